This design comes from an exercise in tuning for small area, a short achievable clock period and few clock cycles per item on the open sky130 flow, not from production work.
Where RTL was checked, it was by simulation tests only, not by an equivalence proof against the original.
The runs stand in the order in which they began. Some may have run side by side, so a run need not build on the results above it, and the first need not be the original design.
Not every run is shown, and edits may drop behaviour that the tests do not exercise.
Function not checked in runs 4 and 5: the RTL went through the layout flow alone.

==> design/flow/design.v <==
module link_parser #(
    parameter CTR_W = 32
) (
    input  wire             clk,
    input  wire             rst,           
    input  wire             in_valid,
    input  wire [7:0]       in_data,
    output wire             in_ready,
    output wire             out_valid,
    input  wire             out_ready,
    output wire [7:0]       out_data,
    output wire             out_last,
    output reg  [CTR_W-1:0] err_framing,
    output reg  [CTR_W-1:0] err_length,
    output reg  [CTR_W-1:0] err_crc
);
    localparam [7:0] START   = 8'hAA;
    localparam [7:0] VERSION = 8'h01;
    localparam [7:0] STOP    = 8'h55;
    localparam [7:0] MAX_LEN = 8'd240;
    localparam [3:0] S_WAIT     = 4'd0,
                     S_HDR0     = 4'd1,
                     S_HDR1     = 4'd2,
                     S_HDR2     = 4'd3,
                     S_HDR3     = 4'd4,
                     S_PAYLOAD  = 4'd5,
                     S_CHECKSUM = 4'd6,
                     S_END      = 4'd7,
                     S_EMIT     = 4'd8;
    reg [3:0] stage;
    reg [7:0] lp_type;
    reg [7:0] lp_seq;
    reg [7:0] lp_len;
    reg [7:0] lp_idx;
    reg [7:0] crc;
    reg [8:0] out_idx;             
    reg [7:0] lp_buf [0:239];
    wire accept = in_valid && in_ready;
    reg [7:0] crc_next;
    integer k;
    always @(*) begin
        crc_next = crc ^ in_data;
        for (k = 0; k < 8; k = k + 1)
            crc_next = crc_next[7] ? ((crc_next << 1) ^ 8'h31) : (crc_next << 1);
    end
    always @(posedge clk) begin
        if (rst) begin
            stage       <= S_WAIT;
            lp_idx      <= 8'd0;
            out_idx     <= 9'd0;
            err_framing <= {CTR_W{1'b0}};
            err_length  <= {CTR_W{1'b0}};
            err_crc     <= {CTR_W{1'b0}};
        end else begin
            case (stage)
                S_WAIT: if (accept) begin
                    crc <= 8'h00;
                    if (in_data == START)
                        stage <= S_HDR0;
                end
                S_HDR0: if (accept) begin
                    crc <= crc_next;
                    stage <= (in_data == VERSION) ? S_HDR1 : S_WAIT;
                end
                S_HDR1: if (accept) begin
                    crc <= crc_next;
                    lp_type <= in_data;
                    stage <= S_HDR2;
                end
                S_HDR2: if (accept) begin
                    crc <= crc_next;
                    lp_seq <= in_data;
                    stage <= S_HDR3;
                end
                S_HDR3: if (accept) begin
                    crc <= crc_next;
                    lp_idx <= 8'd0;
                    if (in_data > MAX_LEN) begin
                        err_length <= err_length + 1'b1;
                        stage <= S_WAIT;
                    end else begin
                        lp_len <= in_data;
                        stage <= (in_data == 8'd0) ? S_CHECKSUM : S_PAYLOAD;
                    end
                end
                S_PAYLOAD: if (accept) begin
                    crc <= crc_next;
                    lp_buf[lp_idx] <= in_data;
                    lp_idx <= lp_idx + 1'b1;
                    if (lp_idx + 1'b1 == lp_len)
                        stage <= S_CHECKSUM;
                end
                S_CHECKSUM: if (accept) begin
                    if (in_data == crc) begin
                        stage <= S_END;
                    end else begin
                        err_crc <= err_crc + 1'b1;
                        lp_idx <= 8'd0;
                        stage <= S_WAIT;
                    end
                end
                S_END: if (accept) begin
                    lp_idx <= 8'd0;
                    if (in_data == STOP) begin
                        out_idx <= 9'd0;
                        stage <= S_EMIT;
                    end else begin
                        err_framing <= err_framing + 1'b1;
                        stage <= S_WAIT;
                    end
                end
                S_EMIT: if (out_ready) begin
                    if (out_last)
                        stage <= S_WAIT;
                    else
                        out_idx <= out_idx + 1'b1;
                end
                default: stage <= S_WAIT;
            endcase
        end
    end
    assign in_ready  = (stage != S_EMIT);
    wire [8:0] pay_idx = out_idx - 9'd3;
    assign out_valid = (stage == S_EMIT);
    assign out_last  = (out_idx == {1'b0, lp_len} + 9'd2);
    assign out_data  = (out_idx == 9'd0) ? lp_type :
                       (out_idx == 9'd1) ? lp_seq  :
                       (out_idx == 9'd2) ? lp_len  :
                                           lp_buf[pay_idx[7:0]];
endmodule
==> design/flow/run.sh <==
#!/bin/bash
# synth_recipe.tcl (not shown) runs the flow's synth.tcl, then flattens the netlist and writes it again
# the make line also repeats each setting of config.mk as NAME=value (left out here)
make -C /OpenROAD-flow-scripts/flow DESIGN_CONFIG=/design/flow/config.mk WORK_HOME=/design/flow/orfs CLKGATE_MAP_FILE= SYNTH_SCRIPT=/design/flow/synth_recipe.tcl finish
==> design/flow/config.mk <==
export PLATFORM = sky130hd
export DESIGN_NAME = link_parser
export DESIGN_NICKNAME = link_parser
export VERILOG_FILES = /design/flow/design.v
export SDC_FILE = /design/flow/constraint.sdc
export NUM_CORES = 4
export LEC_CHECK = 0
export CAP_MARGIN = 20
export CORE_MARGIN = 2
export CORE_UTILIZATION = 40
export PLACE_DENSITY = 0.6
export SLEW_MARGIN = 20
==> design/flow/constraint.sdc <==
create_clock -name core_clock -period 9.0 [get_ports {clk}]
set_input_delay 1.8000 -clock core_clock [delete_from_list [all_inputs] [get_ports {clk}]]
set_output_delay 1.8000 -clock core_clock [all_outputs]
set_load 0.01 [all_outputs]
==> results.toml, run 1 <==
[route]
drt_pass1_iterations = 6
drc = 0
antenna_left = 0
via_per_inst = 5.75
wl_mm = 212
wire_per_inst_um = 28.6
drt-initial-drc-count = 5314
top_layer_used = "met4"
met1_length_mm = 88.0
wl_met2_mm = 101
met3WireLength_mm = 17.1
vias = 42500

[clock_tree]
cts_buffers = 206
cts-root-buf = "clkbuf_16"
numClockSinks = 2069
htree_levels = 4
post_cts_buffers = 0
cts_resized = 0
clk_latency_ns = 0.86
clkTransAtPathRegs_ns = 0.06
clk_path_buf_depth = 3
ctsHoldBuffers = 0
cts_tree = "done"

[outcome]
status = "timing/DRC/antenna clean"

[synthesis]
ys_ff_latch = 2069
synth_area_leaders = "edfxtp_1, mux4_2, dfxtp_1, nor2_1, nand2_1"
synthCells = 4347
synthTopCellsByCount = "edfxtp_1, mux4_2, nor2_1"
yosysTopAreaCellShare_pct = 71.4
yosys.area.top_type = "edfxtp_1"
syn_nets = 4371
yosysSeqAreaShare_pct = 74.3
async_flop_share_pct = 0
synth_ff_type = "edfxtp_1"
synth_warnings = 1
synth_most_common_cell = "edfxtp_1"
synth_area_per_cell_sq_um = 18.9
ys_types = 89
netlist_area_sq_um = 82100
synth_edf_count = 1952

[setup_path]
path_class = "register to primary output"
reg2reg_to = "lp_buf[126][4]$_DFFE_PP_"
r2r-start = "stage[0]$_SDFFE_PP0P_"
startpoint = "out_idx[1]$_SDFFE_PP0P_"
endpoint = "out_data[7]"
reg2reg_slack_ns = 4.73
end_kind = "primary output"
cp.arrival_ns = 6.08
critPathLaunchType = "register"
critPathRequiredTime_ns = 7.20
cp_max_fo = 11
rr_worst_depth = 6

[timing]
rsz0062_at_grt = "no"
fin_crit_ns = 7.88
setup_viol = 0
finalHoldViolCount = 0
max_freq_ghz = 0.127
setup_tns_ns = 0
clock-skew-final_ns = 0.0673
slew_violations = 0
slew_headroom_pct = 24.9
fin_crit_sh_pct = 87.5
worst_pin_slew_ns = 1.12

[grt]
grt_pass1_wl_mm = 305
gr-total-overflow = 0
antenna_found_initial = 7
grt_max_degree = 194
grt_pass1_vias = 42400
grt_use_total_pct = 20.0

[floorplan]
dieArea_sq_um = 209000
fp.dieW_um = 457
dieHeight_um = 457
initial_core_util_pct = 40.2
row_count = 166
pin_count = 119
core_sq_um = 204000

[cells_and_area]
nets = 4539
drive_gt1_share_pct = 20.1
syn2layout_area_growth_pct = 13.7
nFillCells = 17200

[placed_design]
gp_congestion = 0.859
port_buffers = 118
hpwlAfterDp_mm = 126

[hold_path]
hp-class = "register to register"

[run]
cap_violations = 0
## cells by family after synthesis
group,count (synthesis),share of synthesized area (%)
AND/OR/NAND/NOR,1024,5.64
adder cells (fa/ha/maj),12,0.183
flip-flops,2069,74.3
multiplexers,586,14.9
XOR/XNOR,121,1.33
AO/OA/AOI/OAI,263,2.24
buffers and inverters,272,1.50
## critical path: stages, from the launching register on
cell and delay (ns):
dfxtp_1 0.56, ha_1 0.63, or4_1 0.26, and2_1 0.88
nand2_1 0.48, a2111oi_0 0.80, nor4_1 0.28, o211ai_1 0.38
a31o_2 0.37, clkdlybuf4s50_1 0.59
## metal layers
layer	track usage, %	up-vias
li1	-	17900
met3	4.07	288
met1	28.3	22600
met5	0	-
met4	5.96	0
met2	31.5	1716
## state kept, by name (all words and copies together), names as in the netlist, 9 cells and up
name,count
out_idx,9
err_framing,32
err_crc,32
err_length,32
lp_buf,1920
## through the flow
| stage | setup slack [ns] | hold slack [ns] | cells | instance area, sq um | util (%) |
|---|---|---|---|---|---|
| 3_5_place_dp | 2.05 | 0.487 | 6992 | 86500 | 42.3 |
| 5_1_grt | 0.848 | 0.533 | 7383 | 93300 | 45.7 |
| 4_1_cts | 1.14 | 0.496 | 7379 | 93200 | 45.6 |
| 3_3_place_gp | 2.10 | 0.470 | 6990 | 86400 | 42.3 |
| 2_1_floorplan | 2.77 | 0.489 | 4347 | 82100 | - |
| 6_report | 1.12 | 0.500 | 7384 | 93300 | 45.7 |
## worst min-delay path by stage
stage | to | slack [ns] | cells after the start | startpoint
2_1_floorplan | out_idx[8]$_SDFFE_PP0P_ | 0.49 | 2 | out_idx[8]$_SDFFE_PP0P_
3_3_place_gp | err_crc[31]$_SDFFE_PP0P_ | 0.47 | 2 | err_crc[31]$_SDFFE_PP0P_
3_5_place_dp | err_crc[31]$_SDFFE_PP0P_ | 0.49 | 2 | err_crc[31]$_SDFFE_PP0P_
4_1_cts | err_crc[31]$_SDFFE_PP0P_ | 0.50 | 2 | err_crc[31]$_SDFFE_PP0P_
5_1_grt | err_crc[31]$_SDFFE_PP0P_ | 0.53 | 2 | err_crc[31]$_SDFFE_PP0P_
6_report | err_crc[31]$_SDFFE_PP0P_ | 0.50 | 2 | err_crc[31]$_SDFFE_PP0P_
## layout by cell type, fill, tap and decap left out, types with 10 or more instances in the layout
master           count
clkdlybuf4s50_1    109
clkinv_1            57
nand3_1            112
or3_1               31
and4_1              12
nor2b_1             15
a31oi_1             20
xnor2_1             77
mux4_2             505
clkbuf_1            37
bufinv_16           22
nand4_1             40
and3_1              28
inv_1               26
nor4_1              10
clkbuf_16          206
mux2i_1             72
nor2_1             364
a21oi_1             49
ha_1                11
clkinv_2            39
o21ai_0             46
a22oi_1             20
a311oi_1            10
dfxtp_1            116
buf_12              13
edfxtp_1          1952
nor3_1              36
nand2_1            320
buf_4               73
xor2_1              37
a32oi_1             30
## final cells by class
cell class,count,area [sq um],share of cell area (%)
sequential,2069,61000,65.3
timing repair buffer,205,2060,2.21
inverter,27,101,0.109
clock buffer,243,5290,5.67
clock inverter,144,1470,1.58
multi-input combinational,2006,20100,21.5
antenna,2,5.00,0.00536
tap,2688,3360,3.60
Testbench counts, summed over its fixed seeds: cycles 27,912, bytes 15,426.
Power of run 1 is not shown: the default activity estimate is doubtful for this run.
==> run 2: changes to the inputs <==
==> design/flow/design.v (replaced) <==
module link_parser #(
    parameter CTR_W = 32
) (
    input  wire             clk,
    input  wire             rst,           
    input  wire             in_valid,
    input  wire [7:0]       in_data,
    output wire             in_ready,
    output wire             out_valid,
    input  wire             out_ready,
    output wire [7:0]       out_data,
    output wire             out_last,
    output reg  [CTR_W-1:0] err_framing,
    output reg  [CTR_W-1:0] err_length,
    output reg  [CTR_W-1:0] err_crc
);
    localparam [7:0] START   = 8'hAA;
    localparam [7:0] VERSION = 8'h01;
    localparam [7:0] STOP    = 8'h55;
    localparam [7:0] MAX_LEN = 8'd240;
    localparam integer N = 245;
    localparam [2:0] S_WAIT     = 3'd0,
                     S_HDR0     = 3'd1,
                     S_HDR1     = 3'd2,
                     S_HDR2     = 3'd3,
                     S_HDR3     = 3'd4,
                     S_PAYLOAD  = 3'd5,
                     S_CHECKSUM = 3'd6,
                     S_END      = 3'd7;
    reg       in_rdy;
    reg       ir_v;
    reg [7:0] ir_d;
    assign in_ready = in_rdy;
    always @(posedge clk) begin
        ir_d <= in_data;
        if (rst) ir_v <= 1'b0;
        else     ir_v <= in_valid && in_rdy;
    end
    reg [2:0] stage;
    reg [7:0] crc;
    reg [7:0] rem;                 
    reg [7:0] crc_next;
    integer k;
    always @(*) begin
        crc_next = ((stage == S_HDR0) ? 8'h00 : crc) ^ ir_d;
        for (k = 0; k < 8; k = k + 1)
            crc_next = crc_next[7] ? ((crc_next << 1) ^ 8'h31) : (crc_next << 1);
    end
    wire p_wait = ir_v && stage == S_WAIT;
    wire p_hdr0 = ir_v && stage == S_HDR0;
    wire p_hdr3 = ir_v && stage == S_HDR3;
    wire p_pay  = ir_v && stage == S_PAYLOAD;
    wire p_chk  = ir_v && stage == S_CHECKSUM;
    wire p_end  = ir_v && stage == S_END;
    wire len_bad = ir_d > MAX_LEN;
    wire crc_ok  = ir_d == crc;
    wire stop_ok = ir_d == STOP;
    wire wr_en  = ir_v && (stage == S_HDR1 || stage == S_HDR2 ||
                           stage == S_HDR3 || stage == S_PAYLOAD);
    wire commit = p_end && stop_ok;
    wire abort  = (p_hdr3 && len_bad) || (p_chk && !crc_ok) || (p_end && !stop_ok);
    reg ev_fram, ev_len, ev_crc;
    always @(posedge clk) begin
        if (rst) begin
            stage   <= S_WAIT;
            ev_fram <= 1'b0;
            ev_len  <= 1'b0;
            ev_crc  <= 1'b0;
        end else begin
            ev_len  <= p_hdr3 && len_bad;
            ev_crc  <= p_chk && !crc_ok;
            ev_fram <= p_end && !stop_ok;
            if (ir_v) begin
                case (stage)
                    S_WAIT:     if (ir_d == START) stage <= S_HDR0;
                    S_HDR0:     stage <= (ir_d == VERSION) ? S_HDR1 : S_WAIT;
                    S_HDR1:     stage <= S_HDR2;
                    S_HDR2:     stage <= S_HDR3;
                    S_HDR3:     stage <= len_bad ? S_WAIT :
                                         (ir_d == 8'd0) ? S_CHECKSUM : S_PAYLOAD;
                    S_PAYLOAD:  if (rem == 8'd1) stage <= S_CHECKSUM;
                    S_CHECKSUM: stage <= crc_ok ? S_END : S_WAIT;
                    default:    stage <= S_WAIT;
                endcase
            end
        end
    end
    always @(posedge clk) begin
        if (ir_v && stage != S_CHECKSUM && stage != S_END && stage != S_WAIT)
            crc <= crc_next;
        if (p_hdr3)
            rem <= ir_d;
        else if (p_pay)
            rem <= rem - 1'b1;
    end
    always @(posedge clk) begin
        if (rst) begin
            err_framing <= {CTR_W{1'b0}};
            err_length  <= {CTR_W{1'b0}};
            err_crc     <= {CTR_W{1'b0}};
        end else begin
            if (ev_fram) err_framing <= err_framing + 1'b1;
            if (ev_len)  err_length  <= err_length + 1'b1;
            if (ev_crc)  err_crc     <= err_crc + 1'b1;
        end
    end
    reg [7:0] wp, cp, rp;
    reg [7:0] cnt;                 
    reg [7:0] cc;                  
    reg       rd;                  
    reg [7:0] mem [0:N-1];
    always @(posedge clk)
        if (wr_en)
            mem[wp] <= ir_d;
    wire [7:0] wp_inc = (wp == N - 1) ? 8'd0 : wp + 1'b1;
    wire [7:0] rp_inc = (rp == N - 1) ? 8'd0 : rp + 1'b1;
    reg       p_v, o0_v, o1_v;
    reg [7:0] p_d, o0_d, o1_d;
    reg       o0_l, o1_l;
    reg [1:0] rs;                  
    reg [7:0] rrem;
    wire      p_last = (rs == 2'd2 && p_d == 8'd0) || (rs == 2'd3 && rrem == 8'd1);
    wire pop = o0_v && out_ready;
    wire mv  = p_v && !(o1_v && !pop);       
    wire [7:0] cnt_nx = abort  ? cc - rd : cnt + wr_en - rd;
    wire [7:0] cc_nx  = commit ? cnt - rd : cc - rd;
    wire [1:0] t_now  = {1'b0, p_v} + {1'b0, o0_v} + {1'b0, o1_v};
    wire [1:0] t_nx   = t_now + rd - pop;
    wire       rd_nx  = (cc_nx != 8'd0) && (t_nx != 2'd3);
    always @(posedge clk) begin
        if (rst) begin
            wp     <= 8'd0;
            cp     <= 8'd0;
            rp     <= 8'd0;
            cnt    <= 8'd0;
            cc     <= 8'd0;
            rd     <= 1'b0;
            in_rdy <= 1'b0;
            rs     <= 2'd0;
            p_v    <= 1'b0;
            o0_v   <= 1'b0;
            o1_v   <= 1'b0;
        end else begin
            cnt    <= cnt_nx;
            cc     <= cc_nx;
            rd     <= rd_nx;
            in_rdy <= cnt_nx <= N - 2;
            if (abort)      wp <= cp;
            else if (wr_en) wp <= wp_inc;
            if (commit)     cp <= wp;
            if (rd)         rp <= rp_inc;
            if (rd)         p_v <= 1'b1;
            else if (mv)    p_v <= 1'b0;
            if (mv) begin
                case (rs)
                    2'd0: rs <= 2'd1;
                    2'd1: rs <= 2'd2;
                    2'd2: rs <= (p_d == 8'd0) ? 2'd0 : 2'd3;
                    default: if (rrem == 8'd1) rs <= 2'd0;
                endcase
            end
            if (pop) begin
                o0_v <= o1_v || mv;
                o1_v <= o1_v && mv;
            end else if (mv) begin
                if (o0_v) o1_v <= 1'b1;
                else      o0_v <= 1'b1;
            end
        end
        if (rd)
            p_d <= mem[rp];
        if (mv) begin
            if (rs == 2'd2) rrem <= p_d;
            else            rrem <= rrem - 1'b1;
        end
        if (pop) begin
            if (o1_v) begin
                o0_d <= o1_d; o0_l <= o1_l;
                o1_d <= p_d;  o1_l <= p_last;
            end else begin
                o0_d <= p_d;  o0_l <= p_last;
            end
        end else if (mv) begin
            if (o0_v) begin o1_d <= p_d; o1_l <= p_last; end
            else      begin o0_d <= p_d; o0_l <= p_last; end
        end
    end
    assign out_valid = o0_v;
    assign out_data  = o0_d;
    assign out_last  = o0_l;
endmodule
==> results.toml, run 2 <==
[outcome]
status = "timing/DRC/antenna clean"

[placed_design]
hpwlAfterDp_mm = 136
dp_cells = 7314
place_area_sq_um = 90000
gp_congestion = 0.855
port_buffers = 118

[cells_and_area]
final_core_util_pct = 45.4
largest-register = "mem"
largest_register_ffs = 1960
final_common_cell = "edfxtp_1"
final_cell_mix = "edfxtp_1, mux4_2, nor2_1"
drive_gt1_share_pct = 19.6
nets = 4741
instances_no_fill = 7718
fin_area_sq_um = 97100
syn2layout_area_growth_pct = 13.0

[route]
wl_mm = 221
drc = 0
via_per_inst = 5.73
vias = 44200
antenna_left = 0
drt_pass1_iterations = 6
wire_per_inst_um = 28.7
drt-initial-drc-count = 5611

[synthesis]
yosysTopAreaCellShare_pct = 70.3
synth_area_per_cell_sq_um = 19.0
synth.area.mux_share_pct = 14.7
netlist_area_sq_um = 85900
synthAdderAreaFrac_pct = 0.498
synth_edf_count = 2010
synth_comb_area_leader = "multiplexers"
synth_warnings = 1
async_flop_share_pct = 0
yosys.area.top_type = "edfxtp_1"
ys_types = 73
yosysSeqAreaShare_pct = 73.9
synth_most_common_cell = "edfxtp_1"
synth-simple-area-share_pct = 4.57
synthCells = 4531
synth_ff_type = "edfxtp_1"
synth_compound_area_share_pct = 2.93
synthTopCellsByCount = "edfxtp_1, mux4_2, nor2_1"
synthXorXnorAreaFrac_pct = 1.54
ys_ff_latch = 2168
syn_nets = 4576
synth_area_leaders = "edfxtp_1, mux4_2, dfxtp_1, nor2_1, mux2i_1"

[timing]
fin_crit_ns = 4.39
rsz0062_at_grt = "no"
finalHoldViolCount = 0
max_freq_ghz = 0.228
slew_violations = 0
slew_headroom_pct = 16.6
setup_tns_ns = 0
clock-skew-final_ns = 0.0673
fin_crit_sh_pct = 48.8
worst_pin_slew_ns = 1.25
setup_viol = 0

[grt]
grt_max_degree = 211
use_met1_pct = 28.5
globalRouteMet2Util_pct = 31.2
use_met3_pct = 4.06
grt_use_total_pct = 20.1
grt-busiest-layer = "met2"
antenna_found_initial = 14
grt_pass1_vias = 43700
gr-total-overflow = 0
grt_pass1_wl_mm = 318

[setup_path]
cp.arrival_ns = 5.10
end_kind = "register"
max_stage_delay_ns = 1.01
cp_max_fo = 85
path_cells = "buf_12, inv_1, nor3_1, buf_4, a221oi_1, a31oi_1, o21ai_0, a311o_1, o221ai_1"
critPathRequiredTime_ns = 9.71
cp_slowest_cell = "nor3_1"
critPathLaunchType = "register"
path_class = "register to register"

[clock_tree]
cts_resized = 0
cts_tree = "done"
clk_path_buf_depth = 3
htree_levels = 4
cts-root-buf = "clkbuf_16"
clk_latency_ns = 0.89
cts_buffers = 215
clkTransAtPathRegs_ns = 0.06
post_cts_buffers = 0
ctsHoldBuffers = 0
numClockSinks = 2168

[run]
cap_violations = 0

[floorplan]
fp.dieW_um = 467
pin_count = 119
dieHeight_um = 467
dieArea_sq_um = 218000
row_count = 170
core_sq_um = 214000
initial_core_util_pct = 40.1

[hold_path]
hp-class = "register to register"
[run 2: final timing paths]
path / start / to / slack [ns] / cells past startpoint
worst max-delay path: rp[1]$_SDFFE_PP0P_ / p_d[5]$_DFFE_PP_ / 4.61 / 9
worst max register to register: rp[1]$_SDFFE_PP0P_ / p_d[5]$_DFFE_PP_ / 4.61 / 9
worst min-delay path: cp[6]$_SDFFE_PP0P_ / cp[6]$_SDFFE_PP0P_ / 0.45 / 2
worst min register to register: cp[6]$_SDFFE_PP0P_ / cp[6]$_SDFFE_PP0P_ / 0.45 / 2
[run 2: layout make-up]
type                       count  area (sq um)
timing repair buffer         194          1920
tap                         2838          3550
fill                       18000        117000
sequential                  2168         63600
multi-input combinational   2073         20900
inverter                      44           170
clock inverter               136          1400
clock buffer                 262          5580
antenna                        3          7.51
[run 2: cell families after synthesis]
group	Yosys count
AO/OA/AOI/OAI	378
XOR/XNOR	151
adder cells (fa/ha/maj)	33
buffers and inverters	290
flip-flops	2168
multiplexers	635
AND/OR/NAND/NOR	876
[run 2: routing by layer]
metal  up-vias  share of wire (%)
met2      1870                 47
met4         4                3.2
met1     23400                 42
li1      18600                  -
met5         -              0.012
met3       355                8.3
[run 2: worst max-delay path: cells and delay by family (launching register included)]
kind            cells  cell delay, ns
buf+inv             3            1.03
compound gates      5            1.29
simple gates        1            1.01
flops               1            0.82
[run 2: stage by stage]
stage               hold WS (ns)  setup slack [ns]
floorplan                  0.436              3.71
global placement           0.442              4.35
detailed placement         0.450              4.72
CTS                        0.458              4.70
global route               0.480              4.44
finish                     0.455              4.61
Testbench counts for the RTL of run 2, summed over its fixed seeds: cycles 16,396, bytes 15,426.
Power of run 2 is not shown: the default activity estimate is doubtful for this run.
==> run 3: changes to the inputs <==
--- a/design/flow/config.mk
+++ b/design/flow/config.mk
@@ -9,4 +9,5 @@
 export CORE_MARGIN = 2
 export CORE_UTILIZATION = 40
 export PLACE_DENSITY = 0.6
+export SETUP_SLACK_MARGIN = 5
 export SLEW_MARGIN = 20
==> results.toml, run 3 <==
[floorplan]
fp.dieW_um = 467
dieArea_sq_um = 218000
dieHeight_um = 467
pin_count = 119
initial_core_util_pct = 40.1
row_count = 170
core_sq_um = 214000

[route]
wl_mm = 226
drt_pass1_iterations = 6
wire_per_inst_um = 29.3
via_per_inst = 5.77
antenna_left = 0
drt-initial-drc-count = 5278
drc = 0
vias = 44600

[synthesis]
synth_ff_type = "edfxtp_1"
yosysTopAreaCellShare_pct = 70.3
yosysSeqAreaShare_pct = 73.9
synth_area_leaders = "edfxtp_1, mux4_2, dfxtp_1, nor2_1, mux2i_1"
synth_warnings = 1
ys_ff_latch = 2168
synthTopCellsByCount = "edfxtp_1, mux4_2, nor2_1"
yosys.area.top_type = "edfxtp_1"
netlist_area_sq_um = 85900
ys_types = 73
syn_nets = 4576
synth_area_per_cell_sq_um = 19.0
async_flop_share_pct = 0
synthCells = 4531
synth_edf_count = 2010
synth_most_common_cell = "edfxtp_1"

[placed_design]
gp_congestion = 0.901
hpwlAfterDp_mm = 137
port_buffers = 118

[hold_path]
hp-class = "register to register"

[setup_path]
cp_max_fo = 44
cp_slowest_cell = "a2111oi_0"
path_cells = "buf_4, inv_8, buf_12, mux2i_1, nor2_1, a2111oi_0, o21ai_0, o311ai_1, o21bai_1"
end_kind = "register"
path_class = "register to register"
critPathRequiredTime_ns = 9.63
crit_buf_inv = 3
cp_top_family = "compound AO/OA/AOI/OAI gates"
critPathLaunchType = "register"
cp.arrival_ns = 4.70
max_stage_delay_ns = 0.80

[grt]
grt_max_degree = 233
grt_use_total_pct = 20.5
antenna_found_initial = 11
grt_pass1_wl_mm = 324
grt_pass1_vias = 44100
gr-total-overflow = 0

[outcome]
status = "timing/DRC/antenna clean"

[cells_and_area]
drive_gt1_share_pct = 22.5
final_cell_mix = "edfxtp_1, mux4_2, nor2_1"
syn2layout_area_growth_pct = 13.9
largest-register = "mem"
largest_register_ffs = 1960
final_common_cell = "edfxtp_1"
nets = 4749
nFillCells = 18000
final_core_util_pct = 45.7

[clock_tree]
ctsHoldBuffers = 0
htree_levels = 4
cts-root-buf = "clkbuf_16"
clkTransAtPathRegs_ns = 0.06
numClockSinks = 2168
clk_latency_ns = 0.90
cts_tree = "done"
clk_path_buf_depth = 3
cts_buffers = 215

[timing]
worst_pin_slew_ns = 1.25
finalHoldViolCount = 0
slew_violations = 0
setup_tns_ns = 0
fin_crit_sh_pct = 45.2
clock-skew-final_ns = 0.0513
fin_crit_ns = 4.07
slew_headroom_pct = 16.3
rsz0062_at_grt = "yes"
setup_viol = 0
max_freq_ghz = 0.246

[run]
cap_violations = 0
run 3: worst paths after layout:
| path | cells past startpoint | slack [ns] | endpoint | startpoint |
|---|---|---|---|---|
| setup reg to reg | 9 | 4.93 | p_d[2]$_DFFE_PP_ | rp[3]$_SDFFE_PP0P_ |
| setup / recovery | 9 | 4.93 | p_d[2]$_DFFE_PP_ | rp[3]$_SDFFE_PP0P_ |
| hold reg to reg | 2 | 0.46 | cp[5]$_SDFFE_PP0P_ | cp[5]$_SDFFE_PP0P_ |
| hold / removal | 2 | 0.46 | cp[5]$_SDFFE_PP0P_ | cp[5]$_SDFFE_PP0P_ |
run 3: final cells by class:
cell class              instances  area [sq um]  share of cell area (%)
repair inverters                1          5.00                 0.00511
clock inverters               139          1620                    1.65
inverters                      44           176                   0.180
diodes                          3          7.51                 0.00767
multi-input cells            2073         21200                    21.7
flip-flops and latches       2168         63600                    64.9
clock buffers                 261          5610                    5.73
well taps                    2838          3550                    3.63
repair buffers                201          2120                    2.17
run 3: repair_timing:
action	4_1_cts	5_1_grt
pin swaps	0	0
endpoints found under the setup margin	1806	958
endpoints found under the hold margin	0	0
resized for setup	124	10
gates cloned	2	0
setup buffers	6	1
run 3: worst min-delay path, stage by stage, from the launching register on:
cell	delay [ns]
dfxtp_1	0.31
nand2_1	0.05
a21oi_1	0.05
run 3: kinds of logic (layout without fill, tap and decap cells):
logic type      after synthesis  after routing  synth area share, %
mux                         635            635                 14.7
other cells                   0              3                    0
xor+xnor                    151            151                 1.54
buf+inv                     290            646                 1.81
flops                      2168           2168                 73.9
fa+ha+maj                    33             33                0.498
compound gates              378            378                 2.93
simple gates                876            876                 4.57
run 3: metal layers:
| layer | GRT usage, % | part of all wire, % |
|---|---|---|
| met1 | 28.9 | 42 |
| met2 | 31.6 | 46 |
| met3 | 4.53 | 8.6 |
| met4 | 7.10 | 3.2 |
| met5 | 0.351 | 0.059 |
run 3: metrics by stage:
stage,cell area [sq um],hold slack (ns),setup WS (ns),cells
floorplan,85900,0.436,5.13,4531
global placement,90000,0.442,4.13,7313
detailed placement,90000,0.450,4.15,7313
CTS,97700,0.462,4.90,7721
global route,97900,0.481,4.92,7726
finish,97900,0.457,4.93,7728
Power of run 3 is not shown: the default activity estimate is doubtful for this run.
==> run 4: changes to the inputs <==
--- a/design/flow/design.v
+++ b/design/flow/design.v
@@ -55,14 +55,15 @@
     wire len_bad = ir_d > MAX_LEN;
     wire crc_ok  = ir_d == crc;
     wire stop_ok = ir_d == STOP;
-    wire wr_en  = ir_v && (stage == S_HDR1 || stage == S_HDR2 ||
-                           stage == S_HDR3 || stage == S_PAYLOAD);
+    reg  st_store;
+    wire wr_en  = ir_v && st_store;
     wire commit = p_end && stop_ok;
     wire abort  = (p_hdr3 && len_bad) || (p_chk && !crc_ok) || (p_end && !stop_ok);
     reg ev_fram, ev_len, ev_crc;
     always @(posedge clk) begin
         if (rst) begin
             stage   <= S_WAIT;
+            st_store <= 1'b0;
             ev_fram <= 1'b0;
             ev_len  <= 1'b0;
             ev_crc  <= 1'b0;
@@ -82,6 +83,14 @@
                     S_CHECKSUM: stage <= crc_ok ? S_END : S_WAIT;
                     default:    stage <= S_WAIT;
                 endcase
+                case (stage)
+                    S_HDR0:     st_store <= (ir_d == VERSION);
+                    S_HDR1:     st_store <= 1'b1;
+                    S_HDR2:     st_store <= 1'b1;
+                    S_HDR3:     st_store <= !len_bad && (ir_d != 8'd0);
+                    S_PAYLOAD:  st_store <= (rem != 8'd1);
+                    default:    st_store <= 1'b0;
+                endcase
             end
         end
     end
@@ -123,6 +132,7 @@
     wire pop = o0_v && out_ready;
     wire mv  = p_v && !(o1_v && !pop);       
     wire [7:0] cnt_nx = abort  ? cc - rd : cnt + wr_en - rd;
+    wire [7:0] cnt_wr = cnt + wr_en - rd;
     wire [7:0] cc_nx  = commit ? cnt - rd : cc - rd;
     wire [1:0] t_now  = {1'b0, p_v} + {1'b0, o0_v} + {1'b0, o1_v};
     wire [1:0] t_nx   = t_now + rd - pop;
@@ -144,7 +154,7 @@
             cnt    <= cnt_nx;
             cc     <= cc_nx;
             rd     <= rd_nx;
-            in_rdy <= cnt_nx <= N - 2;
+            in_rdy <= cnt_wr <= N - 2;   
             if (abort)      wp <= cp;
             else if (wr_en) wp <= wp_inc;
             if (commit)     cp <= wp;
==> design/flow/flow/run.sh (new file) <==
#!/bin/bash
set -euo pipefail
bash standard.sh SETUP_SLACK_MARGIN=6 finish > flow_make.log 2>&1
==> design/flow/standard.sh (new file) <==
#!/bin/bash
# synth_recipe.tcl (not shown) runs the flow's synth.tcl, then flattens the netlist and writes it again
# the make line also repeats each setting of config.mk as NAME=value (left out here)
make -C /OpenROAD-flow-scripts/flow DESIGN_CONFIG=/design/flow/config.mk WORK_HOME=/design/flow/orfs CLKGATE_MAP_FILE= SYNTH_SCRIPT=/design/flow/synth_recipe.tcl "${@:-finish}"
removed: design/flow/run.sh
==> results.toml, run 4 <==
[timing]
setup_tns_ns = 0
max_freq_ghz = 0.308
worst_pin_slew_ns = 1.25
setup_viol = 0
slew_headroom_pct = 16.7
slew_violations = 0
rsz0062_at_grt = "yes"
clock-skew-final_ns = 0.0466
fin_crit_ns = 3.25
finalHoldViolCount = 0
fin_crit_sh_pct = 36.1

[clock_tree]
clk_latency_ns = 0.90
cts_buffers = 216
numClockSinks = 2169
cts-root-buf = "clkbuf_16"
ctsHoldBuffers = 0
htree_levels = 4
clk_path_buf_depth = 3
clkTransAtPathRegs_ns = 0.06
cts_tree = "done"

[synthesis]
netlist_area_sq_um = 85700
synth_ff_type = "edfxtp_1"
synth_warnings = 1
ys_ff_latch = 2169
yosysSeqAreaShare_pct = 74.1
synthCells = 4620
ys_types = 78
synth_area_leaders = "edfxtp_1, mux4_2, dfxtp_1, nor2_1, mux2i_1"
synth_area_per_cell_sq_um = 18.6
synth_most_common_cell = "edfxtp_1"
synth_edf_count = 2010
synthTopCellsByCount = "edfxtp_1, nor2_1, mux4_2"
async_flop_share_pct = 0
syn_nets = 4668
yosysTopAreaCellShare_pct = 70.4
yosys.area.top_type = "edfxtp_1"

[placed_design]
gp_congestion = 0.828
port_buffers = 118
place_area_sq_um = 89800
dp_cells = 7372
hpwlAfterDp_mm = 129

[route]
drc = 0
vias = 47500
drt-initial-drc-count = 6346
wl_mm = 242
drt_pass1_iterations = 11
antenna_left = 0
wire_per_inst_um = 29.9
via_per_inst = 5.87

[cells_and_area]
final_common_cell = "edfxtp_1"
syn2layout_area_growth_pct = 20.1
seqCellArea_sq_um = 63800
fin_area_sq_um = 103000
largest_register_ffs = 1960
nets = 5139
final_cell_mix = "edfxtp_1, mux4_2, buf_4"
multi_input_area_sq_um = 22400
drive_gt1_share_pct = 33.1
nFillCells = 17400
instances_no_fill = 8093
final_core_util_pct = 48.5
largest-register = "mem"

[outcome]
status = "timing/DRC/antenna clean"

[grt]
grt_max_degree = 247
gr-total-overflow = 0
grt_pass1_vias = 46300
grt_pass1_wl_mm = 341
grt_use_total_pct = 21.7
antenna_found_initial = 7

[setup_path]
cp_max_fo = 16
cp_top_family = "simple AND/OR/NAND/NOR gates"
cp_slowest_cell = "nor2_1"
path_class = "register to register"
crit_buf_inv = 0
max_stage_delay_ns = 0.87
path_cells = "nor2b_1, nand2_1, nor2_1"
reg2reg_slack_ns = 5.75
critPathRequiredTime_ns = 9.49
cp.arrival_ns = 3.74
critPathLaunchType = "register"
end_kind = "register"

[run]
cap_violations = 0

[floorplan]
dieArea_sq_um = 218000
fp.dieW_um = 467
pin_count = 119
core_sq_um = 213000
initial_core_util_pct = 40.3
row_count = 169
dieHeight_um = 467

[hold_path]
hp-class = "register to register"
[run 4: kinds of logic (layout without fill, tap and decap cells)]
group	count (synthesis)	count (layout)	synth area share [%]
AOI/OAI and AO/OA	489	489	4.01
xor gates and xnor gates	155	155	1.58
adders and majority gates	36	36	0.543
buffers and inverters	308	959	1.90
DFF	2169	2169	74.1
muxes	599	599	13.4
other	0	1	0
and+or+nand+nor	864	864	4.44
[run 4: worst paths after layout]
| path | startpoint | endpoint | cells after the start |
|---|---|---|---|
| hold reg to reg | cp[5]$_SDFFE_PP0N_ | wp[5]$_SDFFE_PP0P_ | 2 |
| hold / removal | cp[5]$_SDFFE_PP0N_ | wp[5]$_SDFFE_PP0P_ | 2 |
| setup / recovery | wp[6]$_SDFFE_PP0P_ | mem[89][3]$_DFFE_PP_ | 3 |
| setup reg to reg | wp[6]$_SDFFE_PP0P_ | mem[89][3]$_DFFE_PP_ | 3 |
[run 4: stage by stage]
step / worst slack, ns / hold WS (ns)
6_report: 5.75 / 0.495
5_1_grt: 5.70 / 0.522
4_1_cts: 5.69 / 0.496
3_5_place_dp: 4.12 / 0.483
3_3_place_gp: 4.06 / 0.473
2_1_floorplan: 5.63 / 0.458
[run 4: per-layer routing]
metal  vias up  global-route usage, %  share of wire (%)
met5         -                      0             0.0095
met4         4                   7.37                3.0
met3       398                   4.86                9.9
met2      2462                   33.0                 46
met1     25000                   31.0                 41
li1      19600                      -                  -
[run 4: worst register-to-register path: cells and delay by family (launching register included)]
kind / cells / cell delay, ns
flip-flops: 1 / 0.77
AND/OR/NAND/NOR: 3 / 2.10
[run 4: final cells by class]
cell class | count | area share, %
Sequential cell | 2169 | 61.9
Inverter | 44 | 0.171
Antenna cell | 1 | 0.00243
Clock inverter | 130 | 1.00
Clock buffer | 268 | 5.53
Timing Repair Buffer | 517 | 6.15
Multi-Input combinational cell | 2143 | 21.8
Tap cell | 2821 | 3.43
[run 4: repair_timing]
action | 4_1_cts | 5_1_grt
cloned | 35 | 8
setup buffers | 216 | 62
resized for setup | 1099 | 158
pin swaps | 42 | 31
setup endpoints to repair | 1526 | 941
Power of run 4 is not shown: the default activity estimate is doubtful for this run.
==> run 5: changes to the inputs <==
==> design/flow/run.sh (new file) <==
#!/bin/bash
# synth_recipe.tcl (not shown) runs the flow's synth.tcl, then flattens the netlist and writes it again
# the make line also repeats each setting of config.mk as NAME=value (left out here)
make -C /OpenROAD-flow-scripts/flow DESIGN_CONFIG=/design/flow/config.mk WORK_HOME=/design/flow/orfs CLKGATE_MAP_FILE= SYNTH_SCRIPT=/design/flow/synth_recipe.tcl finish
removed: design/flow/flow/run.sh
removed: design/flow/standard.sh
==> results.toml, run 5 <==
[setup_path]
crit_path_frequent_cell = "o31ai_1"
path_class = "register to register"
reg2reg_to = "p_d[2]$_DFFE_PP_"
cp_max_fo = 96
max_stage_delay_ns = 0.73
rr_worst_depth = 7
critPathRequiredTime_ns = 9.57
cp_slowest_cell = "dfxtp_4"
reg2reg_slack_ns = 4.96
path_cells = "buf_12, mux4_2, a22o_1, a211oi_1, a2111oi_0, o31ai_1, o31ai_1"
critPathLaunchType = "register"
r2r-start = "rp[1]$_SDFFE_PP0P_"
cp.arrival_ns = 4.61
end_kind = "register"

[synthesis]
synth_warnings = 1
synth_most_common_cell = "edfxtp_1"
ys_ff_latch = 2169
ys_types = 78
synth_area_leaders = "edfxtp_1, mux4_2, dfxtp_1, nor2_1, mux2i_1"
syn_nets = 4668
synthTopCellsByCount = "edfxtp_1, nor2_1, mux4_2"
async_flop_share_pct = 0
synthCells = 4620
yosysSeqAreaShare_pct = 74.1
netlist_area_sq_um = 85700
synth_edf_count = 2010
synth_ff_type = "edfxtp_1"
yosysTopAreaCellShare_pct = 70.4
yosys.area.top_type = "edfxtp_1"
synth_area_per_cell_sq_um = 18.6

[route]
vias = 44700
wire_per_inst_um = 28.2
drt-initial-drc-count = 4798
wl_mm = 220
via_per_inst = 5.74
drt_pass1_iterations = 6
drc = 0
antenna_left = 0

[clock_tree]
ctsHoldBuffers = 0
cts-root-buf = "clkbuf_16"
cts_buffers = 217
htree_levels = 4
numClockSinks = 2169
clkTransAtPathRegs_ns = 0.06
clk_latency_ns = 0.88
clk_path_buf_depth = 3
cts_tree = "done"

[timing]
worst_pin_slew_ns = 1.18
finalHoldViolCount = 0
fin_crit_ns = 4.04
slew_violations = 0
rsz0062_at_grt = "no"
fin_crit_sh_pct = 44.9
setup_tns_ns = 0
slew_headroom_pct = 21.2
max_freq_ghz = 0.248
setup_viol = 0
clock-skew-final_ns = 0.0586

[cells_and_area]
drive_gt1_share_pct = 18.2
final_common_cell = "edfxtp_1"
largest_register_ffs = 1960
largest-register = "mem"
syn2layout_area_growth_pct = 13.5
final_cell_mix = "edfxtp_1, nor2_1, mux4_2"
nets = 4832

[outcome]
status = "timing/DRC/antenna clean"

[floorplan]
dieArea_sq_um = 218000
fp.dieW_um = 467
initial_core_util_pct = 40.3
pin_count = 119
core_sq_um = 213000
dieHeight_um = 467
row_count = 169

[grt]
grt_pass1_wl_mm = 316
gr-total-overflow = 0
grt_max_degree = 208
grt_use_total_pct = 19.9
antenna_found_initial = 7
grt_pass1_vias = 44200

[run]
cap_violations = 0

[hold_path]
min_to = "err_framing[31]$_SDFFE_PP0P_"
hp-class = "register to register"
min_path_cells = 2
hp-start = "err_framing[31]$_SDFFE_PP0P_"

[placed_design]
port_buffers = 118
hpwlAfterDp_mm = 127
gp_congestion = 0.827
==> run 5: changes by cell type in the layout (fill, tap and decap cells not counted), sizes merged <==
| cell | delta |
|---|---|
| inv | -3 |
| clkinvlp | -1 |
| diode | +1 |
| bufbuf | -14 |
| clkinv | -3 |
| clkbuf | -9 |
| bufinv | +17 |
| buf | -396 |
| and2 | +1 |
| clkdlybuf4s50 | +108 |
==> run 5: kinds of logic (layout without fill, tap and decap cells) <==
| group | count (synthesis) | count (layout) | synth area share (%) |
|---|---|---|---|
| flops | 2169 | 2169 | 74.1 |
| simple gates | 864 | 865 | 4.44 |
| mux | 599 | 599 | 13.4 |
| compound gates | 489 | 489 | 4.01 |
| buf+inv | 308 | 658 | 1.90 |
| xor+xnor | 155 | 155 | 1.58 |
| fa+ha+maj | 36 | 36 | 0.543 |
| other cells | 0 | 2 | 0 |
==> run 5: metrics by stage <==
step	setup WS (ns)	cell area (sq um)	utilization [%]	std cells	hold slack, ns
6_report	4.96	97300	45.8	7794	0.484
5_1_grt	5.00	97300	45.8	7793	0.524
4_1_cts	4.71	97200	45.7	7784	0.492
3_5_place_dp	4.36	89800	42.3	7371	0.484
3_3_place_gp	4.39	89800	42.2	7371	0.468
2_1_floorplan	5.37	85700	-	4620	0.458
==> run 5: critical path, delay by kind of cell (launching register included) <==
kind                   cells  cell delay (ns)
AO/OA/AOI/OAI              5             1.88
buffers and inverters      1             0.48
flip-flops                 1             0.73
multiplexers               1             0.41
==> run 5: per-layer routing <==
layer	wire length, um	vias to the layer above	GRT usage (%)
met1	94100	23700	28.8
met2	102000	1785	30.6
li1	-	18900	-
met3	17600	323	3.76
met5	20	-	0
met4	6160	2	6.11
==> run 5: layout make-up <==
class	count	area (sq um)
Inverter	44	165
Multi-Input combinational cell	2144	20600
Sequential cell	2169	63600
Clock inverter	140	1520
Tap cell	2821	3530
Antenna cell	2	5.00
Fill cell	17900	115000
Clock buffer	266	5660
Timing Repair Buffer	208	2190
==> run 5: worst max path at each step <==
stage,from,endpoint,slack (ns)
floorplan,ir_d[5]$_DFF_P_,wp[4]$_SDFFE_PP0P_,5.37
detailed placement,rp[0]$_SDFFE_PP0P_,p_d[4]$_DFFE_PP_,4.36
global route,rp[1]$_SDFFE_PP0P_,p_d[2]$_DFFE_PP_,5.00
CTS,wp[3]$_SDFFE_PP0P_,mem[89][4]$_DFFE_PP_,4.71
finish,rp[1]$_SDFFE_PP0P_,p_d[2]$_DFFE_PP_,4.96
global placement,rp[0]$_SDFFE_PP0P_,p_d[4]$_DFFE_PP_,4.39
==> run 5: repair_timing <==
item	4_1_cts	5_1_grt
setup buffers	5	5
endpoints found under the setup margin	136	222
cloned	2	3
pin swaps	1	1
resized for setup	10	5
Power of run 5 is not shown: the default activity estimate is doubtful for this run.
==> run 6: changes to the inputs <==
--- a/design/flow/design.v
+++ b/design/flow/design.v
@@ -113,62 +113,125 @@
             if (ev_crc)  err_crc     <= err_crc + 1'b1;
         end
     end
-    reg [7:0] wp, cp, rp;
-    reg [7:0] cnt;                 
-    reg [7:0] cc;                  
-    reg       rd;                  
-    reg [7:0] mem [0:N-1];
+    localparam integer R = 256;
+    localparam integer D = 12;     
+    reg  [7:0]     T;
+    reg  [7:0]     last;           
+    reg  [8*R-1:0] ring;           
+    wire [7:0] vq = ~T;            
+    reg        ractive;            
+    reg  [7:0] rq;                 
+    reg  [7:0] rtap;               
+    reg  [1:0] rs;                 
+    reg  [7:0] rrem;               
+    reg        room;               
+    reg        in_att;             
+    reg  [7:0] s_cur;              
+    reg        cpend;              
+    reg  [7:0] qm [0:D-1];
+    reg  [3:0] qh, qt;
+    reg  [4:0] qn;
+    reg  [8:0] wb0, wb1;
+    reg  [1:0] wbn;
+    wire       live    = ractive || in_att || (qn != 5'd0);
+    wire [7:0] span    = rq - last;
+    wire [7:0] ahead   = rq - vq;
+    wire       vq_busy = live && (ahead <= span);
+    wire       next_ok = (vq == last - 1'b1);    
+    wire       p_st  = wr_en && !abort;
+    wire       c_v   = (wbn != 2'd0) || p_st;
+    wire [8:0] c     = (wbn != 2'd0) ? wb0 : {stage == S_HDR1, ir_d};
+    wire       wr    = c_v && !vq_busy && (c[8] || next_ok);
+    wire       pop_w = wr && (wbn != 2'd0);
+    wire       psh_w = p_st && !(wr && wbn == 2'd0);
+    wire [1:0] wbn_nx = abort ? 2'd0 : wbn + psh_w - pop_w;
+    wire       t_start = wr && c[8];             
+    wire       push_q  = (commit && wbn_nx == 2'd0) || (cpend && wbn == 2'd0);
+    wire [7:0] tail = ring[8*R-1 -: 8];
+    wire [7:0] inj  = wr ? c[7:0] : tail;
     always @(posedge clk)
-        if (wr_en)
-            mem[wp] <= ir_d;
-    wire [7:0] wp_inc = (wp == N - 1) ? 8'd0 : wp + 1'b1;
-    wire [7:0] rp_inc = (rp == N - 1) ? 8'd0 : rp + 1'b1;
+        ring <= {ring[8*R-9:0], inj};
+    wire [7:0] slot = ring[8*rtap +: 8];
+    wire       over = ractive && rs == 2'd3 && rrem == 8'd0;
+    wire       cap  = ractive && !over && room;      
     reg       p_v, o0_v, o1_v;
     reg [7:0] p_d, o0_d, o1_d;
-    reg       o0_l, o1_l;
-    reg [1:0] rs;                  
-    reg [7:0] rrem;
-    wire      p_last = (rs == 2'd2 && p_d == 8'd0) || (rs == 2'd3 && rrem == 8'd1);
+    reg       p_len, p_l, o0_l, o1_l;
+    wire      p_last = p_len ? (p_d == 8'd0) : p_l;
     wire pop = o0_v && out_ready;
     wire mv  = p_v && !(o1_v && !pop);       
-    wire [7:0] cnt_nx = abort  ? cc - rd : cnt + wr_en - rd;
-    wire [7:0] cnt_wr = cnt + wr_en - rd;
-    wire [7:0] cc_nx  = commit ? cnt - rd : cc - rd;
-    wire [1:0] t_now  = {1'b0, p_v} + {1'b0, o0_v} + {1'b0, o1_v};
-    wire [1:0] t_nx   = t_now + rd - pop;
-    wire       rd_nx  = (cc_nx != 8'd0) && (t_nx != 2'd3);
+    wire [1:0] t_now = {1'b0, p_v} + {1'b0, o0_v} + {1'b0, o1_v};
+    wire [1:0] t_nx  = t_now + cap - pop;
+    wire [7:0] qhead = qm[qh];
+    wire       jump  = (!ractive || over) && qn != 5'd0;
+    reg  [7:0] rq_nx;
+    always @(*) begin
+        if (ractive && !over)
+            rq_nx = cap ? rq - 1'b1 : rq;
+        else if (qn != 5'd0)
+            rq_nx = qhead;
+        else if (in_att)
+            rq_nx = s_cur;
+        else
+            rq_nx = t_start ? vq : last;
+    end
+    integer i;
     always @(posedge clk) begin
         if (rst) begin
-            wp     <= 8'd0;
-            cp     <= 8'd0;
-            rp     <= 8'd0;
-            cnt    <= 8'd0;
-            cc     <= 8'd0;
-            rd     <= 1'b0;
-            in_rdy <= 1'b0;
-            rs     <= 2'd0;
-            p_v    <= 1'b0;
-            o0_v   <= 1'b0;
-            o1_v   <= 1'b0;
+            T       <= 8'd0;
+            last    <= 8'd0;
+            ractive <= 1'b0;
+            rq      <= 8'hFF;
+            rtap    <= 8'h00;
+            rs      <= 2'd0;
+            room    <= 1'b0;
+            in_att  <= 1'b0;
+            cpend   <= 1'b0;
+            wbn     <= 2'd0;
+            qh      <= 4'd0;
+            qt      <= 4'd0;
+            qn      <= 5'd0;
+            in_rdy  <= 1'b0;
+            p_v     <= 1'b0;
+            o0_v    <= 1'b0;
+            o1_v    <= 1'b0;
         end else begin
-            cnt    <= cnt_nx;
-            cc     <= cc_nx;
-            rd     <= rd_nx;
-            in_rdy <= cnt_wr <= N - 2;   
-            if (abort)      wp <= cp;
-            else if (wr_en) wp <= wp_inc;
-            if (commit)     cp <= wp;
-            if (rd)         rp <= rp_inc;
-            if (rd)         p_v <= 1'b1;
-            else if (mv)    p_v <= 1'b0;
-            if (mv) begin
+            T      <= T + 1'b1;
+            if (wr) last <= vq;
+            in_rdy <= wbn_nx == 2'd0 && !(cpend && !push_q) &&
+                      !(commit && !push_q) && qn <= D - 2;
+            room   <= t_nx != 2'd3;
+            wbn    <= wbn_nx;
+            if (commit && !push_q) cpend <= 1'b1;
+            else if (push_q)       cpend <= 1'b0;
+            if (t_start) begin
+                in_att <= 1'b1;
+                s_cur  <= vq;
+            end else if (push_q || abort) begin
+                in_att <= 1'b0;
+            end
+            if (push_q)
+                qt <= (qt == D - 1) ? 4'd0 : qt + 1'b1;
+            if (jump)
+                qh <= (qh == D - 1) ? 4'd0 : qh + 1'b1;
+            qn <= qn + push_q - jump;
+            rq   <= rq_nx;
+            rtap <= rq_nx + T + 1'b1;
+            if (jump) begin
+                ractive <= 1'b1;
+                rs      <= 2'd0;
+            end else if (over) begin
+                ractive <= 1'b0;
+            end else if (cap) begin
                 case (rs)
                     2'd0: rs <= 2'd1;
                     2'd1: rs <= 2'd2;
-                    2'd2: rs <= (p_d == 8'd0) ? 2'd0 : 2'd3;
-                    default: if (rrem == 8'd1) rs <= 2'd0;
+                    2'd2: rs <= 2'd3;
+                    default: ;
                 endcase
             end
+            if (cap)     p_v <= 1'b1;
+            else if (mv) p_v <= 1'b0;
             if (pop) begin
                 o0_v <= o1_v || mv;
                 o1_v <= o1_v && mv;
@@ -177,11 +240,17 @@
                 else      o0_v <= 1'b1;
             end
         end
-        if (rd)
-            p_d <= mem[rp];
-        if (mv) begin
-            if (rs == 2'd2) rrem <= p_d;
-            else            rrem <= rrem - 1'b1;
+        if (push_q)
+            qm[qt] <= s_cur;
+        if (pop_w) wb0 <= (wbn == 2'd2) ? wb1 : {stage == S_HDR1, ir_d};
+        else if (psh_w && wbn == 2'd0) wb0 <= {stage == S_HDR1, ir_d};
+        if (psh_w && (wbn - pop_w) == 2'd1) wb1 <= {stage == S_HDR1, ir_d};
+        if (cap) begin
+            if (rs == 2'd2)      rrem <= slot;
+            else if (rs == 2'd3) rrem <= rrem - 1'b1;
+            p_d   <= slot;
+            p_len <= rs == 2'd2;
+            p_l   <= rs == 2'd3 && rrem == 8'd1;
         end
         if (pop) begin
             if (o1_v) begin
==> results.toml, run 6 <==
[setup_path]
path_class = "register to register"
cp_max_fo = 3
end_kind = "register"
cp_slowest_cell = "dfxtp_4"
cp.arrival_ns = 5.99
crit_path_frequent_cell = "nor2_1"
critPathRequiredTime_ns = 9.68
critPathLaunchType = "register"
max_stage_delay_ns = 0.36

[placed_design]
hpwlAfterDp_mm = 101
pre_cts_ws_ns = 3.21
port_buffers = 118
gp_congestion = 0.796
place_area_sq_um = 77900

[grt]
gr-total-overflow = 0
antenna_found_initial = 2
grt_pass1_wl_mm = 254
grt_pass1_vias = 41500
grt_use_total_pct = 17.1
grt_max_degree = 111

[cells_and_area]
syn2layout_area_growth_pct = 16.7
largest_registers = "ring (2048), qm (96)"
nets = 5266
drive_gt1_share_pct = 21.3
largest_register_ffs = 2048
largest-register = "ring"
final_core_util_pct = 46.9
fin_area_sq_um = 86600
final_cell_mix = "dfxtp_1, mux4_2, nand2_1"
final_common_cell = "dfxtp_1"

[floorplan]
row_count = 158
core_sq_um = 185000
pin_count = 119
dieHeight_um = 435
fp.dieW_um = 435
dieArea_sq_um = 189000
initial_core_util_pct = 40.2

[route]
drt_pass1_iterations = 6
wl_mm = 163
drt-initial-drc-count = 2498
drc = 0
vias = 39700
via_per_inst = 5.04
wire_per_inst_um = 20.7
antenna_left = 0

[synthesis]
synth_edf_count = 174
synth_ff_type = "dfxtp_1"
yosysSeqAreaShare_pct = 66.9
async_flop_share_pct = 0
ys_types = 78
synth_area_per_cell_sq_um = 14.9
synth_warnings = 1
netlist_area_sq_um = 74200
ys_ff_latch = 2395
syn_nets = 5053
synthTopCellsByCount = "dfxtp_1, mux4_2, nand2_1"
synth_most_common_cell = "dfxtp_1"
synthCells = 4974
yosysTopAreaCellShare_pct = 59.9
yosys.area.top_type = "dfxtp_1"
synth_area_leaders = "dfxtp_1, mux4_2, edfxtp_1, mux2i_1, nand2_1"

[clock_tree]
htree_levels = 4
cts-root-buf = "clkbuf_16"
ctsHoldBuffers = 0
clk_latency_ns = 0.86
clkTransAtPathRegs_ns = 0.07
clk_path_buf_depth = 3
cts_tree = "done"
cts_buffers = 223
numClockSinks = 2395

[hold_path]
hp-class = "register to register"

[timing]
worst_pin_slew_ns = 1.04
setup_slack_ns = 3.69
max_freq_ghz = 0.188
finalHoldViolCount = 0
fin_crit_sh_pct = 59.0
setup_viol = 0
slew_headroom_pct = 30.1
rsz0062_at_grt = "yes"
clock-skew-final_ns = 0.0790
fin_crit_ns = 5.31
slew_violations = 0
setup_tns_ns = 0

[outcome]
status = "timing/DRC/antenna clean"

[run]
cap_violations = 0
-- run 6: cell types whose count changed in the layout (fill, tap and decap cells not counted), sizes merged, moves of 29 or more --
cell / delta
a22o: -32
buf: +30
clkbuf: +54
dfxtp: +2062
nor3: +29
inv: +33
clkinv: -39
edfxtp: -1836
nor2: -241
mux4: +57
nand2: +64
-- run 6: through the flow --
stage / hold WS, ns / cells
4_1_cts: 0.297 / 7846
2_1_floorplan: 0.323 / 4974
6_report: 0.295 / 7864
3_5_place_dp: 0.328 / 7397
3_3_place_gp: 0.326 / 7397
5_1_grt: 0.303 / 7862
-- run 6: cell families after synthesis --
kind of cell	after synthesis	share of synthesized area, %
multiplexers	709	18.0
flip-flops	2395	66.9
AO/OA/AOI/OAI	475	4.22
XOR/XNOR	172	2.03
AND/OR/NAND/NOR	830	5.39
adder cells (fa/ha/maj)	67	1.18
buffers and inverters	326	2.27
-- run 6: what timing repair did --
item | in CTS | in global routing
setup buffers | 28 | 15
endpoints found under the setup margin | 132 | 146
pin swaps | 52 | 29
cloned | 1 | 1
gates resized for setup | 100 | 24
-- run 6: path summary, 6_finish.rpt --
| check | from | endpoint | slack [ns] | depth (start not counted) |
|---|---|---|---|---|
| setup / recovery | T[0]$_SDFF_PP0_ | qn[4]$_SDFF_PP0_ | 3.69 | 35 |
| hold / removal | ring[1880]$_DFF_P_ | ring[1888]$_DFF_P_ | 0.30 | 0 |
| setup reg to reg | T[0]$_SDFF_PP0_ | qn[4]$_SDFF_PP0_ | 3.69 | 35 |
| hold reg to reg | ring[1880]$_DFF_P_ | ring[1888]$_DFF_P_ | 0.30 | 0 |
-- run 6: routing by layer --
layer | share of wire, % | global-route usage (%)
met1 | 47 | 24.1
met2 | 47 | 27.4
met3 | 4.1 | 2.74
met4 | 2.2 | 4.63
met5 | 0 | 0
-- run 6: worst max-delay path: cells and delay by family (launching register included) --
family	cells	cell delay (ns)
fa+ha+maj	8	1.90
simple gates	11	1.20
flops	1	0.36
compound gates	8	1.09
buf+inv	6	0.35
xor+xnor	2	0.25
-- run 6: cell type report --
class	count	area, sq um
clock buffer	321	6430
clock inverter	99	1370
sequential	2395	49700
antenna	2	5.00
fill	16000	98200
timing repair buffer	236	2340
multi-input combinational	2253	23300
inverter	78	310
tap	2480	3100
Testbench counts for the RTL of run 6, summed over its fixed seeds: cycles 16,481, bytes 15,426.
Power of run 6 is not shown: the default activity estimate is doubtful for this run.
==> run 7: changes to the inputs <==
==> design/flow/flow/run.sh (new file) <==
#!/bin/bash
set -euo pipefail
bash standard.sh SETUP_SLACK_MARGIN=6 finish > flow_make.log 2>&1
==> design/flow/standard.sh (new file) <==
#!/bin/bash
# synth_recipe.tcl (not shown) runs the flow's synth.tcl, then flattens the netlist and writes it again
# the make line also repeats each setting of config.mk as NAME=value (left out here)
make -C /OpenROAD-flow-scripts/flow DESIGN_CONFIG=/design/flow/config.mk WORK_HOME=/design/flow/orfs CLKGATE_MAP_FILE= SYNTH_SCRIPT=/design/flow/synth_recipe.tcl "${@:-finish}"
removed: design/flow/run.sh
==> results.toml, run 7 <==
[outcome]
status = "timing/DRC/antenna clean"

[clock_tree]
cts-root-buf = "clkbuf_16"
htree_levels = 4
numClockSinks = 2395
ctsHoldBuffers = 0
cts_buffers = 223
clkTransAtPathRegs_ns = 0.07
cts_tree = "done"
clk_latency_ns = 0.86
clk_path_buf_depth = 3

[placed_design]
hpwlAfterDp_mm = 99.6
port_buffers = 118
dp_cells = 7389
place_area_sq_um = 78000
gp_congestion = 0.797

[setup_path]
rr_worst_depth = 26
reg2reg_to = "qn[4]$_SDFF_PP0_"
path_class = "register to register"
cp_slowest_cell = "a2111oi_0"
reg2reg_slack_ns = 3.63
cp_top_family = "compound AO/OA/AOI/OAI gates"
end_kind = "register"
cp_max_fo = 9
critPathLaunchType = "register"
crit_path_frequent_cell = "nor2_1"
cp.arrival_ns = 6.05
critPathRequiredTime_ns = 9.68
crit_buf_inv = 4
max_stage_delay_ns = 0.45
r2r-start = "last[0]$_SDFFE_PP0N_"

[synthesis]
yosysSeqAreaShare_pct = 66.9
ys_types = 78
synth_area_leaders = "dfxtp_1, mux4_2, edfxtp_1, mux2i_1, nand2_1"
synthTopCellsByCount = "dfxtp_1, mux4_2, nand2_1"
netlist_area_sq_um = 74200
synth_area_per_cell_sq_um = 14.9
ys_ff_latch = 2395
synth_ff_type = "dfxtp_1"
synth_most_common_cell = "dfxtp_1"
async_flop_share_pct = 0
yosys.area.top_type = "dfxtp_1"
syn_nets = 5053
yosysTopAreaCellShare_pct = 59.9
synthCells = 4974
synth_edf_count = 174
synth_warnings = 1

[hold_path]
hp-class = "register to register"
hp-start = "ring[1712]$_DFF_P_"
min_path_cells = 0
min_to = "ring[1720]$_DFF_P_"

[timing]
slew_violations = 0
fin_crit_sh_pct = 59.7
fin_crit_ns = 5.37
worst_pin_slew_ns = 0.937
max_freq_ghz = 0.186
slew_headroom_pct = 37.3
finalHoldViolCount = 0
holdWs_ns = 0.291
clock-skew-final_ns = 0.0723
rsz0062_at_grt = "yes"
setup_tns_ns = 0
setup_viol = 0

[cells_and_area]
fin_area_sq_um = 90900
largest_register_ffs = 2048
final_cell_mix = "dfxtp_1, mux4_2, clkbuf_16"
largest-register = "ring"
instances_no_fill = 8090
largest_registers = "ring (2048), qm (96)"
nets = 5495
final_common_cell = "dfxtp_1"
syn2layout_area_growth_pct = 22.5
diodes = 0
drive_gt1_share_pct = 30.4

[route]
antenna_left = 0
via_per_inst = 5.11
drc = 0
vias = 41300
drt_pass1_iterations = 7
wire_per_inst_um = 21.5
drt-initial-drc-count = 2547
wl_mm = 174

[grt]
gr-total-overflow = 0
grt_max_degree = 83
antenna_found_initial = 3
use_met1_pct = 25.6
use_met3_pct = 3.09
grt_pass1_vias = 42800
globalRouteMet2Util_pct = 28.9
grt_pass1_wl_mm = 267
grt-busiest-layer = "met2"
grt_use_total_pct = 18.2

[floorplan]
dieHeight_um = 435
dieArea_sq_um = 189000
pin_count = 119
initial_core_util_pct = 40.2
row_count = 158
fp.dieW_um = 435
core_sq_um = 185000

[run]
cap_violations = 0
-- run 7: per-stage QoR --
stage	setup slack, ns	utilization (%)
5_1_grt	3.30	49.2
4_1_cts	3.68	48.7
3_5_place_dp	3.03	42.2
2_1_floorplan	3.80	-
3_3_place_gp	2.97	42.2
6_report	3.63	49.2
-- run 7: layout make-up --
type	instances	area (sq um)
Inverter	78	320
Clock inverter	111	1570
Clock buffer	308	6420
Multi-Input combinational cell	2254	24200
Fill cell	15600	93900
Sequential cell	2395	50000
Timing Repair Buffer	464	5400
Tap cell	2480	3100
-- run 7: worst reg2reg max path, stage by stage, from the launching register on --
cell	delay (ns)
dfxtp_2	0.41
inv_1	0.08
ha_1	0.32
or3_1	0.38
a2111oi_0	0.45
o21ai_0	0.16
a211oi_1	0.39
o221a_2	0.34
o21ai_4	0.09
o21ai_2	0.17
ha_1	0.26
inv_2	0.07
ha_4	0.19
or3_4	0.35
o21ai_4	0.18
o21ai_4	0.11
ha_4	0.23
inv_2	0.06
ha_4	0.12
inv_2	0.03
fa_2	0.35
nor2_2	0.11
nor2_1	0.05
nor2_1	0.08
nor2_1	0.06
xor2_1	0.16
nor2_1	0.05
-- run 7: cells by family after synthesis --
| family | count (synthesis) | synth area share, % |
|---|---|---|
| buffers and inverters | 326 | 2.27 |
| AND/OR/NAND/NOR | 830 | 5.39 |
| XOR/XNOR | 172 | 2.03 |
| adder cells (fa/ha/maj) | 67 | 1.18 |
| flip-flops | 2395 | 66.9 |
| multiplexers | 709 | 18.0 |
| AO/OA/AOI/OAI | 475 | 4.22 |
-- run 7: what timing repair did --
item,4_1_cts,5_1_grt
endpoints found under the hold margin,0,0
resized for setup,970,100
setup buffers,182,65
gates cloned,33,2
pin swaps,76,65
setup endpoints to repair,301,300
-- run 7: metal layers --
layer | part of all wire [%] | vias up | wire length, um
li1 | - | 19100 | -
met1 | 47 | 21200 | 81800
met2 | 46 | 833 | 80800
met3 | 4.4 | 241 | 7700
met4 | 2.3 | 2 | 3990
met5 | 0.0069 | - | 12
-- run 7: worst max-delay path by stage --
stage / slack (ns) / to / from / cells past startpoint
after floorplan: 3.80 / qn[4]$_SDFF_PP0_ / last[1]$_SDFFE_PP0N_ / 36
after global placement: 2.97 / qn[4]$_SDFF_PP0_ / T[2]$_SDFF_PP0_ / 34
after detailed placement: 3.03 / rtap[7]$_SDFF_PP0_ / T[2]$_SDFF_PP0_ / 27
after CTS: 3.68 / qn[4]$_SDFF_PP0_ / rq[1]$_SDFF_PP1_ / 34
after global routing: 3.30 / qn[4]$_SDFF_PP0_ / T[2]$_SDFF_PP0_ / 33
final: 3.63 / qn[4]$_SDFF_PP0_ / last[0]$_SDFFE_PP0N_ / 26
Power of run 7 is not shown: the default activity estimate is doubtful for this run.
==> run 8: changes to the inputs <==
--- a/design/flow/design.v
+++ b/design/flow/design.v
@@ -114,7 +114,7 @@
         end
     end
     localparam integer R = 256;
-    localparam integer D = 12;     
+    localparam integer D = 8;     
     reg  [7:0]     T;
     reg  [7:0]     last;           
     reg  [8*R-1:0] ring;           
@@ -133,10 +133,9 @@
     reg  [4:0] qn;
     reg  [8:0] wb0, wb1;
     reg  [1:0] wbn;
+    reg  [7:0] span;
     wire       live    = ractive || in_att || (qn != 5'd0);
-    wire [7:0] span    = rq - last;
-    wire [7:0] ahead   = rq - vq;
-    wire       vq_busy = live && (ahead <= span);
+    wire       vq_busy = live && (rtap == 8'hFF || rtap < span);
     wire       next_ok = (vq == last - 1'b1);    
     wire       p_st  = wr_en && !abort;
     wire       c_v   = (wbn != 2'd0) || p_st;
@@ -146,7 +145,8 @@
     wire       psh_w = p_st && !(wr && wbn == 2'd0);
     wire [1:0] wbn_nx = abort ? 2'd0 : wbn + psh_w - pop_w;
     wire       t_start = wr && c[8];             
-    wire       push_q  = (commit && wbn_nx == 2'd0) || (cpend && wbn == 2'd0);
+    wire       push_q  = cpend && wbn == 2'd0;   
+    wire       cpend_nx = commit || (cpend && !push_q);
     wire [7:0] tail = ring[8*R-1 -: 8];
     wire [7:0] inj  = wr ? c[7:0] : tail;
     always @(posedge clk)
@@ -182,7 +182,8 @@
             last    <= 8'd0;
             ractive <= 1'b0;
             rq      <= 8'hFF;
-            rtap    <= 8'h00;
+            span    <= 8'hFF;
+            rtap    <= 8'hFF;
             rs      <= 2'd0;
             room    <= 1'b0;
             in_att  <= 1'b0;
@@ -198,12 +199,11 @@
         end else begin
             T      <= T + 1'b1;
             if (wr) last <= vq;
-            in_rdy <= wbn_nx == 2'd0 && !(cpend && !push_q) &&
-                      !(commit && !push_q) && qn <= D - 2;
+            in_rdy <= wbn_nx == 2'd0 && qn + push_q - jump + cpend_nx <= D - 1;
+            span   <= rq_nx - (wr ? vq : last);
             room   <= t_nx != 2'd3;
             wbn    <= wbn_nx;
-            if (commit && !push_q) cpend <= 1'b1;
-            else if (push_q)       cpend <= 1'b0;
+            cpend  <= cpend_nx;
             if (t_start) begin
                 in_att <= 1'b1;
                 s_cur  <= vq;
==> results.toml, run 8 <==
[cells_and_area]
final_core_util_pct = 49.8
largest_register_ffs = 2048
largest-register = "ring"
syn2layout_area_growth_pct = 23.6
drive_gt1_share_pct = 26.9
final_common_cell = "dfxtp_1"
fin_area_sq_um = 90300
nets = 5666
largest_registers = "ring (2048), qm (64)"
final_cell_mix = "dfxtp_1, mux2i_1, mux4_2"

[setup_path]
max_stage_delay_ns = 0.60
startpoint = "rrem[3]$_DFFE_PP_"
cp.arrival_ns = 4.86
cp_max_fo = 6
r2r-start = "rrem[3]$_DFFE_PP_"
path_cells = "or4_4, o41ai_4, buf_6, nand2_2, nand3_2, nand2_2, ha_4, fa_2, xor2_1, nand3_1, nor3_4, nand3b_1, ha_1, nand2_1, nor4_2, nand3_1, nor4_1"
critPathRequiredTime_ns = 9.71
crit_buf_inv = 1
cp_top_family = "simple AND/OR/NAND/NOR gates"
critPathLaunchType = "register"
path_class = "register to register"
cp_slowest_cell = "or4_4"
end_kind = "register"

[clock_tree]
htree_levels = 4
cts-root-buf = "clkbuf_16"
ctsHoldBuffers = 0
cts_buffers = 218
clk_path_buf_depth = 3
numClockSinks = 2370
clkTransAtPathRegs_ns = 0.06
cts_tree = "done"
clk_latency_ns = 0.84

[synthesis]
synth-simple-area-share_pct = 5.09
synth_ff_type = "dfxtp_1"
synth_most_common_cell = "dfxtp_1"
yosys.area.top_type = "dfxtp_1"
synth_edf_count = 142
yosysTopAreaCellShare_pct = 61.1
async_flop_share_pct = 0
ys_types = 79
synthXorXnorAreaFrac_pct = 1.97
synth_comb_area_leader = "multiplexers"
synthAdderAreaFrac_pct = 1.15
netlist_area_sq_um = 73000
synth_area_per_cell_sq_um = 14.2
synth_warnings = 1
ys_ff_latch = 2370
synthCells = 5147
syn_nets = 5224
synthTopCellsByCount = "dfxtp_1, mux2i_1, mux4_2"
synth_area_leaders = "dfxtp_1, mux4_2, edfxtp_1, mux2i_1, nor2_1"
yosysSeqAreaShare_pct = 66.9
synth_compound_area_share_pct = 5.79
synth.area.mux_share_pct = 17.1

[grt]
antenna_found_initial = 8
gr-total-overflow = 0
grt_max_degree = 70
grt_pass1_vias = 43800
grt_use_total_pct = 19.2
grt_pass1_wl_mm = 273

[timing]
worst_pin_slew_ns = 1.15
rsz0062_at_grt = "yes"
fin_crit_sh_pct = 46.0
finalHoldViolCount = 0
slew_headroom_pct = 23.4
clock-skew-final_ns = 0.0405
setup_tns_ns = 0
slew_violations = 0
setup_viol = 0
max_freq_ghz = 0.241
fin_crit_ns = 4.14

[hold_path]
hp-class = "register to register"
hp-start = "ring[1329]$_DFF_P_"

[route]
wl_mm = 182
via_per_inst = 5.25
drt_pass1_iterations = 5
drc = 0
vias = 42800
antenna_left = 0
wire_per_inst_um = 22.3
drt-initial-drc-count = 2896

[floorplan]
dieArea_sq_um = 186000
dieHeight_um = 431
pin_count = 119
row_count = 156
fp.dieW_um = 431
core_sq_um = 181000
initial_core_util_pct = 40.3

[placed_design]
place_area_sq_um = 76700
gp_congestion = 0.802
port_buffers = 118
hpwlAfterDp_mm = 96.0

[outcome]
status = "timing/DRC/antenna clean"

[run]
cap_violations = 0
[run 8: changes by cell type in the layout (fill, tap and decap cells not counted), sizes merged, moves of 25 or more]
cell,before,now
a21oi,100,147
o221ai,8,86
edfxtp,174,142
nand2,238,204
o22ai,49,131
nor3,57,92
clkinv,69,41
nor2,202,227
mux4,494,356
a22oi,68,36
mux2i,164,403
[run 8: routing by layer]
metal	GRT usage [%]	part of all wire, %
met1	26.7	46
met2	30.6	47
met3	3.77	5.5
met4	4.92	2.1
met5	0	0.015
[run 8: area by class of cell]
cell class | count | area (sq um)
Tap cell | 2370 | 2970
Fill cell | 15200 | 90800
Sequential cell | 2370 | 49100
Clock buffer | 329 | 6560
Antenna cell | 3 | 7.51
Clock inverter | 72 | 987
Timing Repair Buffer | 483 | 6290
Inverter | 61 | 260
Multi-Input combinational cell | 2455 | 24100
[run 8: cells by family after synthesis]
logic type | Yosys count
buffers and inverters | 329
muxes | 798
AOI/OAI and AO/OA | 641
and+or+nand+nor | 780
adders and majority gates | 65
xor gates and xnor gates | 164
DFF | 2370
[run 8: path summary, 6_finish.rpt]
check	endpoint	slack [ns]	cells past startpoint
worst max register to register	in_rdy$_SDFF_PP0_	4.86	17
worst min-delay path	ring[1337]$_DFF_P_	0.33	0
worst max-delay path	in_rdy$_SDFF_PP0_	4.86	17
worst min register to register	ring[1337]$_DFF_P_	0.33	0
[run 8: stage by stage]
stage / cells / worst slack [ns] / hold WS, ns
after floorplan: 5147 / 4.93 / 0.324
after global placement: 7421 / 4.23 / 0.328
after detailed placement: 7421 / 4.18 / 0.331
after CTS: 8069 / 4.85 / 0.329
after global routing: 8142 / 4.59 / 0.334
final: 8143 / 4.86 / 0.332
[run 8: repair_timing]
action,4_1_cts,5_1_grt
cloned,60,5
pin swaps,90,66
setup endpoints to repair,207,161
resized for setup,1007,102
setup buffers,187,66
hold endpoints to repair,0,0
Testbench counts for the RTL of run 8, summed over its fixed seeds: cycles 16,576, bytes 15,426.
Power of run 8 is not shown: the default activity estimate is doubtful for this run.
==> run 9: changes to the inputs <==
--- a/design/flow/config.mk
+++ b/design/flow/config.mk
@@ -8,6 +8,8 @@
 export CAP_MARGIN = 20
 export CORE_MARGIN = 2
 export CORE_UTILIZATION = 40
+export CTS_CLUSTER_DIAMETER = 100
+export CTS_CLUSTER_SIZE = 30
 export PLACE_DENSITY = 0.6
 export SETUP_SLACK_MARGIN = 5
 export SLEW_MARGIN = 20
==> results.toml, run 9 <==
[outcome]
status = "timing/DRC/antenna clean"

[grt]
grt_pass1_wl_mm = 265
grt_pass1_vias = 42200
grt_use_total_pct = 18.5
grt_max_degree = 76
antenna_found_initial = 2
gr-total-overflow = 0

[synthesis]
synthAdderAreaFrac_pct = 1.15
synth.area.mux_share_pct = 17.1
synth_comb_area_leader = "multiplexers"
synthTopCellsByCount = "dfxtp_1, mux2i_1, mux4_2"
yosysTopAreaCellShare_pct = 61.1
synth_area_per_cell_sq_um = 14.2
synth_most_common_cell = "dfxtp_1"
syn_nets = 5224
synthCells = 5147
synth_ff_type = "dfxtp_1"
synth_warnings = 1
synth_compound_area_share_pct = 5.79
ys_ff_latch = 2370
synth_edf_count = 142
yosys.area.top_type = "dfxtp_1"
ys_types = 79
netlist_area_sq_um = 73000
synth-simple-area-share_pct = 5.09
yosysSeqAreaShare_pct = 66.9
synth_area_leaders = "dfxtp_1, mux4_2, edfxtp_1, mux2i_1, nor2_1"
synthXorXnorAreaFrac_pct = 1.97
async_flop_share_pct = 0

[setup_path]
cp_max_fo = 6
reg2reg_slack_ns = 4.82
path_class = "register to register"
critPathRequiredTime_ns = 9.67
cp.arrival_ns = 4.85
critPathLaunchType = "register"
end_kind = "register"

[floorplan]
fp.dieW_um = 431
initial_core_util_pct = 40.3
dieArea_sq_um = 186000
core_sq_um = 181000
dieHeight_um = 431
row_count = 156
pin_count = 119

[cells_and_area]
drive_gt1_share_pct = 24.4
final_common_cell = "dfxtp_1"
nets = 5549
largest_registers = "ring (2048), qm (64)"
largest-register = "ring"
largest_register_ffs = 2048
final_cell_mix = "dfxtp_1, mux2i_1, mux4_2"
syn2layout_area_growth_pct = 17.0

[timing]
finalHoldViolCount = 0
max_freq_ghz = 0.239
setup_slack_ns = 4.82
clock-skew-final_ns = 0.0396
setup_viol = 0
slew_violations = 0
worst_pin_slew_ns = 0.982
fin_crit_sh_pct = 46.4
setup_tns_ns = 0
slew_headroom_pct = 34.3
fin_crit_ns = 4.18
rsz0062_at_grt = "yes"

[placed_design]
gp_congestion = 0.802
hpwlAfterDp_mm = 96.0
port_buffers = 118
pre_cts_ws_ns = 4.18

[route]
drt-initial-drc-count = 2930
via_per_inst = 5.28
drc = 0
wire_per_inst_um = 22.4
wl_mm = 177
antenna_left = 0
drt_pass1_iterations = 5
vias = 41600

[clock_tree]
cts-root-buf = "clkbuf_16"
clkTransAtPathRegs_ns = 0.12
cts_tree = "done"
numClockSinks = 2370
clk_latency_ns = 0.76
htree_levels = 3
clk_path_buf_depth = 3
cts_buffers = 90
ctsHoldBuffers = 0

[hold_path]
hp-class = "register to register"

[run]
cap_violations = 0
-- run 9: what timing repair did --
action | CTS | global route
setup endpoints to repair | 206 | 173
cloned | 56 | 9
gates resized for setup | 998 | 133
pin swaps | 86 | 87
setup buffers | 202 | 62
-- run 9: area by class of cell --
| cell class | instances | area [sq um] |
|---|---|---|
| well taps | 2370 | 2970 |
| clock inverters | 10 | 139 |
| diodes | 3 | 7.51 |
| inverters | 61 | 272 |
| flip-flops and latches | 2370 | 49100 |
| clock buffers | 110 | 2350 |
| repair buffers | 495 | 6360 |
| multi-input cells | 2454 | 24300 |
| fillers | 15700 | 95700 |
-- run 9: cells by family after synthesis --
family,after synthesis
flops,2370
simple gates,780
xor+xnor,164
fa+ha+maj,65
mux,798
compound gates,641
buf+inv,329
-- run 9: routing by layer --
metal	global-route usage (%)	share of wire, %
met1	26.5	47
met2	29.8	47
met3	2.90	4.9
met4	3.39	1.7
met5	0	0
-- run 9: worst max-delay path, cell delays in order (launching register included) --
cell	delay [ns]
edfxtp_1	0.42
or4_4	0.61
o41ai_4	0.25
buf_6	0.19
nand2_2	0.10
nand3_2	0.07
nand2_1	0.06
ha_2	0.18
fa_2	0.35
a21oi_2	0.18
o21bai_4	0.13
xor2_4	0.21
nor2_1	0.12
nand3_1	0.10
nor2_2	0.14
nand2_1	0.08
ha_1	0.30
nand4b_1	0.11
nor4_2	0.18
nand3_1	0.11
nor4_1	0.19
-- run 9: stage by stage --
stage                     hold WS [ns]  cell area, sq um  cells  util [%]
after detailed placement         0.331             76700   7421      42.4
after global placement           0.328             76700   7421      42.4
final                            0.338             85500   7873      47.2
after global routing             0.347             85500   7870      47.2
after CTS                        0.332             84100   7799      46.4
after floorplan                  0.324             73300   5147         -
-- run 9: final timing paths --
path / startpoint / endpoint / cells after the start
max: rrem[5]$_DFFE_PP_ / in_rdy$_SDFF_PP0_ / 20
min: ring[8]$_DFF_P_ / ring[16]$_DFF_P_ / 0
max reg2reg: rrem[5]$_DFFE_PP_ / in_rdy$_SDFF_PP0_ / 20
min reg2reg: ring[8]$_DFF_P_ / ring[16]$_DFF_P_ / 0
Power of run 9 is not shown: the default activity estimate is doubtful for this run.
==> run 10: changes to the inputs <==
--- a/design/flow/design.v
+++ b/design/flow/design.v
@@ -116,11 +116,10 @@
     localparam integer R = 256;
     localparam integer D = 8;     
     reg  [7:0]     T;
-    reg  [7:0]     last;           
+    reg  [7:0]     lpos;           
     reg  [8*R-1:0] ring;           
     wire [7:0] vq = ~T;            
     reg        ractive;            
-    reg  [7:0] rq;                 
     reg  [7:0] rtap;               
     reg  [1:0] rs;                 
     reg  [7:0] rrem;               
@@ -133,10 +132,9 @@
     reg  [4:0] qn;
     reg  [8:0] wb0, wb1;
     reg  [1:0] wbn;
-    reg  [7:0] span;
     wire       live    = ractive || in_att || (qn != 5'd0);
-    wire       vq_busy = live && (rtap == 8'hFF || rtap < span);
-    wire       next_ok = (vq == last - 1'b1);    
+    wire       vq_busy = live && (rtap == 8'hFF || lpos > rtap);
+    wire       next_ok = lpos == 8'd0;           
     wire       p_st  = wr_en && !abort;
     wire       c_v   = (wbn != 2'd0) || p_st;
     wire [8:0] c     = (wbn != 2'd0) ? wb0 : {stage == S_HDR1, ir_d};
@@ -164,25 +162,23 @@
     wire [1:0] t_nx  = t_now + cap - pop;
     wire [7:0] qhead = qm[qh];
     wire       jump  = (!ractive || over) && qn != 5'd0;
-    reg  [7:0] rq_nx;
+    reg  [7:0] rtap_nx;
     always @(*) begin
         if (ractive && !over)
-            rq_nx = cap ? rq - 1'b1 : rq;
+            rtap_nx = cap ? rtap : rtap + 1'b1;
         else if (qn != 5'd0)
-            rq_nx = qhead;
+            rtap_nx = qhead + T + 1'b1;
         else if (in_att)
-            rq_nx = s_cur;
+            rtap_nx = s_cur + T + 1'b1;
         else
-            rq_nx = t_start ? vq : last;
+            rtap_nx = t_start ? 8'd0 : lpos + 1'b1;
     end
     integer i;
     always @(posedge clk) begin
         if (rst) begin
             T       <= 8'd0;
-            last    <= 8'd0;
             ractive <= 1'b0;
-            rq      <= 8'hFF;
-            span    <= 8'hFF;
+            lpos    <= 8'd0;
             rtap    <= 8'hFF;
             rs      <= 2'd0;
             room    <= 1'b0;
@@ -198,9 +194,8 @@
             o1_v    <= 1'b0;
         end else begin
             T      <= T + 1'b1;
-            if (wr) last <= vq;
-            in_rdy <= wbn_nx == 2'd0 && qn + push_q - jump + cpend_nx <= D - 1;
-            span   <= rq_nx - (wr ? vq : last);
+            lpos   <= wr ? 8'd0 : lpos + 1'b1;
+            in_rdy <= wbn_nx == 2'd0 && qn + cpend <= D - 1;
             room   <= t_nx != 2'd3;
             wbn    <= wbn_nx;
             cpend  <= cpend_nx;
@@ -215,8 +210,7 @@
             if (jump)
                 qh <= (qh == D - 1) ? 4'd0 : qh + 1'b1;
             qn <= qn + push_q - jump;
-            rq   <= rq_nx;
-            rtap <= rq_nx + T + 1'b1;
+            rtap <= rtap_nx;
             if (jump) begin
                 ractive <= 1'b1;
                 rs      <= 2'd0;
--- a/design/flow/config.mk
+++ b/design/flow/config.mk
@@ -8,8 +8,6 @@
 export CAP_MARGIN = 20
 export CORE_MARGIN = 2
 export CORE_UTILIZATION = 40
-export CTS_CLUSTER_DIAMETER = 100
-export CTS_CLUSTER_SIZE = 30
 export PLACE_DENSITY = 0.6
 export SETUP_SLACK_MARGIN = 5
 export SLEW_MARGIN = 20
==> results.toml, run 10 <==
[synthesis]
synth_ff_type = "dfxtp_1"
ys_types = 83
synth_compound_area_share_pct = 4.62
yosys.area.top_type = "dfxtp_1"
synth_edf_count = 142
synthAdderAreaFrac_pct = 1.06
synthTopCellsByCount = "dfxtp_1, mux4_2, nand2_1"
synth_warnings = 1
yosysTopAreaCellShare_pct = 61.3
ys_ff_latch = 2354
synth-simple-area-share_pct = 5.17
synthXorXnorAreaFrac_pct = 2.04
synth_area_per_cell_sq_um = 15.0
synth_most_common_cell = "dfxtp_1"
async_flop_share_pct = 0
synth.area.mux_share_pct = 17.6
yosysSeqAreaShare_pct = 67.2
synthCells = 4828
synth_comb_area_leader = "multiplexers"
synth_area_leaders = "dfxtp_1, mux4_2, edfxtp_1, mux2i_1, nand2_1"
netlist_area_sq_um = 72200
syn_nets = 4899

[timing]
setup_tns_ns = 0
setup_slack_ns = 5.81
clock-skew-final_ns = 0.0907
rsz0062_at_grt = "yes"
slew_violations = 0
fin_crit_sh_pct = 35.5
slew_headroom_pct = 23.9
setup_viol = 0
fin_crit_ns = 3.19
max_freq_ghz = 0.313
holdWs_ns = 0.292
worst_pin_slew_ns = 1.14
finalHoldViolCount = 0

[clock_tree]
numClockSinks = 2354
cts-root-buf = "clkbuf_16"
clkTransAtPathRegs_ns = 0.07
cts_tree = "done"
clk_latency_ns = 0.88
clk_path_buf_depth = 3
ctsHoldBuffers = 0
cts_buffers = 221
htree_levels = 4

[setup_path]
r2r-start = "rtap[3]$_SDFFE_PP1P_"
critPathRequiredTime_ns = 9.70
end_kind = "register"
critPathLaunchType = "register"
cp_max_fo = 28
startpoint = "rtap[3]$_SDFFE_PP1P_"
cp.arrival_ns = 3.89
path_class = "register to register"

[route]
antenna_left = 0
via_per_inst = 5.25
wl_mm = 188
drt-initial-drc-count = 3047
drc = 0
wire_per_inst_um = 23.9
vias = 41200
drt_pass1_iterations = 6

[cells_and_area]
final_cell_mix = "dfxtp_1, mux4_2, buf_4"
largest_registers = "ring (2048), qm (64)"
final_common_cell = "dfxtp_1"
largest-register = "ring"
nets = 5363
drive_gt1_share_pct = 30.0
largest_register_ffs = 2048
syn2layout_area_growth_pct = 23.1
nFillCells = 14900

[floorplan]
pin_count = 119
core_sq_um = 179000
dieHeight_um = 429
initial_core_util_pct = 40.4
fp.dieW_um = 429
dieArea_sq_um = 184000
row_count = 155

[run]
cap_violations = 0

[grt]
grt_use_total_pct = 19.9
grt_pass1_wl_mm = 277
antenna_found_initial = 8
grt_max_degree = 79
grt_pass1_vias = 42200
gr-total-overflow = 0

[placed_design]
hpwlAfterDp_mm = 109
port_buffers = 118
pre_cts_ws_ns = 4.24
gp_congestion = 0.823

[hold_path]
hp-start = "ring[1737]$_DFF_P_"
hp-class = "register to register"

[outcome]
status = "timing/DRC/antenna clean"
[run 10: kinds of logic (layout without fill, tap and decap cells)]
kind of cell | Yosys count | after routing
buf+inv | 302 | 955
xor+xnor | 168 | 168
simple gates | 786 | 786
compound gates | 485 | 485
flops | 2354 | 2354
fa+ha+maj | 59 | 59
mux | 674 | 674
other cells | 0 | 1
[run 10: final cells by class]
cell class                 instances  area, sq um  area share, %
sequential                      2354        48800           54.9
multi-input combinational       2172        23000           25.9
clock buffer                     302         6320           7.11
timing repair buffer             480         5920           6.66
tap                             2355         2950           3.32
clock inverter                   110         1580           1.78
inverter                          62          265          0.299
timing repair inverter             1         8.76        0.00986
antenna                            1         2.50        0.00282
[run 10: metal layers]
metal  vias up  part of all wire (%)  GRT usage [%]
li1      18700                     -              -
met1     21100                    45           27.6
met2      1106                    47           32.1
met3       268                   5.8           3.43
met4         0                   2.5           5.18
met5         -                     0              0
[run 10: timing repair]
| action | CTS | global route |
|---|---|---|
| gates resized for setup | 928 | 111 |
| pin swaps | 39 | 43 |
| gates cloned | 35 | 14 |
| setup buffers | 166 | 80 |
| endpoints found under the setup margin | 191 | 252 |
[run 10: worst paths after layout]
kind                              to  slack [ns]  depth (start not counted)
setup reg to reg   in_rdy$_SDFF_PP0_        5.81                         15
hold reg to reg   ring[1745]$_DFF_P_        0.29                          0
hold / removal    ring[1745]$_DFF_P_        0.29                          0
setup / recovery   in_rdy$_SDFF_PP0_        5.81                         15
[run 10: through the flow]
stage / instances / area [sq um] / utilization, %
detailed placement: 7129 / 75700 / 42.3
global route: 7837 / 88800 / 49.7
floorplan: 4828 / 72400 / -
finish: 7837 / 88800 / 49.7
CTS: 7742 / 87300 / 48.8
global placement: 7129 / 75600 / 42.3
[run 10: worst max-delay path: stages (launching register included)]
cell,delay (ns)
dfxtp_4,0.38
inv_2,0.08
buf_8,0.32
ha_1,0.32
nand4_1,0.10
nor3_1,0.09
a211oi_4,0.36
a21o_2,0.19
o21bai_4,0.07
ha_4,0.28
inv_2,0.04
ha_4,0.16
xnor2_4,0.13
xnor2_2,0.14
o21ai_1,0.18
nor4b_4,0.23
Testbench counts for the RTL of run 10, summed over its fixed seeds: cycles 16,576, bytes 15,426.
Power of run 10 is not shown: the default activity estimate is doubtful for this run.
==> run 11: changes to the inputs <==
--- a/design/flow/config.mk
+++ b/design/flow/config.mk
@@ -8,6 +8,8 @@
 export CAP_MARGIN = 20
 export CORE_MARGIN = 2
 export CORE_UTILIZATION = 40
+export CTS_CLUSTER_DIAMETER = 100
+export CTS_CLUSTER_SIZE = 20
 export PLACE_DENSITY = 0.6
 export SETUP_SLACK_MARGIN = 5
 export SLEW_MARGIN = 20
==> results.toml, run 11 <==
[grt]
antenna_found_initial = 5
grt_max_degree = 79
grt_use_total_pct = 19.8
grt_pass1_vias = 41300
grt_pass1_wl_mm = 274
gr-total-overflow = 0

[timing]
slew_violations = 0
rsz0062_at_grt = "yes"
clock-skew-final_ns = 0.0649
max_freq_ghz = 0.315
finalHoldViolCount = 0
slew_headroom_pct = 32.0
fin_crit_sh_pct = 35.3
setup_tns_ns = 0
worst_pin_slew_ns = 1.02
fin_crit_ns = 3.17
setup_viol = 0

[setup_path]
critPathLaunchType = "register"
cp.arrival_ns = 3.76
cp_max_fo = 46
end_kind = "register"
reg2reg_slack_ns = 5.83
startpoint = "rtap[2]$_SDFFE_PP1P_"
critPathRequiredTime_ns = 9.58
path_class = "register to register"
r2r-start = "rtap[2]$_SDFFE_PP1P_"

[synthesis]
yosysTopAreaCellShare_pct = 61.3
synth_area_leaders = "dfxtp_1, mux4_2, edfxtp_1, mux2i_1, nand2_1"
synth_edf_count = 142
synth_most_common_cell = "dfxtp_1"
async_flop_share_pct = 0
ys_types = 83
ys_ff_latch = 2354
syn_nets = 4899
synth_warnings = 1
synth_ff_type = "dfxtp_1"
synthCells = 4828
synth_area_per_cell_sq_um = 15.0
netlist_area_sq_um = 72200
yosys.area.top_type = "dfxtp_1"
synthTopCellsByCount = "dfxtp_1, mux4_2, nand2_1"
yosysSeqAreaShare_pct = 67.2

[cells_and_area]
drive_gt1_share_pct = 28.2
instances_no_fill = 7632
syn2layout_area_growth_pct = 18.2
final_core_util_pct = 47.7
largest_register_ffs = 2048
final_cell_mix = "dfxtp_1, mux4_2, buf_4"
final_common_cell = "dfxtp_1"
largest-register = "ring"
largest_registers = "ring (2048), qm (64)"
nets = 5303

[route]
drt-initial-drc-count = 3196
wl_mm = 187
drc = 0
drt_pass1_iterations = 7
vias = 40500
antenna_left = 0
via_per_inst = 5.31
wire_per_inst_um = 24.5

[floorplan]
dieArea_sq_um = 184000
fp.dieW_um = 429
pin_count = 119
row_count = 155
dieHeight_um = 429
core_sq_um = 179000
initial_core_util_pct = 40.4

[placed_design]
dp_cells = 7129
port_buffers = 118
gp_congestion = 0.823
hpwlAfterDp_mm = 109

[clock_tree]
numClockSinks = 2354
htree_levels = 4
ctsHoldBuffers = 0
cts_tree = "done"
cts_buffers = 136
cts-root-buf = "clkbuf_16"
clk_path_buf_depth = 3
clkTransAtPathRegs_ns = 0.09
clk_latency_ns = 0.82

[hold_path]
hp-start = "ring[2039]$_DFF_P_"
hp-class = "register to register"

[outcome]
status = "timing/DRC/antenna clean"

[run]
cap_violations = 0
run 11: cell counts after synthesis:
No cell type changed its count.
run 11: final timing paths:
path	endpoint	cells past startpoint
worst max-delay path	rrem[2]$_DFFE_PP_	10
worst min register to register	ring[2047]$_DFF_P_	0
worst max register to register	rrem[2]$_DFFE_PP_	10
worst min-delay path	ring[2047]$_DFF_P_	0
run 11: what timing repair did:
item | CTS | global route
endpoints found under the hold margin | 0 | 0
gates resized for setup | 959 | 140
setup buffers | 178 | 89
gates cloned | 42 | 10
setup endpoints to repair | 191 | 234
pin swaps | 37 | 64
run 11: layout make-up:
type                       instances  area (sq um)
fill                           15300         93500
sequential                      2354         48800
multi-input combinational       2172         23200
timing repair buffer             505          6190
clock buffer                     163          3530
tap                             2355          2950
clock inverter                    18           322
inverter                          62           269
timing repair inverter             1          8.76
antenna                            2          5.00
run 11: logic make-up (layout without fill, tap and decap cells):
group / after synthesis / count (layout) / share of synthesized area, %
buf+inv: 302 / 749 / 2.26
simple gates: 786 / 786 / 5.17
other cells: 0 / 2 / 0
mux: 674 / 674 / 17.6
fa+ha+maj: 59 / 59 / 1.06
xor+xnor: 168 / 168 / 2.04
flops: 2354 / 2354 / 67.2
compound gates: 485 / 485 / 4.62
run 11: stage by stage:
stage / worst slack, ns / hold slack (ns) / cell area (sq um)
CTS: 5.79 / 0.313 / 83800
detailed placement: 4.24 / 0.331 / 75700
global placement: 4.15 / 0.327 / 75600
global route: 5.71 / 0.315 / 85300
floorplan: 5.65 / 0.324 / 72400
finish: 5.83 / 0.310 / 85300
run 11: critical path: stages, from the launching register on:
cell      delay [ns]
dfxtp_4         0.39
buf_4           0.19
buf_16          0.28
nor2_2          0.07
buf_4           0.26
a22o_1          0.33
a221oi_4        0.28
o22ai_2         0.16
o311ai_4        0.48
a32oi_2         0.09
mux2_2          0.29
run 11: layer usage:
metal / vias up / wire length [um] / GRT usage [%] / part of all wire (%)
met5: - / 0 / 0 / 0
met3: 233 / 10300 / 3.05 / 5.5
met1: 20900 / 84000 / 27.6 / 45
met2: 1020 / 88800 / 32.4 / 48
li1: 18400 / - / - / -
met4: 0 / 3660 / 4.59 / 2.0
Power of run 11 is not shown: the default activity estimate is doubtful for this run.
==> run 12: changes to the inputs <==
--- a/design/flow/design.v
+++ b/design/flow/design.v
@@ -113,12 +113,19 @@
             if (ev_crc)  err_crc     <= err_crc + 1'b1;
         end
     end
-    localparam integer R = 256;
+    localparam integer R = 248;
     localparam integer D = 8;     
     reg  [7:0]     T;
     reg  [7:0]     lpos;           
     reg  [8*R-1:0] ring;           
-    wire [7:0] vq = ~T;            
+    wire [7:0] vq = R - 1 - T;     
+    function [7:0] addm(input [7:0] a, input [7:0] b, input c);
+        reg [8:0] t;
+        begin
+            t = {1'b0, a} + {1'b0, b} + c;
+            addm = (t >= R) ? t - R : t[7:0];
+        end
+    endfunction
     reg        ractive;            
     reg  [7:0] rtap;               
     reg  [1:0] rs;                 
@@ -133,7 +140,7 @@
     reg  [8:0] wb0, wb1;
     reg  [1:0] wbn;
     wire       live    = ractive || in_att || (qn != 5'd0);
-    wire       vq_busy = live && (rtap == 8'hFF || lpos > rtap);
+    wire       vq_busy = live && (rtap == R - 1 || lpos > rtap);
     wire       next_ok = lpos == 8'd0;           
     wire       p_st  = wr_en && !abort;
     wire       c_v   = (wbn != 2'd0) || p_st;
@@ -165,13 +172,13 @@
     reg  [7:0] rtap_nx;
     always @(*) begin
         if (ractive && !over)
-            rtap_nx = cap ? rtap : rtap + 1'b1;
+            rtap_nx = cap ? rtap : addm(rtap, 8'd0, 1'b1);
         else if (qn != 5'd0)
-            rtap_nx = qhead + T + 1'b1;
+            rtap_nx = addm(qhead, T, 1'b1);
         else if (in_att)
-            rtap_nx = s_cur + T + 1'b1;
+            rtap_nx = addm(s_cur, T, 1'b1);
         else
-            rtap_nx = t_start ? 8'd0 : lpos + 1'b1;
+            rtap_nx = t_start ? 8'd0 : addm(lpos, 8'd0, 1'b1);
     end
     integer i;
     always @(posedge clk) begin
@@ -179,7 +186,7 @@
             T       <= 8'd0;
             ractive <= 1'b0;
             lpos    <= 8'd0;
-            rtap    <= 8'hFF;
+            rtap    <= R - 1;
             rs      <= 2'd0;
             room    <= 1'b0;
             in_att  <= 1'b0;
@@ -193,8 +200,8 @@
             o0_v    <= 1'b0;
             o1_v    <= 1'b0;
         end else begin
-            T      <= T + 1'b1;
-            lpos   <= wr ? 8'd0 : lpos + 1'b1;
+            T      <= (T == R - 1) ? 8'd0 : T + 1'b1;
+            lpos   <= wr ? 8'd0 : addm(lpos, 8'd0, 1'b1);
             in_rdy <= wbn_nx == 2'd0 && qn + cpend <= D - 1;
             room   <= t_nx != 2'd3;
             wbn    <= wbn_nx;
--- a/design/flow/config.mk
+++ b/design/flow/config.mk
@@ -9,7 +9,7 @@
 export CORE_MARGIN = 2
 export CORE_UTILIZATION = 40
 export CTS_CLUSTER_DIAMETER = 100
-export CTS_CLUSTER_SIZE = 20
+export CTS_CLUSTER_SIZE = 25
 export PLACE_DENSITY = 0.6
 export SETUP_SLACK_MARGIN = 5
 export SLEW_MARGIN = 20
==> results.toml, run 12 <==
[outcome]
status = "timing/DRC/antenna clean"

[floorplan]
dieHeight_um = 424
core_sq_um = 176000
pin_count = 119
row_count = 154
dieArea_sq_um = 180000
initial_core_util_pct = 40.2
fp.dieW_um = 424

[synthesis]
synth_comb_area_leader = "multiplexers"
yosysSeqAreaShare_pct = 66.9
synth_compound_area_share_pct = 2.93
synthAdderAreaFrac_pct = 1.28
synth_area_leaders = "dfxtp_1, mux4_2, edfxtp_1, xor2_1, ha_1"
netlist_area_sq_um = 70700
synth_area_per_cell_sq_um = 15.9
synthXorXnorAreaFrac_pct = 1.99
synth_warnings = 1
yosys.area.top_type = "dfxtp_1"
synth_ff_type = "dfxtp_1"
synthCells = 4434
ys_ff_latch = 2290
ys_types = 82
async_flop_share_pct = 0
yosysTopAreaCellShare_pct = 60.8
synth.area.mux_share_pct = 20.8
syn_nets = 4516
synth-simple-area-share_pct = 4.23
synth_edf_count = 142
synthTopCellsByCount = "dfxtp_1, mux4_2, nor2_1"
synth_most_common_cell = "dfxtp_1"

[clock_tree]
clkTransAtPathRegs_ns = 0.10
htree_levels = 3
clk_path_buf_depth = 3
ctsHoldBuffers = 0
cts-root-buf = "clkbuf_16"
clk_latency_ns = 0.76
cts_tree = "done"
cts_buffers = 103
numClockSinks = 2290

[setup_path]
critPathLaunchType = "register"
path_class = "register to register"
cp_max_fo = 5
end_kind = "register"
path_cells = "buf_12, mux4_2, mux2i_4, ha_4, fa_2, nor2b_4, o311a_1, o31a_1, nor3_4, nand3_1, and2_0, o31a_1, a221o_1"
crit_buf_inv = 1
max_stage_delay_ns = 0.53
crit_path_frequent_cell = "o31a_1"
cp.arrival_ns = 4.19
critPathRequiredTime_ns = 9.64
cp_slowest_cell = "mux4_2"
cp_top_family = "compound AO/OA/AOI/OAI gates"

[grt]
grt_max_degree = 94
gr-total-overflow = 0
grt_pass1_wl_mm = 232
grt_pass1_vias = 37600
antenna_found_initial = 3
grt_use_total_pct = 16.7

[route]
wire_per_inst_um = 21.3
drc = 0
via_per_inst = 5.16
wl_mm = 152
vias = 36800
antenna_left = 0
drt_pass1_iterations = 6
drt-initial-drc-count = 2540

[hold_path]
hp-class = "register to register"

[timing]
slew_headroom_pct = 22.0
setup_viol = 0
clock-skew-final_ns = 0.0627
finalHoldViolCount = 0
slew_violations = 0
fin_crit_sh_pct = 39.4
holdWs_ns = 0.296
setup_tns_ns = 0
max_freq_ghz = 0.282
rsz0062_at_grt = "yes"
worst_pin_slew_ns = 1.17
fin_crit_ns = 3.54

[cells_and_area]
largest_registers = "ring (1984), qm (64)"
instances_no_fill = 7144
syn2layout_area_growth_pct = 16.3
final_cell_mix = "dfxtp_1, mux4_2, buf_4"
multi_input_area_sq_um = 23000
nets = 4857
final_common_cell = "dfxtp_1"
seqCellArea_sq_um = 47500
largest_register_ffs = 1984
largest-register = "ring"
nFillCells = 14900
drive_gt1_share_pct = 30.6

[placed_design]
dp_cells = 6726
gp_congestion = 0.801
port_buffers = 118
hpwlAfterDp_mm = 82.8

[run]
cap_violations = 0
==> run 12: cell count changes after synthesis, sizes merged, moves of 21 or more <==
cell and change:
buf -40, nor2 -21, dfxtp -64, mux4 +145
mux2i -115, nand2 -43, and3 +23, o22ai -45
a22oi -30, nand3 -23
==> run 12: per-layer routing <==
| metal | wire length (um) | vias up | global-route usage [%] |
|---|---|---|---|
| li1 | - | 16900 | - |
| met1 | 72400 | 19000 | 24.2 |
| met2 | 69300 | 721 | 26.2 |
| met3 | 7060 | 182 | 2.44 |
| met4 | 3340 | 0 | 4.38 |
| met5 | 0 | - | 0 |
==> run 12: cell families after synthesis <==
logic type                 count (synthesis)
buffers and inverters                    265
adders and majority gates                 70
DFF                                     2290
muxes                                    694
and+or+nand+nor                          637
xor gates and xnor gates                 161
AOI/OAI and AO/OA                        317
==> run 12: stage by stage <==
step | cell area [sq um] | setup WS, ns | utilization [%]
6_report | 82200 | 5.46 | 46.7
3_3_place_gp | 74400 | 4.10 | 42.3
2_1_floorplan | 71100 | 5.48 | -
5_1_grt | 82200 | 5.33 | 46.7
4_1_cts | 80900 | 5.40 | 46.0
3_5_place_dp | 74400 | 4.14 | 42.3
==> run 12: path summary, 6_finish.rpt <==
path                                          from                    to  slack (ns)  depth (start not counted)
worst min-delay path            ring[1126]$_DFF_P_    ring[1134]$_DFF_P_        0.30                          0
worst max register to register            register  rtap[7]$_SDFFE_PP1P_        5.46                         13
worst max-delay path                      register  rtap[7]$_SDFFE_PP1P_        5.46                         13
worst min register to register  ring[1126]$_DFF_P_    ring[1134]$_DFF_P_        0.30                          0
==> run 12: layout make-up <==
class                   instances  share of cell area (%)
flip-flops and latches       2290                    57.7
multi-input cells            1880                    28.0
repair buffers                442                    6.86
well taps                    2340                    3.56
clock buffers                 121                    3.22
inverters                      56                   0.306
clock inverters                12                   0.285
repair inverters                2                  0.0243
diodes                          1                 0.00304
==> run 12: timing repair <==
| item | 4_1_cts | 5_1_grt |
|---|---|---|
| gates cloned | 45 | 10 |
| pin swaps | 24 | 50 |
| setup buffers | 151 | 78 |
| gates resized for setup | 857 | 90 |
| setup endpoints to repair | 200 | 147 |
==> run 12: worst register-to-register path, stage by stage, from the launching register on <==
cell	delay (ns)
dfxtp_4	0.40
buf_12	0.13
mux4_2	0.53
mux2i_4	0.22
ha_4	0.17
fa_2	0.22
nor2b_4	0.06
o311a_1	0.31
o31a_1	0.29
nor3_4	0.24
nand3_1	0.13
and2_0	0.17
o31a_1	0.24
a221o_1	0.34
Testbench counts for the RTL of run 12, summed over its fixed seeds: cycles 16,576, bytes 15,426.
Power of run 12 is not shown: the default activity estimate is doubtful for this run.
==> run 13: changes to the inputs <==
--- a/design/flow/config.mk
+++ b/design/flow/config.mk
@@ -7,7 +7,7 @@
 export LEC_CHECK = 0
 export CAP_MARGIN = 20
 export CORE_MARGIN = 2
-export CORE_UTILIZATION = 40
+export CORE_UTILIZATION = 55
 export CTS_CLUSTER_DIAMETER = 100
 export CTS_CLUSTER_SIZE = 25
 export PLACE_DENSITY = 0.6
==> results.toml, run 13 <==
[floorplan]
dieArea_sq_um = 131000
core_sq_um = 128000
pin_count = 119
fp.dieW_um = 363
dieHeight_um = 363
initial_core_util_pct = 55.4
row_count = 131

[route]
drt-initial-drc-count = 2752
antenna_left = 0
drt_pass1_iterations = 5
vias = 36500
drc = 0
wl_mm = 151
wire_per_inst_um = 23.5
via_per_inst = 5.65

[setup_path]
cp.arrival_ns = 4.18
end_kind = "register"
critPathRequiredTime_ns = 9.64
reg2reg_slack_ns = 5.46
path_class = "register to register"
rr_worst_depth = 13
critPathLaunchType = "register"
cp_max_fo = 5
reg2reg_to = "rtap[7]$_SDFFE_PP1P_"

[synthesis]
synth_most_common_cell = "dfxtp_1"
synth_warnings = 1
yosysSeqAreaShare_pct = 66.9
syn_nets = 4516
yosysTopAreaCellShare_pct = 60.8
synth_ff_type = "dfxtp_1"
ys_ff_latch = 2290
yosys.area.top_type = "dfxtp_1"
synth_edf_count = 142
synthTopCellsByCount = "dfxtp_1, mux4_2, nor2_1"
ys_types = 82
async_flop_share_pct = 0
netlist_area_sq_um = 70700
synth_area_leaders = "dfxtp_1, mux4_2, edfxtp_1, xor2_1, ha_1"
synth_area_per_cell_sq_um = 15.9
synthCells = 4434

[timing]
slew_headroom_pct = 31.1
holdWs_ns = 0.322
fin_crit_sh_pct = 39.4
worst_pin_slew_ns = 1.03
setup_viol = 0
clock-skew-final_ns = 0.0384
fin_crit_ns = 3.54
setup_tns_ns = 0
max_freq_ghz = 0.282
rsz0062_at_grt = "yes"
slew_violations = 0
finalHoldViolCount = 0

[cells_and_area]
syn2layout_area_growth_pct = 14.8
largest_registers = "ring (1984), qm (64)"
final_common_cell = "dfxtp_1"
largest-register = "ring"
nets = 4847
nFillCells = 9215
drive_gt1_share_pct = 30.1
final_cell_mix = "dfxtp_1, mux4_2, buf_4"
largest_register_ffs = 1984

[clock_tree]
numClockSinks = 2290
cts_buffers = 101
clk_latency_ns = 0.74
cts_tree = "done"
htree_levels = 3
clkTransAtPathRegs_ns = 0.10
cts-root-buf = "clkbuf_16"
clk_path_buf_depth = 3

[run]
cap_violations = 0

[hold_path]
hp-start = "ring[1135]$_DFF_P_"
min_to = "ring[1143]$_DFF_P_"
hp-class = "register to register"
min_path_cells = 0

[grt]
antenna_found_initial = 7
grt_use_total_pct = 22.9
grt_max_degree = 80
grt_pass1_wl_mm = 229
grt_pass1_vias = 36700
gr-total-overflow = 0

[outcome]
status = "timing/DRC/antenna clean"

[placed_design]
hpwlAfterDp_mm = 83.5
gp_congestion = 0.777
port_buffers = 118
## run 13: changes by cell type in the layout (fill, tap and decap cells not counted), sizes merged
cell         previous run  this run
buf                   409       403
clkinv                  8         2
bufbuf                 14         9
clkbuf                131       135
diode                   1         3
dlygate4sd2             0         1
inv                    60        59
## run 13: timing repair
action	CTS	global route
hold endpoints to repair	0	0
hold buffers	0	0
gates resized for setup	889	51
endpoints found under the setup margin	194	151
setup buffers	181	33
gates cloned	47	13
pin swaps	38	31
## run 13: kinds of logic (layout without fill, tap and decap cells)
kind of cell | Yosys count | in the layout | share of synthesized area [%]
flops | 2290 | 2290 | 66.9
xor+xnor | 161 | 161 | 1.99
fa+ha+maj | 70 | 70 | 1.28
simple gates | 637 | 638 | 4.23
compound gates | 317 | 317 | 2.93
other cells | 0 | 3 | 0
mux | 694 | 694 | 20.8
buf+inv | 265 | 620 | 1.92
## run 13: how the worst max path moves through the flow
stage	startpoint	endpoint	slack (ns)	cells after the start
final	register	rtap[7]$_SDFFE_PP1P_	5.46	13
after global routing	register	rtap[7]$_SDFFE_PP1P_	5.32	13
after CTS	register	rtap[7]$_SDFFE_PP1P_	5.45	13
after detailed placement	rtap[0]$_SDFFE_PP1P_	rrem[4]$_DFFE_PP_	4.49	8
after global placement	rtap[0]$_SDFFE_PP1P_	rrem[4]$_DFFE_PP_	4.49	8
after floorplan	rtap[1]$_SDFFE_PP1P_	in_rdy$_SDFF_PP0_	5.48	24
## run 13: layer usage
metal	vias up	part of all wire, %	track usage (%)
met2	740	44	34.6
met1	18600	48	34.7
met4	2	2.3	5.25
li1	16900	-	-
met3	176	5.1	4.19
met5	-	0.0066	0
## run 13: final cells by class
type	instances	area [sq um]	area share (%)
inverters	56	239	0.295
flip-flops and latches	2290	47500	58.5
clock inverters	5	97.6	0.120
clock buffers	123	2650	3.27
repair buffers	434	5600	6.90
well taps	1662	2080	2.56
repair inverters	2	17.5	0.0216
multi-input cells	1880	22900	28.3
diodes	3	7.51	0.00925
## run 13: worst max-delay path: stages, from the launching register on
cell	delay, ns
dfxtp_4	0.40
buf_12	0.13
mux4_2	0.54
mux2i_4	0.22
ha_4	0.17
fa_2	0.23
nor2b_4	0.06
o311a_1	0.30
o31a_1	0.28
o21a_1	0.21
nor2_4	0.19
nor3_1	0.08
o31a_1	0.28
a221o_1	0.34
## run 13: metrics by stage
stage / util, % / cell area, sq um / worst slack, ns / cells
6_report: 63.6 / 81100 / 5.46 / 6455
5_1_grt: 63.6 / 81100 / 5.32 / 6453
4_1_cts: 63.0 / 80400 / 5.45 / 6406
3_5_place_dp: 57.7 / 73500 / 4.49 / 6050
3_3_place_gp: 57.7 / 73500 / 4.49 / 6050
2_1_floorplan: - / 71100 / 5.48 / 4434
Power of run 13 is not shown: the default activity estimate is doubtful for this run.
==> run 14: changes to the inputs <==
--- a/design/flow/design.v
+++ b/design/flow/design.v
@@ -134,7 +134,8 @@
     reg        in_att;             
     reg  [7:0] s_cur;              
     reg        cpend;              
-    reg  [7:0] qm [0:D-1];
+    reg  [7:0] qhead;
+    reg  [7:0] qm [0:D-2];
     reg  [3:0] qh, qt;
     reg  [4:0] qn;
     reg  [8:0] wb0, wb1;
@@ -167,7 +168,7 @@
     wire mv  = p_v && !(o1_v && !pop);       
     wire [1:0] t_now = {1'b0, p_v} + {1'b0, o0_v} + {1'b0, o1_v};
     wire [1:0] t_nx  = t_now + cap - pop;
-    wire [7:0] qhead = qm[qh];
+    wire       q_to_head = push_q && (qn == 5'd0 || (qn == 5'd1 && jump));
     wire       jump  = (!ractive || over) && qn != 5'd0;
     reg  [7:0] rtap_nx;
     always @(*) begin
@@ -212,10 +213,10 @@
             end else if (push_q || abort) begin
                 in_att <= 1'b0;
             end
-            if (push_q)
-                qt <= (qt == D - 1) ? 4'd0 : qt + 1'b1;
-            if (jump)
-                qh <= (qh == D - 1) ? 4'd0 : qh + 1'b1;
+            if (push_q && !q_to_head)
+                qt <= (qt == D - 2) ? 4'd0 : qt + 1'b1;
+            if (jump && qn != 5'd1)
+                qh <= (qh == D - 2) ? 4'd0 : qh + 1'b1;
             qn <= qn + push_q - jump;
             rtap <= rtap_nx;
             if (jump) begin
@@ -241,8 +242,12 @@
                 else      o0_v <= 1'b1;
             end
         end
-        if (push_q)
+        if (push_q && !q_to_head)
             qm[qt] <= s_cur;
+        if (q_to_head)
+            qhead <= s_cur;
+        else if (jump)
+            qhead <= qm[qh];
         if (pop_w) wb0 <= (wbn == 2'd2) ? wb1 : {stage == S_HDR1, ir_d};
         else if (psh_w && wbn == 2'd0) wb0 <= {stage == S_HDR1, ir_d};
         if (psh_w && (wbn - pop_w) == 2'd1) wb1 <= {stage == S_HDR1, ir_d};
--- a/design/flow/config.mk
+++ b/design/flow/config.mk
@@ -7,7 +7,7 @@
 export LEC_CHECK = 0
 export CAP_MARGIN = 20
 export CORE_MARGIN = 2
-export CORE_UTILIZATION = 55
+export CORE_UTILIZATION = 40
 export CTS_CLUSTER_DIAMETER = 100
 export CTS_CLUSTER_SIZE = 25
 export PLACE_DENSITY = 0.6
==> results.toml, run 14 <==
[setup_path]
cp.arrival_ns = 3.85
critPathRequiredTime_ns = 9.55
critPathLaunchType = "register"
end_kind = "register"
cp_max_fo = 6
path_class = "register to register"

[route]
wire_per_inst_um = 20.9
drc = 0
drt_pass1_iterations = 5
drt-initial-drc-count = 2766
via_per_inst = 5.12
vias = 37100
wl_mm = 151
antenna_left = 0

[run]
cap_violations = 0

[synthesis]
synthCells = 4549
synth_warnings = 1
synth_area_leaders = "dfxtp_1, mux4_2, edfxtp_1, nor2_1, ha_1"
async_flop_share_pct = 0
netlist_area_sq_um = 70900
yosysTopAreaCellShare_pct = 60.7
syn_nets = 4629
synth_ff_type = "dfxtp_1"
synth_area_per_cell_sq_um = 15.6
ys_types = 75
synthTopCellsByCount = "dfxtp_1, mux4_2, nor2_1"
yosys.area.top_type = "dfxtp_1"
synth_most_common_cell = "dfxtp_1"
synth_edf_count = 142
ys_ff_latch = 2290
yosysSeqAreaShare_pct = 66.7

[clock_tree]
htree_levels = 3
cts-root-buf = "clkbuf_16"
clk_latency_ns = 0.81
cts_buffers = 104
clkTransAtPathRegs_ns = 0.11
ctsHoldBuffers = 0
cts_tree = "done"
clk_path_buf_depth = 3
numClockSinks = 2290

[placed_design]
hpwlAfterDp_mm = 83.2
gp_congestion = 0.766
dp_cells = 6835
pre_cts_ws_ns = 4.07
port_buffers = 118

[floorplan]
row_count = 154
core_sq_um = 176000
pin_count = 119
fp.dieW_um = 425
initial_core_util_pct = 40.2
dieArea_sq_um = 181000
dieHeight_um = 425

[cells_and_area]
seqCellArea_sq_um = 47500
largest-register = "ring"
instances_no_fill = 7237
largest_register_ffs = 1984
final_cell_mix = "dfxtp_1, mux4_2, nor2_1"
syn2layout_area_growth_pct = 15.8
multi_input_area_sq_um = 23000
drive_gt1_share_pct = 29.3
final_common_cell = "dfxtp_1"
nFillCells = 15200
final_core_util_pct = 46.6
largest_registers = "ring (1984), qm (56)"
nets = 4945

[outcome]
status = "timing/DRC/antenna clean"

[timing]
setup_viol = 0
rsz0062_at_grt = "yes"
setup_slack_ns = 5.70
slew_violations = 0
max_freq_ghz = 0.303
slew_headroom_pct = 32.5
fin_crit_sh_pct = 36.7
finalHoldViolCount = 0
setup_tns_ns = 0
worst_pin_slew_ns = 1.01
fin_crit_ns = 3.30
clock-skew-final_ns = 0.0823

[grt]
grt_pass1_vias = 37700
grt_use_total_pct = 16.5
antenna_found_initial = 5
grt_max_degree = 82
gr-total-overflow = 0
grt_pass1_wl_mm = 231

[hold_path]
hp-class = "register to register"
## run 14: cell types whose count changed after synthesis, moves of 8 or more
cell and change:
inv_1 +11, nand2_1 +24, buf_6 -12, and3_1 -13
nor2_1 +36, nor3_1 +16, xnor2_1 +12, mux2i_1 +26
a22oi_1 -13, xor2_1 -8, o21ai_0 +10, mux4_2 -21
buf_4 +19
## run 14: area by class of cell
| type | count | share of cell area [%] |
|---|---|---|
| diodes | 3 | 0.00915 |
| clock buffers | 120 | 3.25 |
| inverters | 72 | 0.415 |
| clock inverters | 15 | 0.378 |
| repair buffers | 422 | 6.39 |
| well taps | 2340 | 3.57 |
| flip-flops and latches | 2290 | 57.9 |
| multi-input cells | 1972 | 28.1 |
| repair inverters | 3 | 0.0320 |
## run 14: critical path: stages, from the launching register on
cell and delay, ns:
dfxtp_4 0.46, buf_12 0.18, buf_4 0.18, buf_12 0.17, mux4_2 0.51, mux4_2 0.53, mux2_2 0.29, nand2_2 0.12
o21ai_2 0.09, a211oi_2 0.21, a211oi_1 0.09, mux2_2 0.28
## run 14: worst paths after layout
check	from	depth (start not counted)	endpoint	slack (ns)
max reg2reg	rtap[0]$_SDFFE_PP1P_	11	rrem[5]$_DFFE_PP_	5.70
min reg2reg	ring[1264]$_DFF_P_	0	ring[1272]$_DFF_P_	0.30
min	ring[1264]$_DFF_P_	0	ring[1272]$_DFF_P_	0.30
max	rtap[0]$_SDFFE_PP1P_	11	rrem[5]$_DFFE_PP_	5.70
## run 14: metrics by stage
| stage | area (sq um) | hold slack [ns] |
|---|---|---|
| floorplan | 71100 | 0.326 |
| global placement | 74400 | 0.328 |
| detailed placement | 74400 | 0.331 |
| CTS | 81000 | 0.272 |
| global route | 82000 | 0.286 |
| finish | 82000 | 0.298 |
## run 14: timing repair
| action | CTS | global route |
|---|---|---|
| resized for setup | 869 | 95 |
| setup buffers | 154 | 57 |
| gates cloned | 43 | 9 |
| endpoints found under the setup margin | 189 | 204 |
| pin swaps | 36 | 28 |
## run 14: metal layers
layer | global-route usage [%] | routed length [um] | up-vias
li1 | - | - | 17200
met2 | 25.7 | 68600 | 729
met3 | 2.14 | 7190 | 165
met1 | 24.6 | 73000 | 19000
met4 | 3.42 | 2680 | 0
met5 | 0 | 0 | -
## run 14: logic make-up after synthesis
| group | share of synthesized area [%] |
|---|---|
| adder cells (fa/ha/maj) | 1.24 |
| AND/OR/NAND/NOR | 4.62 |
| XOR/XNOR | 2.04 |
| multiplexers | 20.4 |
| flip-flops | 66.7 |
| AO/OA/AOI/OAI | 3.02 |
| buffers and inverters | 1.94 |
Testbench counts for the RTL of run 14, summed over its fixed seeds: cycles 16,576, bytes 15,426.
Power of run 14 is not shown: the default activity estimate is doubtful for this run.
==> run 15: changes to the inputs <==
==> design/flow/design.v: back to that of run 10 <==
==> results.toml, run 15 <==
[synthesis]
netlist_area_sq_um = 72200
yosys.area.top_type = "dfxtp_1"
synth_area_per_cell_sq_um = 15.0
yosysTopAreaCellShare_pct = 61.3
syn_nets = 4899
synthCells = 4828
synth_area_leaders = "dfxtp_1, mux4_2, edfxtp_1, mux2i_1, nand2_1"
ys_types = 83
async_flop_share_pct = 0
synth_ff_type = "dfxtp_1"
synth_edf_count = 142
synth_warnings = 1
ys_ff_latch = 2354
synth_most_common_cell = "dfxtp_1"
yosysSeqAreaShare_pct = 67.2
synthTopCellsByCount = "dfxtp_1, mux4_2, nand2_1"

[setup_path]
max_stage_delay_ns = 0.51
end_kind = "register"
cp.arrival_ns = 3.75
cp_max_fo = 11
path_class = "register to register"
critPathRequiredTime_ns = 9.55
cp_top_family = "multiplexers"
critPathLaunchType = "register"
path_cells = "buf_4, buf_4, buf_6, buf_16, buf_16, mux4_2, mux2i_2, a2111oi_2, or4_4, o2111a_1, mux2_4"
crit_buf_inv = 5
cp_slowest_cell = "mux4_2"

[floorplan]
dieArea_sq_um = 184000
pin_count = 119
fp.dieW_um = 429
row_count = 155
core_sq_um = 179000
dieHeight_um = 429
initial_core_util_pct = 40.4

[cells_and_area]
nets = 5275
final_cell_mix = "dfxtp_1, mux4_2, buf_4"
final_core_util_pct = 47.2
nFillCells = 15400
final_common_cell = "dfxtp_1"
largest-register = "ring"
syn2layout_area_growth_pct = 17.0
largest_register_ffs = 2048
drive_gt1_share_pct = 27.3
largest_registers = "ring (2048), qm (64)"

[route]
drt-initial-drc-count = 3271
antenna_left = 0
drt_pass1_iterations = 5
wl_mm = 187
via_per_inst = 5.31
drc = 0
wire_per_inst_um = 24.6
vias = 40300

[clock_tree]
cts_buffers = 106
clk_path_buf_depth = 3
ctsHoldBuffers = 0
cts_tree = "done"
cts-root-buf = "clkbuf_16"
htree_levels = 3
numClockSinks = 2354
clkTransAtPathRegs_ns = 0.10
clk_latency_ns = 0.79

[timing]
finalHoldViolCount = 0
slew_headroom_pct = 25.3
worst_pin_slew_ns = 1.12
setup_viol = 0
max_freq_ghz = 0.312
setup_tns_ns = 0
fin_crit_ns = 3.20
slew_violations = 0
rsz0062_at_grt = "yes"
fin_crit_sh_pct = 35.6
clock-skew-final_ns = 0.0785

[placed_design]
hpwlAfterDp_mm = 109
gp_congestion = 0.823
port_buffers = 118

[grt]
grt_pass1_vias = 41000
grt_max_degree = 79
gr-total-overflow = 0
grt_pass1_wl_mm = 274
antenna_found_initial = 5
grt_use_total_pct = 19.7

[run]
cap_violations = 0

[outcome]
status = "timing/DRC/antenna clean"

[hold_path]
hp-class = "register to register"
## run 15: cell count changes after synthesis, moves of 18 or more
cell,change
a22oi_1,+43
buf_2,+21
dfxtp_1,+64
mux2i_1,+89
mux4_2,-124
nand2_1,+19
nand4_1,+20
nor2b_1,+18
o22ai_1,+42
## run 15: routing by layer
layer	vias up	global-route usage [%]	wire [um]
met5	-	0	0
met4	0	4.64	4660
met3	213	3.00	9890
met2	964	32.0	87800
met1	20900	27.6	84300
li1	18300	-	-
## run 15: stage by stage
stage | hold WS [ns] | instances | instance area (sq um) | setup WS (ns)
after floorplan | 0.324 | 4828 | 72400 | 5.65
after detailed placement | 0.331 | 7129 | 75700 | 4.24
final | 0.297 | 7592 | 84400 | 5.80
after global routing | 0.311 | 7591 | 84400 | 5.68
after global placement | 0.327 | 7129 | 75600 | 4.15
after CTS | 0.290 | 7482 | 82800 | 5.78
## run 15: final cells by class
class	count	area, sq um	share of cell area (%)
clock buffer	127	2730	3.23
multi-input combinational	2172	23100	27.4
timing repair inverter	1	8.76	0.0104
inverter	62	264	0.313
sequential	2354	48800	57.8
timing repair buffer	507	6330	7.49
antenna	2	5.00	0.00593
tap	2355	2950	3.49
clock inverter	12	234	0.277
## run 15: final timing paths
path / startpoint / endpoint / slack (ns) / cells after the start
setup / recovery: rtap[1]$_SDFFE_PP1P_ / rrem[7]$_DFFE_PP_ / 5.80 / 11
hold / removal: ring[153]$_DFF_P_ / ring[161]$_DFF_P_ / 0.30 / 0
setup reg to reg: rtap[1]$_SDFFE_PP1P_ / rrem[7]$_DFFE_PP_ / 5.80 / 11
hold reg to reg: ring[153]$_DFF_P_ / ring[161]$_DFF_P_ / 0.30 / 0
## run 15: cell families (layout without fill, tap and decap cells)
| group | after synthesis | count (layout) | synth area share (%) |
|---|---|---|---|
| other cells | 0 | 2 | 0 |
| mux | 674 | 674 | 17.6 |
| compound gates | 485 | 485 | 4.62 |
| fa+ha+maj | 59 | 59 | 1.06 |
| xor+xnor | 168 | 168 | 2.04 |
| flops | 2354 | 2354 | 67.2 |
| simple gates | 786 | 786 | 5.17 |
| buf+inv | 302 | 709 | 2.26 |
## run 15: worst register-to-register path, stage by stage (launching register included)
cell	delay [ns]
dfxtp_4	0.40
buf_4	0.14
buf_4	0.12
buf_6	0.14
buf_16	0.16
buf_16	0.15
mux4_2	0.51
mux2i_2	0.24
a2111oi_2	0.11
or4_4	0.47
o2111a_1	0.28
mux2_4	0.26
## run 15: timing repair
action                                  4_1_cts  5_1_grt
pin swaps                                    44       50
endpoints found under the setup margin      194      171
setup buffers                               170       98
cloned                                       44       10
resized for setup                           951      137
Testbench counts for the RTL of run 15, summed over its fixed seeds: cycles 16,576, bytes 15,426.
Power of run 15 is not shown: the default activity estimate is doubtful for this run.
==> run 16: changes to the inputs <==
--- a/design/flow/design.v
+++ b/design/flow/design.v
@@ -113,27 +113,36 @@
             if (ev_crc)  err_crc     <= err_crc + 1'b1;
         end
     end
-    localparam integer R = 256;
+    localparam integer R = 248;
     localparam integer D = 8;     
     reg  [7:0]     T;
     reg  [7:0]     lpos;           
     reg  [8*R-1:0] ring;           
-    wire [7:0] vq = ~T;            
+    wire [7:0] vq = R - 1 - T;     
+    function [7:0] addm(input [7:0] a, input [7:0] b, input c);
+        reg [8:0] t;
+        begin
+            t = {1'b0, a} + {1'b0, b} + c;
+            addm = (t >= R) ? t - R : t[7:0];
+        end
+    endfunction
     reg        ractive;            
     reg  [7:0] rtap;               
     reg  [1:0] rs;                 
-    reg  [7:0] rrem;               
+    reg  [7:0] rlen;               
+    reg  [7:0] rcnt;               
     reg        room;               
     reg        in_att;             
     reg  [7:0] s_cur;              
     reg        cpend;              
-    reg  [7:0] qm [0:D-1];
+    reg  [7:0] qhead;
+    reg  [7:0] qm [0:D-2];
     reg  [3:0] qh, qt;
     reg  [4:0] qn;
     reg  [8:0] wb0, wb1;
     reg  [1:0] wbn;
     wire       live    = ractive || in_att || (qn != 5'd0);
-    wire       vq_busy = live && (rtap == 8'hFF || lpos > rtap);
+    wire       vq_busy = live && (rtap == R - 1 || lpos > rtap);
     wire       next_ok = lpos == 8'd0;           
     wire       p_st  = wr_en && !abort;
     wire       c_v   = (wbn != 2'd0) || p_st;
@@ -150,7 +159,7 @@
     always @(posedge clk)
         ring <= {ring[8*R-9:0], inj};
     wire [7:0] slot = ring[8*rtap +: 8];
-    wire       over = ractive && rs == 2'd3 && rrem == 8'd0;
+    wire       over = ractive && rs == 2'd3 && rcnt == rlen;
     wire       cap  = ractive && !over && room;      
     reg       p_v, o0_v, o1_v;
     reg [7:0] p_d, o0_d, o1_d;
@@ -160,18 +169,18 @@
     wire mv  = p_v && !(o1_v && !pop);       
     wire [1:0] t_now = {1'b0, p_v} + {1'b0, o0_v} + {1'b0, o1_v};
     wire [1:0] t_nx  = t_now + cap - pop;
-    wire [7:0] qhead = qm[qh];
+    wire       q_to_head = push_q && (qn == 5'd0 || (qn == 5'd1 && jump));
     wire       jump  = (!ractive || over) && qn != 5'd0;
     reg  [7:0] rtap_nx;
     always @(*) begin
         if (ractive && !over)
-            rtap_nx = cap ? rtap : rtap + 1'b1;
+            rtap_nx = cap ? rtap : addm(rtap, 8'd0, 1'b1);
         else if (qn != 5'd0)
-            rtap_nx = qhead + T + 1'b1;
+            rtap_nx = addm(qhead, T, 1'b1);
         else if (in_att)
-            rtap_nx = s_cur + T + 1'b1;
+            rtap_nx = addm(s_cur, T, 1'b1);
         else
-            rtap_nx = t_start ? 8'd0 : lpos + 1'b1;
+            rtap_nx = t_start ? 8'd0 : addm(lpos, 8'd0, 1'b1);
     end
     integer i;
     always @(posedge clk) begin
@@ -179,7 +188,7 @@
             T       <= 8'd0;
             ractive <= 1'b0;
             lpos    <= 8'd0;
-            rtap    <= 8'hFF;
+            rtap    <= R - 1;
             rs      <= 2'd0;
             room    <= 1'b0;
             in_att  <= 1'b0;
@@ -193,8 +202,8 @@
             o0_v    <= 1'b0;
             o1_v    <= 1'b0;
         end else begin
-            T      <= T + 1'b1;
-            lpos   <= wr ? 8'd0 : lpos + 1'b1;
+            T      <= (T == R - 1) ? 8'd0 : T + 1'b1;
+            lpos   <= wr ? 8'd0 : addm(lpos, 8'd0, 1'b1);
             in_rdy <= wbn_nx == 2'd0 && qn + cpend <= D - 1;
             room   <= t_nx != 2'd3;
             wbn    <= wbn_nx;
@@ -205,10 +214,10 @@
             end else if (push_q || abort) begin
                 in_att <= 1'b0;
             end
-            if (push_q)
-                qt <= (qt == D - 1) ? 4'd0 : qt + 1'b1;
-            if (jump)
-                qh <= (qh == D - 1) ? 4'd0 : qh + 1'b1;
+            if (push_q && !q_to_head)
+                qt <= (qt == D - 2) ? 4'd0 : qt + 1'b1;
+            if (jump && qn != 5'd1)
+                qh <= (qh == D - 2) ? 4'd0 : qh + 1'b1;
             qn <= qn + push_q - jump;
             rtap <= rtap_nx;
             if (jump) begin
@@ -234,17 +243,21 @@
                 else      o0_v <= 1'b1;
             end
         end
-        if (push_q)
+        if (push_q && !q_to_head)
             qm[qt] <= s_cur;
+        if (q_to_head)
+            qhead <= s_cur;
+        else if (jump)
+            qhead <= qm[qh];
         if (pop_w) wb0 <= (wbn == 2'd2) ? wb1 : {stage == S_HDR1, ir_d};
         else if (psh_w && wbn == 2'd0) wb0 <= {stage == S_HDR1, ir_d};
         if (psh_w && (wbn - pop_w) == 2'd1) wb1 <= {stage == S_HDR1, ir_d};
         if (cap) begin
-            if (rs == 2'd2)      rrem <= slot;
-            else if (rs == 2'd3) rrem <= rrem - 1'b1;
+            if (rs == 2'd2) rlen <= slot;
+            rcnt <= (rs == 2'd2) ? 8'd0 : rcnt + 1'b1;
             p_d   <= slot;
             p_len <= rs == 2'd2;
-            p_l   <= rs == 2'd3 && rrem == 8'd1;
+            p_l   <= rs == 2'd3 && rcnt + 1'b1 == rlen;
         end
         if (pop) begin
             if (o1_v) begin
==> results.toml, run 16 <==
[outcome]
status = "timing/DRC/antenna clean"

[hold_path]
hp-class = "register to register"

[cells_and_area]
nFillCells = 15100
drive_gt1_share_pct = 30.1
fin_area_sq_um = 82200
largest_registers = "ring (1984), qm (56)"
final_cell_mix = "dfxtp_1, mux4_2, buf_4"
syn2layout_area_growth_pct = 15.7
final_common_cell = "dfxtp_1"
largest-register = "ring"
nets = 4886
final_core_util_pct = 46.6
largest_register_ffs = 1984

[placed_design]
hpwlAfterDp_mm = 79.9
port_buffers = 118
gp_congestion = 0.766
place_area_sq_um = 74600

[clock_tree]
clkTransAtPathRegs_ns = 0.10
clk_latency_ns = 0.75
clk_path_buf_depth = 3
ctsHoldBuffers = 0
htree_levels = 3
cts_buffers = 105
cts-root-buf = "clkbuf_16"
numClockSinks = 2298
cts_tree = "done"

[timing]
fin_crit_sh_pct = 34.7
rsz0062_at_grt = "yes"
slew_violations = 0
fin_crit_ns = 3.12
clock-skew-final_ns = 0.0357
worst_pin_slew_ns = 1.00
holdWs_ns = 0.328
slew_headroom_pct = 33.4
max_freq_ghz = 0.320
setup_tns_ns = 0
finalHoldViolCount = 0
setup_viol = 0

[setup_path]
path_cells = "buf_12, buf_16, buf_12, buf_16, mux4_2, mux4_2, a22o_1, a211oi_4, o22ai_1, a211o_1"
path_class = "register to register"
cp.arrival_ns = 3.62
startpoint = "rtap[0]$_SDFFE_PP1P_"
r2r-start = "rtap[0]$_SDFFE_PP1P_"
cp_slowest_cell = "mux4_2"
critPathLaunchType = "register"
max_stage_delay_ns = 0.50
reg2reg_slack_ns = 5.88
rr_worst_depth = 10
endpoint = "rlen[0]$_DFFE_PP_"
end_kind = "register"
reg2reg_to = "rlen[0]$_DFFE_PP_"
cp_max_fo = 7
critPathRequiredTime_ns = 9.49

[grt]
grt_pass1_vias = 37700
grt_pass1_wl_mm = 227
gr-total-overflow = 0
grt_max_degree = 93
antenna_found_initial = 2
grt_use_total_pct = 16.0

[synthesis]
netlist_area_sq_um = 71100
yosys.area.top_type = "dfxtp_1"
synth_edf_count = 150
ys_ff_latch = 2298
syn_nets = 4575
synthCells = 4497
synth_most_common_cell = "dfxtp_1"
async_flop_share_pct = 0
synthTopCellsByCount = "dfxtp_1, mux4_2, nor2_1"
yosysSeqAreaShare_pct = 66.8
ys_types = 75
synth_area_per_cell_sq_um = 15.8
yosysTopAreaCellShare_pct = 60.5
synth_area_leaders = "dfxtp_1, mux4_2, edfxtp_1, xor2_1, xnor2_1"
synth_ff_type = "dfxtp_1"
synth_warnings = 1

[route]
via_per_inst = 5.07
drc = 0
antenna_left = 0
vias = 36500
wire_per_inst_um = 20.5
wl_mm = 147
drt_pass1_iterations = 5
drt-initial-drc-count = 2367

[floorplan]
fp.dieW_um = 426
core_sq_um = 176000
dieArea_sq_um = 181000
pin_count = 119
dieHeight_um = 426
initial_core_util_pct = 40.3
row_count = 154

[run]
cap_violations = 0
[run 16: per-stage QoR]
stage,cells,worst slack [ns]
floorplan,4497,5.73
global placement,6779,4.48
detailed placement,6779,4.38
CTS,7139,5.84
global route,7190,5.77
finish,7191,5.88
[run 16: cells by family (layout without fill, tap and decap cells)]
kind of cell	count (synthesis)	in the layout	share of synthesized area (%)
DFF	2298	2298	66.8
buffers and inverters	279	632	1.86
AOI/OAI and AO/OA	320	320	2.95
other	0	1	0
and+or+nand+nor	664	664	4.38
adders and majority gates	66	66	1.20
xor gates and xnor gates	187	187	2.30
muxes	683	683	20.5
[run 16: per-layer routing]
layer	GRT usage [%]	routed length (um)
met1	23.1	70800
met3	2.15	5480
met4	3.19	2670
met2	25.7	68400
met5	0	0
[run 16: how the worst min path moves through the flow]
stage | from | endpoint | slack, ns | cells past startpoint
6_report | ring[1087]$_DFF_P_ | ring[1095]$_DFF_P_ | 0.33 | 0
5_1_grt | ring[1087]$_DFF_P_ | ring[1095]$_DFF_P_ | 0.32 | 0
4_1_cts | ring[1949]$_DFF_P_ | ring[1957]$_DFF_P_ | 0.32 | 0
3_5_place_dp | ring[1877]$_DFF_P_ | ring[1885]$_DFF_P_ | 0.33 | 0
3_3_place_gp | ring[1589]$_DFF_P_ | ring[1597]$_DFF_P_ | 0.33 | 0
2_1_floorplan | ring[995]$_DFF_P_ | ring[1003]$_DFF_P_ | 0.33 | 0
[run 16: timing repair]
| action | CTS | global route |
|---|---|---|
| resized for setup | 898 | 78 |
| setup endpoints to repair | 191 | 176 |
| pin swaps | 40 | 41 |
| gates cloned | 36 | 12 |
| setup buffers | 175 | 39 |
[run 16: area by class of cell]
cell class | instances | area [sq um] | share of cell area [%]
diodes | 1 | 2.50 | 0.00304
clock buffers | 135 | 2770 | 3.37
clock inverters | 14 | 194 | 0.236
inverters | 65 | 309 | 0.376
multi-input cells | 1920 | 23100 | 28.2
flip-flops and latches | 2298 | 47800 | 58.1
well taps | 2340 | 2930 | 3.56
repair buffers | 416 | 5070 | 6.17
repair inverters | 2 | 17.5 | 0.0213
[run 16: critical path: cells and delay by family, from the launching register on]
family                 cells  cell delay, ns
AOI/OAI and AO/OA          4            0.88
muxes                      2            0.97
buffers and inverters      4            0.58
DFF                        1            0.40
Testbench counts for the RTL of run 16, summed over its fixed seeds: cycles 16,576, bytes 15,426.
Power of run 16 is not shown: the default activity estimate is doubtful for this run.
==> run 17: changes to the inputs <==
--- a/design/flow/design.v
+++ b/design/flow/design.v
@@ -113,19 +113,12 @@
             if (ev_crc)  err_crc     <= err_crc + 1'b1;
         end
     end
-    localparam integer R = 248;
+    localparam integer R = 256;
     localparam integer D = 8;     
     reg  [7:0]     T;
     reg  [7:0]     lpos;           
     reg  [8*R-1:0] ring;           
-    wire [7:0] vq = R - 1 - T;     
-    function [7:0] addm(input [7:0] a, input [7:0] b, input c);
-        reg [8:0] t;
-        begin
-            t = {1'b0, a} + {1'b0, b} + c;
-            addm = (t >= R) ? t - R : t[7:0];
-        end
-    endfunction
+    wire [7:0] vq = ~T;            
     reg        ractive;            
     reg  [7:0] rtap;               
     reg  [1:0] rs;                 
@@ -135,14 +128,13 @@
     reg        in_att;             
     reg  [7:0] s_cur;              
     reg        cpend;              
-    reg  [7:0] qhead;
-    reg  [7:0] qm [0:D-2];
+    reg  [7:0] qm [0:D-1];
     reg  [3:0] qh, qt;
     reg  [4:0] qn;
     reg  [8:0] wb0, wb1;
     reg  [1:0] wbn;
     wire       live    = ractive || in_att || (qn != 5'd0);
-    wire       vq_busy = live && (rtap == R - 1 || lpos > rtap);
+    wire       vq_busy = live && (rtap == 8'hFF || lpos > rtap);
     wire       next_ok = lpos == 8'd0;           
     wire       p_st  = wr_en && !abort;
     wire       c_v   = (wbn != 2'd0) || p_st;
@@ -169,18 +161,18 @@
     wire mv  = p_v && !(o1_v && !pop);       
     wire [1:0] t_now = {1'b0, p_v} + {1'b0, o0_v} + {1'b0, o1_v};
     wire [1:0] t_nx  = t_now + cap - pop;
-    wire       q_to_head = push_q && (qn == 5'd0 || (qn == 5'd1 && jump));
+    wire [7:0] qhead = qm[qh];
     wire       jump  = (!ractive || over) && qn != 5'd0;
     reg  [7:0] rtap_nx;
     always @(*) begin
         if (ractive && !over)
-            rtap_nx = cap ? rtap : addm(rtap, 8'd0, 1'b1);
+            rtap_nx = cap ? rtap : rtap + 1'b1;
         else if (qn != 5'd0)
-            rtap_nx = addm(qhead, T, 1'b1);
+            rtap_nx = qhead + T + 1'b1;
         else if (in_att)
-            rtap_nx = addm(s_cur, T, 1'b1);
+            rtap_nx = s_cur + T + 1'b1;
         else
-            rtap_nx = t_start ? 8'd0 : addm(lpos, 8'd0, 1'b1);
+            rtap_nx = t_start ? 8'd0 : lpos + 1'b1;
     end
     integer i;
     always @(posedge clk) begin
@@ -188,7 +180,7 @@
             T       <= 8'd0;
             ractive <= 1'b0;
             lpos    <= 8'd0;
-            rtap    <= R - 1;
+            rtap    <= 8'hFF;
             rs      <= 2'd0;
             room    <= 1'b0;
             in_att  <= 1'b0;
@@ -202,8 +194,8 @@
             o0_v    <= 1'b0;
             o1_v    <= 1'b0;
         end else begin
-            T      <= (T == R - 1) ? 8'd0 : T + 1'b1;
-            lpos   <= wr ? 8'd0 : addm(lpos, 8'd0, 1'b1);
+            T      <= T + 1'b1;
+            lpos   <= wr ? 8'd0 : lpos + 1'b1;
             in_rdy <= wbn_nx == 2'd0 && qn + cpend <= D - 1;
             room   <= t_nx != 2'd3;
             wbn    <= wbn_nx;
@@ -214,10 +206,10 @@
             end else if (push_q || abort) begin
                 in_att <= 1'b0;
             end
-            if (push_q && !q_to_head)
-                qt <= (qt == D - 2) ? 4'd0 : qt + 1'b1;
-            if (jump && qn != 5'd1)
-                qh <= (qh == D - 2) ? 4'd0 : qh + 1'b1;
+            if (push_q)
+                qt <= (qt == D - 1) ? 4'd0 : qt + 1'b1;
+            if (jump)
+                qh <= (qh == D - 1) ? 4'd0 : qh + 1'b1;
             qn <= qn + push_q - jump;
             rtap <= rtap_nx;
             if (jump) begin
@@ -243,12 +235,8 @@
                 else      o0_v <= 1'b1;
             end
         end
-        if (push_q && !q_to_head)
+        if (push_q)
             qm[qt] <= s_cur;
-        if (q_to_head)
-            qhead <= s_cur;
-        else if (jump)
-            qhead <= qm[qh];
         if (pop_w) wb0 <= (wbn == 2'd2) ? wb1 : {stage == S_HDR1, ir_d};
         else if (psh_w && wbn == 2'd0) wb0 <= {stage == S_HDR1, ir_d};
         if (psh_w && (wbn - pop_w) == 2'd1) wb1 <= {stage == S_HDR1, ir_d};
==> results.toml, run 17 <==
[outcome]
status = "timing/DRC/antenna clean"

[cells_and_area]
nets = 4999
syn2layout_area_growth_pct = 15.7
largest-register = "ring"
final_cell_mix = "dfxtp_1, mux4_2, buf_4"
drive_gt1_share_pct = 27.6
largest_registers = "ring (2048), qm (64)"
final_core_util_pct = 46.5
largest_register_ffs = 2048
final_common_cell = "dfxtp_1"

[run]
cap_violations = 0

[route]
met1_length_mm = 74.6
drt_pass1_iterations = 5
wl_met2_mm = 74.2
via_per_inst = 5.13
vias = 37500
antenna_left = 0
wire_per_inst_um = 21.6
drc = 0
drt-initial-drc-count = 2469
wl_mm = 158
met3WireLength_mm = 5.89
top_layer_used = "met4"

[floorplan]
row_count = 155
dieArea_sq_um = 182000
pin_count = 119
initial_core_util_pct = 40.2
core_sq_um = 178000
dieHeight_um = 427
fp.dieW_um = 427

[grt]
gr-total-overflow = 0
grt_max_degree = 92
grt_pass1_wl_mm = 241
antenna_found_initial = 2
grt_pass1_vias = 38600
grt_use_total_pct = 17.2

[timing]
rsz0062_at_grt = "yes"
worst_pin_slew_ns = 0.963
setup_viol = 0
setup_slack_ns = 5.87
slew_violations = 0
fin_crit_ns = 3.13
slew_headroom_pct = 35.6
setup_tns_ns = 0
clock-skew-final_ns = 0.0451
fin_crit_sh_pct = 34.8
max_freq_ghz = 0.319
finalHoldViolCount = 0
holdWs_ns = 0.315

[synthesis]
synthCells = 4601
ys_types = 65
netlist_area_sq_um = 71500
synth_most_common_cell = "dfxtp_1"
synth_area_leaders = "dfxtp_1, mux4_2, edfxtp_1, mux2i_1, xnor2_1"
synthAdderAreaFrac_pct = 1.04
yosys.area.top_type = "dfxtp_1"
synth_area_per_cell_sq_um = 15.5
synthTopCellsByCount = "dfxtp_1, mux4_2, nor2_1"
synth_warnings = 1
yosysSeqAreaShare_pct = 68.2
ys_ff_latch = 2362
synthXorXnorAreaFrac_pct = 2.31
synth_edf_count = 150
syn_nets = 4670
synth-simple-area-share_pct = 4.13
synth.area.mux_share_pct = 18.6
synth_ff_type = "dfxtp_1"
yosysTopAreaCellShare_pct = 61.9
synth_compound_area_share_pct = 3.89
synth_comb_area_leader = "multiplexers"
async_flop_share_pct = 0

[setup_path]
critPathLaunchType = "register"
cp.arrival_ns = 3.62
cp_slowest_cell = "mux4_2"
reg2reg_slack_ns = 5.87
critPathRequiredTime_ns = 9.48
r2r-start = "rtap[0]$_SDFFE_PP1P_"
path_class = "register to register"
reg2reg_to = "rlen[1]$_DFFE_PP_"
end_kind = "register"
cp_max_fo = 8
rr_worst_depth = 11
path_cells = "buf_4, buf_12, buf_16, buf_12, buf_12, buf_16, mux4_2, mux4_2, a22oi_2, a22o_1, a31oi_2"
crit_path_frequent_cell = "buf_12"
startpoint = "rtap[0]$_SDFFE_PP1P_"
max_stage_delay_ns = 0.51

[hold_path]
hp-class = "register to register"
min_to = "ring[627]$_DFF_P_"
min_path_cells = 0
hp-start = "ring[619]$_DFF_P_"

[placed_design]
pre_cts_ws_ns = 4.31
gp_congestion = 0.801
hpwlAfterDp_mm = 89.7
port_buffers = 118

[clock_tree]
cts_buffers = 105
numClockSinks = 2362
clkTransAtPathRegs_ns = 0.11
clk_path_buf_depth = 3
clk_latency_ns = 0.77
cts_tree = "done"
htree_levels = 3
ctsHoldBuffers = 0
cts-root-buf = "clkbuf_16"
-- run 17: how the worst max path moves through the flow --
stage          slack [ns]                 to
2_1_floorplan        5.53  in_rdy$_SDFF_PP0_
3_3_place_gp         4.28   p_d[1]$_DFFE_PP_
3_5_place_dp         4.31  rlen[1]$_DFFE_PP_
4_1_cts              5.82        out_data[6]
5_1_grt              5.71  in_rdy$_SDFF_PP0_
6_report             5.87  rlen[1]$_DFFE_PP_
-- run 17: layout make-up --
class / instances / area (sq um)
Fill cell: 15200 / 95300
Sequential cell: 2362 / 49000
Multi-Input combinational cell: 1952 / 22300
Timing Repair Buffer: 445 / 5220
Tap cell: 2355 / 2950
Clock buffer: 129 / 2790
Inverter: 64 / 277
Clock inverter: 7 / 159
Antenna cell: 1 / 2.50
-- run 17: cells by family (layout without fill, tap and decap cells) --
kind of cell / count (synthesis) / count (layout)
adders and majority gates: 57 / 57
buffers and inverters: 288 / 645
xor gates and xnor gates: 189 / 189
AOI/OAI and AO/OA: 409 / 409
muxes: 672 / 672
other: 0 / 1
and+or+nand+nor: 624 / 625
DFF: 2362 / 2362
-- run 17: worst max-delay path: cells and delay by family (launching register included) --
family          cells  cell delay, ns
buf+inv             6            0.77
mux                 2            1.02
flops               1            0.48
compound gates      3            0.55
-- run 17: stage by stage --
step           cell area (sq um)  std cells
5_1_grt                    82700       7314
3_5_place_dp               75300       6908
6_report                   82700       7315
4_1_cts                    81800       7254
2_1_floorplan              71700       4601
3_3_place_gp               75300       6907
-- run 17: repair_timing --
item	4_1_cts	5_1_grt
gates resized for setup	883	72
endpoints found under the setup margin	198	149
gates cloned	32	5
pin swaps	31	51
setup buffers	178	55
-- run 17: layer usage --
layer	up-vias	track usage, %
met3	166	2.25
met5	-	0
li1	17400	-
met4	0	4.14
met2	613	27.9
met1	19400	24.5
Testbench counts for the RTL of run 17, summed over its fixed seeds: cycles 16,576, bytes 15,426.
Power of run 17 is not shown: the default activity estimate is doubtful for this run.
==> run 18: changes to the inputs <==
==> design/flow/design.v: back to that of run 16 <==
==> design/flow/flow/run.sh (replaced) <==
#!/bin/bash
set -euo pipefail
bash standard.sh SETUP_SLACK_MARGIN=5.8 finish > flow_make.log 2>&1
==> results.toml, run 18 <==
[synthesis]
syn_nets = 4575
yosysSeqAreaShare_pct = 66.8
synth_ff_type = "dfxtp_1"
ys_types = 75
synthCells = 4497
synth_most_common_cell = "dfxtp_1"
async_flop_share_pct = 0
synth_area_per_cell_sq_um = 15.8
ys_ff_latch = 2298
synth_area_leaders = "dfxtp_1, mux4_2, edfxtp_1, xor2_1, xnor2_1"
yosys.area.top_type = "dfxtp_1"
yosysTopAreaCellShare_pct = 60.5
synth_warnings = 1
synth_edf_count = 150
netlist_area_sq_um = 71100
synthTopCellsByCount = "dfxtp_1, mux4_2, nor2_1"

[floorplan]
initial_core_util_pct = 40.3
core_sq_um = 176000
dieHeight_um = 426
pin_count = 119
fp.dieW_um = 426
dieArea_sq_um = 181000
row_count = 154

[placed_design]
gp_congestion = 0.793
pre_cts_ws_ns = 4.41
port_buffers = 118
place_area_sq_um = 74600
hpwlAfterDp_mm = 80.6

[cells_and_area]
largest_register_ffs = 1984
final_common_cell = "dfxtp_1"
drive_gt1_share_pct = 27.2
largest-register = "ring"
multi_input_area_sq_um = 22700
nets = 4794
largest_registers = "ring (1984), qm (56)"
nFillCells = 15300
syn2layout_area_growth_pct = 13.0
seqCellArea_sq_um = 47700
fin_area_sq_um = 80300
final_cell_mix = "dfxtp_1, mux4_2, nor2_1"

[clock_tree]
numClockSinks = 2298
clkTransAtPathRegs_ns = 0.10
clk_latency_ns = 0.75
cts_buffers = 103
cts_tree = "done"
clk_path_buf_depth = 3
cts-root-buf = "clkbuf_16"
htree_levels = 3

[setup_path]
path_cells = "buf_12, buf_16, mux4_2, mux4_2, a22o_1, a221oi_2, o22ai_1, a211o_1"
cp.arrival_ns = 3.71
crit_path_frequent_cell = "mux4_2"
cp_slowest_cell = "mux4_2"
cp_max_fo = 15
path_class = "register to register"
critPathRequiredTime_ns = 9.48
max_stage_delay_ns = 0.53
end_kind = "register"
critPathLaunchType = "register"

[timing]
fin_crit_sh_pct = 35.9
clock-skew-final_ns = 0.0349
worst_pin_slew_ns = 1.01
holdWs_ns = 0.336
slew_violations = 0
setup_viol = 0
setup_slack_ns = 5.77
rsz0062_at_grt = "yes"
slew_headroom_pct = 32.7
finalHoldViolCount = 0
fin_crit_ns = 3.23
max_freq_ghz = 0.310
setup_tns_ns = 0

[grt]
grt_pass1_vias = 37000
grt_use_total_pct = 15.7
gr-total-overflow = 0
grt_pass1_wl_mm = 223
grt_max_degree = 96
antenna_found_initial = 2

[outcome]
status = "timing/DRC/antenna clean"

[route]
drt_pass1_iterations = 5
vias = 36100
drt-initial-drc-count = 2364
antenna_left = 0
via_per_inst = 5.09
drc = 0
wl_mm = 145
wire_per_inst_um = 20.5

[run]
cap_violations = 0

[hold_path]
hp-class = "register to register"
-- run 18: cell types whose count changed in the layout (fill, tap and decap cells not counted), moves of 27 or more --
cell,change
nand2_1,+30
a22oi_1,-57
clkdlybuf4s15_2,+64
buf_2,+27
mux4_2,+88
o221ai_1,-31
buf_6,-107
mux2i_1,-76
buf_4,-86
dfxtp_1,-63
-- run 18: stage by stage --
stage | cells | util, %
after floorplan | 4497 | -
after global routing | 7087 | 45.5
after global placement | 6775 | 42.3
after CTS | 7037 | 45.1
final | 7088 | 45.5
after detailed placement | 6775 | 42.3
-- run 18: final cells by class --
type                            instances  area share, %
Inverter                               65          0.352
Tap cell                             2340           3.65
Timing Repair Buffer                  326           4.68
Clock inverter                          7          0.115
Multi-Input combinational cell       1920           28.3
Clock buffer                          129           3.42
Antenna cell                            1        0.00312
Timing Repair inverter                  2         0.0218
Sequential cell                      2298           59.4
-- run 18: per-layer routing --
metal,track usage [%],share of wire (%),vias to the layer above,wire (um)
li1,-,-,16800,-
met1,23.2,49,18500,70500
met2,24.2,45,628,65100
met3,2.60,4.4,171,6400
met4,3.80,2.2,0,3140
met5,0,0,-,0
-- run 18: worst paths after layout --
check,start,endpoint,slack [ns],depth (start not counted)
worst max-delay path,rtap[0]$_SDFFE_PP1P_,rlen[0]$_DFFE_PP_,5.77,8
worst min-delay path,ring[1955]$_DFF_P_,ring[1963]$_DFF_P_,0.34,0
worst max register to register,rtap[0]$_SDFFE_PP1P_,rlen[0]$_DFFE_PP_,5.77,8
worst min register to register,ring[1955]$_DFF_P_,ring[1963]$_DFF_P_,0.34,0
-- run 18: repair_timing --
action | CTS | global route
pin swaps | 5 | 16
cloned | 22 | 11
endpoints found under the setup margin | 189 | 61
setup buffers | 104 | 39
resized for setup | 554 | 85
hold buffers | 0 | 0
-- run 18: cell families after synthesis --
family,after synthesis,synth area share (%)
adder cells (fa/ha/maj),66,1.20
flip-flops,2298,66.8
XOR/XNOR,187,2.30
AO/OA/AOI/OAI,320,2.95
AND/OR/NAND/NOR,664,4.38
buffers and inverters,279,1.86
multiplexers,683,20.5
-- run 18: worst max-delay path: cells and delay by family, from the launching register on --
kind            cells  cell delay [ns]
compound gates      4             1.09
buf+inv             2             0.40
mux                 2             1.01
flops               1             0.39
Testbench counts for the RTL of run 18, summed over its fixed seeds: cycles 16,576, bytes 15,426.
Power of run 18 is not shown: the default activity estimate is doubtful for this run.
==> run 19: changes to the inputs <==
--- a/design/flow/design.v
+++ b/design/flow/design.v
@@ -158,9 +158,9 @@
     wire [7:0] inj  = wr ? c[7:0] : tail;
     always @(posedge clk)
         ring <= {ring[8*R-9:0], inj};
-    wire [7:0] slot = ring[8*rtap +: 8];
+    wire [7:0] slot = ring[8*{rtap[7:1], 1'b0} +: 8];
     wire       over = ractive && rs == 2'd3 && rcnt == rlen;
-    wire       cap  = ractive && !over && room;      
+    wire       cap  = ractive && !over && room && !rtap[0];   
     reg       p_v, o0_v, o1_v;
     reg [7:0] p_d, o0_d, o1_d;
     reg       p_len, p_l, o0_l, o1_l;
==> design/flow/flow/run.sh (replaced) <==
#!/bin/bash
set -euo pipefail
bash standard.sh SETUP_SLACK_MARGIN=6 finish > flow_make.log 2>&1
==> results.toml, run 19 <==
[synthesis]
syn_nets = 4027
synthTopCellsByCount = "dfxtp_1, mux4_2, nor2_1"
netlist_area_sq_um = 63000
synth_most_common_cell = "dfxtp_1"
synth_ff_type = "dfxtp_1"
yosysTopAreaCellShare_pct = 68.2
yosysSeqAreaShare_pct = 75.4
synth_warnings = 1
async_flop_share_pct = 0
synthCells = 3949
ys_types = 74
synth_area_leaders = "dfxtp_1, mux4_2, edfxtp_1, xor2_1, nor2_1"
yosys.area.top_type = "dfxtp_1"
synth_area_per_cell_sq_um = 16.0
synth_edf_count = 150
ys_ff_latch = 2298

[timing]
rsz0062_at_grt = "yes"
setup_slack_ns = 5.78
slew_violations = 0
clock-skew-final_ns = 0.0531
slew_headroom_pct = 29.2
fin_crit_sh_pct = 35.8
fin_crit_ns = 3.22
finalHoldViolCount = 0
setup_viol = 0
worst_pin_slew_ns = 1.06
max_freq_ghz = 0.311
setup_tns_ns = 0

[grt]
use_met3_pct = 2.06
use_met1_pct = 20.0
globalRouteMet2Util_pct = 20.7
grt_pass1_wl_mm = 174
grt-busiest-layer = "met2"
antenna_found_initial = 5
gr-total-overflow = 0
grt_max_degree = 100
grt_pass1_vias = 30000
grt_use_total_pct = 13.6

[outcome]
violations = "antenna violations"
status = "failed layout checks"

[cells_and_area]
drive_gt1_share_pct = 23.7
final_common_cell = "dfxtp_1"
largest_registers = "ring (1984), qm (56)"
largest_register_ffs = 1984
nets = 4333
syn2layout_area_growth_pct = 15.0
largest-register = "ring"
nFillCells = 13500
final_cell_mix = "dfxtp_1, mux4_2, nor2_1"

[setup_path]
critPathLaunchType = "register"
reg2reg_to = "wb1[4]$_DFFE_PP_"
cp_max_fo = 7
critPathRequiredTime_ns = 9.44
path_class = "register to register"
endpoint = "wb1[4]$_DFFE_PP_"
cp.arrival_ns = 3.66
reg2reg_slack_ns = 5.78
r2r-start = "rtap[0]$_SDFFE_PP1P_"
rr_worst_depth = 14
end_kind = "register"
startpoint = "rtap[0]$_SDFFE_PP1P_"

[route]
wl_mm = 112
via_per_inst = 4.68
vias = 29700
drt-initial-drc-count = 2079
drc = 0
antenna_left = 1
drt_pass1_iterations = 5
wire_per_inst_um = 17.7

[clock_tree]
clkTransAtPathRegs_ns = 0.11
htree_levels = 3
cts_buffers = 102
cts-root-buf = "clkbuf_16"
cts_tree = "done"
ctsHoldBuffers = 0
clk_path_buf_depth = 3
numClockSinks = 2298
clk_latency_ns = 0.77

[hold_path]
hp-class = "register to register"

[floorplan]
pin_count = 119
core_sq_um = 156000
initial_core_util_pct = 40.3
dieHeight_um = 401
row_count = 145
dieArea_sq_um = 161000
fp.dieW_um = 401

[placed_design]
port_buffers = 118
gp_congestion = 0.776
pre_cts_ws_ns = 4.31
hpwlAfterDp_mm = 62.8

[run]
cap_violations = 0
[run 19: logic make-up (layout without fill, tap and decap cells)]
logic type	after synthesis	count (layout)	synth area share [%]
AND/OR/NAND/NOR	605	605	4.57
XOR/XNOR	186	186	2.58
buffers and inverters	188	526	1.25
flip-flops	2298	2298	75.4
adder cells (fa/ha/maj)	66	66	1.36
AO/OA/AOI/OAI	218	218	2.16
multiplexers	388	388	12.7
other	0	7	0
[run 19: worst min path at each step]
stage / startpoint / end / slack [ns] / cells after the start
after floorplan: ring[1000]$_DFF_P_ / ring[1008]$_DFF_P_ / 0.31 / 0
after global placement: ring[1213]$_DFF_P_ / ring[1221]$_DFF_P_ / 0.31 / 0
after detailed placement: ring[1272]$_DFF_P_ / ring[1280]$_DFF_P_ / 0.31 / 0
after CTS: ring[829]$_DFF_P_ / ring[837]$_DFF_P_ / 0.27 / 0
after global routing: ring[829]$_DFF_P_ / ring[837]$_DFF_P_ / 0.29 / 0
final: ring[829]$_DFF_P_ / ring[837]$_DFF_P_ / 0.29 / 0
[run 19: worst max-delay path: stages (launching register included)]
cell and delay [ns]:
dfxtp_2 0.45, ha_1 0.26, nand3_1 0.19, nor4_4 0.26, o31a_1 0.24, o31ai_4 0.12, o211ai_4 0.10, buf_12 0.14
nor2_4 0.04, buf_4 0.16, ha_4 0.15, nor2_1 0.07, o21ai_0 0.14, a2111oi_4 0.41, buf_6 0.18
[run 19: routing by layer]
layer / part of all wire, % / wire length (um) / vias to the layer above
met3: 3.5 / 3960 / 125
met2: 44 / 49400 / 429
met1: 50 / 56500 / 14800
li1: - / - / 14300
met5: 0 / 0 / -
met4: 2.1 / 2330 / 0
[run 19: final cells by class]
| type | count | area, sq um | share of cell area [%] |
|---|---|---|---|
| antenna | 7 | 17.5 | 0.0242 |
| clock buffer | 126 | 2660 | 3.68 |
| clock inverter | 10 | 238 | 0.328 |
| inverter | 59 | 283 | 0.390 |
| multi-input combinational | 1463 | 15400 | 21.2 |
| sequential | 2298 | 47800 | 65.9 |
| tap | 2058 | 2570 | 3.55 |
| timing repair buffer | 329 | 3510 | 4.84 |
| timing repair inverter | 2 | 20.0 | 0.0276 |
[run 19: through the flow]
step,cells,cell area [sq um],util [%],hold slack [ns]
2_1_floorplan,3949,63200,-,0.310
3_3_place_gp,6013,66500,42.5,0.309
3_5_place_dp,6013,66500,42.5,0.312
4_1_cts,6298,71500,45.7,0.275
5_1_grt,6346,72500,46.3,0.290
6_report,6352,72500,46.3,0.285
[run 19: repair_timing]
action | 4_1_cts | 5_1_grt
pin swaps | 26 | 46
setup buffers | 139 | 35
resized for setup | 810 | 96
endpoints found under the hold margin | 0 | 0
setup endpoints to repair | 232 | 193
gates cloned | 10 | 12
Testbench counts for the RTL of run 19, summed over its fixed seeds: cycles 16,654, bytes 15,426.
Power of run 19 is not shown: the default activity estimate is doubtful for this run.
==> run 20: changes to the inputs <==
--- a/design/flow/config.mk
+++ b/design/flow/config.mk
@@ -7,7 +7,7 @@
 export LEC_CHECK = 0
 export CAP_MARGIN = 20
 export CORE_MARGIN = 2
-export CORE_UTILIZATION = 40
+export CORE_UTILIZATION = 42
 export CTS_CLUSTER_DIAMETER = 100
 export CTS_CLUSTER_SIZE = 25
 export PLACE_DENSITY = 0.6
==> results.toml, run 20 <==
[outcome]
status = "timing/DRC/antenna clean"

[setup_path]
startpoint = "o0_d[6]$_DFFE_PP_"
cp_max_fo = 1
max_stage_delay_ns = 0.38
cp.arrival_ns = 1.27
path_class = "register to primary output"
critPathLaunchType = "register"
critPathRequiredTime_ns = 7.20
end_kind = "primary output"
cp_slowest_cell = "edfxtp_1"
r2r-start = "qhead[0]$_DFFE_PP_"
cp_top_family = "flip-flops"
crit_buf_inv = 1
path_cells = "buf_2"

[run]
cap_violations = 0

[placed_design]
hpwlAfterDp_mm = 62.8
dp_cells = 5976
port_buffers = 118
gp_congestion = 0.791

[clock_tree]
clk_latency_ns = 0.75
clk_path_buf_depth = 3
htree_levels = 3
ctsHoldBuffers = 0
cts_buffers = 103
cts_tree = "done"
clkTransAtPathRegs_ns = 0.09
cts-root-buf = "clkbuf_16"
numClockSinks = 2298

[synthesis]
ys_types = 74
yosys.area.top_type = "dfxtp_1"
synth_edf_count = 150
synthTopCellsByCount = "dfxtp_1, mux4_2, nor2_1"
yosysSeqAreaShare_pct = 75.4
async_flop_share_pct = 0
synth_ff_type = "dfxtp_1"
yosysTopAreaCellShare_pct = 68.2
synth_area_per_cell_sq_um = 16.0
synth_most_common_cell = "dfxtp_1"
netlist_area_sq_um = 63000
ys_ff_latch = 2298
syn_nets = 4027
synthCells = 3949
synth_area_leaders = "dfxtp_1, mux4_2, edfxtp_1, xor2_1, nor2_1"
synth_warnings = 1

[route]
antenna_left = 0
via_per_inst = 4.67
drt_pass1_iterations = 5
vias = 29500
wl_mm = 112
drc = 0
drt-initial-drc-count = 1649
wire_per_inst_um = 17.7

[floorplan]
dieHeight_um = 391
initial_core_util_pct = 42.2
row_count = 142
core_sq_um = 149000
dieArea_sq_um = 153000
pin_count = 119
fp.dieW_um = 391

[cells_and_area]
final_cell_mix = "dfxtp_1, mux4_2, nor2_1"
largest_registers = "ring (1984), qm (56)"
nFillCells = 12600
largest_register_ffs = 1984
nets = 4350
instances_no_fill = 6322
drive_gt1_share_pct = 23.9
final_core_util_pct = 48.6
largest-register = "ring"
final_common_cell = "dfxtp_1"
syn2layout_area_growth_pct = 15.1

[grt]
grt_pass1_vias = 29900
gr-total-overflow = 0
antenna_found_initial = 1
grt_max_degree = 66
grt_pass1_wl_mm = 172
grt_use_total_pct = 14.4

[hold_path]
hp-start = "ring[617]$_DFF_P_"
hp-class = "register to register"

[timing]
worst_pin_slew_ns = 0.967
slew_headroom_pct = 35.4
setup_tns_ns = 0
finalHoldViolCount = 0
slew_violations = 0
rsz0062_at_grt = "yes"
fin_crit_ns = 3.07
setup_viol = 0
fin_crit_sh_pct = 34.1
clock-skew-final_ns = 0.0461
max_freq_ghz = 0.326
[run 20: cell counts after synthesis]
No cell type changed its count.
[run 20: per-stage QoR]
step	hold WS, ns	instance area [sq um]	worst slack [ns]
after floorplan	0.310	63200	5.65
after global placement	0.310	66500	4.78
after detailed placement	0.312	66500	4.72
after CTS	0.290	71700	5.85
after global routing	0.302	72500	5.82
final	0.295	72500	5.93
[run 20: layer usage]
layer	track usage (%)	routed length, um	vias up
met5	0	0	-
met4	4.09	2370	0
met3	2.18	4090	130
met2	22.1	49300	393
met1	21.2	56200	14600
li1	-	-	14400
[run 20: final timing paths]
path | depth (start not counted) | slack (ns) | end
hold / removal | 0 | 0.30 | ring[625]$_DFF_P_
setup reg to reg | 12 | 5.97 | rtap[6]$_SDFFE_PP1P_
hold reg to reg | 0 | 0.30 | ring[625]$_DFF_P_
setup / recovery | 1 | 5.93 | out_data[6]
[run 20: what timing repair did]
action	4_1_cts	5_1_grt
pin swaps	21	42
setup buffers	141	41
gates cloned	16	9
gates resized for setup	811	83
endpoints found under the setup margin	223	166
[run 20: cells by family (layout without fill, tap and decap cells)]
logic type,after synthesis,after routing,share of synthesized area [%]
AO/OA/AOI/OAI,218,218,2.16
adder cells (fa/ha/maj),66,66,1.36
flip-flops,2298,2298,75.4
buffers and inverters,188,544,1.25
other,0,1,0
AND/OR/NAND/NOR,605,605,4.57
multiplexers,388,388,12.7
XOR/XNOR,186,186,2.58
[run 20: cell type report]
cell class | count | area, sq um | area share, %
Timing Repair Buffer | 347 | 3750 | 5.17
Tap cell | 2016 | 2520 | 3.48
Antenna cell | 1 | 2.50 | 0.00345
Sequential cell | 2298 | 47800 | 65.9
Inverter | 59 | 251 | 0.347
Clock inverter | 11 | 206 | 0.285
Clock buffer | 127 | 2710 | 3.74
Multi-Input combinational cell | 1463 | 15300 | 21.1
Power of run 20 is not shown: the default activity estimate is doubtful for this run.
==> run 21: changes to the inputs <==
--- a/design/flow/config.mk
+++ b/design/flow/config.mk
@@ -7,9 +7,9 @@
 export LEC_CHECK = 0
 export CAP_MARGIN = 20
 export CORE_MARGIN = 2
-export CORE_UTILIZATION = 42
+export CORE_UTILIZATION = 40
 export CTS_CLUSTER_DIAMETER = 100
 export CTS_CLUSTER_SIZE = 25
-export PLACE_DENSITY = 0.6
+export PLACE_DENSITY = 0.65
 export SETUP_SLACK_MARGIN = 5
 export SLEW_MARGIN = 20
==> results.toml, run 21 <==
[route]
wl_mm = 112
wire_per_inst_um = 17.7
antenna_left = 0
drt-initial-drc-count = 2145
via_per_inst = 4.72
drc = 0
drt_pass1_iterations = 7
vias = 30000

[floorplan]
dieHeight_um = 401
core_sq_um = 156000
fp.dieW_um = 401
dieArea_sq_um = 161000
pin_count = 119
row_count = 145
initial_core_util_pct = 40.3

[synthesis]
synth_area_leaders = "dfxtp_1, mux4_2, edfxtp_1, xor2_1, nor2_1"
synth_edf_count = 150
syn_nets = 4027
synthTopCellsByCount = "dfxtp_1, mux4_2, nor2_1"
synth_compound_area_share_pct = 2.16
synth_warnings = 1
async_flop_share_pct = 0
synth-simple-area-share_pct = 4.57
synthCells = 3949
ys_ff_latch = 2298
synth_ff_type = "dfxtp_1"
synth_most_common_cell = "dfxtp_1"
yosysTopAreaCellShare_pct = 68.2
synthAdderAreaFrac_pct = 1.36
yosys.area.top_type = "dfxtp_1"
synth_comb_area_leader = "multiplexers"
synth_area_per_cell_sq_um = 16.0
netlist_area_sq_um = 63000
yosysSeqAreaShare_pct = 75.4
ys_types = 74
synth.area.mux_share_pct = 12.7
synthXorXnorAreaFrac_pct = 2.58

[timing]
max_freq_ghz = 0.319
clock-skew-final_ns = 0.0416
rsz0062_at_grt = "yes"
slew_headroom_pct = 40.3
finalHoldViolCount = 0
setup_viol = 0
slew_violations = 0
setup_slack_ns = 5.86
fin_crit_ns = 3.14
setup_tns_ns = 0
fin_crit_sh_pct = 34.9
worst_pin_slew_ns = 0.871

[clock_tree]
numClockSinks = 2298
clkTransAtPathRegs_ns = 0.11
clk_path_buf_depth = 3
cts_buffers = 101
clk_latency_ns = 0.75
htree_levels = 3
cts_tree = "done"
cts-root-buf = "clkbuf_16"

[grt]
gr-total-overflow = 0
grt_max_degree = 75
grt_pass1_vias = 30000
antenna_found_initial = 1
grt_pass1_wl_mm = 173
grt_use_total_pct = 13.4

[cells_and_area]
seqCellArea_sq_um = 47800
largest_registers = "ring (1984), qm (56)"
largest_register_ffs = 1984
largest-register = "ring"
fin_area_sq_um = 72100
final_common_cell = "dfxtp_1"
final_cell_mix = "dfxtp_1, mux4_2, nor2_1"
drive_gt1_share_pct = 23.1
multi_input_area_sq_um = 15200
final_core_util_pct = 46.1
nFillCells = 13400
nets = 4341
syn2layout_area_growth_pct = 14.4

[hold_path]
min_path_cells = 0
hp-class = "register to register"
hp-start = "ring[1944]$_DFF_P_"
min_to = "ring[1952]$_DFF_P_"

[placed_design]
pre_cts_ws_ns = 4.41
port_buffers = 118
place_area_sq_um = 66500
gp_congestion = 0.806
hpwlAfterDp_mm = 63.5

[setup_path]
reg2reg_slack_ns = 5.86
cp_slowest_cell = "or4b_4"
critPathLaunchType = "register"
critPathRequiredTime_ns = 9.65
rr_worst_depth = 16
r2r-start = "qn[2]$_SDFF_PP0_"
path_cells = "inv_2, ha_4, or4b_4, or3_4, o31a_1, o31ai_2, buf_4, o211ai_4, o21ai_2, ha_1, inv_1, ha_2, xor2_1, xnor2_1, a21oi_1, nor4_1"
cp_max_fo = 4
cp.arrival_ns = 3.79
max_stage_delay_ns = 0.47
end_kind = "register"
reg2reg_to = "in_rdy$_SDFF_PP0_"
path_class = "register to register"

[run]
cap_violations = 0

[outcome]
status = "timing/DRC/antenna clean"
==> run 21: kinds of logic after synthesis <==
family,count (synthesis)
buf+inv,188
flops,2298
xor+xnor,186
fa+ha+maj,66
simple gates,605
compound gates,218
mux,388
==> run 21: layer usage <==
metal / GRT usage [%] / vias to the layer above / part of all wire (%)
met3: 1.93 / 141 / 3.9
met5: 0 / - / 0
met4: 3.70 / 0 / 1.9
met2: 21.3 / 524 / 46
li1: - / 14300 / -
met1: 19.2 / 15000 / 48
==> run 21: stage by stage <==
stage	hold WS, ns	cells
3_5_place_dp	0.312	6017
2_1_floorplan	0.310	3949
6_report	0.292	6352
4_1_cts	0.270	6294
5_1_grt	0.287	6351
3_3_place_gp	0.310	6017
==> run 21: cell type report <==
class	instances	share of cell area, %
diodes	1	0.00347
clock buffers	128	3.70
clock inverters	5	0.149
inverters	59	0.350
multi-input cells	1464	21.0
flip-flops and latches	2298	66.2
well taps	2058	3.57
repair buffers	339	4.96
==> run 21: critical path: cells and delay by family (launching register included) <==
family          cells  cell delay (ns)
simple gates        3             1.02
fa+ha+maj           3             0.53
compound gates      5             0.50
xor+xnor            2             0.35
flops               1             0.34
buf+inv             3             0.31
==> run 21: worst max-delay path by stage <==
stage	startpoint	endpoint	slack [ns]	cells after the start
2_1_floorplan	rtap[1]$_SDFFE_PP1P_	wb1[0]$_DFFE_PP_	5.65	15
3_3_place_gp	rtap[1]$_SDFFE_PP1P_	p_d[6]$_DFFE_PP_	4.45	7
3_5_place_dp	rtap[1]$_SDFFE_PP1P_	p_d[6]$_DFFE_PP_	4.41	7
4_1_cts	o0_d[4]$_DFFE_PP_	out_data[4]	5.87	1
5_1_grt	qn[2]$_SDFF_PP0_	in_rdy$_SDFF_PP0_	5.67	16
6_report	qn[2]$_SDFF_PP0_	in_rdy$_SDFF_PP0_	5.86	16
==> run 21: timing repair <==
item / 4_1_cts / 5_1_grt
hold buffers: 0 / 0
setup buffers: 135 / 40
endpoints found under the setup margin: 215 / 157
gates resized for setup: 809 / 56
pin swaps: 24 / 33
gates cloned: 9 / 17
Power of run 21 is not shown: the default activity estimate is doubtful for this run.
==> run 22: changes to the inputs <==
--- a/design/flow/design.v
+++ b/design/flow/design.v
@@ -158,7 +158,14 @@
     wire [7:0] inj  = wr ? c[7:0] : tail;
     always @(posedge clk)
         ring <= {ring[8*R-9:0], inj};
-    wire [7:0] slot = ring[8*{rtap[7:1], 1'b0} +: 8];
+    wire [R/2-1:0] tsel = {{(R/2-1){1'b0}}, 1'b1} << rtap[7:1];
+    reg  [7:0]     slot;
+    integer k2;
+    always @(*) begin
+        slot = 8'h00;
+        for (k2 = 0; k2 < R/2; k2 = k2 + 1)
+            slot = slot | (ring[16*k2 +: 8] & {8{tsel[k2]}});
+    end
     wire       over = ractive && rs == 2'd3 && rcnt == rlen;
     wire       cap  = ractive && !over && room && !rtap[0];   
     reg       p_v, o0_v, o1_v;
--- a/design/flow/config.mk
+++ b/design/flow/config.mk
@@ -7,9 +7,9 @@
 export LEC_CHECK = 0
 export CAP_MARGIN = 20
 export CORE_MARGIN = 2
-export CORE_UTILIZATION = 40
+export CORE_UTILIZATION = 42
 export CTS_CLUSTER_DIAMETER = 100
 export CTS_CLUSTER_SIZE = 25
-export PLACE_DENSITY = 0.65
+export PLACE_DENSITY = 0.6
 export SETUP_SLACK_MARGIN = 5
 export SLEW_MARGIN = 20
==> results.toml, run 22 <==
[outcome]
status = "timing/DRC/antenna clean"

[cells_and_area]
largest_register_ffs = 1984
nets = 5208
instances_no_fill = 7093
syn2layout_area_growth_pct = 18.9
final_cell_mix = "dfxtp_1, buf_4, nor2_1"
drive_gt1_share_pct = 20.7
largest_registers = "ring (1984), qm (56)"
largest-register = "ring"
final_common_cell = "dfxtp_1"

[synthesis]
synth_most_common_cell = "dfxtp_1"
synth_area_leaders = "dfxtp_1, edfxtp_1, a22oi_1, nor2_1, nand3_1"
synthAdderAreaFrac_pct = 1.36
synth_compound_area_share_pct = 9.41
yosys.area.top_type = "dfxtp_1"
synthXorXnorAreaFrac_pct = 2.67
synth_area_per_cell_sq_um = 13.4
syn_nets = 4772
ys_ff_latch = 2298
synthTopCellsByCount = "dfxtp_1, nor2_1, nand2_1"
synthCells = 4694
synth-simple-area-share_pct = 7.40
synth.area.mux_share_pct = 1.75
synth_comb_area_leader = "compound AO/OA/AOI/OAI gates"
ys_types = 91
yosysSeqAreaShare_pct = 75.7
yosysTopAreaCellShare_pct = 68.5
synth_edf_count = 150
async_flop_share_pct = 0
synth_ff_type = "dfxtp_1"
synth_warnings = 1
netlist_area_sq_um = 62800

[clock_tree]
clkTransAtPathRegs_ns = 0.11
cts_tree = "done"
clk_latency_ns = 0.80
numClockSinks = 2298
ctsHoldBuffers = 0
cts_buffers = 102
htree_levels = 3
cts-root-buf = "clkbuf_16"
clk_path_buf_depth = 3

[floorplan]
initial_core_util_pct = 42.4
dieHeight_um = 391
core_sq_um = 148000
fp.dieW_um = 391
dieArea_sq_um = 153000
pin_count = 119
row_count = 141

[grt]
grt_pass1_wl_mm = 255
antenna_found_initial = 7
grt_pass1_vias = 36800
gr-total-overflow = 0
grt_max_degree = 79
grt_use_total_pct = 22.9

[placed_design]
hpwlAfterDp_mm = 114
port_buffers = 118
gp_congestion = 0.937
dp_cells = 6606

[timing]
setup_viol = 0
finalHoldViolCount = 0
worst_pin_slew_ns = 1.20
slew_violations = 0
fin_crit_ns = 3.20
max_freq_ghz = 0.312
fin_crit_sh_pct = 35.6
slew_headroom_pct = 19.6
clock-skew-final_ns = 0.0646
setup_tns_ns = 0
rsz0062_at_grt = "yes"

[route]
antenna_left = 0
drt-initial-drc-count = 4360
wl_mm = 185
wire_per_inst_um = 26.1
vias = 39100
drc = 0
drt_pass1_iterations = 7
via_per_inst = 5.51

[hold_path]
min_to = "ring[1969]$_DFF_P_"
hp-class = "register to register"
hp-start = "ring[1961]$_DFF_P_"
min_path_cells = 0

[setup_path]
critPathLaunchType = "register"
critPathRequiredTime_ns = 9.45
cp_top_family = "simple AND/OR/NAND/NOR gates"
rr_worst_depth = 12
cp.arrival_ns = 3.65
max_stage_delay_ns = 0.58
reg2reg_to = "p_d[1]$_DFFE_PP_"
crit_buf_inv = 5
cp_slowest_cell = "a222oi_1"
path_cells = "buf_12, buf_4, buf_12, nand2b_4, buf_6, nor2_4, buf_6, a222oi_1, mux4_2, nand3_2, nor4_2, nand4_1"
end_kind = "register"
cp_max_fo = 6
path_class = "register to register"
r2r-start = "rtap[2]$_SDFFE_PP1P_"
reg2reg_slack_ns = 5.80

[run]
cap_violations = 0
==> run 22: timing repair <==
action	4_1_cts	5_1_grt
setup buffers	201	127
gates resized for setup	875	231
endpoints found under the setup margin	240	185
pin swaps	55	116
gates cloned	12	10
==> run 22: layer usage <==
metal / track usage (%) / wire length, um
met3: 4.82 / 18000
met5: 0 / 85
met4: 8.19 / 8040
met2: 34.8 / 79800
met1: 32.1 / 79000
==> run 22: kinds of logic (layout without fill, tap and decap cells) <==
kind of cell,Yosys count,in the layout
xor+xnor,191,191
other cells,0,1
simple gates,957,959
compound gates,821,821
buf+inv,268,734
flops,2298,2298
mux,93,93
fa+ha+maj,66,66
==> run 22: how the worst max path moves through the flow <==
stage | startpoint | endpoint | depth (start not counted)
after floorplan | rtap[7]$_SDFFE_PP1P_ | in_rdy$_SDFF_PP0_ | 22
after global placement | rtap[5]$_SDFFE_PP1P_ | in_rdy$_SDFF_PP0_ | 14
after detailed placement | rtap[5]$_SDFFE_PP1P_ | in_rdy$_SDFF_PP0_ | 14
after CTS | rtap[2]$_SDFFE_PP1P_ | in_rdy$_SDFF_PP0_ | 17
after global routing | qn[1]$_SDFF_PP0_ | in_rdy$_SDFF_PP0_ | 14
final | rtap[2]$_SDFFE_PP1P_ | p_d[1]$_DFFE_PP_ | 12
==> run 22: through the flow <==
| step | utilization [%] | setup WS [ns] | hold WS [ns] | cell area [sq um] |
|---|---|---|---|---|
| after floorplan | - | 5.64 | 0.310 | 63000 |
| after global placement | 44.9 | 4.71 | 0.310 | 66400 |
| after detailed placement | 44.9 | 4.60 | 0.312 | 66400 |
| after CTS | 48.9 | 5.81 | 0.279 | 72400 |
| after global routing | 50.4 | 5.61 | 0.307 | 74600 |
| final | 50.4 | 5.80 | 0.290 | 74600 |
==> run 22: final cells by class <==
type	count	area [sq um]
fill	12500	73400
sequential	2298	47800
multi-input combinational	2130	15800
timing repair buffer	537	5550
clock buffer	128	2680
tap	1930	2410
inverter	61	259
clock inverter	8	170
antenna	1	2.50
Testbench counts for the RTL of run 22, summed over its fixed seeds: cycles 16,654, bytes 15,426.
Power of run 22 is not shown: the default activity estimate is doubtful for this run.
==> run 23: changes to the inputs <==
--- a/design/flow/design.v
+++ b/design/flow/design.v
@@ -158,14 +158,7 @@
     wire [7:0] inj  = wr ? c[7:0] : tail;
     always @(posedge clk)
         ring <= {ring[8*R-9:0], inj};
-    wire [R/2-1:0] tsel = {{(R/2-1){1'b0}}, 1'b1} << rtap[7:1];
-    reg  [7:0]     slot;
-    integer k2;
-    always @(*) begin
-        slot = 8'h00;
-        for (k2 = 0; k2 < R/2; k2 = k2 + 1)
-            slot = slot | (ring[16*k2 +: 8] & {8{tsel[k2]}});
-    end
+    wire [7:0] slot = ring[8*{rtap[7:1], 1'b0} +: 8];
     wire       over = ractive && rs == 2'd3 && rcnt == rlen;
     wire       cap  = ractive && !over && room && !rtap[0];   
     reg       p_v, o0_v, o1_v;
--- a/design/flow/config.mk
+++ b/design/flow/config.mk
@@ -7,7 +7,7 @@
 export LEC_CHECK = 0
 export CAP_MARGIN = 20
 export CORE_MARGIN = 2
-export CORE_UTILIZATION = 42
+export CORE_UTILIZATION = 46
 export CTS_CLUSTER_DIAMETER = 100
 export CTS_CLUSTER_SIZE = 25
 export PLACE_DENSITY = 0.6
==> results.toml, run 23 <==
[cells_and_area]
final_cell_mix = "dfxtp_1, mux4_2, nor2_1"
final_common_cell = "dfxtp_1"
instances_no_fill = 6112
largest-register = "ring"
nets = 4377
drive_gt1_share_pct = 24.9
largest_registers = "ring (1984), qm (56)"
diodes = 0
syn2layout_area_growth_pct = 15.2
largest_register_ffs = 1984

[floorplan]
dieHeight_um = 374
pin_count = 119
core_sq_um = 136000
dieArea_sq_um = 140000
fp.dieW_um = 374
initial_core_util_pct = 46.4
row_count = 135

[clock_tree]
cts_tree = "done"
cts_buffers = 103
clk_latency_ns = 0.74
clk_path_buf_depth = 3
htree_levels = 3
ctsHoldBuffers = 0
clkTransAtPathRegs_ns = 0.10
cts-root-buf = "clkbuf_16"
numClockSinks = 2298

[timing]
finalHoldViolCount = 0
setup_tns_ns = 0
fin_crit_ns = 3.19
rsz0062_at_grt = "yes"
fin_crit_sh_pct = 35.4
slew_violations = 0
worst_pin_slew_ns = 0.991
clock-skew-final_ns = 0.0356
slew_headroom_pct = 33.8
setup_slack_ns = 5.81
setup_viol = 0
max_freq_ghz = 0.314
holdWs_ns = 0.315

[setup_path]
path_class = "register to primary output"
max_stage_delay_ns = 0.49
cp.arrival_ns = 1.39
critPathLaunchType = "register"
cp_top_family = "flip-flops"
path_cells = "buf_6"
end_kind = "primary output"
reg2reg_slack_ns = 5.94
cp_max_fo = 1
crit_buf_inv = 1
critPathRequiredTime_ns = 7.20
cp_slowest_cell = "edfxtp_1"

[synthesis]
synth_warnings = 1
yosysTopAreaCellShare_pct = 68.2
syn_nets = 4027
async_flop_share_pct = 0
synthCells = 3949
synth_ff_type = "dfxtp_1"
synth_area_per_cell_sq_um = 16.0
ys_ff_latch = 2298
synth_most_common_cell = "dfxtp_1"
synthTopCellsByCount = "dfxtp_1, mux4_2, nor2_1"
yosysSeqAreaShare_pct = 75.4
yosys.area.top_type = "dfxtp_1"
synth_area_leaders = "dfxtp_1, mux4_2, edfxtp_1, xor2_1, nor2_1"
netlist_area_sq_um = 63000
synth_edf_count = 150
ys_types = 74

[grt]
grt_use_total_pct = 16.2
antenna_found_initial = 3
gr-total-overflow = 0
grt_max_degree = 85
grt_pass1_vias = 29900
grt_pass1_wl_mm = 177

[placed_design]
port_buffers = 118
gp_congestion = 0.789
pre_cts_ws_ns = 4.67
hpwlAfterDp_mm = 66.1
dp_cells = 5744

[route]
drc = 0
via_per_inst = 4.87
antenna_left = 0
wl_mm = 115
drt-initial-drc-count = 1765
drt_pass1_iterations = 5
vias = 29800
wire_per_inst_um = 18.8

[outcome]
status = "timing/DRC/antenna clean"

[hold_path]
hp-class = "register to register"

[run]
cap_violations = 0
==> run 23: cell types whose count changed in the layout (fill, tap and decap cells not counted), sizes merged, moves of 31 or more <==
cell / change
mux4: +318
a22oi: -193
buf: -158
nand3: -107
nand2: -74
o21ai: -65
a21oi: -55
a32oi: -53
nor2: -49
and3: -43
a221oi: -42
a222oi: -31
==> run 23: layer usage <==
metal	wire length, um	share of wire [%]	track usage, %
met1	57300	50	23.9
met2	50600	44	24.7
met5	10	0.0087	0
met4	2650	2.3	4.23
met3	4060	3.5	2.75
==> run 23: final timing paths <==
| path | end | cells past startpoint | start |
|---|---|---|---|
| setup reg to reg | wb1[4]$_DFFE_PP_ | 13 | qn[3]$_SDFF_PP0_ |
| setup / recovery | out_last | 1 | o0_l$_DFFE_PP_ |
| hold / removal | ring[1351]$_DFF_P_ | 0 | ring[1343]$_DFF_P_ |
| hold reg to reg | ring[1351]$_DFF_P_ | 0 | ring[1343]$_DFF_P_ |
==> run 23: cell families (layout without fill, tap and decap cells) <==
family | Yosys count | after routing | synth area share (%)
compound gates | 218 | 219 | 2.16
xor+xnor | 186 | 186 | 2.58
fa+ha+maj | 66 | 66 | 1.36
buf+inv | 188 | 569 | 1.25
flops | 2298 | 2298 | 75.4
mux | 388 | 388 | 12.7
simple gates | 605 | 605 | 4.57
==> run 23: cell type report <==
class / instances / area [sq um]
fill: 11000 / 63200
sequential: 2298 / 47800
multi-input combinational: 1464 / 15400
timing repair buffer: 373 / 4030
clock buffer: 128 / 2770
tap: 1781 / 2230
inverter: 59 / 258
clock inverter: 9 / 133
==> run 23: repair_timing <==
action                                  4_1_cts  5_1_grt
pin swaps                                    27       44
setup buffers                               161       41
resized for setup                           852      101
gates cloned                                 19       10
endpoints found under the setup margin      207      162
==> run 23: metrics by stage <==
stage | cell area [sq um] | util, %
2_1_floorplan | 63200 | -
3_3_place_gp | 66200 | 48.7
3_5_place_dp | 66200 | 48.7
4_1_cts | 71700 | 52.8
5_1_grt | 72600 | 53.5
6_report | 72600 | 53.5
Testbench counts for the RTL of run 23, summed over its fixed seeds: cycles 16,654, bytes 15,426.
Power of run 23 is not shown: the default activity estimate is doubtful for this run.
==> run 24: changes to the inputs <==
==> design/flow/flow/run.sh (replaced) <==
#!/bin/bash
set -euo pipefail
bash standard.sh SETUP_SLACK_MARGIN=6.2 finish > flow_make.log 2>&1
--- a/design/flow/config.mk
+++ b/design/flow/config.mk
@@ -7,7 +7,7 @@
 export LEC_CHECK = 0
 export CAP_MARGIN = 20
 export CORE_MARGIN = 2
-export CORE_UTILIZATION = 46
+export CORE_UTILIZATION = 42
 export CTS_CLUSTER_DIAMETER = 100
 export CTS_CLUSTER_SIZE = 25
 export PLACE_DENSITY = 0.6
==> results.toml, run 24 <==
[outcome]
status = "timing/DRC/antenna clean"

[synthesis]
synth_comb_area_leader = "multiplexers"
synth_ff_type = "dfxtp_1"
syn_nets = 4027
synthXorXnorAreaFrac_pct = 2.58
yosys.area.top_type = "dfxtp_1"
synth_compound_area_share_pct = 2.16
synth_edf_count = 150
synthAdderAreaFrac_pct = 1.36
yosysSeqAreaShare_pct = 75.4
synth_area_leaders = "dfxtp_1, mux4_2, edfxtp_1, xor2_1, nor2_1"
yosysTopAreaCellShare_pct = 68.2
synth.area.mux_share_pct = 12.7
synth_area_per_cell_sq_um = 16.0
synthCells = 3949
ys_ff_latch = 2298
synth_warnings = 1
async_flop_share_pct = 0
netlist_area_sq_um = 63000
synth-simple-area-share_pct = 4.57
ys_types = 74
synthTopCellsByCount = "dfxtp_1, mux4_2, nor2_1"
synth_most_common_cell = "dfxtp_1"

[timing]
fin_crit_sh_pct = 35.7
rsz0062_at_grt = "yes"
finalHoldViolCount = 0
slew_headroom_pct = 33.8
setup_viol = 0
max_freq_ghz = 0.311
holdWs_ns = 0.311
fin_crit_ns = 3.21
worst_pin_slew_ns = 0.993
slew_violations = 0
setup_tns_ns = 0
clock-skew-final_ns = 0.0326

[setup_path]
end_kind = "register"
cp_max_fo = 4
critPathRequiredTime_ns = 9.45
critPathLaunchType = "register"
path_class = "register to register"
cp.arrival_ns = 3.67

[floorplan]
core_sq_um = 149000
pin_count = 119
fp.dieW_um = 391
dieArea_sq_um = 153000
row_count = 142
initial_core_util_pct = 42.2
dieHeight_um = 391

[grt]
grt_max_degree = 94
antenna_found_initial = 2
grt_use_total_pct = 14.5
gr-total-overflow = 0
grt_pass1_vias = 29800
grt_pass1_wl_mm = 174

[route]
vias = 29700
drc = 0
antenna_left = 0
wire_per_inst_um = 17.9
wl_mm = 113
via_per_inst = 4.68
drt_pass1_iterations = 5
drt-initial-drc-count = 1528

[cells_and_area]
nFillCells = 12400
largest_register_ffs = 1984
multi_input_area_sq_um = 15400
final_common_cell = "dfxtp_1"
largest_registers = "ring (1984), qm (56)"
syn2layout_area_growth_pct = 15.9
instances_no_fill = 6346
seqCellArea_sq_um = 47800
drive_gt1_share_pct = 24.3
nets = 4374
largest-register = "ring"
final_cell_mix = "dfxtp_1, mux4_2, nor2_1"

[placed_design]
port_buffers = 118
hpwlAfterDp_mm = 62.5
dp_cells = 5975
gp_congestion = 0.773

[clock_tree]
clkTransAtPathRegs_ns = 0.11
clk_path_buf_depth = 3
clk_latency_ns = 0.74
ctsHoldBuffers = 0
numClockSinks = 2298
cts-root-buf = "clkbuf_16"
htree_levels = 3
cts_buffers = 103
cts_tree = "done"

[run]
cap_violations = 0

[hold_path]
hp-class = "register to register"
run 24: cell count changes in the layout (fill, tap and decap cells not counted), sizes merged:
cell	previous run	this run
clkbuf	139	133
buf	351	350
bufbuf	2	5
diode	0	1
o211ai	7	6
clkinv	3	6
run 24: cell type report:
class / instances / area share [%]
repair buffers: 370 / 5.77
repair inverters: 1 / 0.0120
clock buffers: 127 / 3.65
well taps: 2016 / 3.45
flip-flops and latches: 2298 / 65.4
diodes: 1 / 0.00342
inverters: 59 / 0.363
multi-input cells: 1463 / 21.1
clock inverters: 11 / 0.306
run 24: logic make-up (layout without fill, tap and decap cells):
kind of cell | after synthesis | count (layout)
AO/OA/AOI/OAI | 218 | 218
XOR/XNOR | 186 | 186
adder cells (fa/ha/maj) | 66 | 66
buffers and inverters | 188 | 568
flip-flops | 2298 | 2298
multiplexers | 388 | 388
other | 0 | 1
AND/OR/NAND/NOR | 605 | 605
run 24: final timing paths:
kind         depth (start not counted)             start  slack, ns               end
max                                 13  qn[3]$_SDFF_PP0_       5.79  wb1[8]$_DFFE_PP_
min                                  0  ring[78]$_DFF_P_       0.31  ring[86]$_DFF_P_
max reg2reg                         13  qn[3]$_SDFF_PP0_       5.79  wb1[8]$_DFFE_PP_
min reg2reg                          0  ring[78]$_DFF_P_       0.31  ring[86]$_DFF_P_
run 24: repair_timing:
action	4_1_cts	5_1_grt
resized for setup	851	49
gates cloned	23	9
endpoints found under the setup margin	248	311
pin swaps	53	34
setup buffers	154	46
run 24: critical path, stage by stage, from the launching register on:
cell and delay [ns]:
dfxtp_2 0.34, inv_2 0.07, ha_4 0.14, or4b_4 0.48, or3_1 0.32, o31a_1 0.14, o31ai_4 0.08, o211ai_2 0.17
buf_12 0.17, nor2_4 0.13, buf_4 0.14, ha_4 0.20, a2111oi_4 0.36, buf_4 0.21
run 24: metrics by stage:
| stage | utilization [%] | cell area, sq um | setup WS [ns] |
|---|---|---|---|
| after global placement | 44.5 | 66600 | 4.25 |
| after floorplan | - | 63300 | 5.65 |
| after global routing | 48.9 | 73100 | 5.65 |
| final | 48.9 | 73100 | 5.79 |
| after detailed placement | 44.5 | 66600 | 4.16 |
| after CTS | 48.4 | 72300 | 5.80 |
run 24: per-layer routing:
metal | global-route usage, % | part of all wire (%) | vias to the layer above
met2 | 22.5 | 44 | 382
met5 | 0 | 0 | -
met1 | 21.5 | 50 | 14800
li1 | - | - | 14400
met3 | 1.91 | 3.6 | 122
met4 | 3.52 | 1.8 | 0
Power of run 24 is not shown: the default activity estimate is doubtful for this run.
==> run 25: changes to the inputs <==
==> design/flow/flow/run.sh (replaced) <==
#!/bin/bash
set -euo pipefail
bash standard.sh SETUP_SLACK_MARGIN=6 finish > flow_make.log 2>&1
--- a/design/flow/config.mk
+++ b/design/flow/config.mk
@@ -7,7 +7,7 @@
 export LEC_CHECK = 0
 export CAP_MARGIN = 20
 export CORE_MARGIN = 2
-export CORE_UTILIZATION = 42
+export CORE_UTILIZATION = 44
 export CTS_CLUSTER_DIAMETER = 100
 export CTS_CLUSTER_SIZE = 25
 export PLACE_DENSITY = 0.6
==> results.toml, run 25 <==
[route]
drt-initial-drc-count = 1639
antenna_left = 0
via_per_inst = 4.77
wire_per_inst_um = 17.9
wl_mm = 111
drt_pass1_iterations = 5
vias = 29500
drc = 0

[setup_path]
critPathRequiredTime_ns = 7.20
path_class = "register to primary output"
cp_slowest_cell = "edfxtp_1"
cp_top_family = "flip-flops"
path_cells = "buf_2"
crit_buf_inv = 1
cp_max_fo = 1
cp.arrival_ns = 1.36
end_kind = "primary output"
critPathLaunchType = "register"
max_stage_delay_ns = 0.45

[placed_design]
port_buffers = 118
gp_congestion = 0.787
hpwlAfterDp_mm = 64.9
dp_cells = 5851

[clock_tree]
clkTransAtPathRegs_ns = 0.09
htree_levels = 3
cts_buffers = 102
clk_latency_ns = 0.75
clk_path_buf_depth = 3
cts-root-buf = "clkbuf_16"
cts_tree = "done"
numClockSinks = 2298

[hold_path]
hp-class = "register to register"

[timing]
fin_crit_sh_pct = 35.1
fin_crit_ns = 3.16
setup_tns_ns = 0
setup_viol = 0
holdWs_ns = 0.295
max_freq_ghz = 0.317
slew_headroom_pct = 40.2
finalHoldViolCount = 0
slew_violations = 0
clock-skew-final_ns = 0.0520
worst_pin_slew_ns = 0.888
rsz0062_at_grt = "yes"

[synthesis]
ys_types = 74
yosysTopAreaCellShare_pct = 68.2
synth_edf_count = 150
synthTopCellsByCount = "dfxtp_1, mux4_2, nor2_1"
synth_most_common_cell = "dfxtp_1"
synth_warnings = 1
syn_nets = 4027
synthCells = 3949
netlist_area_sq_um = 63000
synth_area_leaders = "dfxtp_1, mux4_2, edfxtp_1, xor2_1, nor2_1"
synth_area_per_cell_sq_um = 16.0
synth_ff_type = "dfxtp_1"
yosysSeqAreaShare_pct = 75.4
yosys.area.top_type = "dfxtp_1"
ys_ff_latch = 2298
async_flop_share_pct = 0

[grt]
grt_max_degree = 84
grt_pass1_vias = 29800
grt_pass1_wl_mm = 174
antenna_found_initial = 3
grt_use_total_pct = 15.1
gr-total-overflow = 0

[cells_and_area]
syn2layout_area_growth_pct = 14.1
nets = 4338
diodes = 0
largest_register_ffs = 1984
largest_registers = "ring (1984), qm (56)"
final_common_cell = "dfxtp_1"
instances_no_fill = 6188
largest-register = "ring"
final_cell_mix = "dfxtp_1, mux4_2, nor2_1"
drive_gt1_share_pct = 23.5

[outcome]
status = "timing/DRC/antenna clean"

[floorplan]
initial_core_util_pct = 44.4
pin_count = 119
dieHeight_um = 382
fp.dieW_um = 382
core_sq_um = 142000
row_count = 138
dieArea_sq_um = 146000

[run]
cap_violations = 0
==> run 25: path summary, 6_finish.rpt <==
check / slack, ns / from / depth (start not counted) / endpoint
worst max-delay path: 5.84 / o0_d[2]$_DFFE_PP_ / 1 / out_data[2]
worst min-delay path: 0.30 / ring[1194]$_DFF_P_ / 0 / ring[1202]$_DFF_P_
worst max register to register: 5.87 / qn[3]$_SDFF_PP0_ / 15 / in_rdy$_SDFF_PP0_
worst min register to register: 0.30 / ring[1194]$_DFF_P_ / 0 / ring[1202]$_DFF_P_
==> run 25: layout make-up <==
class                           instances  area (sq um)
Multi-Input combinational cell       1464         15300
Tap cell                             1890          2360
Inverter                               59           244
Clock inverter                          9           189
Sequential cell                      2298         47800
Fill cell                           11800         70000
Clock buffer                          133          2730
Timing Repair Buffer                  335          3280
==> run 25: cell families after synthesis <==
logic type                 after synthesis  share of synthesized area [%]
AOI/OAI and AO/OA                      218                           2.16
xor gates and xnor gates               186                           2.58
adders and majority gates               66                           1.36
buffers and inverters                  188                           1.25
DFF                                   2298                           75.4
muxes                                  388                           12.7
and+or+nand+nor                        605                           4.57
==> run 25: layer usage <==
metal  track usage, %  vias to the layer above  routed length, um
li1                 -                    14300                  -
met1             22.2                    14600              55400
met2             23.1                      423              49000
met3             2.34                      123               4170
met4             4.08                        0               2090
met5                0                        -                  0
==> run 25: timing repair <==
action / in CTS / in global routing
resized for setup: 823 / 60
gates cloned: 8 / 1
pin swaps: 35 / 30
setup buffers: 144 / 42
setup endpoints to repair: 248 / 173
hold buffers: 0 / 0
==> run 25: stage by stage <==
stage / setup slack (ns) / utilization, % / area (sq um)
6_report: 5.84 / 50.7 / 71900
5_1_grt: 5.73 / 50.7 / 71900
4_1_cts: 5.76 / 50.3 / 71400
3_5_place_dp: 4.42 / 46.7 / 66300
3_3_place_gp: 4.44 / 46.7 / 66300
2_1_floorplan: 5.65 / - / 63200
Power of run 25 is not shown: the default activity estimate is doubtful for this run.

-- port drivers added, routing unchanged --
The flow's constraints put no driver on any port. The routed layouts listed below were extracted and timed again, unchanged, in two steps. Step 1 sets driving cells, clkbuf_16 on the clock port and buf_2 on the other inputs (assumed; they add their load-dependent delay and slew). Step 2 adds t to the input delays and takes it off the output delays; t is the mean of the earliest and latest rising clock arrival at the registers after step 1. Input paths then give back, and output paths get back, about the clock's delay inside the block. Three values: ideal, step 1, step 2; two values: the first two.
run | shift t [ns] | setup WS [ns] | hold slack, ns
run 1 | 0.926 | 1.121 / 1.022 / 1.948 | 0.500 / 0.500 / 0.500
run 2 | 0.945 | 4.606 / 4.606 / 4.606 | 0.455 / 0.455 / 0.455
run 3 | 0.954 | 4.932 / 4.932 / 4.808 | 0.457 / 0.457 / 0.457
run 4 | 0.969 | 5.751 / 5.739 / 5.277 | 0.495 / 0.495 / 0.495
run 5 | 0.930 | 4.960 / 4.960 / 4.858 | 0.484 / 0.484 / 0.484
run 6 | 0.906 | 3.693 / 3.693 / 3.693 | 0.295 / 0.295 / 0.295
run 7 | 0.907 | 3.630 / 3.630 / 3.630 | 0.291 / 0.291 / 0.291
run 8 | 0.902 | 4.856 / 4.856 / 4.856 | 0.332 / 0.332 / 0.332
run 9 | 0.825 | 4.821 / 4.821 / 4.821 | 0.338 / 0.338 / 0.338
run 10 | 0.921 | 5.809 / 5.744 / 5.288 | 0.292 / 0.292 / 0.292
run 11 | 0.872 | 5.826 / 5.784 / 5.309 | 0.310 / 0.310 / 0.310
run 12 | 0.824 | 5.457 / 5.457 / 5.433 | 0.296 / 0.296 / 0.296
run 13 | 0.792 | 5.458 / 5.458 / 5.304 | 0.322 / 0.322 / 0.322
run 14 | 0.843 | 5.700 / 5.700 / 5.405 | 0.298 / 0.298 / 0.298
run 15 | 0.840 | 5.800 / 5.795 / 5.324 | 0.297 / 0.297 / 0.297
run 16 | 0.811 | 5.876 / 5.848 / 5.393 | 0.328 / 0.328 / 0.328
run 17 | 0.836 | 5.866 / 5.823 / 5.245 | 0.315 / 0.315 / 0.315
run 18 | 0.809 | 5.770 / 5.770 / 5.238 | 0.336 / 0.336 / 0.336
run 19 | 0.810 | 5.782 / 5.782 / 5.309 | 0.285 / 0.285 / 0.285
run 20 | 0.797 | 5.929 / 5.859 / 5.376 | 0.295 / 0.295 / 0.295
run 21 | 0.799 | 5.861 / 5.861 / 5.406 | 0.292 / 0.292 / 0.292
run 22 | 0.846 | 5.798 / 5.798 / 5.301 | 0.290 / 0.290 / 0.290
run 23 | 0.787 | 5.813 / 5.744 / 5.335 | 0.315 / 0.315 / 0.315
run 24 | 0.800 | 5.786 / 5.786 / 5.426 | 0.311 / 0.311 / 0.311
run 25 | 0.787 | 5.842 / 5.775 / 5.290 | 0.295 / 0.295 / 0.295
For run 17, which loses most, drivers alone change the setup slack by -0.043 ns; drivers and shift together by -0.621 ns.
